Context: an optimization exercise on an open-source flow, tuned for small area, a short achievable clock period and few clock cycles per item. The choices shown serve that exercise and are no tape-out recipe.
Function was checked by simulation only, so behaviour that the tests miss may differ from the original.
The runs stand in the order in which they began. Some may have run side by side, so a run need not build on the results above it, and the first need not be the original design.
Some runs may be left out. An edit can pass the tests and still lose a function that they never use.
The clock port is modelled as an ideal driver; clocking choices that lean on that would not hold on a real chip.

==> flow/design.v <==
module quik_frame_parser (
    input  wire         clk,
    input  wire         rst_n,
    input  wire         start_valid,
    output wire         start_ready,
    input  wire [15:0]  start_len,
    input  wire         in_valid,
    output wire         in_ready,
    input  wire [7:0]   in_data,
    output wire         out_valid,
    input  wire         out_ready,
    output wire [2:0]   out_res,
    output wire [4:0]   out_kind,
    output wire [61:0]  out_type,
    output wire [61:0]  out_f0,
    output wire [61:0]  out_f1,
    output wire [61:0]  out_f2,
    output wire [61:0]  out_f3,
    output wire [61:0]  out_f4,
    output wire [61:0]  out_f5,
    output wire [61:0]  out_f6,
    output wire         out_fin,
    output wire         out_off_p,
    output wire         out_len_p,
    output wire         out_ecn_p,
    output wire         out_ft_p,
    output wire [15:0]  out_data_start,
    output wire [15:0]  out_data_len,
    output wire [4:0]   out_cid_len,
    output wire [159:0] out_cid,
    output wire [127:0] out_srt,
    output wire [63:0]  out_pdata,
    output wire [2:0]   out_err_kind,
    output wire [7:0]   out_err_sub,
    output wire [15:0]  out_err_pos
);
    localparam [2:0] RES_FRAME = 3'd1, RES_END = 3'd2, RES_ERROR = 3'd3, RES_RANGE = 3'd4;
    localparam [3:0] S_IDLE  = 4'd0,    
                     S_TYPE  = 4'd1,    
                     S_VAR   = 4'd2,    
                     S_CHECK = 4'd3,    
                     S_SKIP  = 4'd4,    
                     S_CIDL  = 4'd5,    
                     S_CID   = 4'd6,    
                     S_FIXED = 4'd7,    
                     S_ERRW  = 4'd8,    
                     S_DRAIN = 4'd9,    
                     S_EMITF = 4'd10;   
    localparam [3:0] F_0 = 4'd0, F_1 = 4'd1, F_2 = 4'd2, F_3 = 4'd3, F_4 = 4'd4,
                     F_5 = 4'd5, F_6 = 4'd6, F_GAP = 4'd7, F_RLEN = 4'd8;
    localparam [2:0] E_VEOF = 3'd0, E_CLEOF = 3'd1, E_CTL = 3'd2, E_CEOF = 3'd3,
                     E_FEOF = 3'd4, E_DEOF = 3'd5, E_UNK = 3'd6;
    reg [3:0]   st;
    reg [3:0]   fld;
    reg         vfirst;       
    reg [2:0]   lane;         
    reg [15:0]  rem;          
    reg         rem_z;        
    reg [15:0]  pos;          
    reg [4:0]   T;            
    reg         thi;          
    reg [3:0]   errd;         
    reg [2:0]   ecode;
    reg         dz;           
    reg         vz;           
    reg [4:0]   fcnt;         
    reg [4:0]   cidlen;
    reg [14:0]  rleft;        
    reg         pend;         
    reg [1:0]   pcls;         
    reg [61:0]  R0, R1, R2, R3, R4, R5, R6;
    reg [7:0]   E;
    reg         ov;
    reg [2:0]   o_res;
    reg [4:0]   o_T, o_kind;
    reg         o_fin, o_offp, o_lenp, o_ecnp, o_ftp;
    reg         g_f0, g_f1, g_f2, g_f3, g_ecn, g_data, g_cid, g_pd, g_rng, g_err;
    reg         o_all;        
    function [4:0] kind_of;
        input [4:0] t;
        begin
            case (t)
                5'h00: kind_of = 5'd1;
                5'h01: kind_of = 5'd2;
                5'h02, 5'h03: kind_of = 5'd3;
                5'h04: kind_of = 5'd4;
                5'h05: kind_of = 5'd5;
                5'h06: kind_of = 5'd6;
                5'h07: kind_of = 5'd7;
                5'h08, 5'h09, 5'h0a, 5'h0b, 5'h0c, 5'h0d, 5'h0e, 5'h0f: kind_of = 5'd8;
                5'h10: kind_of = 5'd9;
                5'h11: kind_of = 5'd10;
                5'h12, 5'h13: kind_of = 5'd11;
                5'h14: kind_of = 5'd12;
                5'h15: kind_of = 5'd13;
                5'h16, 5'h17: kind_of = 5'd14;
                5'h18: kind_of = 5'd15;
                5'h19: kind_of = 5'd16;
                5'h1a: kind_of = 5'd17;
                5'h1b: kind_of = 5'd18;
                5'h1c, 5'h1d: kind_of = 5'd19;
                5'h1e: kind_of = 5'd20;
                default: kind_of = 5'd0;
            endcase
        end
    endfunction
    wire t_ack    = (T[4:1] == 4'b0001);
    wire t_stream = (T[4:3] == 2'b01);
    wire t_crypto = (T == 5'h06);
    wire t_ntok   = (T == 5'h07);
    wire t_cc     = (T[4:1] == 4'b1110);
    wire t_ncid   = (T == 5'h18);
    wire t_path   = (T[4:1] == 4'b1101);
    wire [7:0]  b   = in_data;
    wire [1:0]  c   = b[7:6];
    wire        lt2  = (rem[15:1] == 15'd0);
    wire        lt4  = (rem[15:2] == 14'd0);
    wire        lt8  = (rem[15:3] == 13'd0);
    wire        lt16 = (rem[15:4] == 12'd0);
    wire        vshort = (c == 2'd1 & lt2) | (c == 2'd2 & lt4) | (c == 2'd3 & lt8);
    wire [2:0]  nm2  = (c == 2'd1) ? 3'd0 : (c == 2'd2) ? 3'd2 : 3'd6;    
    wire [3:0]  nbytes = (c == 2'd1) ? 4'd2 : (c == 2'd2) ? 4'd4 : 4'd8;
    wire        bz  = (b == 8'd0);
    wire        bz6 = (b[5:0] == 6'd0);
    wire [2:0] tgt = (fld == F_GAP) ? 3'd5 : (fld == F_RLEN) ? 3'd6 : fld[2:0];
    wire blocked = ov & ((o_all & (st != S_TYPE) & (st != S_IDLE) & (st != S_DRAIN) &
                                  (st != S_ERRW) & (st != S_EMITF)) |
                         (g_rng & (st == S_VAR) & ((tgt == 3'd5) | (tgt == 3'd6))));
    wire hold = pend | blocked;
    wire        to_end  = t_stream & ~T[1];
    wire [61:0] d_off   = t_crypto ? R0 : (t_stream & T[2]) ? R1 : 62'd0;
    wire [61:0] d_len   = t_crypto ? R1 : t_ntok ? R0 : R2;
    wire        offhi   = |d_off[61:16];
    wire        lenhi   = |d_len[61:16];
    wire [16:0] dsum    = {1'b0, d_off[15:0]} + {1'b0, d_len[15:0]};
    wire        d_bad   = offhi | (to_end ? (d_off[15:0] > rem)
                                          : (lenhi | (dsum > {1'b0, rem})));
    wire [15:0] d_cnt   = to_end ? rem : dsum[15:0];
    wire [15:0] addend  = (st == S_CHECK) ? d_off[15:0] : (16'd0 - {12'd0, errd});
    wire [15:0] comp_lo = pos + addend;                           
    wire [15:0] comp_hi = to_end ? (rem - d_off[15:0]) : d_len[15:0];    
    wire [15:0] endpos  = R3[15:0] + R3[31:16];
    wire [15:0] pos1    = pos + 16'd1;
    wire chk_take = to_end | ~dz;
    assign in_ready = ~rem_z & ~hold &
                      ((st == S_TYPE) | (st == S_VAR) | (st == S_SKIP) | (st == S_CIDL) |
                       (st == S_CID) | (st == S_FIXED) | (st == S_DRAIN) |
                       ((st == S_CHECK) & chk_take));
    assign start_ready = ~pend & ((st == S_IDLE) |
                                  (((st == S_TYPE) & vfirst) | (st == S_DRAIN)) & rem_z);
    wire take  = in_valid & in_ready;
    wire start = start_valid & start_ready;
    wire slot_free = ~ov | out_ready;
    reg [3:0]  n_st, n_fld;
    reg        n_vfirst;
    reg [2:0]  n_lane;
    reg [4:0]  n_T;
    reg        n_thi, n_dz, n_vz;
    reg [3:0]  n_errd;
    reg [2:0]  n_ecode;
    reg [4:0]  n_fcnt, n_cidlen;
    reg [14:0] n_rleft;
    reg        rec_frame, rec_range, rec_end;
    reg        wr_comp;
    reg        fdone, fzero;
    reg        err;
    task dispatch;
        input [4:0] t;
        begin
            n_T      = t;
            n_vfirst = 1'b1;
            n_dz     = 1'b1;
            case (t)
                5'h00, 5'h01, 5'h1e: begin rec_frame = 1'b1; n_st = S_TYPE; end
                5'h1a, 5'h1b:        begin n_fcnt = 5'd0; n_st = S_FIXED; end
                default:             begin n_fld = F_0; n_st = S_VAR; end
            endcase
        end
    endtask
    task error;
        input [2:0] code;
        input [3:0] d;
        begin
            err      = 1'b1;
            n_vfirst = 1'b1;
            n_ecode  = code;
            n_errd  = d;
            n_st    = S_ERRW;
        end
    endtask
    always @* begin
        n_st = st; n_fld = fld; n_vfirst = vfirst; n_lane = lane; n_T = T; n_thi = thi;
        n_dz = dz; n_vz = vz; n_errd = errd; n_ecode = ecode; n_fcnt = fcnt;
        n_cidlen = cidlen; n_rleft = rleft;
        rec_frame = 1'b0; rec_range = 1'b0; rec_end = 1'b0; wr_comp = 1'b0;
        fdone = 1'b0; fzero = 1'b0; err = 1'b0;
        if (!hold) begin
            case (st)
                S_IDLE: begin
                    if (start) n_st = S_TYPE;
                end
                S_TYPE: begin
                    if (rem_z) begin
                        rec_end = 1'b1;
                        n_st = start ? S_TYPE : S_IDLE;
                    end else if (take) begin
                        if (vfirst) begin
                            if (vshort)
                                error(E_VEOF, 4'd1);
                            else if (c == 2'd0) begin
                                if (b[5] | (b[4:0] == 5'h1f)) error(E_UNK, 4'd1);
                                else dispatch(b[4:0]);
                            end else begin
                                n_thi    = ~bz6;
                                n_lane   = nm2;
                                n_vfirst = 1'b0;
                                n_errd   = nbytes;
                            end
                        end else begin
                            if (lane == 3'd0) begin
                                if (thi | (b[7:5] != 3'd0) | (b[4:0] == 5'h1f)) error(E_UNK, errd);
                                else dispatch(b[4:0]);
                            end else begin
                                n_thi  = thi | ~bz;
                                n_lane = lane - 3'd1;
                            end
                        end
                    end
                end
                S_VAR: begin
                    if (vfirst & rem_z)
                        error(E_VEOF, 4'd0);
                    else if (take) begin
                        if (vfirst) begin
                            if (vshort)
                                error(E_VEOF, 4'd1);
                            else if (c == 2'd0) begin
                                fdone = 1'b1; fzero = bz6;
                            end else begin
                                n_lane   = nm2;
                                n_vfirst = 1'b0;
                                n_vz     = bz6;
                            end
                        end else begin
                            n_vz = vz & bz;
                            if (lane == 3'd0) begin
                                fdone = 1'b1; fzero = vz & bz;
                            end else
                                n_lane = lane - 3'd1;
                        end
                    end
                    if (fdone) begin
                        n_vfirst = 1'b1;
                        if ((t_crypto & (fld == F_0 | fld == F_1)) | (t_ntok & fld == F_0) |
                            (t_stream & (fld == F_1 | fld == F_2)) | (t_cc & fld == F_2))
                            n_dz = dz & fzero;
                        if (t_ack) begin
                            case (fld)
                                F_0: n_fld = F_1;
                                F_1: n_fld = F_2;
                                F_2: n_fld = F_3;
                                F_3: begin
                                    n_rleft = (|R2[61:15]) ? 15'h7fff : R2[14:0];
                                    if (R2 != 62'd0) n_fld = F_GAP;
                                    else if (T[0]) n_fld = F_4;
                                    else begin rec_frame = 1'b1; n_st = S_TYPE; end
                                end
                                F_GAP: n_fld = F_RLEN;
                                F_RLEN: begin
                                    rec_range = 1'b1;
                                    n_rleft = rleft - 15'd1;
                                    if (rleft != 15'd1) n_fld = F_GAP;
                                    else if (T[0]) n_fld = F_4;
                                    else n_st = S_EMITF;
                                end
                                F_4: n_fld = F_5;
                                F_5: n_fld = F_6;
                                default: begin rec_frame = 1'b1; n_st = S_TYPE; end
                            endcase
                        end else if (T == 5'h04) begin
                            if (fld == F_0) n_fld = F_1;
                            else if (fld == F_1) n_fld = F_2;
                            else begin rec_frame = 1'b1; n_st = S_TYPE; end
                        end else if (T == 5'h05 || T == 5'h11 || T == 5'h15) begin
                            if (fld == F_0) n_fld = F_1;
                            else begin rec_frame = 1'b1; n_st = S_TYPE; end
                        end else if (t_crypto) begin
                            if (fld == F_0) n_fld = F_1;
                            else n_st = S_CHECK;
                        end else if (t_ntok) begin
                            n_st = S_CHECK;
                        end else if (t_stream) begin
                            if (fld == F_0 & T[2]) n_fld = F_1;
                            else if ((fld == F_0 | fld == F_1) & T[1]) n_fld = F_2;
                            else n_st = S_CHECK;
                        end else if (t_ncid) begin
                            if (fld == F_0) n_fld = F_1;
                            else n_st = S_CIDL;
                        end else if (t_cc) begin
                            if (fld == F_0) n_fld = T[0] ? F_2 : F_1;
                            else if (fld == F_1) n_fld = F_2;
                            else n_st = S_CHECK;
                        end else begin
                            rec_frame = 1'b1; n_st = S_TYPE;
                        end
                    end
                end
                S_CHECK: begin
                    if (d_bad)
                        error(E_DEOF, {3'd0, take});
                    else begin
                        wr_comp = 1'b1;
                        if ((to_end ? rem_z : dz) | (take & (d_cnt == 16'd1))) begin
                            rec_frame = 1'b1; n_st = S_TYPE;
                        end else
                            n_st = S_SKIP;
                    end
                end
                S_SKIP: begin
                    if (take & (pos1 == endpos)) begin
                        rec_frame = 1'b1; n_st = S_TYPE;
                    end
                end
                S_CIDL: begin
                    if (rem_z)
                        error(E_CLEOF, 4'd0);
                    else if (take) begin
                        n_fcnt = 5'd0;
                        if (b > 8'd20)
                            error(E_CTL, 4'd1);
                        else if ({8'd0, b} >= rem)
                            error(E_CEOF, 4'd1);
                        else begin
                            n_cidlen = b[4:0];
                            n_st = (b[4:0] == 5'd0) ? S_FIXED : S_CID;
                        end
                    end
                end
                S_CID: begin
                    if (take) begin
                        if (fcnt + 5'd1 == cidlen) begin
                            n_fcnt = 5'd0; n_st = S_FIXED;
                        end else
                            n_fcnt = fcnt + 5'd1;
                    end
                end
                S_FIXED: begin
                    if (fcnt == 5'd0 & (t_ncid ? lt16 : lt8))
                        error(E_FEOF, {3'd0, take});
                    else if (take) begin
                        n_fcnt = fcnt + 5'd1;
                        if (fcnt == (t_ncid ? 5'd15 : 5'd7)) begin
                            rec_frame = 1'b1; n_st = S_TYPE;
                        end
                    end
                end
                S_ERRW: begin
                    if (!ov) begin
                        wr_comp = 1'b1;
                        n_st = S_DRAIN;
                    end
                end
                S_DRAIN: begin
                    if (rem_z) begin
                        rec_end = 1'b1;
                        n_st = start ? S_TYPE : S_IDLE;
                    end
                end
                S_EMITF: begin
                    rec_frame = 1'b1; n_st = S_TYPE;
                end
                default: n_st = S_IDLE;
            endcase
        end
    end
    wire        rec_any  = rec_frame | rec_range | rec_end;
    wire        err_ld   = (st == S_ERRW) & ~ov;
    wire        ld_now   = rec_any & slot_free;
    wire        ld_pend  = pend & slot_free;
    wire        ld       = ld_now | ld_pend;
    wire [1:0]  cls_now  = rec_range ? 2'd1 : rec_end ? 2'd2 : 2'd0;
    wire [1:0]  ld_cls   = pend ? pcls : cls_now;
    wire [4:0]  tsrc     = ((st == S_TYPE) & ~pend) ? b[4:0] : T;
    wire s_str = (tsrc[4:3] == 2'b01);
    wire s_ack = (tsrc[4:1] == 4'b0001);
    wire        vf_mode = (st == S_VAR) & vfirst;
    wire        zmode   = (st == S_CIDL);
    wire [7:0]  bus [0:6];
    wire [5:0]  bus7 = zmode ? 6'd0 : (vf_mode & (c != 2'd3)) ? 6'd0 : b[5:0];
    wire [2:0]  nm1 = (c == 2'd0) ? 3'd0 : (c == 2'd1) ? 3'd1 : (c == 2'd2) ? 3'd3 : 3'd7;
    genvar gl;
    generate
        for (gl = 0; gl < 7; gl = gl + 1) begin : g_bus
            assign bus[gl] = zmode ? 8'd0 :
                             vf_mode ? ((nm1 == gl) ? {2'b00, b[5:0]} : 8'd0) : b;
        end
    endgenerate
    wire        wr_ok = ~hold;
    wire [7:0]  var_en [0:6];
    genvar gr;
    generate
        for (gr = 0; gr < 7; gr = gr + 1) begin : g_ven
            for (gl = 0; gl < 8; gl = gl + 1) begin : g_vl
                assign var_en[gr][gl] = wr_ok & (st == S_VAR) & (tgt == gr) &
                                        (vfirst | (lane == gl));
            end
        end
    endgenerate
    wire [19:0] cid_en;
    wire [15:0] srt_en;
    generate
        for (gl = 0; gl < 20; gl = gl + 1) begin : g_cen
            assign cid_en[gl] = wr_ok & ((st == S_CIDL) |
                                         (((st == S_CID) | ((st == S_FIXED) & t_path)) & (fcnt == gl)));
        end
        for (gl = 0; gl < 16; gl = gl + 1) begin : g_sen
            assign srt_en[gl] = wr_ok & (st == S_FIXED) & t_ncid & (fcnt == gl);
        end
    endgenerate
    wire [7:0] en0 = var_en[0];
    wire [7:0] en1 = var_en[1];
    wire [7:0] en2 = var_en[2] | {1'b0, cid_en[6:0]};
    wire [7:0] en3 = var_en[3] | {1'b0, cid_en[13:7]};
    wire [7:0] en4 = var_en[4] | {1'b0, srt_en[0], cid_en[19:14]};
    wire [7:0] en5 = var_en[5] | {1'b0, srt_en[7:1]};
    wire [7:0] en6 = var_en[6] | {1'b0, srt_en[14:8]};
    wire       enE = srt_en[15];
    wire       comp_en = wr_ok & wr_comp;
    wire [61:0] busw = {bus7, bus[6], bus[5], bus[4], bus[3], bus[2], bus[1], bus[0]};
    integer k;
    always @(posedge clk) begin
        for (k = 0; k < 7; k = k + 1) begin
            if (en0[k]) R0[8*k +: 8] <= busw[8*k +: 8];
            if (en1[k]) R1[8*k +: 8] <= busw[8*k +: 8];
            if (en2[k]) R2[8*k +: 8] <= busw[8*k +: 8];
            if (en3[k]) R3[8*k +: 8] <= busw[8*k +: 8];
            if (en4[k]) R4[8*k +: 8] <= busw[8*k +: 8];
            if (en5[k]) R5[8*k +: 8] <= busw[8*k +: 8];
            if (en6[k]) R6[8*k +: 8] <= busw[8*k +: 8];
        end
        if (en0[7]) R0[61:56] <= bus7;
        if (en1[7]) R1[61:56] <= bus7;
        if (en2[7]) R2[61:56] <= bus7;
        if (en3[7]) R3[61:56] <= bus7;
        if (en4[7]) R4[61:56] <= bus7;
        if (en5[7]) R5[61:56] <= bus7;
        if (en6[7]) R6[61:56] <= bus7;
        if (enE) E <= b;
        if (comp_en) R3[31:0] <= {comp_hi, comp_lo};
    end
    always @(posedge clk) begin
        if (!rst_n) begin
            st     <= S_IDLE;
            vfirst <= 1'b1;
            rem    <= 16'd0;
            rem_z  <= 1'b1;
            pos    <= 16'd0;
            pend   <= 1'b0;
            ov     <= 1'b0;
        end else begin
            st <= n_st; fld <= n_fld; vfirst <= n_vfirst; lane <= n_lane; T <= n_T;
            thi <= n_thi; dz <= n_dz; vz <= n_vz; errd <= n_errd; ecode <= n_ecode;
            fcnt <= n_fcnt; cidlen <= n_cidlen; rleft <= n_rleft;
            if (start) begin
                rem   <= start_len;
                rem_z <= (start_len == 16'd0);
                pos   <= 16'd0;
            end else if (take) begin
                rem   <= rem - 16'd1;
                rem_z <= (rem == 16'd1);
                pos   <= pos1;
            end
            if (ld_pend)
                pend <= 1'b0;
            else if (rec_any & ~slot_free) begin
                pend <= 1'b1;
                pcls <= cls_now;
            end
            if (ld | err_ld)
                ov <= 1'b1;
            else if (out_ready)
                ov <= 1'b0;
            if (err_ld) begin
                o_res <= RES_ERROR; o_T <= 5'd0; o_kind <= 5'd0;
                o_fin <= 1'b0; o_offp <= 1'b0; o_lenp <= 1'b0; o_ecnp <= 1'b0; o_ftp <= 1'b0;
                g_f0 <= 1'b0; g_f1 <= 1'b0; g_f2 <= 1'b0; g_f3 <= 1'b0; g_ecn <= 1'b0;
                g_data <= 1'b0; g_cid <= 1'b0; g_pd <= 1'b0; g_rng <= 1'b0; g_err <= 1'b1;
                o_all <= 1'b0;
            end else if (ld) begin
                g_err <= 1'b0;
                case (ld_cls)
                    2'd0: begin    
                        o_res  <= RES_FRAME;
                        o_T    <= tsrc;
                        o_kind <= kind_of(tsrc);
                        o_fin  <= s_str & tsrc[0];
                        o_lenp <= s_str & tsrc[1];
                        o_offp <= s_str & tsrc[2];
                        o_ecnp <= (tsrc == 5'h03);
                        o_ftp  <= (tsrc == 5'h1c);
                        g_f0   <= ~(tsrc == 5'h00 | tsrc == 5'h01 | tsrc == 5'h1a |
                                    tsrc == 5'h1b | tsrc == 5'h1e);
                        g_f1   <= s_ack | tsrc == 5'h04 | tsrc == 5'h05 | tsrc == 5'h06 |
                                  (s_str & tsrc[2]) | tsrc == 5'h11 | tsrc == 5'h15 |
                                  tsrc == 5'h18 | tsrc == 5'h1c;
                        g_f2   <= s_ack | tsrc == 5'h04 | (s_str & tsrc[1]) |
                                  tsrc == 5'h1c | tsrc == 5'h1d;
                        g_f3   <= s_ack;
                        g_ecn  <= (tsrc == 5'h03);
                        g_data <= tsrc == 5'h06 | tsrc == 5'h07 | s_str |
                                  tsrc == 5'h1c | tsrc == 5'h1d;
                        g_cid  <= (tsrc == 5'h18);
                        g_pd   <= (tsrc[4:1] == 4'b1101);
                        g_rng  <= 1'b0;
                        o_all  <= ~(tsrc == 5'h00 | tsrc == 5'h01 | tsrc == 5'h1e);
                    end
                    2'd1: begin    
                        o_res  <= RES_RANGE;
                        o_T    <= T;
                        o_kind <= 5'd3;
                        o_fin <= 1'b0; o_offp <= 1'b0; o_lenp <= 1'b0; o_ecnp <= 1'b0; o_ftp <= 1'b0;
                        g_f0 <= 1'b0; g_f1 <= 1'b0; g_f2 <= 1'b0; g_f3 <= 1'b0; g_ecn <= 1'b0;
                        g_data <= 1'b0; g_cid <= 1'b0; g_pd <= 1'b0; g_rng <= 1'b1;
                        o_all  <= 1'b0;
                    end
                    default: begin    
                        o_res  <= RES_END;
                        o_T    <= 5'd0;
                        o_kind <= 5'd0;
                        o_fin <= 1'b0; o_offp <= 1'b0; o_lenp <= 1'b0; o_ecnp <= 1'b0; o_ftp <= 1'b0;
                        g_f0 <= 1'b0; g_f1 <= 1'b0; g_f2 <= 1'b0; g_f3 <= 1'b0; g_ecn <= 1'b0;
                        g_data <= 1'b0; g_cid <= 1'b0; g_pd <= 1'b0; g_rng <= 1'b0;
                        o_all  <= 1'b0;
                    end
                endcase
            end
        end
    end
    wire [159:0] cid_w = {R2[7:0], R2[15:8], R2[23:16], R2[31:24], R2[39:32], R2[47:40], R2[55:48],
                          R3[7:0], R3[15:8], R3[23:16], R3[31:24], R3[39:32], R3[47:40], R3[55:48],
                          R4[7:0], R4[15:8], R4[23:16], R4[31:24], R4[39:32], R4[47:40]};
    wire [127:0] srt_w = {R4[55:48],
                          R5[7:0], R5[15:8], R5[23:16], R5[31:24], R5[39:32], R5[47:40], R5[55:48],
                          R6[7:0], R6[15:8], R6[23:16], R6[31:24], R6[39:32], R6[47:40], R6[55:48],
                          E};
    reg [2:0] ek;
    reg [7:0] es;
    always @* begin
        case (ecode)
            E_VEOF:  begin ek = 3'd1; es = 8'h01; end
            E_CLEOF: begin ek = 3'd1; es = 8'h02; end
            E_CTL:   begin ek = 3'd1; es = 8'h03; end
            E_CEOF:  begin ek = 3'd1; es = 8'h04; end
            E_FEOF:  begin ek = 3'd1; es = 8'h0B; end
            E_DEOF:  begin ek = 3'd1; es = 8'h0C; end
            default: begin ek = 3'd2; es = 8'h01; end
        endcase
    end
    assign out_valid      = ov;
    assign out_res        = o_res;
    assign out_kind       = o_kind;
    assign out_type       = {57'd0, o_T};
    assign out_f0         = ({62{g_f0}} & R0) | ({62{g_rng}} & R5);
    assign out_f1         = ({62{g_f1}} & R1) | ({62{g_rng}} & R6);
    assign out_f2         = {62{g_f2}} & R2;
    assign out_f3         = {62{g_f3}} & R3;
    assign out_f4         = {62{g_ecn}} & R4;
    assign out_f5         = {62{g_ecn}} & R5;
    assign out_f6         = {62{g_ecn}} & R6;
    assign out_fin        = o_fin;
    assign out_off_p      = o_offp;
    assign out_len_p      = o_lenp;
    assign out_ecn_p      = o_ecnp;
    assign out_ft_p       = o_ftp;
    assign out_data_start = {16{g_data}} & R3[15:0];
    assign out_data_len   = {16{g_data}} & R3[31:16];
    assign out_cid_len    = {5{g_cid}} & cidlen;
    assign out_cid        = {160{g_cid}} & cid_w;
    assign out_srt        = {128{g_cid}} & srt_w;
    assign out_pdata      = {64{g_pd}} & cid_w[159:96];
    assign out_err_kind   = {3{g_err}} & ek;
    assign out_err_sub    = {8{g_err}} & es;
    assign out_err_pos    = {16{g_err}} & R3[15:0];
endmodule
==> flow/run.sh <==
#!/bin/bash
# synth_recipe.tcl (not shown) runs the flow's synth.tcl, then flattens the netlist and writes it again
# the make line also repeats each setting of config.mk as NAME=value (left out here)
make -C /OpenROAD-flow-scripts/flow DESIGN_CONFIG=/design/flow/config.mk WORK_HOME=/design/flow/orfs CLKGATE_MAP_FILE= SYNTH_SCRIPT=/design/flow/synth_recipe.tcl finish
==> flow/config.mk <==
export PLATFORM = sky130hd
export DESIGN_NAME = quik_frame_parser
export DESIGN_NICKNAME = quik_frame_parser
export VERILOG_FILES = /design/flow/design.v
export SDC_FILE = /design/flow/constraint.sdc
export NUM_CORES = 4
export LEC_CHECK = 0
export CAP_MARGIN = 20
export CORE_MARGIN = 2
export CORE_UTILIZATION = 40
export SLEW_MARGIN = 20
==> flow/constraint.sdc <==
create_clock -name core_clock -period 10.0 [get_ports {clk}]
set_input_delay 2.0000 -clock core_clock [delete_from_list [all_inputs] [get_ports {clk}]]
set_output_delay 2.0000 -clock core_clock [all_outputs]
set_load 0.01 [all_outputs]
==> impl_summary.log, run 1 <==
INFO  metric tritoncts = built
INFO  metric synth_seq_cells = 558
INFO  metric firstDrtPassIters = 8
INFO  metric timing_worst_setup_path_type = flip-flop to flip-flop
INFO  metric synth_enable_flop_cells = just over 500
INFO  metric timing.hold.worst.class = flip-flop to flip-flop
INFO  metric timing_worst_slew_pin_value = roughly 1.2 ns
INFO  metric grt_use_total = roughly two fifths
INFO  metric total_wirelength_of_the_detailed_routed_design = around 190000 µm
INFO  metric leading_cell_type_in_the_layout_fill_and_taps_excluded = clkdlybuf4s50_1
INFO  metric ys_top_cells_by_area = edfxtp_1, and2_1, ha_1
INFO  metric numCtsBuffers = 60
INFO  metric worst_r2r_endpoint = R3[4]$_DFFE_PP_
INFO  metric hold_viol_final = 0
INFO  metric placeableCoreArea = approximately 84000 µm²
INFO  metric synth_top_cell_by_area = edfxtp_1
INFO  metric fin_setup_tns = 0 ns
INFO  metric number_of_setup_violations_in_the_final_report = 0
INFO  metric drt-initial-drc-count = 4175
INFO  metric worst_slew_margin_rel = between 10% and 20%
INFO  metric critical_path.reg2reg.startpoint = T[3]$_DFFE_PP_
INFO  metric met2_length = between 80000 and 90000 µm
INFO  metric cts_setup_buffers = 0
INFO  metric grt_start_max_net_pins = 210
INFO  metric reg2reg_setup_slack = 2.50 ns
INFO  metric setup.worst_path.end_class = flip-flop
INFO  metric num-nets-final = 4320
INFO  metric final_design_area_no_fill = roughly 46000 µm²
INFO  metric syn-instance-count = roughly 3400
INFO  metric whs_path_depth = 2
INFO  metric final.min_clock_period = between 7 and 8 ns
INFO  metric timing.critical_path.from = T[3]$_DFFE_PP_
INFO  metric finish.cell_count_without_fillers = approximately 5400
INFO  metric ys.warnings.count = 1
INFO  metric crit_path_start_kind = flip-flop
INFO  metric die-area = between 80000 and 90000 µm²
INFO  metric floorplan.initialDensity = 40.48%
INFO  metric clk-insertion-delay-late = between 0.6 and 0.7 ns
INFO  metric rows = roughly 110
INFO  metric asyncSetResetFlopFracSynth = 0%
INFO  metric post_drt_wl_per_cell = ~34 µm
INFO  metric dp.final_hpwl = 145600 µm
INFO  metric drive_gt1_share = about 5.2%
INFO  metric chip_width = slightly below 300 µm
INFO  metric floorplan.die.height = between 200 and 300 µm
INFO  metric timing.clock.skew = ~0.058 ns
INFO  metric place.detailed.instances = about 5200
INFO  metric gp_congestion = between 1 and 1.5
INFO  metric antenna_found_initial = 8
INFO  metric antenna_violating_nets_post_route = 0
INFO  metric placedInstanceArea = about 44000 µm²
INFO  metric synthesis.area_per_instance = slightly above 10 µm²
INFO  metric worstHoldStart = pos[15]$_SDFFE_PP0P_
INFO  metric num_io_pins = around 960
INFO  metric rsz0062_at_grt = false
INFO  metric critical_path.max_fanout = 24
INFO  metric synth.yosys.seq_area_share = between 40 and 50%
INFO  metric clockRootBuffer = clkbuf_16
INFO  metric clock_sink_count = between 500 and 600
INFO  metric port_buffers = approximately 900
INFO  metric critPathRequiredTime = between 10 and 15 ns
INFO  metric drc_errors = 0
INFO  metric h-tree-depth = 2
INFO  metric grt_overflow = 0
INFO  metric grt_first_pass_wirelength = 246100 µm
INFO  metric worst-endpoint-arrival = 7.72 ns
INFO  metric number_of_global_route_vias_before_repair = 28645
INFO  metric synthesis.area = ~34000 µm²
INFO  metric top_layer_used = met4
INFO  metric layout.filler_cells = between 7000 and 8000
INFO  metric slew_viol_final = 0
INFO  metric layout_common_cells = clkdlybuf4s50_1, and2_1, edfxtp_1, nor2_1, a21oi_1
INFO  metric cts_repair_resize_count = 0
INFO  metric timing.hold.ws = between 0.5 and 0.6 ns
INFO  metric wl_met3 = around 25000 µm
INFO  metric ys_dominant_reg_cell = edfxtp_1
INFO  metric wl_met1 = 73140 µm
INFO  metric route.detailed.vias_per_inst = between 5 and 6
INFO  metric clk_pin_slew = approximately 0.060 ns
INFO  metric worst_hold_path.endpoint = pos[15]$_SDFFE_PP0P_
INFO  metric syn_to_final_growth = 35.71%
INFO  metric synthDominantCellAreaShare = between 40 and 50%
INFO  metric max-cap-violations = 0
INFO  metric clock.fmax = about 130 MHz
INFO  metric cts_hold_buffers = 0
INFO  metric yosysUniqueCellTypes = 95
INFO  metric ff2ff_path_depth = 23
INFO  metric num_vias = 31630
INFO  metric fin_crit_sh = 74.97%
INFO  metric status = complete, no violations
INFO  metric clockBufferDepth = 3
==> metrics by stage <==
stage	util, %	setup WS, ns
6_report	54.93	2.503
5_1_grt	54.91	2.074
4_1_cts	54.89	2.378
3_5_place_dp	52.30	2.412
3_3_place_gp	52.29	2.454
2_1_floorplan	-	3.705
==> flip-flops by register name, indices dropped and copies added (netlist names), 5 cells and up <==
| register | count |
|---|---|
| R0 | 62 |
| R1 | 62 |
| R2 | 62 |
| R3 | 62 |
| R4 | 62 |
| R5 | 62 |
| R6 | 62 |
| pos | 16 |
| rem | 16 |
| rleft | 15 |
| E | 8 |
| T | 5 |
| cidlen | 5 |
| fcnt | 5 |
| o_T | 5 |
| o_kind | 5 |
==> critical path, cell delays in order, from the launching register on <==
cell	delay, ns
edfxtp_1	0.32
buf_4	0.27
nor2b_1	0.42
and2_1	0.77
a22oi_1	0.31
inv_1	0.18
ha_1	0.24
a211oi_1	0.42
o211ai_2	0.24
a211oi_1	0.50
nor3_1	0.12
o21a_1	0.19
nor2_1	0.11
xnor2_1	0.10
ha_1	0.30
and3_1	0.19
o21ai_0	0.09
o21ai_0	0.17
o211ai_1	0.21
and2_1	0.22
a32oi_1	0.48
a21oi_4	0.15
inv_1	0.45
o221ai_1	0.57
==> cells by family (layout without fill, tap and decap cells) <==
family	count (synthesis)	in the layout	synth area share [%]
AO/OA/AOI/OAI	675	675	13.78
XOR/XNOR	111	111	2.906
adder cells (fa/ha/maj)	120	120	4.514
buffers and inverters	340	1149	4.488
flip-flops	558	558	48.21
multiplexers	39	39	1.195
other	1	70	0.01105
AND/OR/NAND/NOR	1508	1508	24.90
==> cell usage after synthesis, types with 53 or more instances <==
cell type  number
and2_1        737
edfxtp_1      518
nor2_1        261
clkbuf_1      174
a21oi_1       169
nand2_1       153
a22o_1        128
ha_1          116
o21ai_0        97
nor3_1         91
inv_1          80
xnor2_1        74
buf_4          63
nor4_1         53
==> layer usage <==
layer	track usage (%)	up-vias
li1	-	13637
met1	54.19	15790
met2	60.94	1949
met3	16.23	254
met4	14.13	0
met5	0	-
==> layout make-up <==
| cell class | count | area [µm²] | share of cell area, % |
|---|---|---|---|
| Clock inverter | 41 | 619.3 | 1.345 |
| Inverter | 80 | 300.3 | 0.6522 |
| Multi-Input combinational cell | 2515 | 16350 | 35.50 |
| Sequential cell | 558 | 16360 | 35.52 |
| Timing Repair Buffer | 956 | 9427 | 20.47 |
| Clock buffer | 72 | 1556 | 3.380 |
| Antenna cell | 8 | 20.02 | 0.04348 |
| Tap cell | 1134 | 1419 | 3.082 |
==> worst max path at each step <==
| stage | to | cells after the start |
|---|---|---|
| after floorplan | rleft[0]$_DFFE_PP_ | 8 |
| after global placement | g_cid$_SDFFCE_PP0P_ | 23 |
| after detailed placement | o_kind[4]$_SDFFCE_PP0P_ | 23 |
| after CTS | o_T[2]$_SDFFCE_PP0P_ | 23 |
| after global routing | R3[1]$_DFFE_PP_ | 23 |
| final | R3[4]$_DFFE_PP_ | 23 |
Testbench counts, summed over its fixed seeds: cycles 163,598, bytes 160,634.
Power of run 1 is not shown: the default activity estimate is doubtful for this run.
==> run 2: changes to the inputs <==
--- a/flow/design.v
+++ b/flow/design.v
@@ -68,13 +68,16 @@
     reg [14:0]  rleft;        
     reg         pend;         
     reg [1:0]   pcls;         
-    reg [61:0]  R0, R1, R2, R3, R4, R5, R6;
-    reg [7:0]   E;
+    reg [61:0]  R0n, R1n, R2n, R3n, R4n, R5n, R6n;
+    reg [7:0]   En;
+    wire [61:0] R0 = ~R0n, R1 = ~R1n, R2 = ~R2n, R3 = ~R3n, R4 = ~R4n, R5 = ~R5n, R6 = ~R6n;
+    wire [7:0]  E = ~En;
     reg         ov;
     reg [2:0]   o_res;
     reg [4:0]   o_T, o_kind;
     reg         o_fin, o_offp, o_lenp, o_ecnp, o_ftp;
-    reg         g_f0, g_f1, g_f2, g_f3, g_ecn, g_data, g_cid, g_pd, g_rng, g_err;
+    reg         gn_f0, gn_f1, gn_f2, gn_f3, gn_ecn, gn_data, gn_cid, gn_pd, gn_rng, gn_err;   
+    wire        g_rng = ~gn_rng, g_cid = ~gn_cid, g_err = ~gn_err;
     reg         o_all;        
     function [4:0] kind_of;
         input [4:0] t;
@@ -430,23 +433,23 @@
     integer k;
     always @(posedge clk) begin
         for (k = 0; k < 7; k = k + 1) begin
-            if (en0[k]) R0[8*k +: 8] <= busw[8*k +: 8];
-            if (en1[k]) R1[8*k +: 8] <= busw[8*k +: 8];
-            if (en2[k]) R2[8*k +: 8] <= busw[8*k +: 8];
-            if (en3[k]) R3[8*k +: 8] <= busw[8*k +: 8];
-            if (en4[k]) R4[8*k +: 8] <= busw[8*k +: 8];
-            if (en5[k]) R5[8*k +: 8] <= busw[8*k +: 8];
-            if (en6[k]) R6[8*k +: 8] <= busw[8*k +: 8];
+            if (en0[k]) R0n[8*k +: 8] <= ~busw[8*k +: 8];
+            if (en1[k]) R1n[8*k +: 8] <= ~busw[8*k +: 8];
+            if (en2[k]) R2n[8*k +: 8] <= ~busw[8*k +: 8];
+            if (en3[k]) R3n[8*k +: 8] <= ~busw[8*k +: 8];
+            if (en4[k]) R4n[8*k +: 8] <= ~busw[8*k +: 8];
+            if (en5[k]) R5n[8*k +: 8] <= ~busw[8*k +: 8];
+            if (en6[k]) R6n[8*k +: 8] <= ~busw[8*k +: 8];
         end
-        if (en0[7]) R0[61:56] <= bus7;
-        if (en1[7]) R1[61:56] <= bus7;
-        if (en2[7]) R2[61:56] <= bus7;
-        if (en3[7]) R3[61:56] <= bus7;
-        if (en4[7]) R4[61:56] <= bus7;
-        if (en5[7]) R5[61:56] <= bus7;
-        if (en6[7]) R6[61:56] <= bus7;
-        if (enE) E <= b;
-        if (comp_en) R3[31:0] <= {comp_hi, comp_lo};
+        if (en0[7]) R0n[61:56] <= ~bus7;
+        if (en1[7]) R1n[61:56] <= ~bus7;
+        if (en2[7]) R2n[61:56] <= ~bus7;
+        if (en3[7]) R3n[61:56] <= ~bus7;
+        if (en4[7]) R4n[61:56] <= ~bus7;
+        if (en5[7]) R5n[61:56] <= ~bus7;
+        if (en6[7]) R6n[61:56] <= ~bus7;
+        if (enE) En <= ~b;
+        if (comp_en) R3n[31:0] <= ~{comp_hi, comp_lo};
     end
     always @(posedge clk) begin
         if (!rst_n) begin
@@ -483,11 +486,11 @@
             if (err_ld) begin
                 o_res <= RES_ERROR; o_T <= 5'd0; o_kind <= 5'd0;
                 o_fin <= 1'b0; o_offp <= 1'b0; o_lenp <= 1'b0; o_ecnp <= 1'b0; o_ftp <= 1'b0;
-                g_f0 <= 1'b0; g_f1 <= 1'b0; g_f2 <= 1'b0; g_f3 <= 1'b0; g_ecn <= 1'b0;
-                g_data <= 1'b0; g_cid <= 1'b0; g_pd <= 1'b0; g_rng <= 1'b0; g_err <= 1'b1;
+                gn_f0 <= ~(1'b0); gn_f1 <= ~(1'b0); gn_f2 <= ~(1'b0); gn_f3 <= ~(1'b0); gn_ecn <= ~(1'b0);
+                gn_data <= ~(1'b0); gn_cid <= ~(1'b0); gn_pd <= ~(1'b0); gn_rng <= ~(1'b0); gn_err <= ~(1'b1);
                 o_all <= 1'b0;
             end else if (ld) begin
-                g_err <= 1'b0;
+                gn_err <= ~(1'b0);
                 case (ld_cls)
                     2'd0: begin    
                         o_res  <= RES_FRAME;
@@ -498,20 +501,20 @@
                         o_offp <= s_str & tsrc[2];
                         o_ecnp <= (tsrc == 5'h03);
                         o_ftp  <= (tsrc == 5'h1c);
-                        g_f0   <= ~(tsrc == 5'h00 | tsrc == 5'h01 | tsrc == 5'h1a |
-                                    tsrc == 5'h1b | tsrc == 5'h1e);
-                        g_f1   <= s_ack | tsrc == 5'h04 | tsrc == 5'h05 | tsrc == 5'h06 |
+                        gn_f0 <= ~(~(tsrc == 5'h00 | tsrc == 5'h01 | tsrc == 5'h1a |
+                                    tsrc == 5'h1b | tsrc == 5'h1e));
+                        gn_f1 <= ~(s_ack | tsrc == 5'h04 | tsrc == 5'h05 | tsrc == 5'h06 |
                                   (s_str & tsrc[2]) | tsrc == 5'h11 | tsrc == 5'h15 |
-                                  tsrc == 5'h18 | tsrc == 5'h1c;
-                        g_f2   <= s_ack | tsrc == 5'h04 | (s_str & tsrc[1]) |
-                                  tsrc == 5'h1c | tsrc == 5'h1d;
-                        g_f3   <= s_ack;
-                        g_ecn  <= (tsrc == 5'h03);
-                        g_data <= tsrc == 5'h06 | tsrc == 5'h07 | s_str |
-                                  tsrc == 5'h1c | tsrc == 5'h1d;
-                        g_cid  <= (tsrc == 5'h18);
-                        g_pd   <= (tsrc[4:1] == 4'b1101);
-                        g_rng  <= 1'b0;
+                                  tsrc == 5'h18 | tsrc == 5'h1c);
+                        gn_f2 <= ~(s_ack | tsrc == 5'h04 | (s_str & tsrc[1]) |
+                                  tsrc == 5'h1c | tsrc == 5'h1d);
+                        gn_f3 <= ~(s_ack);
+                        gn_ecn <= ~((tsrc == 5'h03));
+                        gn_data <= ~(tsrc == 5'h06 | tsrc == 5'h07 | s_str |
+                                  tsrc == 5'h1c | tsrc == 5'h1d);
+                        gn_cid <= ~((tsrc == 5'h18));
+                        gn_pd <= ~((tsrc[4:1] == 4'b1101));
+                        gn_rng <= ~(1'b0);
                         o_all  <= ~(tsrc == 5'h00 | tsrc == 5'h01 | tsrc == 5'h1e);
                     end
                     2'd1: begin    
@@ -519,8 +522,8 @@
                         o_T    <= T;
                         o_kind <= 5'd3;
                         o_fin <= 1'b0; o_offp <= 1'b0; o_lenp <= 1'b0; o_ecnp <= 1'b0; o_ftp <= 1'b0;
-                        g_f0 <= 1'b0; g_f1 <= 1'b0; g_f2 <= 1'b0; g_f3 <= 1'b0; g_ecn <= 1'b0;
-                        g_data <= 1'b0; g_cid <= 1'b0; g_pd <= 1'b0; g_rng <= 1'b1;
+                        gn_f0 <= ~(1'b0); gn_f1 <= ~(1'b0); gn_f2 <= ~(1'b0); gn_f3 <= ~(1'b0); gn_ecn <= ~(1'b0);
+                        gn_data <= ~(1'b0); gn_cid <= ~(1'b0); gn_pd <= ~(1'b0); gn_rng <= ~(1'b1);
                         o_all  <= 1'b0;
                     end
                     default: begin    
@@ -528,8 +531,8 @@
                         o_T    <= 5'd0;
                         o_kind <= 5'd0;
                         o_fin <= 1'b0; o_offp <= 1'b0; o_lenp <= 1'b0; o_ecnp <= 1'b0; o_ftp <= 1'b0;
-                        g_f0 <= 1'b0; g_f1 <= 1'b0; g_f2 <= 1'b0; g_f3 <= 1'b0; g_ecn <= 1'b0;
-                        g_data <= 1'b0; g_cid <= 1'b0; g_pd <= 1'b0; g_rng <= 1'b0;
+                        gn_f0 <= ~(1'b0); gn_f1 <= ~(1'b0); gn_f2 <= ~(1'b0); gn_f3 <= ~(1'b0); gn_ecn <= ~(1'b0);
+                        gn_data <= ~(1'b0); gn_cid <= ~(1'b0); gn_pd <= ~(1'b0); gn_rng <= ~(1'b0);
                         o_all  <= 1'b0;
                     end
                 endcase
@@ -556,29 +559,31 @@
             default: begin ek = 3'd2; es = 8'h01; end
         endcase
     end
+    wire [159:0] cid_wn = ~cid_w;
+    wire [127:0] srt_wn = ~srt_w;
     assign out_valid      = ov;
     assign out_res        = o_res;
     assign out_kind       = o_kind;
     assign out_type       = {57'd0, o_T};
-    assign out_f0         = ({62{g_f0}} & R0) | ({62{g_rng}} & R5);
-    assign out_f1         = ({62{g_f1}} & R1) | ({62{g_rng}} & R6);
-    assign out_f2         = {62{g_f2}} & R2;
-    assign out_f3         = {62{g_f3}} & R3;
-    assign out_f4         = {62{g_ecn}} & R4;
-    assign out_f5         = {62{g_ecn}} & R5;
-    assign out_f6         = {62{g_ecn}} & R6;
+    assign out_f0         = ~(({62{gn_f0}} | R0n) & ({62{gn_rng}} | R5n));
+    assign out_f1         = ~(({62{gn_f1}} | R1n) & ({62{gn_rng}} | R6n));
+    assign out_f2         = ~({62{gn_f2}} | R2n);
+    assign out_f3         = ~({62{gn_f3}} | R3n);
+    assign out_f4         = ~({62{gn_ecn}} | R4n);
+    assign out_f5         = ~({62{gn_ecn}} | R5n);
+    assign out_f6         = ~({62{gn_ecn}} | R6n);
     assign out_fin        = o_fin;
     assign out_off_p      = o_offp;
     assign out_len_p      = o_lenp;
     assign out_ecn_p      = o_ecnp;
     assign out_ft_p       = o_ftp;
-    assign out_data_start = {16{g_data}} & R3[15:0];
-    assign out_data_len   = {16{g_data}} & R3[31:16];
+    assign out_data_start = ~({16{gn_data}} | R3n[15:0]);
+    assign out_data_len   = ~({16{gn_data}} | R3n[31:16]);
     assign out_cid_len    = {5{g_cid}} & cidlen;
-    assign out_cid        = {160{g_cid}} & cid_w;
-    assign out_srt        = {128{g_cid}} & srt_w;
-    assign out_pdata      = {64{g_pd}} & cid_w[159:96];
+    assign out_cid        = ~({160{gn_cid}} | cid_wn);
+    assign out_srt        = ~({128{gn_cid}} | srt_wn);
+    assign out_pdata      = ~({64{gn_pd}} | cid_wn[159:96]);
     assign out_err_kind   = {3{g_err}} & ek;
     assign out_err_sub    = {8{g_err}} & es;
-    assign out_err_pos    = {16{g_err}} & R3[15:0];
+    assign out_err_pos    = ~({16{gn_err}} | R3n[15:0]);
 endmodule
==> run 2 against run 1 <==
Final cell count decreased by 0.69%; design area down 4.9%; non-clock buffer count up 3; global-route usage grew 2.4 points; register-to-register slack better by 0.16 ns; highest routed layer is now met5.
==> impl_summary.log, run 2 <==
INFO  metric syn_to_final_growth = 36.95%
INFO  metric placeableCoreArea = ~79000 µm²
INFO  metric num-nets-final = between 4000 and 5000
INFO  metric critical_path.reg2reg.startpoint = T[4]$_DFFE_PP_
INFO  metric netlist_top_cells_count = nor2_1, edfxtp_1, nand2_1
INFO  metric timing.hold.worst.class = flip-flop to flip-flop
INFO  metric timing.hold.ws = 0.5391 ns
INFO  metric antenna_violating_nets_post_route = 0
INFO  metric status = complete, no violations
INFO  metric synthesis.area_per_instance = 9.373 µm²
INFO  metric max-cap-violations = 0
INFO  metric critical_path.max_fanout = 29
INFO  metric timing.critical_path.from = T[4]$_DFFE_PP_
INFO  metric synth_top_cell_by_area = edfxtp_1
INFO  metric slew_viol_final = 0
INFO  metric clock_sink_count = between 500 and 600
INFO  metric fin_setup_tns = 0 ns
INFO  metric grt_first_pass_wirelength = between 200000 and 250000 µm
INFO  metric layout_common_cells = nor2_1, clkdlybuf4s50_1, edfxtp_1, nand2_1
INFO  metric die-area = ~82000 µm²
INFO  metric number_of_setup_violations_in_the_final_report = 0
INFO  metric num_vias = roughly 33000
INFO  metric rsz0062_at_grt = false
INFO  metric clk_pin_slew = around 0.070 ns
INFO  metric grt_overflow = 0
INFO  metric reg2reg_setup_slack = ~2.7 ns
INFO  metric grt_start_max_net_pins = approximately 120
INFO  metric leading_cell_type_in_the_layout_fill_and_taps_excluded = nor2_1
INFO  metric ys_top_cells_by_area = edfxtp_1, nor2_1, ha_1
INFO  metric drive_gt1_share = under 10%
INFO  metric num_io_pins = around 960
INFO  metric rows = between 100 and 150
INFO  metric whs_path_depth = 2
INFO  metric clockBufferDepth = 3
INFO  metric worst-endpoint-arrival = approximately 7.7 ns
INFO  metric critPathRequiredTime = about 10 ns
INFO  metric total_wirelength_of_the_detailed_routed_design = around 190000 µm
INFO  metric worstHoldStart = rem[15]$_SDFFE_PN0P_
INFO  metric timing_worst_setup_path_type = flip-flop to flip-flop
INFO  metric number_of_global_route_vias_before_repair = between 20000 and 30000
INFO  metric setup.worst_path.end_class = flip-flop
INFO  metric yosysUniqueCellTypes = 94
INFO  metric clk-insertion-delay-late = ~0.68 ns
INFO  metric antenna_found_initial = 7
INFO  metric grt_use_total = 43.36%
INFO  metric multi_input_area = ~14000 µm²
INFO  metric synth_enable_flop_cells = between 500 and 600
INFO  metric floorplan.initialDensity = 40.46%
INFO  metric chip_width = ~290 µm
INFO  metric numCtsBuffers = a little under 60
INFO  metric gp_congestion = approximately 1.0
INFO  metric dp.final_hpwl = between 100000 and 150000 µm
INFO  metric floorplan.die.height = approximately 290 µm
INFO  metric port_buffers = a little under 900
INFO  metric firstDrtPassIters = 7
INFO  metric h-tree-depth = 2
INFO  metric timing_worst_slew_pin_value = ~1.3 ns
INFO  metric ff2ff_path_depth = 24
INFO  metric cts_repair_resize_count = 0
INFO  metric synth.yosys.seq_area_share = 51.36%
INFO  metric timing.clock.skew = approximately 0.060 ns
INFO  metric most_repeated_cell_in_the_gate_level_netlist_after_synthesis = nor2_1
INFO  metric synthesis.area = around 32000 µm²
INFO  metric ys_dominant_reg_cell = edfxtp_1
INFO  metric hold_viol_final = 0
INFO  metric crit_path_start_kind = flip-flop
INFO  metric fin_crit_sh = 73.41%
INFO  metric post_drt_wl_per_cell = around 35 µm
INFO  metric synthDominantCellAreaShare = 48.85%
INFO  metric clock.fmax = about 140 MHz
INFO  metric tritoncts = built
INFO  metric clockRootBuffer = clkbuf_16
INFO  metric cts_setup_buffers = 0
INFO  metric route.detailed.vias_per_inst = 6.191
INFO  metric synth_seq_cells = 560
INFO  metric syn-instance-count = 3410
INFO  metric seq_area = 16420 µm²
INFO  metric ys.warnings.count = 1
INFO  metric asyncSetResetFlopFracSynth = 0%
INFO  metric drt-initial-drc-count = about 5500
INFO  metric cts_hold_buffers = 0
INFO  metric layout.filler_cells = 7266
INFO  metric worst_slew_margin_rel = approximately 14%
INFO  metric final.min_clock_period = between 7 and 8 ns
INFO  metric drc_errors = 0
INFO  metric worst_r2r_endpoint = o_res[2]$_SDFFCE_PP0P_
INFO  metric worst_hold_path.endpoint = rem[15]$_SDFFE_PN0P_
run 2: changes by cell type after synthesis, moves of 9 or more:
cell | before | now
nand4_1 | 27 | 60
a22oi_1 | 21 | 11
o21ai_0 | 97 | 120
nand2_1 | 153 | 196
nor4_1 | 53 | 27
o22ai_1 | 39 | 178
nand3_1 | 35 | 56
and2_1 | 737 | 13
a22o_1 | 128 | 2
inv_1 | 80 | 115
nor2_1 | 261 | 920
nor3_1 | 91 | 73
o31ai_1 | 14 | 5
run 2: worst max-delay path by stage:
stage	endpoint	slack, ns	depth (start not counted)
after floorplan	gn_cid$_SDFFCE_PP1P_	3.46	25
after global placement	o_T[1]$_SDFFCE_PP0P_	2.92	22
after detailed placement	o_T[1]$_SDFFCE_PP0P_	2.85	24
after CTS	gn_ecn$_SDFFCE_PP1P_	2.80	25
after global routing	gn_data$_SDFFCE_PP1P_	2.20	25
final	o_res[2]$_SDFFCE_PP0P_	2.66	24
run 2: cells by family after synthesis:
logic type / count (synthesis) / share of synthesized area (%)
AOI/OAI and AO/OA: 703 / 13.89
xor gates and xnor gates: 110 / 3.014
adders and majority gates: 120 / 4.791
buffers and inverters: 380 / 5.234
DFF: 560 / 51.36
muxes: 34 / 1.088
other: 1 / 0.01173
and+or+nand+nor: 1502 / 20.61
run 2: layer usage:
metal | routed length (µm) | GRT usage (%) | vias up
met2 | 73650 | 58.29 | 2596
met3 | 31070 | 18.69 | 263
met4 | 5002 | 10.03 | 4
li1 | - | - | 13778
met5 | 33 | 0 | -
met1 | 76310 | 63.60 | 16337
run 2: critical path, stage by stage, from the launching register on:
cell	delay [ns]
edfxtp_1	0.86
nor2b_1	0.26
nand2_1	0.60
o22ai_1	0.25
ha_1	0.29
fa_1	0.44
a211oi_1	0.31
o21bai_1	0.26
a311oi_1	0.35
o21ai_0	0.24
nand2_1	0.13
nand2_1	0.05
a21oi_1	0.16
xnor2_1	0.16
ha_1	0.27
a21o_1	0.16
a21oi_1	0.16
o311a_1	0.19
o21a_1	0.12
a22o_1	0.20
nand3_4	0.21
or3_1	0.50
a31oi_2	0.29
o31a_1	0.17
buf_4	0.35
run 2: metrics by stage:
stage | utilization, % | area, µm² | setup WS [ns] | std cells
6_report | 55.41 | 43770 | 2.659 | 5327
3_3_place_gp | 52.88 | 41770 | 2.916 | 5215
2_1_floorplan | - | 32190 | 3.455 | 3471
5_1_grt | 55.40 | 43760 | 2.195 | 5322
4_1_cts | 55.33 | 43710 | 2.799 | 5320
3_5_place_dp | 52.89 | 41780 | 2.849 | 5215
run 2: final cells by class:
class                   instances  area share [%]
repair buffers                959           21.63
clock inverters                31          0.8603
multi-input cells            2531           32.43
diodes                          6         0.03430
inverters                     116          0.9947
well taps                    1050           3.001
flip-flops and latches        560           37.50
clock buffers                  74           3.544
Testbench counts for the RTL of run 2, summed over its fixed seeds: cycles 163,598, bytes 160,634.
Power of run 2 is not shown: the default activity estimate is doubtful for this run.
==> run 3: changes to the inputs <==
==> flow/flow/run.sh (new file) <==
#!/bin/bash
# Standard ORFS layout, with the port buffers made of sky130_fd_sc_hd__buf_1
# instead of the buffer buffer_ports would pick by itself.
set -euo pipefail
export BUFFER_PORTS_ARGS="-buffer_cell sky130_fd_sc_hd__buf_1"
bash standard.sh synth > synth.log 2>&1
bash standard.sh > layout.log 2>&1
==> flow/standard.sh (new file) <==
#!/bin/bash
# synth_recipe.tcl (not shown) runs the flow's synth.tcl, then flattens the netlist and writes it again
# the make line also repeats each setting of config.mk as NAME=value (left out here)
make -C /OpenROAD-flow-scripts/flow DESIGN_CONFIG=/design/flow/config.mk WORK_HOME=/design/flow/orfs CLKGATE_MAP_FILE= SYNTH_SCRIPT=/design/flow/synth_recipe.tcl "${@:-finish}"
removed: flow/run.sh
==> run 3 against run 2 <==
First-iteration DRC count rose by 3.2%; non-clock buffer count is the same; flip-flop and latch count stayed put; critical path type unchanged; critical endpoint is now o_kind[1]$_SDFFCE_PP0P_.
==> impl_summary.log, run 3 <==
INFO  metric tritoncts = built
INFO  metric critical_path.max_fanout = 35
INFO  metric die-area = about 82000 µm²
INFO  metric gp_congestion = 1.014
INFO  metric synthesis.area = 31960 µm²
INFO  metric max-cap-violations = 0
INFO  metric rsz0062_at_grt = false
INFO  metric drc_errors = 0
INFO  metric num-nets-final = roughly 4400
INFO  metric timing_worst_setup_path_type = flip-flop to flip-flop
INFO  metric grt_first_pass_wirelength = roughly 240000 µm
INFO  metric number_of_setup_violations_in_the_final_report = 0
INFO  metric syn_to_final_growth = 19.11%
INFO  metric ys_dominant_reg_cell = edfxtp_1
INFO  metric worst-endpoint-arrival = about 8.0 ns
INFO  metric rows = 103
INFO  metric cts_setup_buffers = 0
INFO  metric clk_pin_slew = around 0.06 ns
INFO  metric clock_sink_count = 560
INFO  metric worst_slew_margin_rel = approximately 15%
INFO  metric hold_viol_final = 0
INFO  metric final.min_clock_period = roughly 7.7 ns
INFO  metric post_drt_wl_per_cell = between 30 and 40 µm
INFO  metric crit_path_start_kind = flip-flop
INFO  metric clockRootBuffer = clkbuf_16
INFO  metric asyncSetResetFlopFracSynth = 0%
INFO  metric ys.warnings.count = 1
INFO  metric setup.worst_path.end_class = flip-flop
INFO  metric synth_top_cell_by_area = edfxtp_1
INFO  metric floorplan.initialDensity = about two fifths
INFO  metric antenna_found_initial = 7
INFO  metric port_buffers = 894
INFO  metric yosysUniqueCellTypes = between 90 and 100
INFO  metric num_vias = around 33000
INFO  metric synthesis.area_per_instance = 9.373 µm²
INFO  metric leading_cell_type_in_the_layout_fill_and_taps_excluded = nor2_1
INFO  metric synthDominantCellAreaShare = 48.85%
INFO  metric layout_common_cells = nor2_1, buf_1, edfxtp_1, nand2_1, a21oi_1
INFO  metric clock.fmax = 130.7 MHz
INFO  metric critPathRequiredTime = between 10 and 15 ns
INFO  metric layout.filler_cells = between 7000 and 8000
INFO  metric ys_top_cells_by_area = edfxtp_1, nor2_1, ha_1
INFO  metric floorplan.die.height = between 200 and 300 µm
INFO  metric route.detailed.vias_per_inst = slightly above 6
INFO  metric status = complete, no violations
INFO  metric drt-initial-drc-count = ~5600
INFO  metric total_wirelength_of_the_detailed_routed_design = between 150000 and 200000 µm
INFO  metric clockBufferDepth = 3
INFO  metric syn-instance-count = around 3400
INFO  metric fin_setup_tns = 0 ns
INFO  metric fin_crit_sh = between 70% and 80%
INFO  metric placeableCoreArea = between 70000 and 80000 µm²
INFO  metric firstDrtPassIters = 6
INFO  metric slew_viol_final = 0
INFO  metric chip_width = between 200 and 300 µm
INFO  metric grt_start_max_net_pins = 163
INFO  metric numCtsBuffers = 59
INFO  metric synth_seq_cells = 560
INFO  metric num_io_pins = roughly 960
INFO  metric netlist_top_cells_count = nor2_1, edfxtp_1, nand2_1
INFO  metric synth.yosys.seq_area_share = between 50% and 60%
INFO  metric most_repeated_cell_in_the_gate_level_netlist_after_synthesis = nor2_1
INFO  metric clk-insertion-delay-late = roughly 0.65 ns
INFO  metric cts_repair_resize_count = 0
INFO  metric h-tree-depth = 2
INFO  metric drive_gt1_share = 4.703%
INFO  metric number_of_global_route_vias_before_repair = between 20000 and 30000
INFO  metric grt_use_total = between 40 and 50%
INFO  metric dp.final_hpwl = between 100000 and 150000 µm
INFO  metric timing.hold.worst.class = flip-flop to flip-flop
INFO  metric grt_overflow = 0
INFO  metric antenna_violating_nets_post_route = 0
INFO  metric timing.clock.skew = 0.02542 ns
INFO  metric cts_hold_buffers = 0
INFO  metric timing_worst_slew_pin_value = approximately 1.3 ns
INFO  metric synth_enable_flop_cells = 520
-- run 3: cell counts after synthesis --
Identical to the previous run, type by type.
-- run 3: worst max-delay path, cell delays in order (launching register included) --
cell and delay, ns:
edfxtp_1 0.75, nor4bb_4 0.38, buf_4 0.36, nand2_1 0.56, o22ai_1 0.45, ha_1 0.26, fa_1 0.26, a211oi_1 0.11
o21bai_1 0.49, a311oi_1 0.18, o21ai_0 0.49, nand2_1 0.10, nand2_1 0.08, a21oi_1 0.07, xnor2_1 0.18, ha_1 0.27
a21o_1 0.16, a21oi_1 0.14, o311a_1 0.17, o21a_1 0.11, a22o_1 0.19, nand3_4 0.19, or3_1 0.50, a31oi_2 0.27
o31a_1 0.17, buf_4 0.34
-- run 3: logic make-up after synthesis --
family / count (synthesis) / share of synthesized area (%)
AO/OA/AOI/OAI: 703 / 13.89
XOR/XNOR: 110 / 3.014
adder cells (fa/ha/maj): 120 / 4.791
buffers and inverters: 380 / 5.234
flip-flops: 560 / 51.36
multiplexers: 34 / 1.088
other: 1 / 0.01173
AND/OR/NAND/NOR: 1502 / 20.61
-- run 3: worst paths after layout --
check	slack, ns	to	from	cells past startpoint
max	2.35	o_kind[1]$_SDFFCE_PP0P_	T[2]$_DFFE_PP_	25
min	0.54	rem[14]$_SDFFE_PN0P_	rem[14]$_SDFFE_PN0P_	2
max reg2reg	2.35	o_kind[1]$_SDFFCE_PP0P_	T[2]$_DFFE_PP_	25
min reg2reg	0.54	rem[14]$_SDFFE_PN0P_	rem[14]$_SDFFE_PN0P_	2
-- run 3: cell type report --
cell class / instances / area (µm²) / area share, %
antenna: 2 / 5.005 / 0.01315
clock buffer: 70 / 1518 / 3.987
clock inverter: 38 / 327.8 / 0.8611
inverter: 116 / 435.4 / 1.144
multi-input combinational: 2531 / 14200 / 37.30
sequential: 560 / 16420 / 43.12
tap: 1050 / 1314 / 3.451
timing repair buffer: 959 / 3856 / 10.13
-- run 3: stage by stage --
stage | worst slack (ns) | hold slack (ns) | std cells | util [%] | area (µm²)
2_1_floorplan | 3.455 | 0.4802 | 3471 | - | 32190
3_3_place_gp | 2.639 | 0.5185 | 5215 | 45.78 | 36170
3_5_place_dp | 2.597 | 0.5274 | 5216 | 45.79 | 36170
4_1_cts | 2.553 | 0.5372 | 5324 | 48.13 | 38020
5_1_grt | 1.908 | 0.5494 | 5324 | 48.18 | 38070
6_report | 2.348 | 0.5413 | 5326 | 48.19 | 38070
-- run 3: per-layer routing --
layer  vias up  part of all wire, %  track usage [%]
li1      13783                    -                -
met1     16163                   40            60.24
met2      2509                   39            55.01
met3       264                   18            20.18
met4         4                  2.8            9.764
met5         -                0.019                0
Power of run 3 is not shown: the default activity estimate is doubtful for this run.
==> run 4: changes to the inputs <==
--- a/flow/design.v
+++ b/flow/design.v
@@ -45,11 +45,12 @@
                      S_FIXED = 4'd7,    
                      S_ERRW  = 4'd8,    
                      S_DRAIN = 4'd9,    
-                     S_EMITF = 4'd10;   
+                     S_EMITF = 4'd10,   
+                     S_CHK2  = 4'd11;   
     localparam [3:0] F_0 = 4'd0, F_1 = 4'd1, F_2 = 4'd2, F_3 = 4'd3, F_4 = 4'd4,
                      F_5 = 4'd5, F_6 = 4'd6, F_GAP = 4'd7, F_RLEN = 4'd8;
-    localparam [2:0] E_VEOF = 3'd0, E_CLEOF = 3'd1, E_CTL = 3'd2, E_CEOF = 3'd3,
-                     E_FEOF = 3'd4, E_DEOF = 3'd5, E_UNK = 3'd6;
+    localparam [4:0] E_VEOF = 5'h01, E_CLEOF = 5'h02, E_CTL = 5'h03, E_CEOF = 5'h04,
+                     E_FEOF = 5'h0B, E_DEOF = 5'h0C, E_UNK = 5'h11;
     reg [3:0]   st;
     reg [3:0]   fld;
     reg         vfirst;       
@@ -60,12 +61,17 @@
     reg [4:0]   T;            
     reg         thi;          
     reg [3:0]   errd;         
-    reg [2:0]   ecode;
+    reg [4:0]   ecode;        
     reg         dz;           
     reg         vz;           
+    reg         vhi;          
+    reg         dhi;          
+    reg         sel_off0, sel_off1, sel_len0, sel_len1, to_end;
+    reg         f_blk, f_vt56, f_ok, f_idle, f_end;
     reg [4:0]   fcnt;         
     reg [4:0]   cidlen;
-    reg [14:0]  rleft;        
+    reg         chi;          
+    reg         r2z;          
     reg         pend;         
     reg [1:0]   pcls;         
     reg [61:0]  R0n, R1n, R2n, R3n, R4n, R5n, R6n;
@@ -126,31 +132,24 @@
     wire        bz  = (b == 8'd0);
     wire        bz6 = (b[5:0] == 6'd0);
     wire [2:0] tgt = (fld == F_GAP) ? 3'd5 : (fld == F_RLEN) ? 3'd6 : fld[2:0];
-    wire blocked = ov & ((o_all & (st != S_TYPE) & (st != S_IDLE) & (st != S_DRAIN) &
-                                  (st != S_ERRW) & (st != S_EMITF)) |
-                         (g_rng & (st == S_VAR) & ((tgt == 3'd5) | (tgt == 3'd6))));
+    wire blocked = ov & ((o_all & f_blk) | (g_rng & f_vt56));
     wire hold = pend | blocked;
-    wire        to_end  = t_stream & ~T[1];
-    wire [61:0] d_off   = t_crypto ? R0 : (t_stream & T[2]) ? R1 : 62'd0;
-    wire [61:0] d_len   = t_crypto ? R1 : t_ntok ? R0 : R2;
-    wire        offhi   = |d_off[61:16];
-    wire        lenhi   = |d_len[61:16];
-    wire [16:0] dsum    = {1'b0, d_off[15:0]} + {1'b0, d_len[15:0]};
-    wire        d_bad   = offhi | (to_end ? (d_off[15:0] > rem)
-                                          : (lenhi | (dsum > {1'b0, rem})));
-    wire [15:0] d_cnt   = to_end ? rem : dsum[15:0];
-    wire [15:0] addend  = (st == S_CHECK) ? d_off[15:0] : (16'd0 - {12'd0, errd});
+    wire [15:0] d_off   = ({16{sel_off0}} & R0[15:0]) | ({16{sel_off1}} & R1[15:0]);
+    wire [15:0] d_len   = sel_len0 ? R0[15:0] : sel_len1 ? R1[15:0] : R2[15:0];
+    wire [16:0] dsum    = {1'b0, d_off} + {1'b0, d_len};
+    wire        n_chi_w = dhi | (to_end & (d_off > rem));
+    wire [16:0] d_cnt   = to_end ? {1'b0, rem} : dsum;
+    wire [16:0] cnt     = R4[16:0];
+    wire        cnt1    = (cnt == 17'd1);
+    wire        cnt0    = (cnt == 17'd0);
+    wire [16:0] cnt_dec = cnt - 17'd1;
+    wire        d_bad   = chi | (cnt > {1'b0, rem});
+    wire [15:0] addend  = (st == S_CHECK) ? d_off : (16'd0 - {12'd0, errd});
     wire [15:0] comp_lo = pos + addend;                           
-    wire [15:0] comp_hi = to_end ? (rem - d_off[15:0]) : d_len[15:0];    
-    wire [15:0] endpos  = R3[15:0] + R3[31:16];
+    wire [15:0] comp_hi = to_end ? (rem - d_off) : d_len;         
     wire [15:0] pos1    = pos + 16'd1;
-    wire chk_take = to_end | ~dz;
-    assign in_ready = ~rem_z & ~hold &
-                      ((st == S_TYPE) | (st == S_VAR) | (st == S_SKIP) | (st == S_CIDL) |
-                       (st == S_CID) | (st == S_FIXED) | (st == S_DRAIN) |
-                       ((st == S_CHECK) & chk_take));
-    assign start_ready = ~pend & ((st == S_IDLE) |
-                                  (((st == S_TYPE) & vfirst) | (st == S_DRAIN)) & rem_z);
+    assign in_ready = ~rem_z & ~hold & f_ok;
+    assign start_ready = ~pend & (f_idle | (f_end & rem_z));
     wire take  = in_valid & in_ready;
     wire start = start_valid & start_ready;
     wire slot_free = ~ov | out_ready;
@@ -158,11 +157,13 @@
     reg        n_vfirst;
     reg [2:0]  n_lane;
     reg [4:0]  n_T;
-    reg        n_thi, n_dz, n_vz;
+    reg        n_thi, n_dz, n_vz, n_vhi, n_dhi;
     reg [3:0]  n_errd;
-    reg [2:0]  n_ecode;
+    reg [4:0]  n_ecode;
     reg [4:0]  n_fcnt, n_cidlen;
-    reg [14:0] n_rleft;
+    reg        n_chi, n_r2z;
+    reg        cnt_ld, cnt_dec_en;
+    reg [16:0] cnt_val;
     reg        rec_frame, rec_range, rec_end;
     reg        wr_comp;
     reg        fdone, fzero;
@@ -173,6 +174,7 @@
             n_T      = t;
             n_vfirst = 1'b1;
             n_dz     = 1'b1;
+            n_dhi    = 1'b0;
             case (t)
                 5'h00, 5'h01, 5'h1e: begin rec_frame = 1'b1; n_st = S_TYPE; end
                 5'h1a, 5'h1b:        begin n_fcnt = 5'd0; n_st = S_FIXED; end
@@ -181,7 +183,7 @@
         end
     endtask
     task error;
-        input [2:0] code;
+        input [4:0] code;
         input [3:0] d;
         begin
             err      = 1'b1;
@@ -193,8 +195,9 @@
     endtask
     always @* begin
         n_st = st; n_fld = fld; n_vfirst = vfirst; n_lane = lane; n_T = T; n_thi = thi;
-        n_dz = dz; n_vz = vz; n_errd = errd; n_ecode = ecode; n_fcnt = fcnt;
-        n_cidlen = cidlen; n_rleft = rleft;
+        n_dz = dz; n_vz = vz; n_vhi = vhi; n_dhi = dhi; n_errd = errd; n_ecode = ecode; n_fcnt = fcnt;
+        n_cidlen = cidlen; n_chi = chi; n_r2z = r2z;
+        cnt_ld = 1'b0; cnt_dec_en = 1'b0; cnt_val = d_cnt;
         rec_frame = 1'b0; rec_range = 1'b0; rec_end = 1'b0; wr_comp = 1'b0;
         fdone = 1'b0; fzero = 1'b0; err = 1'b0;
         if (!hold) begin
@@ -231,6 +234,12 @@
                     end
                 end
                 S_VAR: begin
+                    if (t_ack & (fld == F_3)) begin
+                        cnt_ld  = 1'b1;
+                        cnt_val = {2'b00, (|R2[61:15]) ? 15'h7fff : R2[14:0]};
+                    end
+                    if ((fld == F_RLEN) & vfirst & take)
+                        cnt_dec_en = 1'b1;
                     if (vfirst & rem_z)
                         error(E_VEOF, 4'd0);
                     else if (take) begin
@@ -243,9 +252,11 @@
                                 n_lane   = nm2;
                                 n_vfirst = 1'b0;
                                 n_vz     = bz6;
+                                n_vhi    = c[1] & ~bz6;
                             end
                         end else begin
                             n_vz = vz & bz;
+                            n_vhi = vhi | ((lane[2:1] != 2'd0) & ~bz);
                             if (lane == 3'd0) begin
                                 fdone = 1'b1; fzero = vz & bz;
                             end else
@@ -256,23 +267,24 @@
                         n_vfirst = 1'b1;
                         if ((t_crypto & (fld == F_0 | fld == F_1)) | (t_ntok & fld == F_0) |
                             (t_stream & (fld == F_1 | fld == F_2)) | (t_cc & fld == F_2))
-                            n_dz = dz & fzero;
+                        begin
+                            n_dz  = dz & fzero;
+                            n_dhi = dhi | (~vfirst & vhi);
+                        end
                         if (t_ack) begin
                             case (fld)
                                 F_0: n_fld = F_1;
                                 F_1: n_fld = F_2;
-                                F_2: n_fld = F_3;
+                                F_2: begin n_fld = F_3; n_r2z = fzero; end
                                 F_3: begin
-                                    n_rleft = (|R2[61:15]) ? 15'h7fff : R2[14:0];
-                                    if (R2 != 62'd0) n_fld = F_GAP;
+                                    if (!r2z) n_fld = F_GAP;
                                     else if (T[0]) n_fld = F_4;
                                     else begin rec_frame = 1'b1; n_st = S_TYPE; end
                                 end
                                 F_GAP: n_fld = F_RLEN;
                                 F_RLEN: begin
                                     rec_range = 1'b1;
-                                    n_rleft = rleft - 15'd1;
-                                    if (rleft != 15'd1) n_fld = F_GAP;
+                                    if (vfirst ? !cnt1 : !cnt0) n_fld = F_GAP;
                                     else if (T[0]) n_fld = F_4;
                                     else n_st = S_EMITF;
                                 end
@@ -309,18 +321,23 @@
                     end
                 end
                 S_CHECK: begin
+                    wr_comp = 1'b1;
+                    cnt_ld  = 1'b1;
+                    n_chi   = n_chi_w;
+                    n_st    = S_CHK2;
+                end
+                S_CHK2: begin
+                    cnt_dec_en = take;
                     if (d_bad)
                         error(E_DEOF, {3'd0, take});
-                    else begin
-                        wr_comp = 1'b1;
-                        if ((to_end ? rem_z : dz) | (take & (d_cnt == 16'd1))) begin
-                            rec_frame = 1'b1; n_st = S_TYPE;
-                        end else
-                            n_st = S_SKIP;
-                    end
+                    else if ((to_end ? rem_z : dz) | (take & cnt1)) begin
+                        rec_frame = 1'b1; n_st = S_TYPE;
+                    end else
+                        n_st = S_SKIP;
                 end
                 S_SKIP: begin
-                    if (take & (pos1 == endpos)) begin
+                    cnt_dec_en = take;
+                    if (take & cnt1) begin
                         rec_frame = 1'b1; n_st = S_TYPE;
                     end
                 end
@@ -378,11 +395,9 @@
     end
     wire        rec_any  = rec_frame | rec_range | rec_end;
     wire        err_ld   = (st == S_ERRW) & ~ov;
-    wire        ld_now   = rec_any & slot_free;
-    wire        ld_pend  = pend & slot_free;
-    wire        ld       = ld_now | ld_pend;
     wire [1:0]  cls_now  = rec_range ? 2'd1 : rec_end ? 2'd2 : 2'd0;
-    wire [1:0]  ld_cls   = pend ? pcls : cls_now;
+    wire [1:0]  ld_cls   = pend ? pcls : (st == S_ERRW) ? 2'd3 : cls_now;
+    wire        ld_valid = pend | rec_any | err_ld;
     wire [4:0]  tsrc     = ((st == S_TYPE) & ~pend) ? b[4:0] : T;
     wire s_str = (tsrc[4:3] == 2'b01);
     wire s_ack = (tsrc[4:1] == 4'b0001);
@@ -450,6 +465,7 @@
         if (en6[7]) R6n[61:56] <= ~bus7;
         if (enE) En <= ~b;
         if (comp_en) R3n[31:0] <= ~{comp_hi, comp_lo};
+        if (wr_ok & (cnt_ld | cnt_dec_en)) R4n[16:0] <= ~(cnt_ld ? cnt_val : cnt_dec);
     end
     always @(posedge clk) begin
         if (!rst_n) begin
@@ -460,10 +476,29 @@
             pos    <= 16'd0;
             pend   <= 1'b0;
             ov     <= 1'b0;
+            f_blk  <= 1'b0;
+            f_vt56 <= 1'b0;
+            f_ok   <= 1'b0;
+            f_idle <= 1'b1;
+            f_end  <= 1'b0;
         end else begin
             st <= n_st; fld <= n_fld; vfirst <= n_vfirst; lane <= n_lane; T <= n_T;
-            thi <= n_thi; dz <= n_dz; vz <= n_vz; errd <= n_errd; ecode <= n_ecode;
-            fcnt <= n_fcnt; cidlen <= n_cidlen; rleft <= n_rleft;
+            thi <= n_thi; dz <= n_dz; vz <= n_vz; vhi <= n_vhi; dhi <= n_dhi;
+            sel_off0 <= (n_T == 5'h06);
+            sel_off1 <= (n_T[4:3] == 2'b01) & n_T[2];
+            sel_len0 <= (n_T == 5'h07);
+            sel_len1 <= (n_T == 5'h06);
+            to_end   <= (n_T[4:3] == 2'b01) & ~n_T[1];
+            f_blk    <= ~((n_st == S_TYPE) | (n_st == S_IDLE) | (n_st == S_DRAIN) |
+                          (n_st == S_ERRW) | (n_st == S_EMITF));
+            f_vt56   <= (n_st == S_VAR) & ((n_fld == F_5) | (n_fld == F_6) |
+                                           (n_fld == F_GAP) | (n_fld == F_RLEN));
+            f_ok     <= (n_st == S_TYPE) | (n_st == S_VAR) | (n_st == S_SKIP) | (n_st == S_CIDL) |
+                        (n_st == S_CID) | (n_st == S_FIXED) | (n_st == S_DRAIN) |
+                        ((n_st == S_CHK2) & (((n_T[4:3] == 2'b01) & ~n_T[1]) | ~n_dz));
+            f_idle   <= (n_st == S_IDLE);
+            f_end    <= ((n_st == S_TYPE) & n_vfirst) | (n_st == S_DRAIN); errd <= n_errd; ecode <= n_ecode;
+            fcnt <= n_fcnt; cidlen <= n_cidlen; chi <= n_chi; r2z <= n_r2z;
             if (start) begin
                 rem   <= start_len;
                 rem_z <= (start_len == 16'd0);
@@ -473,70 +508,47 @@
                 rem_z <= (rem == 16'd1);
                 pos   <= pos1;
             end
-            if (ld_pend)
+            if (pend & slot_free)
                 pend <= 1'b0;
             else if (rec_any & ~slot_free) begin
                 pend <= 1'b1;
                 pcls <= cls_now;
             end
-            if (ld | err_ld)
-                ov <= 1'b1;
-            else if (out_ready)
-                ov <= 1'b0;
-            if (err_ld) begin
-                o_res <= RES_ERROR; o_T <= 5'd0; o_kind <= 5'd0;
-                o_fin <= 1'b0; o_offp <= 1'b0; o_lenp <= 1'b0; o_ecnp <= 1'b0; o_ftp <= 1'b0;
-                gn_f0 <= ~(1'b0); gn_f1 <= ~(1'b0); gn_f2 <= ~(1'b0); gn_f3 <= ~(1'b0); gn_ecn <= ~(1'b0);
-                gn_data <= ~(1'b0); gn_cid <= ~(1'b0); gn_pd <= ~(1'b0); gn_rng <= ~(1'b0); gn_err <= ~(1'b1);
+            if (slot_free)
+                ov <= ld_valid;
+        end
+    end
+    always @(posedge clk) begin
+        if (slot_free) begin
+            o_res   <= (ld_cls == 2'd0) ? RES_FRAME : (ld_cls == 2'd1) ? RES_RANGE :
+                       (ld_cls == 2'd2) ? RES_END : RES_ERROR;
+            o_T     <= (ld_cls[1] == 1'b0) ? tsrc : 5'd0;
+            o_kind  <= (ld_cls == 2'd0) ? kind_of(tsrc) : (ld_cls == 2'd1) ? 5'd3 : 5'd0;
+            if (ld_cls == 2'd0) begin
+                o_fin  <= s_str & tsrc[0];
+                o_lenp <= s_str & tsrc[1];
+                o_offp <= s_str & tsrc[2];
+                o_ecnp <= (tsrc == 5'h03);
+                o_ftp  <= (tsrc == 5'h1c);
+                gn_f0  <= (tsrc == 5'h00 | tsrc == 5'h01 | tsrc == 5'h1a | tsrc == 5'h1b | tsrc == 5'h1e);
+                gn_f1  <= ~(s_ack | tsrc == 5'h04 | tsrc == 5'h05 | tsrc == 5'h06 |
+                            (s_str & tsrc[2]) | tsrc == 5'h11 | tsrc == 5'h15 |
+                            tsrc == 5'h18 | tsrc == 5'h1c);
+                gn_f2  <= ~(s_ack | tsrc == 5'h04 | (s_str & tsrc[1]) | tsrc == 5'h1c | tsrc == 5'h1d);
+                gn_f3  <= ~s_ack;
+                gn_ecn <= ~(tsrc == 5'h03);
+                gn_data <= ~(tsrc == 5'h06 | tsrc == 5'h07 | s_str | tsrc == 5'h1c | tsrc == 5'h1d);
+                gn_cid <= ~(tsrc == 5'h18);
+                gn_pd  <= ~(tsrc[4:1] == 4'b1101);
+                o_all  <= ~(tsrc == 5'h00 | tsrc == 5'h01 | tsrc == 5'h1e);
+            end else begin
+                o_fin <= 1'b0; o_lenp <= 1'b0; o_offp <= 1'b0; o_ecnp <= 1'b0; o_ftp <= 1'b0;
+                gn_f0 <= 1'b1; gn_f1 <= 1'b1; gn_f2 <= 1'b1; gn_f3 <= 1'b1; gn_ecn <= 1'b1;
+                gn_data <= 1'b1; gn_cid <= 1'b1; gn_pd <= 1'b1;
                 o_all <= 1'b0;
-            end else if (ld) begin
-                gn_err <= ~(1'b0);
-                case (ld_cls)
-                    2'd0: begin    
-                        o_res  <= RES_FRAME;
-                        o_T    <= tsrc;
-                        o_kind <= kind_of(tsrc);
-                        o_fin  <= s_str & tsrc[0];
-                        o_lenp <= s_str & tsrc[1];
-                        o_offp <= s_str & tsrc[2];
-                        o_ecnp <= (tsrc == 5'h03);
-                        o_ftp  <= (tsrc == 5'h1c);
-                        gn_f0 <= ~(~(tsrc == 5'h00 | tsrc == 5'h01 | tsrc == 5'h1a |
-                                    tsrc == 5'h1b | tsrc == 5'h1e));
-                        gn_f1 <= ~(s_ack | tsrc == 5'h04 | tsrc == 5'h05 | tsrc == 5'h06 |
-                                  (s_str & tsrc[2]) | tsrc == 5'h11 | tsrc == 5'h15 |
-                                  tsrc == 5'h18 | tsrc == 5'h1c);
-                        gn_f2 <= ~(s_ack | tsrc == 5'h04 | (s_str & tsrc[1]) |
-                                  tsrc == 5'h1c | tsrc == 5'h1d);
-                        gn_f3 <= ~(s_ack);
-                        gn_ecn <= ~((tsrc == 5'h03));
-                        gn_data <= ~(tsrc == 5'h06 | tsrc == 5'h07 | s_str |
-                                  tsrc == 5'h1c | tsrc == 5'h1d);
-                        gn_cid <= ~((tsrc == 5'h18));
-                        gn_pd <= ~((tsrc[4:1] == 4'b1101));
-                        gn_rng <= ~(1'b0);
-                        o_all  <= ~(tsrc == 5'h00 | tsrc == 5'h01 | tsrc == 5'h1e);
-                    end
-                    2'd1: begin    
-                        o_res  <= RES_RANGE;
-                        o_T    <= T;
-                        o_kind <= 5'd3;
-                        o_fin <= 1'b0; o_offp <= 1'b0; o_lenp <= 1'b0; o_ecnp <= 1'b0; o_ftp <= 1'b0;
-                        gn_f0 <= ~(1'b0); gn_f1 <= ~(1'b0); gn_f2 <= ~(1'b0); gn_f3 <= ~(1'b0); gn_ecn <= ~(1'b0);
-                        gn_data <= ~(1'b0); gn_cid <= ~(1'b0); gn_pd <= ~(1'b0); gn_rng <= ~(1'b1);
-                        o_all  <= 1'b0;
-                    end
-                    default: begin    
-                        o_res  <= RES_END;
-                        o_T    <= 5'd0;
-                        o_kind <= 5'd0;
-                        o_fin <= 1'b0; o_offp <= 1'b0; o_lenp <= 1'b0; o_ecnp <= 1'b0; o_ftp <= 1'b0;
-                        gn_f0 <= ~(1'b0); gn_f1 <= ~(1'b0); gn_f2 <= ~(1'b0); gn_f3 <= ~(1'b0); gn_ecn <= ~(1'b0);
-                        gn_data <= ~(1'b0); gn_cid <= ~(1'b0); gn_pd <= ~(1'b0); gn_rng <= ~(1'b0);
-                        o_all  <= 1'b0;
-                    end
-                endcase
             end
+            gn_rng <= ~(ld_cls == 2'd1);
+            gn_err <= ~(ld_cls == 2'd3);
         end
     end
     wire [159:0] cid_w = {R2[7:0], R2[15:8], R2[23:16], R2[31:24], R2[39:32], R2[47:40], R2[55:48],
@@ -546,19 +558,6 @@
                           R5[7:0], R5[15:8], R5[23:16], R5[31:24], R5[39:32], R5[47:40], R5[55:48],
                           R6[7:0], R6[15:8], R6[23:16], R6[31:24], R6[39:32], R6[47:40], R6[55:48],
                           E};
-    reg [2:0] ek;
-    reg [7:0] es;
-    always @* begin
-        case (ecode)
-            E_VEOF:  begin ek = 3'd1; es = 8'h01; end
-            E_CLEOF: begin ek = 3'd1; es = 8'h02; end
-            E_CTL:   begin ek = 3'd1; es = 8'h03; end
-            E_CEOF:  begin ek = 3'd1; es = 8'h04; end
-            E_FEOF:  begin ek = 3'd1; es = 8'h0B; end
-            E_DEOF:  begin ek = 3'd1; es = 8'h0C; end
-            default: begin ek = 3'd2; es = 8'h01; end
-        endcase
-    end
     wire [159:0] cid_wn = ~cid_w;
     wire [127:0] srt_wn = ~srt_w;
     assign out_valid      = ov;
@@ -583,7 +582,7 @@
     assign out_cid        = ~({160{gn_cid}} | cid_wn);
     assign out_srt        = ~({128{gn_cid}} | srt_wn);
     assign out_pdata      = ~({64{gn_pd}} | cid_wn[159:96]);
-    assign out_err_kind   = {3{g_err}} & ek;
-    assign out_err_sub    = {8{g_err}} & es;
+    assign out_err_kind   = {1'b0, g_err & ecode[4], g_err & ~ecode[4]};
+    assign out_err_sub    = {4'd0, {4{g_err}} & ecode[3:0]};
     assign out_err_pos    = ~({16{gn_err}} | R3n[15:0]);
 endmodule
--- a/flow/config.mk
+++ b/flow/config.mk
@@ -7,5 +7,5 @@
 export LEC_CHECK = 0
 export CAP_MARGIN = 20
 export CORE_MARGIN = 2
-export CORE_UTILIZATION = 40
+export CORE_UTILIZATION = 50
 export SLEW_MARGIN = 20
==> run 4 against run 3 <==
The flow now stops in 3_2_place_iop; synthesized area shrank 2.7%; synthesized cell count shrank 3.4%.
==> impl_summary.log, run 4 <==
INFO  metric asyncSetResetFlopFracSynth = 0%
INFO  metric synthesis.area_per_instance = about 9.4 µm²
INFO  metric synthDominantCellAreaShare = between 40% and 50%
INFO  metric synth.yosys.seq_area_share = roughly 53%
INFO  metric floorplan.initialDensity = 50.46%
INFO  metric status = aborted with a tool error
INFO  metric ys_dominant_reg_cell = edfxtp_1
INFO  metric chip_width = approximately 250 µm
INFO  metric synthesis.area = 31080 µm²
INFO  metric stop_stage = 3_2_place_iop
INFO  metric ys.warnings.count = 1
INFO  metric ys_top_cells_by_area = edfxtp_1, nor2_1, ha_1
INFO  metric rows = 91
INFO  metric syn-instance-count = approximately 3300
INFO  metric most_repeated_cell_in_the_gate_level_netlist_after_synthesis = nor2_1
INFO  metric toolErrorMsg = [ERROR PPL-0024] Number of IO pins (957) exceeds maximum number of available positions (912). Increase the die perimeter from 1013.36um to 1301.52um.
INFO  metric synth_top_cell_by_area = edfxtp_1
INFO  metric floorplan.die.height = roughly 250 µm
INFO  metric netlist_top_cells_count = nor2_1, edfxtp_1, clkbuf_1
INFO  metric yosysUniqueCellTypes = between 90 and 100
INFO  metric synth_seq_cells = 560
INFO  metric synth_enable_flop_cells = around 520
run 4: cell count changes after synthesis, moves of 21 or more:
cell,before,now
xnor2_1,77,46
nor3_1,73,52
clkbuf_1,178,200
nand4_1,60,38
o21ai_0,120,91
nand2_1,196,169
run 4: cells by family after synthesis:
logic type	count (synthesis)	share of synthesized area, %
AOI/OAI and AO/OA	665	13.68
xor gates and xnor gates	89	2.508
adders and majority gates	105	4.299
buffers and inverters	388	5.486
DFF	560	52.65
muxes	35	1.159
other	1	0.01206
and+or+nand+nor	1450	20.21
Testbench counts for the RTL of run 4, summed over its fixed seeds: cycles 166,662, bytes 160,634.
==> run 5: changes to the inputs <==
--- a/flow/config.mk
+++ b/flow/config.mk
@@ -5,6 +5,7 @@
 export SDC_FILE = /design/flow/constraint.sdc
 export NUM_CORES = 4
 export LEC_CHECK = 0
+export ABC_CLOCK_PERIOD_IN_PS = 3000
 export CAP_MARGIN = 20
 export CORE_MARGIN = 2
 export CORE_UTILIZATION = 50
==> run 5 against run 4 <==
The run again fails in 3_2_place_iop; synthesized cell count unchanged; synthesized area did not move.
==> impl_summary.log, run 5 <==
INFO  metric status = aborted with a tool error
INFO  metric stop_stage = 3_2_place_iop
INFO  metric toolErrorMsg = [ERROR PPL-0024] Number of IO pins (957) exceeds maximum number of available positions (912). Increase the die perimeter from 1013.36um to 1301.52um.
INFO  metric asyncSetResetFlopFracSynth = 0%
INFO  metric synth_enable_flop_cells = approximately 520
INFO  metric most_repeated_cell_in_the_gate_level_netlist_after_synthesis = nor2_1
INFO  metric synthesis.area_per_instance = around 9.4 µm²
INFO  metric synthDominantCellAreaShare = around half
INFO  metric syn-instance-count = around 3300
INFO  metric rows = 91
INFO  metric ys_dominant_reg_cell = edfxtp_1
INFO  metric synth_seq_cells = 560
INFO  metric yosysUniqueCellTypes = slightly above 90
INFO  metric synth_top_cell_by_area = edfxtp_1
INFO  metric chip_width = 253.3 µm
INFO  metric floorplan.die.height = ~250 µm
INFO  metric floorplan.initialDensity = between 50% and 60%
INFO  metric netlist_top_cells_count = nor2_1, edfxtp_1, clkbuf_1
INFO  metric synthesis.area = roughly 31000 µm²
INFO  metric ys.warnings.count = 1
INFO  metric synth.yosys.seq_area_share = a little over half
INFO  metric ys_top_cells_by_area = edfxtp_1, nor2_1, ha_1
[run 5: cell counts after synthesis]
No cell type changed its count.
[run 5: logic make-up after synthesis]
kind of cell,Yosys count,share of synthesized area [%]
AND/OR/NAND/NOR,1450,20.21
AO/OA/AOI/OAI,665,13.68
flip-flops,560,52.65
buffers and inverters,388,5.486
adder cells (fa/ha/maj),105,4.299
XOR/XNOR,89,2.508
multiplexers,35,1.159
other,1,0.01206
==> run 6: changes to the inputs <==
--- a/flow/config.mk
+++ b/flow/config.mk
@@ -5,8 +5,7 @@
 export SDC_FILE = /design/flow/constraint.sdc
 export NUM_CORES = 4
 export LEC_CHECK = 0
-export ABC_CLOCK_PERIOD_IN_PS = 3000
 export CAP_MARGIN = 20
 export CORE_MARGIN = 2
-export CORE_UTILIZATION = 50
+export CORE_UTILIZATION = 40
 export SLEW_MARGIN = 20
==> run 6 against run 5 <==
The run now finishes clean; synthesized cell count is the same; synthesized area is the same.
==> impl_summary.log, run 6 <==
INFO  metric yosysUniqueCellTypes = 91
INFO  metric route.detailed.vias_per_inst = between 6 and 7
INFO  metric reg2reg_setup_slack = 5.13 ns
INFO  metric num_io_pins = 957
INFO  metric layout.filler_cells = about 7600
INFO  metric h-tree-depth = 3
INFO  metric yosys-mux-area-fraction = under 10%
INFO  metric grt_use_total = about 41%
INFO  metric timing.critical_path.from = in_data[7]
INFO  metric final_core_utilization = just under 50%
INFO  metric crit_path_start_kind = input port
INFO  metric crit_chain = buf_1, inv_1, ha_1, a221o_1, nand4_2, nand3_2, or2_2, nor3_1, nor2_1, o21ai_0, inv_1, ha_1, or2_2
INFO  metric cts_repair_resize_count = 0
INFO  metric num_vias = 31329
INFO  metric fin_setup_tns = 0 ns
INFO  metric rows = 102
INFO  metric total_wirelength_of_the_detailed_routed_design = 172200 µm
INFO  metric max-cap-violations = 0
INFO  metric cts_hold_buffers = 0
INFO  metric synth.yosys.seq_area_share = 52.65%
INFO  metric synth_seq_cells = 560
INFO  metric port_buffers = approximately 890
INFO  metric numCtsBuffers = 66
INFO  metric number_of_global_route_vias_before_repair = 26375
INFO  metric ys.warnings.count = 1
INFO  metric antenna_violating_nets_post_route = 0
INFO  metric gp_congestion = 1.068
INFO  metric ys_top_cells_by_area = edfxtp_1, nor2_1, ha_1
INFO  metric synth_top_cell_by_area = edfxtp_1
INFO  metric leading_cell_type_in_the_layout_fill_and_taps_excluded = nor2_1
INFO  metric syn-instance-count = around 3300
INFO  metric ys_dominant_reg_cell = edfxtp_1
INFO  metric synthDominantCellAreaShare = between 40% and 50%
INFO  metric clockRootBuffer = clkbuf_16
INFO  metric rsz0062_at_grt = false
INFO  metric post_drt_wl_per_cell = 33.21 µm
INFO  metric firstDrtPassIters = 7
INFO  metric critPathRequiredTime = about 10 ns
INFO  metric critical_path.max_stage_delay = about 0.43 ns
INFO  metric cts_setup_buffers = 0
INFO  metric floorplan.die.height = ~280 µm
INFO  metric hold_viol_final = 0
INFO  metric status = complete, no violations
INFO  metric slew_viol_final = 0
INFO  metric drt-initial-drc-count = ~4600
INFO  metric largest_family_of_logic_cells_by_synthesized_area = simple AND/OR/NAND/NOR gates
INFO  metric synth_simple_gate_area_share = between 20 and 25%
INFO  metric timing.hold.worst.class = flip-flop to flip-flop
INFO  metric number_of_setup_violations_in_the_final_report = 0
INFO  metric timing_worst_setup_path_type = input port to flip-flop
INFO  metric synthesis.area_per_instance = approximately 9.4 µm²
INFO  metric netlist_top_cells_count = nor2_1, edfxtp_1, clkbuf_1
INFO  metric clockBufferDepth = 3
INFO  metric chip_width = around 280 µm
INFO  metric grt_overflow = 0
INFO  metric grt_start_max_net_pins = around 190
INFO  metric asyncSetResetFlopFracSynth = 0%
INFO  metric tritoncts = built
INFO  metric dp.final_hpwl = between 100000 and 150000 µm
INFO  metric synthAdderAreaFrac = under 10%
INFO  metric clk-insertion-delay-late = about 0.63 ns
INFO  metric worst-endpoint-arrival = roughly 6.0 ns
INFO  metric syn_to_final_growth = 20.17%
INFO  metric layout_common_cells = nor2_1, buf_1, edfxtp_1, a21oi_1, o22ai_1
INFO  metric clk_pin_slew = around 0.06 ns
INFO  metric final.min_clock_period = about 5.6 ns
INFO  metric worst_slew_margin_rel = roughly 20%
INFO  metric drive_gt1_share = 5.141%
INFO  metric grt_first_pass_wirelength = roughly 220000 µm
INFO  metric timing.clock.skew = 0.01998 ns
INFO  metric clock.fmax = roughly 180 MHz
INFO  metric synthesis.area = about 31000 µm²
INFO  metric critical_path.max_fanout = 20
INFO  metric drc_errors = 0
INFO  metric synthXorXnorAreaFrac = ~2.5%
INFO  metric timing_worst_slew_pin_value = between 1 and 1.5 ns
INFO  metric most_repeated_cell_in_the_gate_level_netlist_after_synthesis = nor2_1
INFO  metric die-area = about 80000 µm²
INFO  metric compound_gate_fraction_of_synth_area = 13.68%
INFO  metric worstHoldStart = pos[6]$_SDFFE_PP0N_
INFO  metric clock_sink_count = 560
INFO  metric fin_crit_sh = a little under three fifths
INFO  metric synth_enable_flop_cells = around 520
INFO  metric num-nets-final = 4227
INFO  metric critical_path.reg2reg.startpoint = sel_off0$_DFFE_PP_
INFO  metric cp_slowest_cell = buf_1
INFO  metric antenna_found_initial = 9
INFO  metric placeableCoreArea = about 77000 µm²
INFO  metric floorplan.initialDensity = between 40% and 50%
INFO  metric setup.worst_path.end_class = flip-flop
-- run 6: cell counts after synthesis --
Identical to the previous run, type by type.
-- run 6: metrics by stage --
step	setup slack, ns	hold WS (ns)	instances	area [µm²]
floorplan	5.092	0.4823	3354	31310
detailed placement	3.864	0.5507	5065	35160
global route	4.217	0.5957	5183	37350
global placement	3.962	0.5233	5065	35160
CTS	4.522	0.5618	5183	37330
finish	4.408	0.5540	5185	37360
-- run 6: layout make-up --
type / instances / area (µm²) / area share (%)
Clock inverter: 38 / 387.9 / 1.038
Clock buffer: 80 / 1778 / 4.760
Multi-Input combinational cell: 2406 / 13300 / 35.59
Tap cell: 1040 / 1301 / 3.483
Sequential cell: 560 / 16370 / 43.81
Antenna cell: 2 / 5.005 / 0.01340
Timing Repair Buffer: 953 / 3825 / 10.24
Inverter: 106 / 397.9 / 1.065
-- run 6: cell families after synthesis --
group | after synthesis
xor gates and xnor gates | 89
DFF | 560
other | 1
and+or+nand+nor | 1450
buffers and inverters | 388
muxes | 35
AOI/OAI and AO/OA | 665
adders and majority gates | 105
-- run 6: routing by layer --
layer / vias up / global-route usage [%] / wire [µm]
met4: 8 / 14.19 / 6942
met1: 15427 / 56.44 / 68080
li1: 13210 / - / -
met3: 329 / 20.20 / 28290
met2: 2355 / 55.18 / 68700
met5: - / 1.160 / 168
-- run 6: final timing paths --
check,end,cells past startpoint
worst max-delay path,o_res[0]$_SDFFCE_PN1N_,13
worst min-delay path,pos[6]$_SDFFE_PP0N_,2
worst max register to register,R4n[14]$_DFFE_PP_,15
worst min register to register,pos[6]$_SDFFE_PP0N_,2
-- run 6: critical path: cells and delay by family --
family | cells | cell delay [ns]
simple gates | 6 | 1.74
fa+ha+maj | 2 | 0.75
compound gates | 2 | 0.71
buf+inv | 3 | 0.73
Power of run 6 is not shown: the default activity estimate is doubtful for this run.
==> run 7: changes to the inputs <==
--- a/flow/design.v
+++ b/flow/design.v
@@ -67,7 +67,7 @@
     reg         vhi;          
     reg         dhi;          
     reg         sel_off0, sel_off1, sel_len0, sel_len1, to_end;
-    reg         f_blk, f_vt56, f_ok, f_idle, f_end;
+    reg         f_fld56;      
     reg [4:0]   fcnt;         
     reg [4:0]   cidlen;
     reg         chi;          
@@ -132,7 +132,8 @@
     wire        bz  = (b == 8'd0);
     wire        bz6 = (b[5:0] == 6'd0);
     wire [2:0] tgt = (fld == F_GAP) ? 3'd5 : (fld == F_RLEN) ? 3'd6 : fld[2:0];
-    wire blocked = ov & ((o_all & f_blk) | (g_rng & f_vt56));
+    wire st_blk  = ~((st == S_TYPE) | (st == S_IDLE) | (st == S_DRAIN) | (st == S_ERRW) | (st == S_EMITF));
+    wire blocked = ov & ((o_all & st_blk) | (g_rng & (st == S_VAR) & f_fld56));
     wire hold = pend | blocked;
     wire [15:0] d_off   = ({16{sel_off0}} & R0[15:0]) | ({16{sel_off1}} & R1[15:0]);
     wire [15:0] d_len   = sel_len0 ? R0[15:0] : sel_len1 ? R1[15:0] : R2[15:0];
@@ -148,8 +149,12 @@
     wire [15:0] comp_lo = pos + addend;                           
     wire [15:0] comp_hi = to_end ? (rem - d_off) : d_len;         
     wire [15:0] pos1    = pos + 16'd1;
-    assign in_ready = ~rem_z & ~hold & f_ok;
-    assign start_ready = ~pend & (f_idle | (f_end & rem_z));
+    assign in_ready = ~rem_z & ~hold &
+                      ((st == S_TYPE) | (st == S_VAR) | (st == S_SKIP) | (st == S_CIDL) |
+                       (st == S_CID) | (st == S_FIXED) | (st == S_DRAIN) |
+                       ((st == S_CHK2) & (to_end | ~dz)));
+    assign start_ready = ~pend & ((st == S_IDLE) |
+                                  (((st == S_TYPE) & vfirst) | (st == S_DRAIN)) & rem_z);
     wire take  = in_valid & in_ready;
     wire start = start_valid & start_ready;
     wire slot_free = ~ov | out_ready;
@@ -348,8 +353,6 @@
                         n_fcnt = 5'd0;
                         if (b > 8'd20)
                             error(E_CTL, 4'd1);
-                        else if ({8'd0, b} >= rem)
-                            error(E_CEOF, 4'd1);
                         else begin
                             n_cidlen = b[4:0];
                             n_st = (b[4:0] == 5'd0) ? S_FIXED : S_CID;
@@ -357,7 +360,9 @@
                     end
                 end
                 S_CID: begin
-                    if (take) begin
+                    if ((fcnt == 5'd0) & ({11'd0, cidlen} > rem))
+                        error(E_CEOF, 4'd1);
+                    else if (take) begin
                         if (fcnt + 5'd1 == cidlen) begin
                             n_fcnt = 5'd0; n_st = S_FIXED;
                         end else
@@ -393,9 +398,37 @@
             endcase
         end
     end
-    wire        rec_any  = rec_frame | rec_range | rec_end;
+    wire        last_var = t_ack ? (((fld == F_3) & r2z & ~T[0]) | (fld == F_6)) :
+                           (T == 5'h04) ? (fld == F_2) :
+                           ((T == 5'h05) | (T == 5'h11) | (T == 5'h15)) ? (fld == F_1) :
+                           ~(t_crypto | t_ntok | t_stream | t_ncid | t_cc);
+    wire        fdone_v  = (st == S_VAR) & take & (vfirst ? (c == 2'd0) : (lane == 3'd0));
+    wire        t1_rec   = (b[4:0] == 5'h00) | (b[4:0] == 5'h01) | (b[4:0] == 5'h1e);
+    wire        rec_t    = (st == S_TYPE) & take & t1_rec &
+                           (vfirst ? ((c == 2'd0) & ~b[5]) : ((lane == 3'd0) & ~thi & (b[7:5] == 3'd0)));
+    wire        rec_chk2 = (st == S_CHK2) & ~d_bad & ((to_end ? rem_z : dz) | (take & cnt1));
+    wire        rec_skip = (st == S_SKIP) & take & cnt1;
+    wire        rec_fix  = (st == S_FIXED) & take & ~((fcnt == 5'd0) & (t_ncid ? lt16 : lt8)) &
+                           (fcnt == (t_ncid ? 5'd15 : 5'd7));
+    wire        rec_fr_f = rec_t | (fdone_v & last_var) | (~hold & (rec_chk2 | (st == S_EMITF))) |
+                           rec_skip | rec_fix;
+    wire        rec_rg_f = fdone_v & (fld == F_RLEN);
+    wire        rec_en_f = ~pend & rem_z & (((st == S_TYPE) & vfirst) | (st == S_DRAIN));
+    wire        rec_any  = rec_fr_f | rec_rg_f | rec_en_f;
+    wire        err_wr   = ~hold & (st != S_ERRW) & (st != S_DRAIN) & (st != S_IDLE) &
+                           ~((st == S_TYPE) & ~vfirst);
+    wire [4:0]  err_code = (st == S_TYPE) ? (vshort ? E_VEOF : E_UNK) :
+                           (st == S_VAR) ? E_VEOF :
+                           (st == S_CIDL) ? (rem_z ? E_CLEOF : E_CTL) :
+                           (st == S_CID) ? E_CEOF :
+                           (st == S_FIXED) ? E_FEOF : E_DEOF;
+    wire [3:0]  err_d    = (st == S_TYPE) ? ((vshort | (c == 2'd0)) ? 4'd1 : nbytes) :
+                           (st == S_VAR) ? {3'd0, ~rem_z} :
+                           (st == S_CIDL) ? {3'd0, ~rem_z} :
+                           (st == S_CID) ? {2'd0, take, ~take} : {3'd0, take};
     wire        err_ld   = (st == S_ERRW) & ~ov;
-    wire [1:0]  cls_now  = rec_range ? 2'd1 : rec_end ? 2'd2 : 2'd0;
+    wire [1:0]  cls_now  = ((st == S_VAR) & (fld == F_RLEN)) ? 2'd1 :
+                           ((st == S_TYPE) & rem_z) | (st == S_DRAIN) ? 2'd2 : 2'd0;
     wire [1:0]  ld_cls   = pend ? pcls : (st == S_ERRW) ? 2'd3 : cls_now;
     wire        ld_valid = pend | rec_any | err_ld;
     wire [4:0]  tsrc     = ((st == S_TYPE) & ~pend) ? b[4:0] : T;
@@ -476,11 +509,6 @@
             pos    <= 16'd0;
             pend   <= 1'b0;
             ov     <= 1'b0;
-            f_blk  <= 1'b0;
-            f_vt56 <= 1'b0;
-            f_ok   <= 1'b0;
-            f_idle <= 1'b1;
-            f_end  <= 1'b0;
         end else begin
             st <= n_st; fld <= n_fld; vfirst <= n_vfirst; lane <= n_lane; T <= n_T;
             thi <= n_thi; dz <= n_dz; vz <= n_vz; vhi <= n_vhi; dhi <= n_dhi;
@@ -489,15 +517,7 @@
             sel_len0 <= (n_T == 5'h07);
             sel_len1 <= (n_T == 5'h06);
             to_end   <= (n_T[4:3] == 2'b01) & ~n_T[1];
-            f_blk    <= ~((n_st == S_TYPE) | (n_st == S_IDLE) | (n_st == S_DRAIN) |
-                          (n_st == S_ERRW) | (n_st == S_EMITF));
-            f_vt56   <= (n_st == S_VAR) & ((n_fld == F_5) | (n_fld == F_6) |
-                                           (n_fld == F_GAP) | (n_fld == F_RLEN));
-            f_ok     <= (n_st == S_TYPE) | (n_st == S_VAR) | (n_st == S_SKIP) | (n_st == S_CIDL) |
-                        (n_st == S_CID) | (n_st == S_FIXED) | (n_st == S_DRAIN) |
-                        ((n_st == S_CHK2) & (((n_T[4:3] == 2'b01) & ~n_T[1]) | ~n_dz));
-            f_idle   <= (n_st == S_IDLE);
-            f_end    <= ((n_st == S_TYPE) & n_vfirst) | (n_st == S_DRAIN); errd <= n_errd; ecode <= n_ecode;
+            f_fld56  <= (n_fld == F_5) | (n_fld == F_6) | (n_fld == F_GAP) | (n_fld == F_RLEN); 
             fcnt <= n_fcnt; cidlen <= n_cidlen; chi <= n_chi; r2z <= n_r2z;
             if (start) begin
                 rem   <= start_len;
@@ -516,6 +536,10 @@
             end
             if (slot_free)
                 ov <= ld_valid;
+            if (err_wr) begin
+                ecode <= err_code;
+                errd  <= err_d;
+            end
         end
     end
     always @(posedge clk) begin
==> flow/flow/run.sh (replaced) <==
#!/bin/bash
# Standard ORFS layout, with the port buffers made of sky130_fd_sc_hd__buf_1 instead of
# the buffer buffer_ports would pick by itself; the input port buffers are then made
# sky130_fd_sc_hd__buf_4 after global placement (flow/post_gp.tcl).
set -euo pipefail
export BUFFER_PORTS_ARGS="-buffer_cell sky130_fd_sc_hd__buf_1"
export POST_GLOBAL_PLACE_TCL="$(pwd)/flow/post_gp.tcl"
bash standard.sh synth > synth.log 2>&1
bash standard.sh > layout.log 2>&1
==> flow/flow/post_gp.tcl (new file) <==
# Give the input ports a stronger buffer than the output ports: each input fans out
# to many cells, each output drives only its pin's load.
set n 0
foreach inst [get_cells input*] {
  if { [get_property $inst ref_name] == "sky130_fd_sc_hd__buf_1" } {
    replace_cell $inst sky130_fd_sc_hd__buf_4
    incr n
  }
}
puts "post_gp.tcl: resized $n input buffers to buf_4"
==> run 7 against run 6 <==
Critical path type is now flip-flop to primary output; final cell count is 0.60% lower; register-to-register slack worse by 0.10 ns; critical endpoint is now out_f1[5]; flip-flop and latch count decreased by 4; die area is 0.58% lower; global-route usage decreased by 0.22 points; highest routed layer unchanged.
==> impl_summary.log, run 7 <==
INFO  metric synthesis.area_per_instance = about 9.4 µm²
INFO  metric critical_path.max_stage_delay = ~0.73 ns
INFO  metric syn_to_final_growth = 20.09%
INFO  metric layout.filler_cells = approximately 7500
INFO  metric final.min_clock_period = between 5 and 6 ns
INFO  metric drive_gt1_share = roughly 5.4%
INFO  metric fin_crit_sh = 52.14%
INFO  metric yosysUniqueCellTypes = between 80 and 90
INFO  metric clk_pin_slew = ~0.060 ns
INFO  metric antenna_violating_nets_post_route = 0
INFO  metric synthDominantCellAreaShare = about 50%
INFO  metric route.detailed.vias_per_inst = between 6 and 7
INFO  metric floorplan.initialDensity = roughly two fifths
INFO  metric h-tree-depth = 2
INFO  metric clock_sink_count = around 560
INFO  metric fin_setup_tns = 0 ns
INFO  metric clockBufferDepth = 3
INFO  metric numCtsBuffers = 60
INFO  metric placeableCoreArea = 76200 µm²
INFO  metric synthXorXnorAreaFrac = ~2.0%
INFO  metric dp.final_hpwl = 131400 µm
INFO  metric synthesis.area = just over 30000 µm²
INFO  metric firstDrtPassIters = 9
INFO  metric status = complete, no violations
INFO  metric cts_hold_buffers = 0
INFO  metric ys_dominant_reg_cell = edfxtp_1
INFO  metric critPathRequiredTime = 8.00 ns
INFO  metric leading_cell_type_in_the_layout_fill_and_taps_excluded = nor2_1
INFO  metric number_of_global_route_vias_before_repair = about 27000
INFO  metric number_of_setup_violations_in_the_final_report = 0
INFO  metric drc_errors = 0
INFO  metric cts_repair_resize_count = 0
INFO  metric cp_slowest_cell = buf_4
INFO  metric rsz0062_at_grt = false
INFO  metric tritoncts = built
INFO  metric crit_path_start_kind = flip-flop
INFO  metric asyncSetResetFlopFracSynth = 0%
INFO  metric die-area = between 70000 and 80000 µm²
INFO  metric grt_start_max_net_pins = approximately 150
INFO  metric timing_worst_slew_pin_value = 1.209 ns
INFO  metric cts_setup_buffers = 0
INFO  metric synth_simple_gate_area_share = 19.96%
INFO  metric worst-endpoint-arrival = 3.21 ns
INFO  metric grt_first_pass_wirelength = 222200 µm
INFO  metric post_drt_wl_per_cell = ~33 µm
INFO  metric synthAdderAreaFrac = under 10%
INFO  metric drt-initial-drc-count = between 4000 and 5000
INFO  metric timing.hold.worst.class = flip-flop to flip-flop
INFO  metric most_repeated_cell_in_the_gate_level_netlist_after_synthesis = nor2_1
INFO  metric num_vias = around 32000
INFO  metric max-cap-violations = 0
INFO  metric worst_slew_margin_rel = between 10% and 20%
INFO  metric slew_viol_final = 0
INFO  metric clock.fmax = about 190 MHz
INFO  metric critPathMostFrequentCell = buf_4
INFO  metric grt_use_total = just over 40%
INFO  metric clk-insertion-delay-late = between 0.6 and 0.7 ns
INFO  metric synth.yosys.seq_area_share = 52.73%
INFO  metric rows = just over 100
INFO  metric hold_viol_final = 0
INFO  metric crit_chain = buf_4, buf_4, o22ai_1, buf_1
INFO  metric layout_common_cells = nor2_1, buf_1, edfxtp_1, a21oi_1, nand2_1
INFO  metric synth_enable_flop_cells = between 500 and 600
INFO  metric synth_top_cell_by_area = edfxtp_1
INFO  metric timing.clock.skew = around 0.064 ns
INFO  metric seq_area = 16300 µm²
INFO  metric ys.warnings.count = 1
INFO  metric num-nets-final = approximately 4200
INFO  metric synth_seq_cells = around 560
INFO  metric antenna_found_initial = 8
INFO  metric crit_path_buffers_inverters = 3
INFO  metric ys_top_cells_by_area = edfxtp_1, nor2_1, ha_1
INFO  metric grt_overflow = 0
INFO  metric num_io_pins = about 960
INFO  metric total_wirelength_of_the_detailed_routed_design = ~170000 µm
INFO  metric clockRootBuffer = clkbuf_16
INFO  metric critical_path.max_fanout = 69
INFO  metric largest_family_of_logic_cells_by_synthesized_area = simple AND/OR/NAND/NOR gates
INFO  metric multi_input_area = about 13000 µm²
INFO  metric chip_width = 282.0 µm
INFO  metric floorplan.die.height = 282.0 µm
INFO  metric compound_gate_fraction_of_synth_area = between 10% and 20%
INFO  metric critPathTopFamily = buffers and inverters
INFO  metric setup.worst_path.end_class = primary output
INFO  metric port_buffers = 894
INFO  metric yosys-mux-area-fraction = between 1 and 1.5%
INFO  metric syn-instance-count = 3276
INFO  metric netlist_top_cells_count = nor2_1, edfxtp_1, a21oi_1
INFO  metric timing_worst_setup_path_type = flip-flop to primary output
## run 7: final cells by class
type                    instances  area share, %
diodes                          1       0.006743
clock buffers                  67          4.174
clock inverters                45          1.342
inverters                     104          1.059
multi-input cells            2400          35.52
flip-flops and latches        556          43.91
well taps                    1030          3.473
repair buffers                951          10.51
## run 7: cell families (layout without fill, tap and decap cells)
group | count (synthesis) | in the layout
buffers and inverters | 381 | 1167
muxes | 43 | 43
xor gates and xnor gates | 69 | 69
AOI/OAI and AO/OA | 690 | 690
other | 1 | 63
DFF | 556 | 556
and+or+nand+nor | 1431 | 1431
adders and majority gates | 105 | 105
## run 7: worst register-to-register path: stages, from the launching register on
cell	delay, ns
edfxtp_1	0.32
buf_4	0.44
inv_2	0.44
a311oi_1	0.67
o21ai_0	0.27
nor3_4	0.15
buf_4	0.37
inv_4	0.29
nor2_2	0.92
nor2_1	0.26
o221ai_1	0.41
## run 7: stage by stage
step                      instances  worst slack (ns)  hold WS (ns)  cell area (µm²)  util [%]
after CTS                      5152             4.923        0.5265            37100     48.69
after global placement         5039             4.702        0.5068            34930     45.84
after global routing           5154             4.778        0.5573            37110     48.70
after detailed placement       5040             4.970        0.5157            35050     46.00
final                          5154             4.786        0.5216            37110     48.70
after floorplan                3337             5.736        0.4710            31130         -
## run 7: path summary, 6_finish.rpt
kind	from	endpoint	slack [ns]	cells after the start
min reg2reg	pos[5]$_SDFFE_PP0N_	pos[5]$_SDFFE_PP0N_	0.52	2
max reg2reg	to_end$_DFFE_PP_	R4n[7]$_DFFE_PP_	5.03	10
min	pos[5]$_SDFFE_PP0N_	pos[5]$_SDFFE_PP0N_	0.52	2
max	gn_rng$_DFFE_PN_	out_f1[5]	4.79	4
## run 7: routing by layer
layer	global-route usage, %	wire length [µm]	vias up
met5	3.236	373	-
met4	14.18	7028	8
met3	21.77	29070	340
met2	55.75	68610	2469
met1	54.06	65370	15553
li1	-	-	13209
Testbench counts for the RTL of run 7, summed over its fixed seeds: cycles 166,662, bytes 160,634.
Power of run 7 is not shown: the default activity estimate is doubtful for this run.
==> run 8: changes to the inputs <==
--- a/flow/config.mk
+++ b/flow/config.mk
@@ -8,4 +8,5 @@
 export CAP_MARGIN = 20
 export CORE_MARGIN = 2
 export CORE_UTILIZATION = 40
+export SETUP_SLACK_MARGIN = 5
 export SLEW_MARGIN = 20
==> run 8 against run 7 <==
Register-to-register slack better by 0.18 ns; clock skew is 0.0062 ns higher; non-clock buffer count stayed put; critical path type unchanged.
==> impl_summary.log, run 8 <==
INFO  metric chip_width = roughly 280 µm
INFO  metric yosys-mux-area-fraction = between 1 and 1.5%
INFO  metric max-cap-violations = 0
INFO  metric synthesis.area = between 30000 and 40000 µm²
INFO  metric leading_cell_type_in_the_layout_fill_and_taps_excluded = nor2_1
INFO  metric netlist_top_cells_count = nor2_1, edfxtp_1, a21oi_1
INFO  metric slew_viol_final = 0
INFO  metric clk_pin_slew = around 0.060 ns
INFO  metric layout.filler_cells = 7484
INFO  metric grt_overflow = 0
INFO  metric grt_start_max_net_pins = ~150
INFO  metric synthesis.area_per_instance = 9.433 µm²
INFO  metric post_layout_worst_setup_margin = between 5 and 6 ns
INFO  metric timing.critical_path.from = gn_rng$_DFFE_PN_
INFO  metric worstHoldStart = pos[5]$_SDFFE_PP0N_
INFO  metric numCtsBuffers = 60
INFO  metric yosysUniqueCellTypes = just under 90
INFO  metric synth_enable_flop_cells = between 500 and 600
INFO  metric port_buffers = around 890
INFO  metric floorplan.die.height = between 200 and 300 µm
INFO  metric crit_chain = buf_4, buf_6, o22ai_1, buf_1
INFO  metric syn_to_final_growth = 20.16%
INFO  metric cts_hold_buffers = 0
INFO  metric post_drt_wl_per_cell = 33.03 µm
INFO  metric hold_viol_final = 0
INFO  metric most_repeated_cell_in_the_gate_level_netlist_after_synthesis = nor2_1
INFO  metric clock_sink_count = about 560
INFO  metric dp.final_hpwl = roughly 130000 µm
INFO  metric cts_setup_buffers = 0
INFO  metric setup_slack_at_placement = between 4 and 5 ns
INFO  metric clockBufferDepth = 3
INFO  metric drive_gt1_share = 5.433%
INFO  metric number_of_setup_violations_in_the_final_report = 0
INFO  metric synth_simple_gate_area_share = about a fifth
INFO  metric route.detailed.vias_per_inst = roughly 6.1
INFO  metric compound_gate_fraction_of_synth_area = ~14%
INFO  metric timing_worst_slew_pin_value = approximately 1.2 ns
INFO  metric crit_path_buffers_inverters = 3
INFO  metric num_vias = 31430
INFO  metric worst_slew_margin_rel = about 20%
INFO  metric synthXorXnorAreaFrac = roughly 2%
INFO  metric rows = roughly 100
INFO  metric ys.warnings.count = 1
INFO  metric rsz0062_at_grt = false
INFO  metric clockRootBuffer = clkbuf_16
INFO  metric fin_setup_tns = 0 ns
INFO  metric timing_worst_setup_path_type = flip-flop to primary output
INFO  metric num-nets-final = approximately 4200
INFO  metric synthDominantCellAreaShare = 50.14%
INFO  metric synthAdderAreaFrac = under 10%
INFO  metric setup.worst_path.end_class = primary output
INFO  metric asyncSetResetFlopFracSynth = 0%
INFO  metric clk-insertion-delay-late = ~0.67 ns
INFO  metric tritoncts = built
INFO  metric timing.clock.skew = ~0.070 ns
INFO  metric drc_errors = 0
INFO  metric final.min_clock_period = around 5.0 ns
INFO  metric grt_first_pass_wirelength = between 200000 and 250000 µm
INFO  metric largest_family_of_logic_cells_by_synthesized_area = simple AND/OR/NAND/NOR gates
INFO  metric floorplan.initialDensity = between 40% and 50%
INFO  metric syn-instance-count = ~3300
INFO  metric critical_path.reg2reg.startpoint = sel_off1$_DFFE_PP_
INFO  metric critPathTopFamily = buffers and inverters
INFO  metric synth_seq_cells = around 560
INFO  metric h-tree-depth = 2
INFO  metric number_of_global_route_vias_before_repair = between 20000 and 30000
INFO  metric fin_crit_sh = 49.76%
INFO  metric seq_area = approximately 16000 µm²
INFO  metric drt-initial-drc-count = 4983
INFO  metric status = complete, no violations
INFO  metric antenna_found_initial = 8
INFO  metric worst-endpoint-arrival = approximately 3.0 ns
INFO  metric total_wirelength_of_the_detailed_routed_design = between 150000 and 200000 µm
INFO  metric synth_top_cell_by_area = edfxtp_1
INFO  metric timing.hold.worst.class = flip-flop to flip-flop
INFO  metric layout_common_cells = nor2_1, buf_1, edfxtp_1, a21oi_1, nand2_1
INFO  metric clock.fmax = between 200 and 250 MHz
INFO  metric cp_slowest_cell = buf_4
INFO  metric synth.yosys.seq_area_share = between 50% and 60%
INFO  metric die-area = 79500 µm²
INFO  metric critPathRequiredTime = 8.00 ns
INFO  metric critical_path.max_fanout = a little under 70
INFO  metric ys_dominant_reg_cell = edfxtp_1
INFO  metric firstDrtPassIters = 7
INFO  metric critical_path.max_stage_delay = roughly 0.6 ns
INFO  metric antenna_violating_nets_post_route = 0
INFO  metric placeableCoreArea = 76200 µm²
INFO  metric crit_path_start_kind = flip-flop
INFO  metric ys_top_cells_by_area = edfxtp_1, nor2_1, ha_1
INFO  metric multi_input_area = 13200 µm²
INFO  metric num_io_pins = between 900 and 1000
INFO  metric grt_use_total = 40.76%
[run 8: cell counts after synthesis]
Identical to the previous run, type by type.
[run 8: metrics by stage]
| step | hold WS [ns] | utilization (%) | cell area (µm²) | std cells |
|---|---|---|---|---|
| floorplan | 0.4710 | - | 31130 | 3337 |
| global placement | 0.5068 | 45.84 | 34930 | 5039 |
| detailed placement | 0.5157 | 46.00 | 35050 | 5040 |
| CTS | 0.5265 | 48.69 | 37110 | 5152 |
| global route | 0.5573 | 48.73 | 37130 | 5154 |
| finish | 0.5251 | 48.73 | 37130 | 5155 |
[run 8: timing repair]
| item | in CTS | in global routing |
|---|---|---|
| endpoints found under the hold margin | 0 | 0 |
| setup endpoints to repair | 5 | 18 |
| gates resized for setup | 1 | 3 |
[run 8: cell type report]
class                           count  share of cell area, %
Sequential cell                   556                  43.88
Multi-Input combinational cell   2400                  35.53
Timing Repair Buffer              951                  10.52
Clock buffer                       67                  4.171
Tap cell                         1030                  3.471
Clock inverter                     45                  1.341
Inverter                          104                  1.068
Antenna cell                        2                0.01348
[run 8: per-layer routing]
layer / up-vias / share of wire, % / track usage, %
met5: - / 0.22 / 3.236
met4: 8 / 4.0 / 14.18
met3: 332 / 17 / 21.77
met2: 2327 / 40 / 55.77
met1: 15546 / 38 / 54.03
li1: 13217 / - / -
[run 8: final timing paths]
check / depth (start not counted) / to / slack (ns)
max reg2reg: 12 / R4n[14]$_DFFE_PP_ / 5.21
min reg2reg: 2 / pos[5]$_SDFFE_PP0N_ / 0.53
max: 4 / out_f1[5] / 5.02
min: 2 / pos[5]$_SDFFE_PP0N_ / 0.53
[run 8: worst reg2reg max path, cell delays in order, from the launching register on]
cell      delay (ns)
edfxtp_1        0.47
inv_1           0.53
o22ai_1         0.36
ha_1            0.35
fa_1            0.44
a211oi_1        0.28
o21bai_1        0.17
a31o_2          0.29
a41oi_1         0.35
a211oi_1        0.17
or4b_2          0.62
a41oi_1         0.32
o21ai_0         0.13
[run 8: cell families after synthesis]
logic type      Yosys count
xor+xnor                 69
buf+inv                 381
flops                   556
fa+ha+maj               105
mux                      43
compound gates          690
simple gates           1431
other cells               1
Power of run 8 is not shown: the default activity estimate is doubtful for this run.
==> run 9: changes to the inputs <==
--- a/flow/design.v
+++ b/flow/design.v
@@ -70,6 +70,7 @@
     reg         f_fld56;      
     reg [4:0]   fcnt;         
     reg [4:0]   cidlen;
+    reg         tk;           
     reg         chi;          
     reg         r2z;          
     reg         pend;         
@@ -140,6 +141,8 @@
     wire [16:0] dsum    = {1'b0, d_off} + {1'b0, d_len};
     wire        n_chi_w = dhi | (to_end & (d_off > rem));
     wire [16:0] d_cnt   = to_end ? {1'b0, rem} : dsum;
+    wire [16:0] d_cnt_m = to_end ? {1'b0, rem - 16'd1} : ({1'b0, d_off} + {1'b0, d_len} + 17'h1ffff);
+    wire        chk_one = ~dhi & (to_end ? ((rem == 16'd1) & (d_off[15:1] == 15'd0)) : (dsum == 17'd1));
     wire [16:0] cnt     = R4[16:0];
     wire        cnt1    = (cnt == 17'd1);
     wire        cnt0    = (cnt == 17'd0);
@@ -152,7 +155,7 @@
     assign in_ready = ~rem_z & ~hold &
                       ((st == S_TYPE) | (st == S_VAR) | (st == S_SKIP) | (st == S_CIDL) |
                        (st == S_CID) | (st == S_FIXED) | (st == S_DRAIN) |
-                       ((st == S_CHK2) & (to_end | ~dz)));
+                       (((st == S_CHECK) | (st == S_CHK2)) & (to_end | ~dz)));
     assign start_ready = ~pend & ((st == S_IDLE) |
                                   (((st == S_TYPE) & vfirst) | (st == S_DRAIN)) & rem_z);
     wire take  = in_valid & in_ready;
@@ -328,13 +331,17 @@
                 S_CHECK: begin
                     wr_comp = 1'b1;
                     cnt_ld  = 1'b1;
+                    if (take) cnt_val = d_cnt_m;
                     n_chi   = n_chi_w;
-                    n_st    = S_CHK2;
+                    if (take & chk_one) begin
+                        rec_frame = 1'b1; n_st = S_TYPE;
+                    end else
+                        n_st = S_CHK2;
                 end
                 S_CHK2: begin
                     cnt_dec_en = take;
                     if (d_bad)
-                        error(E_DEOF, {3'd0, take});
+                        error(E_DEOF, {2'd0, take & tk, take ^ tk});
                     else if ((to_end ? rem_z : dz) | (take & cnt1)) begin
                         rec_frame = 1'b1; n_st = S_TYPE;
                     end else
@@ -407,7 +414,7 @@
     wire        rec_t    = (st == S_TYPE) & take & t1_rec &
                            (vfirst ? ((c == 2'd0) & ~b[5]) : ((lane == 3'd0) & ~thi & (b[7:5] == 3'd0)));
     wire        rec_chk2 = (st == S_CHK2) & ~d_bad & ((to_end ? rem_z : dz) | (take & cnt1));
-    wire        rec_skip = (st == S_SKIP) & take & cnt1;
+    wire        rec_skip = ((st == S_SKIP) & take & cnt1) | ((st == S_CHECK) & take & chk_one);
     wire        rec_fix  = (st == S_FIXED) & take & ~((fcnt == 5'd0) & (t_ncid ? lt16 : lt8)) &
                            (fcnt == (t_ncid ? 5'd15 : 5'd7));
     wire        rec_fr_f = rec_t | (fdone_v & last_var) | (~hold & (rec_chk2 | (st == S_EMITF))) |
@@ -425,7 +432,8 @@
     wire [3:0]  err_d    = (st == S_TYPE) ? ((vshort | (c == 2'd0)) ? 4'd1 : nbytes) :
                            (st == S_VAR) ? {3'd0, ~rem_z} :
                            (st == S_CIDL) ? {3'd0, ~rem_z} :
-                           (st == S_CID) ? {2'd0, take, ~take} : {3'd0, take};
+                           (st == S_CID) ? {2'd0, take, ~take} :
+                           (st == S_CHK2) ? {2'd0, take & tk, take ^ tk} : {3'd0, take};
     wire        err_ld   = (st == S_ERRW) & ~ov;
     wire [1:0]  cls_now  = ((st == S_VAR) & (fld == F_RLEN)) ? 2'd1 :
                            ((st == S_TYPE) & rem_z) | (st == S_DRAIN) ? 2'd2 : 2'd0;
@@ -536,44 +544,45 @@
             end
             if (slot_free)
                 ov <= ld_valid;
+            tk <= (st == S_CHECK) & take;
             if (err_wr) begin
                 ecode <= err_code;
                 errd  <= err_d;
             end
         end
     end
+    reg  [1:0] o_cls;
+    wire [1:0] nx_cls = slot_free ? ld_cls : o_cls;
+    wire [4:0] nx_T   = slot_free ? ((ld_cls[1] == 1'b0) ? tsrc : 5'd0) : o_T;
+    wire       nx_str = (nx_T[4:3] == 2'b01);
+    wire       nx_ack = (nx_T[4:1] == 4'b0001);
+    wire       nx_fr  = (nx_cls == 2'd0);
     always @(posedge clk) begin
-        if (slot_free) begin
-            o_res   <= (ld_cls == 2'd0) ? RES_FRAME : (ld_cls == 2'd1) ? RES_RANGE :
-                       (ld_cls == 2'd2) ? RES_END : RES_ERROR;
-            o_T     <= (ld_cls[1] == 1'b0) ? tsrc : 5'd0;
-            o_kind  <= (ld_cls == 2'd0) ? kind_of(tsrc) : (ld_cls == 2'd1) ? 5'd3 : 5'd0;
-            if (ld_cls == 2'd0) begin
-                o_fin  <= s_str & tsrc[0];
-                o_lenp <= s_str & tsrc[1];
-                o_offp <= s_str & tsrc[2];
-                o_ecnp <= (tsrc == 5'h03);
-                o_ftp  <= (tsrc == 5'h1c);
-                gn_f0  <= (tsrc == 5'h00 | tsrc == 5'h01 | tsrc == 5'h1a | tsrc == 5'h1b | tsrc == 5'h1e);
-                gn_f1  <= ~(s_ack | tsrc == 5'h04 | tsrc == 5'h05 | tsrc == 5'h06 |
-                            (s_str & tsrc[2]) | tsrc == 5'h11 | tsrc == 5'h15 |
-                            tsrc == 5'h18 | tsrc == 5'h1c);
-                gn_f2  <= ~(s_ack | tsrc == 5'h04 | (s_str & tsrc[1]) | tsrc == 5'h1c | tsrc == 5'h1d);
-                gn_f3  <= ~s_ack;
-                gn_ecn <= ~(tsrc == 5'h03);
-                gn_data <= ~(tsrc == 5'h06 | tsrc == 5'h07 | s_str | tsrc == 5'h1c | tsrc == 5'h1d);
-                gn_cid <= ~(tsrc == 5'h18);
-                gn_pd  <= ~(tsrc[4:1] == 4'b1101);
-                o_all  <= ~(tsrc == 5'h00 | tsrc == 5'h01 | tsrc == 5'h1e);
-            end else begin
-                o_fin <= 1'b0; o_lenp <= 1'b0; o_offp <= 1'b0; o_ecnp <= 1'b0; o_ftp <= 1'b0;
-                gn_f0 <= 1'b1; gn_f1 <= 1'b1; gn_f2 <= 1'b1; gn_f3 <= 1'b1; gn_ecn <= 1'b1;
-                gn_data <= 1'b1; gn_cid <= 1'b1; gn_pd <= 1'b1;
-                o_all <= 1'b0;
-            end
-            gn_rng <= ~(ld_cls == 2'd1);
-            gn_err <= ~(ld_cls == 2'd3);
-        end
+        o_cls   <= nx_cls;
+        o_T     <= nx_T;
+        o_res   <= (nx_cls == 2'd0) ? RES_FRAME : (nx_cls == 2'd1) ? RES_RANGE :
+                   (nx_cls == 2'd2) ? RES_END : RES_ERROR;
+        o_kind  <= nx_fr ? kind_of(nx_T) : (nx_cls == 2'd1) ? 5'd3 : 5'd0;
+        o_fin   <= nx_fr & nx_str & nx_T[0];
+        o_lenp  <= nx_fr & nx_str & nx_T[1];
+        o_offp  <= nx_fr & nx_str & nx_T[2];
+        o_ecnp  <= nx_fr & (nx_T == 5'h03);
+        o_ftp   <= nx_fr & (nx_T == 5'h1c);
+        gn_f0   <= ~(nx_fr & ~(nx_T == 5'h00 | nx_T == 5'h01 | nx_T == 5'h1a | nx_T == 5'h1b |
+                               nx_T == 5'h1e));
+        gn_f1   <= ~(nx_fr & (nx_ack | nx_T == 5'h04 | nx_T == 5'h05 | nx_T == 5'h06 |
+                              (nx_str & nx_T[2]) | nx_T == 5'h11 | nx_T == 5'h15 |
+                              nx_T == 5'h18 | nx_T == 5'h1c));
+        gn_f2   <= ~(nx_fr & (nx_ack | nx_T == 5'h04 | (nx_str & nx_T[1]) | nx_T == 5'h1c |
+                              nx_T == 5'h1d));
+        gn_f3   <= ~(nx_fr & nx_ack);
+        gn_ecn  <= ~(nx_fr & (nx_T == 5'h03));
+        gn_data <= ~(nx_fr & (nx_T == 5'h06 | nx_T == 5'h07 | nx_str | nx_T == 5'h1c | nx_T == 5'h1d));
+        gn_cid  <= ~(nx_fr & (nx_T == 5'h18));
+        gn_pd   <= ~(nx_fr & (nx_T[4:1] == 4'b1101));
+        o_all   <= nx_fr & ~(nx_T == 5'h00 | nx_T == 5'h01 | nx_T == 5'h1e);
+        gn_rng  <= ~(nx_cls == 2'd1);
+        gn_err  <= ~(nx_cls == 2'd3);
     end
     wire [159:0] cid_w = {R2[7:0], R2[15:8], R2[23:16], R2[31:24], R2[39:32], R2[47:40], R2[55:48],
                           R3[7:0], R3[15:8], R3[23:16], R3[31:24], R3[39:32], R3[47:40], R3[55:48],
==> run 9 against run 8 <==
Still clean on timing, DRC and antenna; synthesized area rose by 2.9%; via count increased by 4.8%; wire length rose by 6.6%; setup slack worse by 0.023 ns; utilization decreased by 0.088 points; clock-buffer cell count is 4 higher; global-route usage is 1.4 points higher; synthesized cell count grew 6.1%; sequential share of layout area decreased by 1.9 points; final cell count up 4.6%; clock skew down 0.022 ns; highest routed layer unchanged.
==> impl_summary.log, run 9 <==
INFO  metric rsz0062_at_grt = true
INFO  metric synthDominantCellAreaShare = approximately 46%
INFO  metric clock.fmax = approximately 200 MHz
INFO  metric floorplan.die.height = 286.0 µm
INFO  metric status = complete, no violations
INFO  metric max-cap-violations = 0
INFO  metric asyncSetResetFlopFracSynth = 0%
INFO  metric timing.clock.skew = about 0.048 ns
INFO  metric yosysUniqueCellTypes = 94
INFO  metric leading_cell_type_in_the_layout_fill_and_taps_excluded = nor2_1
INFO  metric antenna_found_initial = 9
INFO  metric dp.final_hpwl = roughly 140000 µm
INFO  metric layout_common_cells = nor2_1, buf_1, edfxtp_1, nand2_1, a21oi_1
INFO  metric floorplan.initialDensity = between 40 and 50%
INFO  metric final.min_clock_period = between 4 and 5 ns
INFO  metric critPathRequiredTime = 10.26 ns
INFO  metric fin_setup_tns = 0 ns
INFO  metric timing_worst_setup_path_type = flip-flop to flip-flop
INFO  metric setup.worst_path.end_class = flip-flop
INFO  metric number_of_setup_violations_in_the_final_report = 0
INFO  metric synth_enable_flop_cells = roughly 500
INFO  metric drt-initial-drc-count = between 5000 and 6000
INFO  metric grt_overflow = 0
INFO  metric clk_pin_slew = 0.06 ns
INFO  metric timing_worst_slew_pin_value = 1.253 ns
INFO  metric hold_viol_final = 0
INFO  metric timing.hold.worst.class = flip-flop to flip-flop
INFO  metric num-nets-final = 4422
INFO  metric chip_width = between 200 and 300 µm
INFO  metric ys.warnings.count = 1
INFO  metric synthesis.area_per_instance = a little over 9 µm²
INFO  metric seq_area = 16100 µm²
INFO  metric number_of_global_route_vias_before_repair = around 29000
INFO  metric synthesis.area = about 32000 µm²
INFO  metric die-area = a little over 80000 µm²
INFO  metric multi_input_area = between 10000 and 15000 µm²
INFO  metric layout.filler_cells = slightly below 8000
INFO  metric worst-endpoint-arrival = between 5 and 6 ns
INFO  metric synth_seq_cells = roughly 560
INFO  metric grt_start_max_net_pins = between 150 and 200
INFO  metric total_wirelength_of_the_detailed_routed_design = roughly 180000 µm
INFO  metric ys_dominant_reg_cell = edfxtp_1
INFO  metric final_core_utilization = approximately half
INFO  metric clockBufferDepth = 3
INFO  metric clk-insertion-delay-late = 0.68 ns
INFO  metric grt_first_pass_wirelength = approximately 240000 µm
INFO  metric clock_sink_count = between 500 and 600
INFO  metric placeableCoreArea = approximately 79000 µm²
INFO  metric worst_slew_margin_rel = 16.44%
INFO  metric drive_gt1_share = between 6 and 7%
INFO  metric num_io_pins = 957
INFO  metric syn_to_final_growth = 20.61%
INFO  metric most_repeated_cell_in_the_gate_level_netlist_after_synthesis = nor2_1
INFO  metric post_layout_worst_setup_margin = 5.001 ns
INFO  metric route.detailed.vias_per_inst = just over 6
INFO  metric ys_top_cells_by_area = edfxtp_1, nor2_1, dfxtp_1
INFO  metric port_buffers = about 890
INFO  metric netlist_top_cells_count = nor2_1, edfxtp_1, nand2_1
INFO  metric numCtsBuffers = 60
INFO  metric antenna_violating_nets_post_route = 0
INFO  metric tritoncts = built
INFO  metric crit_path_start_kind = flip-flop
INFO  metric slew_viol_final = 0
INFO  metric grt_use_total = around 42%
INFO  metric rows = slightly above 100
INFO  metric post_drt_wl_per_cell = 33.67 µm
INFO  metric setup_slack_at_placement = 4.969 ns
INFO  metric synth_top_cell_by_area = edfxtp_1
INFO  metric clockRootBuffer = clkbuf_16
INFO  metric firstDrtPassIters = 8
INFO  metric critical_path.max_fanout = 53
INFO  metric timing.hold.ws = between 0.5 and 0.6 ns
INFO  metric synth.yosys.seq_area_share = between 50% and 60%
INFO  metric fin_crit_sh = approximately 50%
INFO  metric syn-instance-count = ~3500
INFO  metric num_vias = around 33000
INFO  metric drc_errors = 0
INFO  metric h-tree-depth = 2
run 9: cell count changes after synthesis, moves of 7 or more:
cell      change
a221oi_1      +7
xnor2_1      +19
dfxtp_1      +31
nor2_1        +7
clkbuf_1      +7
o22ai_1       +8
nand3_1      +27
o211ai_1      -9
nand2_1      +47
inv_1        +13
a21oi_1      +29
edfxtp_1     -28
nor3_1       +10
run 9: stage by stage:
step,instances,instance area [µm²]
floorplan,3537,32040
global placement,5273,36060
detailed placement,5274,36190
CTS,5388,38330
global route,5389,38360
finish,5390,38360
run 9: repair_timing:
action	in CTS	in global routing
gates resized for setup	7	2
gates cloned	0	0
endpoints found under the setup margin	98	28
hold buffers	0	0
setup buffers	0	1
run 9: critical path: stages, from the launching register on:
cell and delay, ns:
dfxtp_4 0.33, buf_4 0.64, and3b_1 0.28, a2111oi_0 0.37
o21ai_1 0.45, nor2_1 0.65, and2_1 0.24, nand2_1 0.44
o221ai_1 1.05
run 9: path summary, 6_finish.rpt:
path	startpoint	end	slack, ns	cells past startpoint
hold / removal	pos[6]$_SDFFE_PP0N_	pos[6]$_SDFFE_PP0N_	0.52	2
hold reg to reg	pos[6]$_SDFFE_PP0N_	pos[6]$_SDFFE_PP0N_	0.52	2
setup reg to reg	gn_rng$_DFF_P_	R4n[13]$_DFFE_PP_	5.00	8
setup / recovery	gn_rng$_DFF_P_	R4n[13]$_DFFE_PP_	5.00	8
run 9: final cells by class:
cell class / instances / area share, %
Inverter: 118 / 1.158
Tap cell: 1050 / 3.424
Timing Repair Buffer: 967 / 10.60
Clock inverter: 43 / 1.233
Multi-Input combinational cell: 2581 / 37.35
Clock buffer: 71 / 4.272
Antenna cell: 1 / 0.006523
Sequential cell: 559 / 41.95
run 9: layer usage:
| layer | global-route usage (%) | vias up | wire [µm] |
|---|---|---|---|
| met5 | 0 | - | 13 |
| met4 | 10.09 | 2 | 4908 |
| met3 | 22.03 | 283 | 31750 |
| met2 | 56.35 | 2509 | 71460 |
| met1 | 59.46 | 16210 | 73330 |
| li1 | - | 13938 | - |
run 9: kinds of logic (layout without fill, tap and decap cells):
family	Yosys count	after routing	synth area share (%)
buffers and inverters	397	1199	5.499
adders and majority gates	106	106	4.240
other	1	63	0.01179
DFF	559	559	50.54
AOI/OAI and AO/OA	751	751	15.07
and+or+nand+nor	1534	1534	20.94
muxes	37	37	1.188
xor gates and xnor gates	91	91	2.506
Testbench counts for the RTL of run 9, summed over its fixed seeds: cycles 163,681, bytes 160,634.
Power of run 9 is not shown: the default activity estimate is doubtful for this run.
==> run 10: changes to the inputs <==
==> flow/flow/run.sh (replaced) <==
#!/bin/bash
# Standard ORFS layout, with:
#  - the port buffers made of sky130_fd_sc_hd__buf_1 instead of the buffer buffer_ports
#    would pick by itself, and the input port buffers then made sky130_fd_sc_hd__buf_4
#    after global placement (flow/post_gp.tcl);
#  - one more setup repair after CTS toward a tighter target (flow/post_cts.tcl).
set -euo pipefail
export BUFFER_PORTS_ARGS="-buffer_cell sky130_fd_sc_hd__buf_1"
export POST_GLOBAL_PLACE_TCL="$(pwd)/flow/post_gp.tcl"
export POST_CTS_TCL="$(pwd)/flow/post_cts.tcl"
bash standard.sh synth > synth.log 2>&1
bash standard.sh > layout.log 2>&1
==> flow/flow/post_cts.tcl (new file) <==
repair_timing -setup -setup_margin 6.2 -repair_tns 100 -verbose
detailed_placement
check_placement -verbose
==> run 10 against run 9 <==
Clock-buffer cell count stayed put; clock skew is 0.0085 ns higher; design area is 9.1% higher.
==> impl_summary.log, run 10 <==
INFO  metric worst-endpoint-arrival = around 4.5 ns
INFO  metric grt_first_pass_wirelength = between 200000 and 300000 µm
INFO  metric total_wirelength_of_the_detailed_routed_design = 192100 µm
INFO  metric yosysUniqueCellTypes = 94
INFO  metric critical_path.max_fanout = 17
INFO  metric final.min_clock_period = between 4 and 5 ns
INFO  metric layout.filler_cells = 7497
INFO  metric fin_setup_tns = 0 ns
INFO  metric netlist_top_cells_count = nor2_1, edfxtp_1, nand2_1
INFO  metric route.detailed.vias_per_inst = around 6.2
INFO  metric dp.final_hpwl = between 100000 and 150000 µm
INFO  metric seq_area = approximately 16000 µm²
INFO  metric layout_common_cells = nor2_1, buf_1, edfxtp_1, nand2_1, clkbuf_2
INFO  metric num_vias = 34198
INFO  metric timing.clock.skew = 0.05698 ns
INFO  metric die-area = 81790 µm²
INFO  metric placeableCoreArea = between 70000 and 80000 µm²
INFO  metric ys_dominant_reg_cell = edfxtp_1
INFO  metric critical_path.max_stage_delay = ~0.43 ns
INFO  metric port_buffers = around 890
INFO  metric synth_top_cell_by_area = edfxtp_1
INFO  metric crit_path_buffers_inverters = 3
INFO  metric synth_enable_flop_cells = ~490
INFO  metric synth.yosys.seq_area_share = ~51%
INFO  metric floorplan.die.height = ~290 µm
INFO  metric num-nets-final = 4531
INFO  metric timing_worst_slew_pin_value = 1.252 ns
INFO  metric rows = 103
INFO  metric hold_viol_final = 0
INFO  metric critPathRequiredTime = 10.36 ns
INFO  metric synthDominantCellAreaShare = between 40% and 50%
INFO  metric rsz0062_at_grt = false
INFO  metric syn-instance-count = 3476
INFO  metric worst_slew_margin_rel = between 15 and 20%
INFO  metric drc_errors = 0
INFO  metric post_drt_wl_per_cell = approximately 35 µm
INFO  metric cp_slowest_cell = edfxtp_1
INFO  metric synthesis.area = about 32000 µm²
INFO  metric num_io_pins = 957
INFO  metric drt-initial-drc-count = between 5000 and 6000
INFO  metric number_of_setup_violations_in_the_final_report = 0
INFO  metric asyncSetResetFlopFracSynth = 0%
INFO  metric synthesis.area_per_instance = 9.151 µm²
INFO  metric firstDrtPassIters = 6
INFO  metric ys_top_cells_by_area = edfxtp_1, nor2_1, dfxtp_1
INFO  metric leading_cell_type_in_the_layout_fill_and_taps_excluded = nor2_1
INFO  metric drive_gt1_share = approximately a fifth
INFO  metric crit_path_start_kind = flip-flop
INFO  metric antenna_violating_nets_post_route = 0
INFO  metric floorplan.initialDensity = roughly 40%
INFO  metric multi_input_area = approximately 16000 µm²
INFO  metric timing.hold.worst.class = flip-flop to flip-flop
INFO  metric setup.worst_path.end_class = flip-flop
INFO  metric clock.fmax = 243.4 MHz
INFO  metric antenna_found_initial = 13
INFO  metric timing_worst_setup_path_type = flip-flop to flip-flop
INFO  metric clock_sink_count = 559
INFO  metric max-cap-violations = 0
INFO  metric grt_use_total = 44.88%
INFO  metric status = complete, no violations
INFO  metric grt_overflow = 0
INFO  metric slew_viol_final = 0
INFO  metric most_repeated_cell_in_the_gate_level_netlist_after_synthesis = nor2_1
INFO  metric chip_width = ~290 µm
INFO  metric final_core_utilization = ~53%
INFO  metric critPathTopFamily = compound AO/OA/AOI/OAI gates
INFO  metric grt_start_max_net_pins = 77
INFO  metric timing.hold.ws = between 0.5 and 0.6 ns
INFO  metric synth_seq_cells = ~560
INFO  metric tritoncts = built
INFO  metric fin_crit_sh = roughly two fifths
INFO  metric clk-insertion-delay-late = 0.69 ns
INFO  metric clk_pin_slew = 0.07 ns
INFO  metric syn_to_final_growth = 31.61%
INFO  metric number_of_global_route_vias_before_repair = 30023
INFO  metric crit_chain = buf_12, inv_6, o22a_1, inv_1, ha_1, a211oi_2, o211a_1, o211ai_1, a211oi_4, nand4_1, nor4_4, a31o_1, and3_4
INFO  metric ys.warnings.count = 1
[run 10: cell count changes in the layout (fill, tap and decap cells not counted), sizes merged]
| cell | change |
|---|---|
| buf | -126 |
| clkbuf | +235 |
| clkinv | -1 |
| clkinvlp | +1 |
[run 10: kinds of logic (layout without fill, tap and decap cells)]
kind of cell               Yosys count  in the layout  synth area share [%]
and+or+nand+nor                   1534           1534                 20.94
AOI/OAI and AO/OA                  751            751                 15.07
DFF                                559            559                 50.54
buffers and inverters              397           1308                 5.499
adders and majority gates          106            106                 4.240
xor gates and xnor gates            91             91                 2.506
muxes                               37             37                 1.188
other                                1             63               0.01179
[run 10: layout make-up]
type / count / area share [%]
diodes: 1 / 0.005977
clock buffers: 71 / 3.915
clock inverters: 43 / 1.130
inverters: 118 / 1.079
multi-input cells: 2581 / 37.40
flip-flops and latches: 559 / 38.49
well taps: 1050 / 3.138
repair buffers: 1076 / 14.84
[run 10: path summary, 6_finish.rpt]
path	start	endpoint	slack [ns]	depth (start not counted)
setup reg to reg	sel_len1$_DFFE_PP_	pcls[0]$_DFFE_PP_	5.89	13
setup / recovery	sel_len1$_DFFE_PP_	pcls[0]$_DFFE_PP_	5.89	13
hold reg to reg	pos[6]$_SDFFE_PP0N_	pos[6]$_SDFFE_PP0N_	0.52	2
hold / removal	pos[6]$_SDFFE_PP0N_	pos[6]$_SDFFE_PP0N_	0.52	2
[run 10: through the flow]
stage / area (µm²) / setup WS [ns] / cells
2_1_floorplan: 32040 / 5.690 / 3537
3_3_place_gp: 36060 / 5.033 / 5273
3_5_place_dp: 36190 / 4.969 / 5274
5_1_grt: 41860 / 5.710 / 5499
6_report: 41860 / 5.891 / 5499
[run 10: routing by layer]
metal,wire [µm],vias to the layer above,global-route usage (%)
met4,6317,6,12.17
met2,75480,2809,59.99
li1,-,14163,-
met3,34230,361,24.42
met1,75850,16859,61.95
met5,175,-,1.279
[run 10: worst reg2reg max path, delay by kind of cell, from the launching register on]
kind	cells	cell delay, ns
flops	1	0.43
fa+ha+maj	1	0.35
simple gates	3	0.77
compound gates	6	1.80
buf+inv	3	0.44
Power of run 10 is not shown: the default activity estimate is doubtful for this run.
==> run 11: changes to the inputs <==
--- a/flow/design.v
+++ b/flow/design.v
@@ -70,7 +70,6 @@
     reg         f_fld56;      
     reg [4:0]   fcnt;         
     reg [4:0]   cidlen;
-    reg         tk;           
     reg         chi;          
     reg         r2z;          
     reg         pend;         
@@ -141,8 +140,6 @@
     wire [16:0] dsum    = {1'b0, d_off} + {1'b0, d_len};
     wire        n_chi_w = dhi | (to_end & (d_off > rem));
     wire [16:0] d_cnt   = to_end ? {1'b0, rem} : dsum;
-    wire [16:0] d_cnt_m = to_end ? {1'b0, rem - 16'd1} : ({1'b0, d_off} + {1'b0, d_len} + 17'h1ffff);
-    wire        chk_one = ~dhi & (to_end ? ((rem == 16'd1) & (d_off[15:1] == 15'd0)) : (dsum == 17'd1));
     wire [16:0] cnt     = R4[16:0];
     wire        cnt1    = (cnt == 17'd1);
     wire        cnt0    = (cnt == 17'd0);
@@ -152,12 +149,9 @@
     wire [15:0] comp_lo = pos + addend;                           
     wire [15:0] comp_hi = to_end ? (rem - d_off) : d_len;         
     wire [15:0] pos1    = pos + 16'd1;
-    assign in_ready = ~rem_z & ~hold &
-                      ((st == S_TYPE) | (st == S_VAR) | (st == S_SKIP) | (st == S_CIDL) |
-                       (st == S_CID) | (st == S_FIXED) | (st == S_DRAIN) |
-                       (((st == S_CHECK) | (st == S_CHK2)) & (to_end | ~dz)));
-    assign start_ready = ~pend & ((st == S_IDLE) |
-                                  (((st == S_TYPE) & vfirst) | (st == S_DRAIN)) & rem_z);
+    reg  in_ready_r, start_ready_r;
+    assign in_ready    = in_ready_r;
+    assign start_ready = start_ready_r;
     wire take  = in_valid & in_ready;
     wire start = start_valid & start_ready;
     wire slot_free = ~ov | out_ready;
@@ -331,17 +325,13 @@
                 S_CHECK: begin
                     wr_comp = 1'b1;
                     cnt_ld  = 1'b1;
-                    if (take) cnt_val = d_cnt_m;
                     n_chi   = n_chi_w;
-                    if (take & chk_one) begin
-                        rec_frame = 1'b1; n_st = S_TYPE;
-                    end else
-                        n_st = S_CHK2;
+                    n_st    = S_CHK2;
                 end
                 S_CHK2: begin
                     cnt_dec_en = take;
                     if (d_bad)
-                        error(E_DEOF, {2'd0, take & tk, take ^ tk});
+                        error(E_DEOF, {3'd0, take});
                     else if ((to_end ? rem_z : dz) | (take & cnt1)) begin
                         rec_frame = 1'b1; n_st = S_TYPE;
                     end else
@@ -414,7 +404,7 @@
     wire        rec_t    = (st == S_TYPE) & take & t1_rec &
                            (vfirst ? ((c == 2'd0) & ~b[5]) : ((lane == 3'd0) & ~thi & (b[7:5] == 3'd0)));
     wire        rec_chk2 = (st == S_CHK2) & ~d_bad & ((to_end ? rem_z : dz) | (take & cnt1));
-    wire        rec_skip = ((st == S_SKIP) & take & cnt1) | ((st == S_CHECK) & take & chk_one);
+    wire        rec_skip = (st == S_SKIP) & take & cnt1;
     wire        rec_fix  = (st == S_FIXED) & take & ~((fcnt == 5'd0) & (t_ncid ? lt16 : lt8)) &
                            (fcnt == (t_ncid ? 5'd15 : 5'd7));
     wire        rec_fr_f = rec_t | (fdone_v & last_var) | (~hold & (rec_chk2 | (st == S_EMITF))) |
@@ -432,8 +422,7 @@
     wire [3:0]  err_d    = (st == S_TYPE) ? ((vshort | (c == 2'd0)) ? 4'd1 : nbytes) :
                            (st == S_VAR) ? {3'd0, ~rem_z} :
                            (st == S_CIDL) ? {3'd0, ~rem_z} :
-                           (st == S_CID) ? {2'd0, take, ~take} :
-                           (st == S_CHK2) ? {2'd0, take & tk, take ^ tk} : {3'd0, take};
+                           (st == S_CID) ? {2'd0, take, ~take} : {3'd0, take};
     wire        err_ld   = (st == S_ERRW) & ~ov;
     wire [1:0]  cls_now  = ((st == S_VAR) & (fld == F_RLEN)) ? 2'd1 :
                            ((st == S_TYPE) & rem_z) | (st == S_DRAIN) ? 2'd2 : 2'd0;
@@ -544,7 +533,6 @@
             end
             if (slot_free)
                 ov <= ld_valid;
-            tk <= (st == S_CHECK) & take;
             if (err_wr) begin
                 ecode <= err_code;
                 errd  <= err_d;
@@ -584,6 +572,29 @@
         gn_rng  <= ~(nx_cls == 2'd1);
         gn_err  <= ~(nx_cls == 2'd3);
     end
+    wire n_rem_z   = start ? (start_len == 16'd0) : take ? (rem == 16'd1) : rem_z;
+    wire n_pend    = (pend & slot_free) ? 1'b0 : (rec_any & ~slot_free) ? 1'b1 : pend;
+    wire n_ov      = slot_free ? ld_valid : ov;
+    wire n_o_all   = nx_fr & ~(nx_T == 5'h00 | nx_T == 5'h01 | nx_T == 5'h1e);
+    wire n_g_rng   = (nx_cls == 2'd1);
+    wire n_fld56   = (n_fld == F_5) | (n_fld == F_6) | (n_fld == F_GAP) | (n_fld == F_RLEN);
+    wire n_to_end  = (n_T[4:3] == 2'b01) & ~n_T[1];
+    wire n_st_blk  = ~((n_st == S_TYPE) | (n_st == S_IDLE) | (n_st == S_DRAIN) |
+                       (n_st == S_ERRW) | (n_st == S_EMITF));
+    wire n_blocked = n_ov & ((n_o_all & n_st_blk) | (n_g_rng & (n_st == S_VAR) & n_fld56));
+    wire n_st_ok   = (n_st == S_TYPE) | (n_st == S_VAR) | (n_st == S_SKIP) | (n_st == S_CIDL) |
+                     (n_st == S_CID) | (n_st == S_FIXED) | (n_st == S_DRAIN) |
+                     ((n_st == S_CHK2) & (n_to_end | ~n_dz));
+    always @(posedge clk) begin
+        if (!rst_n) begin
+            in_ready_r    <= 1'b0;
+            start_ready_r <= 1'b1;
+        end else begin
+            in_ready_r    <= ~n_rem_z & ~n_pend & ~n_blocked & n_st_ok;
+            start_ready_r <= ~n_pend & ((n_st == S_IDLE) |
+                                        (((n_st == S_TYPE) & n_vfirst) | (n_st == S_DRAIN)) & n_rem_z);
+        end
+    end
     wire [159:0] cid_w = {R2[7:0], R2[15:8], R2[23:16], R2[31:24], R2[39:32], R2[47:40], R2[55:48],
                           R3[7:0], R3[15:8], R3[23:16], R3[31:24], R3[39:32], R3[47:40], R3[55:48],
                           R4[7:0], R4[15:8], R4[23:16], R4[31:24], R4[39:32], R4[47:40]};
==> run 11 against run 10 <==
First-iteration DRC count shrank 7.0%; final cell count is 3.1% lower; clock skew shrank 0.0066 ns; sequential share of layout area increased by 1.5 points; utilization fell by 0.92 points; synthesized cell count down 4.3%; wire length fell by 5.7%; maximum frequency grew 0.74%; global-route usage is 1.7 points lower.
==> impl_summary.log, run 11 <==
INFO  metric grt_use_total = approximately 43%
INFO  metric num_vias = around 33000
INFO  metric num_io_pins = between 900 and 1000
INFO  metric wl_met3 = slightly above 30000 µm
INFO  metric ys_top_cells_by_area = edfxtp_1, nor2_1, dfxtp_1
INFO  metric post_drt_wl_per_cell = roughly 34 µm
INFO  metric synth_enable_flop_cells = 487
INFO  metric drive_gt1_share = between 10 and 15%
INFO  metric asyncSetResetFlopFracSynth = 0%
INFO  metric most_repeated_cell_in_the_gate_level_netlist_after_synthesis = nor2_1
INFO  metric port_buffers = roughly 900
INFO  metric grt_start_max_net_pins = 63
INFO  metric clk-insertion-delay-late = 0.68 ns
INFO  metric slew_viol_final = 0
INFO  metric timing.clock.skew = 0.05035 ns
INFO  metric floorplan.die.height = between 200 and 300 µm
INFO  metric timing_worst_setup_path_type = flip-flop to flip-flop
INFO  metric crit_chain = buf_4, or4b_1, buf_4, or3_4, nor2_1, nand2_1, nor2_1
INFO  metric floorplan.initialDensity = 40.25%
INFO  metric critPathRequiredTime = ~10 ns
INFO  metric grt_first_pass_wirelength = around 240000 µm
INFO  metric wl_met1 = between 70000 and 80000 µm
INFO  metric timing_worst_slew_pin_value = between 1 and 1.5 ns
INFO  metric fin_crit_sh = about two fifths
INFO  metric leading_cell_type_in_the_layout_fill_and_taps_excluded = nor2_1
INFO  metric synth_top_cell_by_area = edfxtp_1
INFO  metric grt_overflow = 0
INFO  metric critical_path.max_fanout = 18
INFO  metric synthesis.area_per_instance = approximately 9.3 µm²
INFO  metric fin_setup_tns = 0 ns
INFO  metric die-area = between 70000 and 80000 µm²
INFO  metric worst-endpoint-arrival = ~4.4 ns
INFO  metric final.min_clock_period = slightly above 4 ns
INFO  metric clock_sink_count = 560
INFO  metric tritoncts = built
INFO  metric compound_gate_fraction_of_synth_area = ~14%
INFO  metric synthXorXnorAreaFrac = 2.472%
INFO  metric syn-instance-count = around 3300
INFO  metric layout.filler_cells = about 7300
INFO  metric layout_common_cells = nor2_1, buf_1, edfxtp_1, a21oi_1, nand2_1
INFO  metric synth_seq_cells = between 500 and 600
INFO  metric max-cap-violations = 0
INFO  metric firstDrtPassIters = 6
INFO  metric synthDominantCellAreaShare = approximately 47%
INFO  metric setup.worst_path.end_class = flip-flop
INFO  metric top_layer_used = met5
INFO  metric antenna_found_initial = 8
INFO  metric synth_simple_gate_area_share = 20.63%
INFO  metric reg2reg_setup_slack = 5.92 ns
INFO  metric status = complete, no violations
INFO  metric critical_path.max_stage_delay = 1.08 ns
INFO  metric total_wirelength_of_the_detailed_routed_design = between 150000 and 200000 µm
INFO  metric drt-initial-drc-count = just over 5000
INFO  metric placeableCoreArea = about 77000 µm²
INFO  metric crit_path_start_kind = flip-flop
INFO  metric drc_errors = 0
INFO  metric synth.yosys.seq_area_share = approximately half
INFO  metric synthesis.area = just over 30000 µm²
INFO  metric num-nets-final = between 4000 and 5000
INFO  metric route.detailed.vias_per_inst = roughly 6.1
INFO  metric ys.warnings.count = 1
INFO  metric met2_length = approximately 72000 µm
INFO  metric yosys-mux-area-fraction = approximately 1.1%
INFO  metric rsz0062_at_grt = false
INFO  metric worst_slew_margin_rel = about a fifth
INFO  metric largest_family_of_logic_cells_by_synthesized_area = simple AND/OR/NAND/NOR gates
INFO  metric timing.hold.worst.class = flip-flop to flip-flop
INFO  metric netlist_top_cells_count = nor2_1, edfxtp_1, clkbuf_1
INFO  metric syn_to_final_growth = 29.58%
INFO  metric cp_slowest_cell = nor2_1
INFO  metric synthAdderAreaFrac = ~4.3%
INFO  metric hold_viol_final = 0
INFO  metric yosysUniqueCellTypes = between 100 and 150
INFO  metric clock.fmax = around 250 MHz
INFO  metric clk_pin_slew = ~0.060 ns
INFO  metric rows = approximately 100
INFO  metric number_of_global_route_vias_before_repair = around 28000
INFO  metric antenna_violating_nets_post_route = 0
INFO  metric ys_dominant_reg_cell = edfxtp_1
INFO  metric chip_width = approximately 280 µm
INFO  metric dp.final_hpwl = between 100000 and 150000 µm
INFO  metric number_of_setup_violations_in_the_final_report = 0
==> run 11: changes by cell type in the layout (fill, tap and decap cells not counted), moves of 20 or more <==
cell      before  now
o21ai_0      115   89
buf_1        593  728
clkbuf_4      13   33
nand2_1      218  179
clkbuf_2     201   68
nand3_1       70   50
o22ai_1      107  137
a211oi_1      23   43
buf_4        160  138
==> run 11: path summary, 6_finish.rpt <==
path / from / depth (start not counted) / to
setup / recovery: st[0]$_SDFF_PN0_ / 7 / R1n[15]$_DFFE_PP_
hold / removal: o_cls[0]$_DFF_P_ / 1 / o_cls[0]$_DFF_P_
setup reg to reg: st[0]$_SDFF_PN0_ / 7 / R1n[15]$_DFFE_PP_
hold reg to reg: o_cls[0]$_DFF_P_ / 1 / o_cls[0]$_DFF_P_
==> run 11: layout make-up <==
type / instances / area [µm²] / area share (%)
tap: 1040 / 1301 / 3.231
inverter: 107 / 416.7 / 1.035
multi-input combinational: 2441 / 14240 / 35.36
clock inverter: 45 / 822.0 / 2.041
clock buffer: 67 / 1538 / 3.819
timing repair buffer: 1063 / 5829 / 14.48
sequential: 560 / 16110 / 40.01
antenna: 4 / 10.01 / 0.02486
==> run 11: kinds of logic (layout without fill, tap and decap cells) <==
logic type,after synthesis,after routing
compound gates,687,687
simple gates,1470,1470
mux,32,32
buf+inv,387,1282
fa+ha+maj,104,104
other cells,1,66
xor+xnor,86,86
flops,560,560
==> run 11: critical path, delay by kind of cell (launching register included) <==
family                 cells  cell delay (ns)
buffers and inverters      2             0.48
flip-flops                 1             0.34
AND/OR/NAND/NOR            5             2.85
==> run 11: metal layers <==
metal | vias to the layer above | global-route usage (%)
met5 | - | 1.221
met4 | 8 | 14.23
met3 | 355 | 23.02
met2 | 2593 | 58.27
met1 | 16174 | 58.56
li1 | 13588 | -
==> run 11: metrics by stage <==
stage / util (%) / setup slack [ns] / instances / hold WS, ns / instance area [µm²]
6_report: 52.16 / 5.921 / 5327 / 0.5161 / 40270
3_5_place_dp: 45.62 / 4.708 / 5097 / 0.5026 / 35230
5_1_grt: 52.14 / 5.768 / 5323 / 0.5499 / 40260
2_1_floorplan: - / 5.425 / 3388 / 0.4677 / 31310
3_3_place_gp: 45.46 / 4.690 / 5096 / 0.5041 / 35100
Testbench counts for the RTL of run 11, summed over its fixed seeds: cycles 166,662, bytes 160,634.
Power of run 11 is not shown: the default activity estimate is doubtful for this run.
==> run 12: changes to the inputs <==
==> flow/flow/run.sh (replaced) <==
#!/bin/bash
# Standard ORFS layout, with:
#  - the port buffers made of sky130_fd_sc_hd__buf_1 instead of the buffer buffer_ports
#    would pick by itself, and the input port buffers then made sky130_fd_sc_hd__buf_4
#    after global placement (flow/post_gp.tcl);
#  - one more setup repair after CTS and after global routing toward a tighter target
#    (flow/post_cts.tcl, flow/post_grt.tcl).
set -euo pipefail
export BUFFER_PORTS_ARGS="-buffer_cell sky130_fd_sc_hd__buf_1"
export POST_GLOBAL_PLACE_TCL="$(pwd)/flow/post_gp.tcl"
export POST_CTS_TCL="$(pwd)/flow/post_cts.tcl"
export POST_GLOBAL_ROUTE_TCL="$(pwd)/flow/post_grt.tcl"
bash standard.sh synth > synth.log 2>&1
bash standard.sh > layout.log 2>&1
==> flow/flow/post_cts.tcl (replaced) <==
repair_timing -setup -setup_margin 6.5 -repair_tns 0 -verbose
detailed_placement
check_placement -verbose
==> flow/flow/post_grt.tcl (new file) <==
# After global routing, repair setup timing once more with global-route parasitics
# toward the same tighter target, then re-legalize and re-route the changed nets.
estimate_parasitics -global_routing
repair_timing -setup -setup_margin 6.5 -repair_tns 0 -verbose
repair_timing -hold -hold_margin 0.05 -verbose
global_route -start_incremental
detailed_placement
global_route -end_incremental
check_placement -verbose
estimate_parasitics -global_routing
==> run 12 against run 11 <==
Still clean; design area is 2.0% lower; worst hold slack hardly changed; wire length is 1.1% lower; utilization is 1.0 points lower; clock-buffer cell count stayed put; global-route usage is 0.65 points lower; synthesized area stayed put; clock skew is 0.0034 ns higher; register-to-register slack hardly changed.
==> impl_summary.log, run 12 <==
INFO  metric slew_viol_final = 0
INFO  metric critPathRequiredTime = between 10 and 15 ns
INFO  metric synth_top_cell_by_area = edfxtp_1
INFO  metric max-cap-violations = 0
INFO  metric worst_r2r_endpoint = R1n[14]$_DFFE_PP_
INFO  metric num_io_pins = 957
INFO  metric tritoncts = built
INFO  metric crit_chain = buf_4, or4b_1, buf_4, or3_4, nor2_1, nand2_1, nor2_1
INFO  metric firstDrtPassIters = 9
INFO  metric crit_path_start_kind = flip-flop
INFO  metric ys_dominant_reg_cell = edfxtp_1
INFO  metric synthDominantCellAreaShare = a little under half
INFO  metric seq_area = around 16000 µm²
INFO  metric number_of_global_route_vias_before_repair = roughly 28000
INFO  metric rows = 102
INFO  metric synthesis.area_per_instance = roughly 9.3 µm²
INFO  metric timing.critical_path.from = st[0]$_SDFF_PN0_
INFO  metric num-nets-final = 4333
INFO  metric critPathTopFamily = simple AND/OR/NAND/NOR gates
INFO  metric leading_cell_type_in_the_layout_fill_and_taps_excluded = nor2_1
INFO  metric clk-insertion-delay-late = roughly 0.68 ns
INFO  metric ff2ff_path_depth = 7
INFO  metric drive_gt1_share = ~12%
INFO  metric clock.fmax = between 200 and 250 MHz
INFO  metric number_of_setup_violations_in_the_final_report = 0
INFO  metric fin_crit_sh = roughly two fifths
INFO  metric netlist_top_cells_count = nor2_1, edfxtp_1, clkbuf_1
INFO  metric reg2reg_setup_slack = approximately 6 ns
INFO  metric fin_setup_tns = 0 ns
INFO  metric place.detailed.instances = between 5000 and 6000
INFO  metric die-area = about 80000 µm²
INFO  metric drc_errors = 0
INFO  metric final.min_clock_period = 4.073 ns
INFO  metric grt_start_max_net_pins = 63
INFO  metric antenna_found_initial = 9
INFO  metric critical_path.max_stage_delay = roughly 1.1 ns
INFO  metric post_drt_wl_per_cell = roughly 34 µm
INFO  metric layout.filler_cells = about 7400
INFO  metric ys.warnings.count = 1
INFO  metric final_core_utilization = around 51%
INFO  metric synth_seq_cells = 560
INFO  metric worstHoldStart = o_cls[0]$_DFF_P_
INFO  metric placeableCoreArea = approximately 77000 µm²
INFO  metric finish.cell_count_without_fillers = ~5300
INFO  metric synthesis.area = 31080 µm²
INFO  metric cp_slowest_cell = nor2_1
INFO  metric chip_width = ~280 µm
INFO  metric multi_input_area = 14170 µm²
INFO  metric worst_slew_margin_rel = ~16%
INFO  metric timing.hold.worst.class = flip-flop to flip-flop
INFO  metric dp.final_hpwl = around 130000 µm
INFO  metric final_design_area_no_fill = 39470 µm²
INFO  metric antenna_violating_nets_post_route = 0
INFO  metric hold_viol_final = 0
INFO  metric worst_setup_path_endpoint = R1n[14]$_DFFE_PP_
INFO  metric timing.clock.skew = 0.05378 ns
INFO  metric grt_first_pass_wirelength = roughly 230000 µm
INFO  metric setup.worst_path.end_class = flip-flop
INFO  metric status = complete, no violations
INFO  metric num_vias = roughly 32000
INFO  metric placedInstanceArea = approximately 35000 µm²
INFO  metric most_repeated_cell_in_the_gate_level_netlist_after_synthesis = nor2_1
INFO  metric synth.yosys.seq_area_share = slightly above 50%
INFO  metric total_wirelength_of_the_detailed_routed_design = approximately 180000 µm
INFO  metric layout_common_cells = nor2_1, buf_1, edfxtp_1, a21oi_1, nand2_1
INFO  metric clk_pin_slew = around 0.07 ns
INFO  metric syn_to_final_growth = 27.02%
INFO  metric grt_overflow = 0
INFO  metric floorplan.die.height = 282.7 µm
INFO  metric timing_worst_slew_pin_value = 1.264 ns
INFO  metric crit_path_buffers_inverters = 2
INFO  metric drt-initial-drc-count = 5482
INFO  metric yosysUniqueCellTypes = between 100 and 150
INFO  metric port_buffers = between 800 and 900
INFO  metric route.detailed.vias_per_inst = 6.138
INFO  metric floorplan.initialDensity = 40.25%
INFO  metric ys_top_cells_by_area = edfxtp_1, nor2_1, dfxtp_1
INFO  metric asyncSetResetFlopFracSynth = 0%
INFO  metric timing_worst_setup_path_type = flip-flop to flip-flop
INFO  metric clock_sink_count = 560
INFO  metric critical_path.max_fanout = 18
INFO  metric grt_use_total = 42.57%
INFO  metric critical_path.reg2reg.startpoint = st[0]$_SDFF_PN0_
INFO  metric syn-instance-count = between 3000 and 4000
INFO  metric synth_enable_flop_cells = just under 500
INFO  metric worst-endpoint-arrival = about 4.4 ns
INFO  metric path_depth = 7
run 12: cell count changes in the layout (fill, tap and decap cells not counted), moves of 12 or more:
cell	before	now
buf_1	728	793
clkbuf_4	33	1
buf_4	138	116
nor2_1	891	912
buf_2	21	5
nor2_4	28	12
buf_6	27	12
buf_12	21	9
run 12: kinds of logic (layout without fill, tap and decap cells):
logic type                 Yosys count  count (layout)  synth area share [%]
xor gates and xnor gates            86              86                 2.472
and+or+nand+nor                   1470            1471                 20.63
DFF                                560             560                 51.76
buffers and inverters              387            1248                 5.600
muxes                               32              32                 1.059
other                                1              64               0.01207
adders and majority gates          104             104                 4.260
AOI/OAI and AO/OA                  687             687                 14.20
run 12: final cells by class:
class	count	share of cell area (%)
inverters	107	1.056
well taps	1040	3.297
diodes	2	0.01268
multi-input cells	2442	35.89
flip-flops and latches	560	40.82
repair buffers	1029	12.95
clock buffers	67	3.896
clock inverters	45	2.083
run 12: routing by layer:
layer | GRT usage, % | vias to the layer above | wire length, µm
met5 | 1.160 | - | 108
met4 | 13.85 | 4 | 6884
met1 | 58.33 | 16092 | 70830
met3 | 22.58 | 332 | 30750
met2 | 56.80 | 2551 | 70580
li1 | - | 13502 | -
run 12: how the worst min path moves through the flow:
stage                                   to  slack [ns]  cells after the start
after floorplan           o_cls[0]$_DFF_P_        0.47                      1
after global placement    o_cls[0]$_DFF_P_        0.50                      1
after detailed placement  o_cls[0]$_DFF_P_        0.50                      1
final                     o_cls[0]$_DFF_P_        0.52                      1
run 12: through the flow:
step                hold slack (ns)  setup WS (ns)
floorplan                    0.4677          5.425
global placement             0.5041          4.690
detailed placement           0.5026          4.708
finish                       0.5158          5.927
Power of run 12 is not shown: the default activity estimate is doubtful for this run.
==> run 13: changes to the inputs <==
--- a/flow/design.v
+++ b/flow/design.v
@@ -134,7 +134,8 @@
     wire [2:0] tgt = (fld == F_GAP) ? 3'd5 : (fld == F_RLEN) ? 3'd6 : fld[2:0];
     wire st_blk  = ~((st == S_TYPE) | (st == S_IDLE) | (st == S_DRAIN) | (st == S_ERRW) | (st == S_EMITF));
     wire blocked = ov & ((o_all & st_blk) | (g_rng & (st == S_VAR) & f_fld56));
-    wire hold = pend | blocked;
+    reg  hold_r;
+    wire hold = hold_r;
     wire [15:0] d_off   = ({16{sel_off0}} & R0[15:0]) | ({16{sel_off1}} & R1[15:0]);
     wire [15:0] d_len   = sel_len0 ? R0[15:0] : sel_len1 ? R1[15:0] : R2[15:0];
     wire [16:0] dsum    = {1'b0, d_off} + {1'b0, d_len};
@@ -507,13 +508,16 @@
             pend   <= 1'b0;
             ov     <= 1'b0;
         end else begin
-            st <= n_st; fld <= n_fld; vfirst <= n_vfirst; lane <= n_lane; T <= n_T;
+            st <= n_st; fld <= n_fld; vfirst <= n_vfirst; lane <= n_lane;
             thi <= n_thi; dz <= n_dz; vz <= n_vz; vhi <= n_vhi; dhi <= n_dhi;
-            sel_off0 <= (n_T == 5'h06);
-            sel_off1 <= (n_T[4:3] == 2'b01) & n_T[2];
-            sel_len0 <= (n_T == 5'h07);
-            sel_len1 <= (n_T == 5'h06);
-            to_end   <= (n_T[4:3] == 2'b01) & ~n_T[1];
+            if ((st == S_TYPE) & take) begin
+                T        <= b[4:0];
+                sel_off0 <= (b[4:0] == 5'h06);
+                sel_off1 <= (b[4:3] == 2'b01) & b[2];
+                sel_len0 <= (b[4:0] == 5'h07);
+                sel_len1 <= (b[4:0] == 5'h06);
+                to_end   <= (b[4:3] == 2'b01) & ~b[1];
+            end
             f_fld56  <= (n_fld == F_5) | (n_fld == F_6) | (n_fld == F_GAP) | (n_fld == F_RLEN); 
             fcnt <= n_fcnt; cidlen <= n_cidlen; chi <= n_chi; r2z <= n_r2z;
             if (start) begin
@@ -578,7 +582,7 @@
     wire n_o_all   = nx_fr & ~(nx_T == 5'h00 | nx_T == 5'h01 | nx_T == 5'h1e);
     wire n_g_rng   = (nx_cls == 2'd1);
     wire n_fld56   = (n_fld == F_5) | (n_fld == F_6) | (n_fld == F_GAP) | (n_fld == F_RLEN);
-    wire n_to_end  = (n_T[4:3] == 2'b01) & ~n_T[1];
+    wire n_to_end  = ((st == S_TYPE) & take) ? ((b[4:3] == 2'b01) & ~b[1]) : to_end;
     wire n_st_blk  = ~((n_st == S_TYPE) | (n_st == S_IDLE) | (n_st == S_DRAIN) |
                        (n_st == S_ERRW) | (n_st == S_EMITF));
     wire n_blocked = n_ov & ((n_o_all & n_st_blk) | (n_g_rng & (n_st == S_VAR) & n_fld56));
@@ -589,8 +593,10 @@
         if (!rst_n) begin
             in_ready_r    <= 1'b0;
             start_ready_r <= 1'b1;
+            hold_r        <= 1'b0;
         end else begin
             in_ready_r    <= ~n_rem_z & ~n_pend & ~n_blocked & n_st_ok;
+            hold_r        <= n_pend | n_blocked;
             start_ready_r <= ~n_pend & ((n_st == S_IDLE) |
                                         (((n_st == S_TYPE) & n_vfirst) | (n_st == S_DRAIN)) & n_rem_z);
         end
==> run 13 against run 12 <==
Global-route usage up 0.36 points; setup slack got worse by 0.16 ns; clock-buffer cell count grew 8; first-iteration DRC count shrank 19%; register-to-register slack got worse by 0.02 ns; synthesized area fell by 1.3%; design area fell by 4.5%; clock skew decreased by 0.0057 ns; die area fell by 1.3%; critical path depth decreased by 4; critical path type is now flip-flop to primary output.
==> impl_summary.log, run 13 <==
INFO  metric max-cap-violations = 0
INFO  metric ys.warnings.count = 1
INFO  metric hold_viol_final = 0
INFO  metric synth_enable_flop_cells = 486
INFO  metric netlist_top_cells_count = nor2_1, edfxtp_1, clkbuf_1, nand2_1, a21oi_1
INFO  metric post_drt_wl_per_cell = roughly 34 µm
INFO  metric route.detailed.vias_per_inst = a little over 6
INFO  metric num_io_pins = 957
INFO  metric clk_pin_slew = around 0.06 ns
INFO  metric multi_input_area = 13450 µm²
INFO  metric synth_seq_cells = 559
INFO  metric synthesis.area = ~31000 µm²
INFO  metric critical_path.max_stage_delay = approximately 0.6 ns
INFO  metric placeableCoreArea = ~76000 µm²
INFO  metric drt-initial-drc-count = approximately 4500
INFO  metric number_of_setup_violations_in_the_final_report = 0
INFO  metric whs_path_depth = 1
INFO  metric setup.worst_path.end_class = primary output
INFO  metric path_depth = 3
INFO  metric ys_top_cells_by_area = edfxtp_1, nor2_1, dfxtp_1
INFO  metric fin_crit_sh = a little over two fifths
INFO  metric timing.hold.worst.class = flip-flop to flip-flop
INFO  metric ys_dominant_reg_cell = edfxtp_1
INFO  metric num_vias = 31843
INFO  metric crit_path_buffers_inverters = 2
INFO  metric synthesis.area_per_instance = just over 9 µm²
INFO  metric crit_chain = buf_16, nor2_1, buf_1
INFO  metric firstDrtPassIters = 6
INFO  metric layout.filler_cells = about 7500
INFO  metric drive_gt1_share = 7.528%
INFO  metric worst_slew_margin_rel = a little under a fifth
INFO  metric antenna_found_initial = 8
INFO  metric ff2ff_path_depth = 15
INFO  metric final.min_clock_period = approximately 4.2 ns
INFO  metric critPathTopFamily = buffers and inverters
INFO  metric grt_overflow = 0
INFO  metric dp.final_hpwl = between 100000 and 150000 µm
INFO  metric floorplan.die.height = 280.9 µm
INFO  metric timing.clock.skew = just under 0.05 ns
INFO  metric critical_path.max_fanout = 77
INFO  metric leading_cell_type_in_the_layout_fill_and_taps_excluded = nor2_1
INFO  metric grt_use_total = between 40% and 50%
INFO  metric syn-instance-count = 3280
INFO  metric syn_to_final_growth = 22.94%
INFO  metric clock.fmax = 236.5 MHz
INFO  metric fin_setup_tns = 0 ns
INFO  metric die-area = between 70000 and 80000 µm²
INFO  metric drc_errors = 0
INFO  metric grt_start_max_net_pins = 99
INFO  metric layout_common_cells = nor2_1, buf_1, edfxtp_1, nand2_1, a21oi_1
INFO  metric critPathRequiredTime = 8.00 ns
INFO  metric cp_slowest_cell = buf_1
INFO  metric tritoncts = built
INFO  metric yosysUniqueCellTypes = 83
INFO  metric most_repeated_cell_in_the_gate_level_netlist_after_synthesis = nor2_1
INFO  metric grt_first_pass_wirelength = about 230000 µm
INFO  metric total_wirelength_of_the_detailed_routed_design = approximately 180000 µm
INFO  metric synthDominantCellAreaShare = between 40 and 50%
INFO  metric worst-endpoint-arrival = about 2.2 ns
INFO  metric port_buffers = between 800 and 900
INFO  metric seq_area = ~16000 µm²
INFO  metric number_of_global_route_vias_before_repair = 27284
INFO  metric antenna_violating_nets_post_route = 0
INFO  metric floorplan.initialDensity = around two fifths
INFO  metric slew_viol_final = 0
INFO  metric num-nets-final = 4251
INFO  metric clock_sink_count = about 560
INFO  metric synth_top_cell_by_area = edfxtp_1
INFO  metric timing_worst_slew_pin_value = about 1.2 ns
INFO  metric rows = between 100 and 150
INFO  metric status = complete, no violations
INFO  metric asyncSetResetFlopFracSynth = 0%
INFO  metric chip_width = between 200 and 300 µm
INFO  metric timing_worst_setup_path_type = flip-flop to primary output
INFO  metric crit_path_start_kind = flip-flop
INFO  metric synth.yosys.seq_area_share = approximately 52%
INFO  metric clk-insertion-delay-late = 0.69 ns
[run 13: changes by cell type after synthesis, sizes merged, moves of 8 or more]
| cell | previous run | this run |
|---|---|---|
| a211oi | 47 | 24 |
| a21oi | 191 | 171 |
| nand2 | 185 | 193 |
| nand3 | 52 | 67 |
| nor2 | 948 | 916 |
| o211a | 0 | 15 |
| o211ai | 20 | 12 |
| or2 | 15 | 7 |
[run 13: through the flow]
step,worst slack [ns],hold WS [ns],utilization [%],cell area [µm²],std cells
final,5.772,0.5035,49.65,37710,5203
after detailed placement,4.403,0.4977,45.83,34800,5039
after global placement,4.177,0.4932,45.68,34690,5038
after floorplan,5.309,0.4677,-,30900,3341
[run 13: path summary, 6_finish.rpt]
path / slack (ns) / start / to
worst max-delay path: 5.77 / gn_cid$_DFF_P_ / out_srt[52]
worst min-delay path: 0.50 / o_cls[0]$_DFF_P_ / o_cls[0]$_DFF_P_
worst max register to register: 5.91 / sel_off0$_DFFE_PP_ / R3n[30]$_DFFE_PP_
worst min register to register: 0.50 / o_cls[0]$_DFF_P_ / o_cls[0]$_DFF_P_
[run 13: cell type report]
cell class                 instances  share of cell area, %
clock inverter                    41                  1.228
timing repair buffer             992                  11.62
clock buffer                      75                  4.326
sequential                       559                  42.63
tap                             1030                  3.417
inverter                         106                  1.095
antenna                            2                0.01327
multi-input combinational       2398                  35.68
[run 13: cell families (layout without fill, tap and decap cells)]
logic type	after synthesis	in the layout	synth area share, %
buffers and inverters	384	1214	5.523
XOR/XNOR	84	84	2.398
AND/OR/NAND/NOR	1453	1453	20.54
adder cells (fa/ha/maj)	104	104	4.315
AO/OA/AOI/OAI	662	662	13.76
other	1	64	0.01222
flip-flops	559	559	52.34
multiplexers	33	33	1.114
[run 13: per-layer routing]
layer | global-route usage, % | wire [µm] | vias to the layer above
met5 | 0.6879 | 73 | -
met4 | 14.44 | 7011 | 6
met3 | 24.61 | 31430 | 337
met2 | 56.91 | 69370 | 2460
met1 | 57.69 | 69690 | 15779
li1 | - | - | 13261
Testbench counts for the RTL of run 13, summed over its fixed seeds: cycles 166,662, bytes 160,634.
Power of run 13 is not shown: the default activity estimate is doubtful for this run.
==> run 14: changes to the inputs <==
--- a/flow/design.v
+++ b/flow/design.v
@@ -151,6 +151,8 @@
     wire [15:0] comp_hi = to_end ? (rem - d_off) : d_len;         
     wire [15:0] pos1    = pos + 16'd1;
     reg  in_ready_r, start_ready_r;
+    reg        e_var, e_cidl, e_cid, e_srt;
+    reg  [6:0] e_tgt;
     assign in_ready    = in_ready_r;
     assign start_ready = start_ready_r;
     wire take  = in_valid & in_ready;
@@ -450,8 +452,7 @@
     generate
         for (gr = 0; gr < 7; gr = gr + 1) begin : g_ven
             for (gl = 0; gl < 8; gl = gl + 1) begin : g_vl
-                assign var_en[gr][gl] = wr_ok & (st == S_VAR) & (tgt == gr) &
-                                        (vfirst | (lane == gl));
+                assign var_en[gr][gl] = e_var & e_tgt[gr] & (vfirst | (lane == gl));
             end
         end
     endgenerate
@@ -459,11 +460,10 @@
     wire [15:0] srt_en;
     generate
         for (gl = 0; gl < 20; gl = gl + 1) begin : g_cen
-            assign cid_en[gl] = wr_ok & ((st == S_CIDL) |
-                                         (((st == S_CID) | ((st == S_FIXED) & t_path)) & (fcnt == gl)));
+            assign cid_en[gl] = e_cidl | (e_cid & (fcnt == gl));
         end
         for (gl = 0; gl < 16; gl = gl + 1) begin : g_sen
-            assign srt_en[gl] = wr_ok & (st == S_FIXED) & t_ncid & (fcnt == gl);
+            assign srt_en[gl] = e_srt & (fcnt == gl);
         end
     endgenerate
     wire [7:0] en0 = var_en[0];
@@ -583,6 +583,7 @@
     wire n_g_rng   = (nx_cls == 2'd1);
     wire n_fld56   = (n_fld == F_5) | (n_fld == F_6) | (n_fld == F_GAP) | (n_fld == F_RLEN);
     wire n_to_end  = ((st == S_TYPE) & take) ? ((b[4:3] == 2'b01) & ~b[1]) : to_end;
+    wire [4:0] n_Tt = ((st == S_TYPE) & take) ? b[4:0] : T;
     wire n_st_blk  = ~((n_st == S_TYPE) | (n_st == S_IDLE) | (n_st == S_DRAIN) |
                        (n_st == S_ERRW) | (n_st == S_EMITF));
     wire n_blocked = n_ov & ((n_o_all & n_st_blk) | (n_g_rng & (n_st == S_VAR) & n_fld56));
@@ -594,9 +595,18 @@
             in_ready_r    <= 1'b0;
             start_ready_r <= 1'b1;
             hold_r        <= 1'b0;
+            e_var         <= 1'b0;
+            e_cidl        <= 1'b0;
+            e_cid         <= 1'b0;
+            e_srt         <= 1'b0;
         end else begin
             in_ready_r    <= ~n_rem_z & ~n_pend & ~n_blocked & n_st_ok;
             hold_r        <= n_pend | n_blocked;
+            e_var         <= ~(n_pend | n_blocked) & (n_st == S_VAR);
+            e_tgt         <= 7'd1 << ((n_fld == F_GAP) ? 3'd5 : (n_fld == F_RLEN) ? 3'd6 : n_fld[2:0]);
+            e_cidl        <= ~(n_pend | n_blocked) & (n_st == S_CIDL);
+            e_cid         <= ~(n_pend | n_blocked) & ((n_st == S_CID) | ((n_st == S_FIXED) & (n_Tt[4:1] == 4'b1101)));
+            e_srt         <= ~(n_pend | n_blocked) & (n_st == S_FIXED) & (n_Tt == 5'h18);
             start_ready_r <= ~n_pend & ((n_st == S_IDLE) |
                                         (((n_st == S_TYPE) & n_vfirst) | (n_st == S_DRAIN)) & n_rem_z);
         end
==> run 14 against run 13 <==
Non-clock buffer count shrank 14; utilization shrank 0.37 points; final cell count grew 1.1%; worst hold slack gained 0.040 ns; design area grew 0.91%; clock-buffer cell count shrank 1; critical path type is now input port to flip-flop.
==> impl_summary.log, run 14 <==
INFO  metric rows = 102
INFO  metric port_buffers = around 890
INFO  metric num_io_pins = around 960
INFO  metric place.detailed.instances = slightly above 5000
INFO  metric placeableCoreArea = approximately 77000 µm²
INFO  metric critical_path.reg2reg.startpoint = sel_off0$_DFFE_PP_
INFO  metric drive_gt1_share = about 7.2%
INFO  metric clk_pin_slew = 0.06 ns
INFO  metric yosysUniqueCellTypes = between 90 and 100
INFO  metric slew_viol_final = 0
INFO  metric antenna_found_initial = 22
INFO  metric num_vias = between 30000 and 40000
INFO  metric fin_setup_tns = 0 ns
INFO  metric whs_path_depth = 2
INFO  metric grt_overflow = 0
INFO  metric synth_seq_cells = 570
INFO  metric ys_dominant_reg_cell = edfxtp_1
INFO  metric asyncSetResetFlopFracSynth = 0%
INFO  metric fin_crit_sh = a little over two fifths
INFO  metric seq_area = between 15000 and 20000 µm²
INFO  metric drt-initial-drc-count = between 4000 and 5000
INFO  metric critPathMostFrequentCell = buf_4
INFO  metric critical_path.max_stage_delay = roughly 0.45 ns
INFO  metric worst_slew_margin_rel = 16.14%
INFO  metric route.detailed.vias_per_inst = 5.986
INFO  metric grt_start_max_net_pins = 93
INFO  metric cp_slowest_cell = o32ai_4
INFO  metric final_design_area_no_fill = ~38000 µm²
INFO  metric timing.hold.worst.class = flip-flop to flip-flop
INFO  metric dp.final_hpwl = 133500 µm
INFO  metric most_repeated_cell_in_the_gate_level_netlist_after_synthesis = nor2_1
INFO  metric critical_path.max_fanout = 17
INFO  metric drc_errors = 0
INFO  metric worst-endpoint-arrival = 4.94 ns
INFO  metric crit_chain = buf_4, nand2_1, buf_4, clkinvlp_4, buf_4, nand3_1, o32ai_4, a2bb2oi_1, nor4_1, a221o_2, or2_4, a211o_1, a211oi_4, nor4_1
INFO  metric worst_hold_path.endpoint = pos[14]$_SDFFE_PP0P_
INFO  metric synthesis.area = 31120 µm²
INFO  metric die-area = roughly 80000 µm²
INFO  metric timing.clock.skew = between 0.03 and 0.04 ns
INFO  metric clock_sink_count = 570
INFO  metric netlist_top_cells_count = nor2_1, edfxtp_1, clkbuf_1
INFO  metric synthDominantCellAreaShare = between 40% and 50%
INFO  metric timing_worst_slew_pin_value = roughly 1.3 ns
INFO  metric ys.warnings.count = 1
INFO  metric synthesis.area_per_instance = 9.350 µm²
INFO  metric syn_to_final_growth = 22.30%
INFO  metric post_drt_wl_per_cell = 33.27 µm
INFO  metric hold_viol_final = 0
INFO  metric max-cap-violations = 0
INFO  metric leading_cell_type_in_the_layout_fill_and_taps_excluded = nor2_1
INFO  metric floorplan.initialDensity = ~40%
INFO  metric syn-instance-count = 3328
INFO  metric chip_width = approximately 280 µm
INFO  metric total_wirelength_of_the_detailed_routed_design = roughly 170000 µm
INFO  metric ys_top_cells_by_area = edfxtp_1, nor2_1, dfxtp_1
INFO  metric ff2ff_path_depth = 14
INFO  metric antenna_violating_nets_post_route = 0
INFO  metric floorplan.die.height = between 200 and 300 µm
INFO  metric grt_first_pass_wirelength = 232200 µm
INFO  metric placedInstanceArea = approximately 35000 µm²
INFO  metric tritoncts = built
INFO  metric crit_path_start_kind = input port
INFO  metric layout.filler_cells = ~7600
INFO  metric setup.worst_path.end_class = flip-flop
INFO  metric timing.hold.ws = about 0.54 ns
INFO  metric number_of_setup_violations_in_the_final_report = 0
INFO  metric layout_common_cells = nor2_1, buf_1, edfxtp_1, nand2_1, a21oi_1
INFO  metric clk-insertion-delay-late = 0.68 ns
INFO  metric critPathRequiredTime = ~11 ns
INFO  metric final.min_clock_period = 4.391 ns
INFO  metric timing_worst_setup_path_type = input port to flip-flop
INFO  metric synth_enable_flop_cells = 493
INFO  metric synth.yosys.seq_area_share = a little over half
INFO  metric clock.fmax = 227.8 MHz
INFO  metric firstDrtPassIters = 6
INFO  metric synth_top_cell_by_area = edfxtp_1
INFO  metric multi_input_area = approximately 14000 µm²
INFO  metric grt_use_total = a little over two fifths
INFO  metric worst_r2r_endpoint = R4n[14]$_DFFE_PP_
INFO  metric finish.cell_count_without_fillers = about 5300
INFO  metric worstHoldStart = pos[14]$_SDFFE_PP0P_
INFO  metric num-nets-final = roughly 4300
INFO  metric status = complete, no violations
INFO  metric number_of_global_route_vias_before_repair = around 28000
INFO  metric reg2reg_setup_slack = about 5.7 ns
## run 14: cell count changes after synthesis, sizes merged, moves of 11 or more
cell / change
nor2: +37
o21ai: +18
o22ai: -16
a211oi: +14
o211a: -13
nand2: -12
nor4: +12
a211o: +11
## run 14: cells by family after synthesis
logic type / count (synthesis) / synth area share, %
DFF: 570 / 52.53
other: 1 / 0.01205
AOI/OAI and AO/OA: 686 / 14.13
and+or+nand+nor: 1465 / 20.30
buffers and inverters: 391 / 5.537
muxes: 26 / 0.8404
adders and majority gates: 104 / 4.254
xor gates and xnor gates: 85 / 2.392
## run 14: area by class of cell
class | instances | area share, %
clock inverters | 42 | 1.134
repair buffers | 978 | 11.08
multi-input cells | 2428 | 35.84
flip-flops and latches | 570 | 43.00
well taps | 1040 | 3.419
inverters | 119 | 1.203
diodes | 7 | 0.04603
clock buffers | 74 | 4.274
## run 14: worst max path at each step
stage,to,slack (ns),startpoint,depth (start not counted)
global placement,e_cid$_SDFF_PN0_,4.21,in_data[6],13
finish,in_ready_r$_SDFF_PN0_,5.61,in_valid,14
floorplan,e_cidl$_SDFF_PN0_,5.09,in_data[7],13
detailed placement,e_cidl$_SDFF_PN0_,4.24,in_valid,14
## run 14: stage by stage
stage	setup slack, ns	utilization, %
6_report	5.609	49.29
3_5_place_dp	4.240	45.79
3_3_place_gp	4.212	45.62
2_1_floorplan	5.094	-
## run 14: layer usage
layer	GRT usage [%]	wire (µm)	part of all wire, %
met5	0	90	0.051
met4	20.90	10130	5.8
met3	16.07	24040	14
met2	62.87	76470	44
met1	52.16	64200	37
## run 14: worst max-delay path: cells and delay by family
kind | cells | cell delay (ns)
AOI/OAI and AO/OA | 5 | 1.62
and+or+nand+nor | 5 | 0.65
buffers and inverters | 4 | 0.65
Testbench counts for the RTL of run 14, summed over its fixed seeds: cycles 166,662, bytes 160,634.
Power of run 14 is not shown: the default activity estimate is doubtful for this run.
==> run 15: changes to the inputs <==
==> flow/design.v: back to that of run 13 <==
==> flow/flow/post_cts.tcl (replaced) <==
repair_timing -setup -setup_margin 7.0 -repair_tns 0 -verbose
detailed_placement
check_placement -verbose
==> flow/flow/post_grt.tcl (replaced) <==
# After global routing, repair setup timing once more with global-route parasitics
# toward the same tighter target, then re-legalize and re-route the changed nets.
estimate_parasitics -global_routing
repair_timing -setup -setup_margin 7.0 -repair_tns 0 -verbose
repair_timing -hold -hold_margin 0.05 -verbose
global_route -start_incremental
detailed_placement
global_route -end_incremental
check_placement -verbose
estimate_parasitics -global_routing
==> run 15 against run 14 <==
Clock-buffer cell count grew 1; die area shrank 1.4%; wire length grew 1.5%; worst hold slack lost 0.040 ns; sequential share of layout area shrank 0.37 points; synthesized cell count shrank 1.4%; setup slack gained 0.16 ns; flip-flop and latch count shrank 11; synthesized area shrank 1.4%; final cell count shrank 1.0%; via count grew 1.2%; design area shrank 0.90%.
==> impl_summary.log, run 15 <==
INFO  metric status = complete, no violations
INFO  metric grt_use_total = between 40 and 50%
INFO  metric clk-insertion-delay-late = approximately 0.69 ns
INFO  metric asyncSetResetFlopFracSynth = 0%
INFO  metric crit_chain = buf_16, nor2_1, buf_1
INFO  metric num-nets-final = ~4300
INFO  metric drt-initial-drc-count = roughly 4500
INFO  metric port_buffers = between 800 and 900
INFO  metric post_drt_wl_per_cell = ~34 µm
INFO  metric die-area = between 70000 and 80000 µm²
INFO  metric clock.fmax = ~240 MHz
INFO  metric critPathTopFamily = buffers and inverters
INFO  metric firstDrtPassIters = 6
INFO  metric final_design_area_no_fill = 37710 µm²
INFO  metric path_depth = 3
INFO  metric route.detailed.vias_per_inst = around 6.1
INFO  metric setup_slack_at_placement = 4.403 ns
INFO  metric post_layout_worst_setup_margin = 5.772 ns
INFO  metric ys_top_cells_by_area = edfxtp_1, nor2_1, dfxtp_1
INFO  metric number_of_setup_violations_in_the_final_report = 0
INFO  metric timing.hold.worst.class = flip-flop to flip-flop
INFO  metric num_vias = ~32000
INFO  metric clk_pin_slew = 0.06 ns
INFO  metric synthAdderAreaFrac = roughly 4.3%
INFO  metric hold_viol_final = 0
INFO  metric setup.worst_path.end_class = primary output
INFO  metric syn-instance-count = about 3300
INFO  metric antenna_violating_nets_post_route = 0
INFO  metric layout_common_cells = nor2_1, buf_1, edfxtp_1, nand2_1, a21oi_1
INFO  metric synthesis.area = 30680 µm²
INFO  metric antenna_found_initial = 8
INFO  metric cp_slowest_cell = buf_1
INFO  metric worst_slew_margin_rel = between 10% and 20%
INFO  metric critPathRequiredTime = about 8.0 ns
INFO  metric largest_family_of_logic_cells_by_synthesized_area = simple AND/OR/NAND/NOR gates
INFO  metric fin_crit_sh = 42.28%
INFO  metric reg2reg_setup_slack = about 6 ns
INFO  metric timing_worst_setup_path_type = flip-flop to primary output
INFO  metric worst-endpoint-arrival = between 2 and 2.5 ns
INFO  metric final.min_clock_period = around 4.2 ns
INFO  metric synthDominantCellAreaShare = a little under half
INFO  metric chip_width = approximately 280 µm
INFO  metric leading_cell_type_in_the_layout_fill_and_taps_excluded = nor2_1
INFO  metric floorplan.die.height = around 280 µm
INFO  metric grt_first_pass_wirelength = between 200000 and 250000 µm
INFO  metric synthesis.area_per_instance = about 9.4 µm²
INFO  metric synth.yosys.seq_area_share = 52.34%
INFO  metric placeableCoreArea = between 70000 and 80000 µm²
INFO  metric worst_r2r_endpoint = R3n[30]$_DFFE_PP_
INFO  metric synth_enable_flop_cells = a little under 500
INFO  metric ys.warnings.count = 1
INFO  metric whs_path_depth = 1
INFO  metric drive_gt1_share = under 10%
INFO  metric slew_viol_final = 0
INFO  metric grt_overflow = 0
INFO  metric clock_sink_count = between 500 and 600
INFO  metric total_wirelength_of_the_detailed_routed_design = about 180000 µm
INFO  metric num_io_pins = 957
INFO  metric netlist_top_cells_count = nor2_1, edfxtp_1, clkbuf_1, nand2_1, a21oi_1
INFO  metric critical_path.reg2reg.startpoint = sel_off0$_DFFE_PP_
INFO  metric synth_seq_cells = 559
INFO  metric synthXorXnorAreaFrac = between 2 and 2.5%
INFO  metric synth_top_cell_by_area = edfxtp_1
INFO  metric timing.clock.skew = around 0.048 ns
INFO  metric yosysUniqueCellTypes = a little over 80
INFO  metric grt_start_max_net_pins = 99
INFO  metric dp.final_hpwl = about 140000 µm
INFO  metric compound_gate_fraction_of_synth_area = between 10 and 15%
INFO  metric worst_setup_path_endpoint = out_srt[52]
INFO  metric timing.critical_path.from = gn_cid$_DFF_P_
INFO  metric placedInstanceArea = 34800 µm²
INFO  metric timing_worst_slew_pin_value = between 1 and 1.5 ns
INFO  metric critical_path.max_fanout = just under 80
INFO  metric synth_simple_gate_area_share = 20.54%
INFO  metric fin_setup_tns = 0 ns
INFO  metric most_repeated_cell_in_the_gate_level_netlist_after_synthesis = nor2_1
INFO  metric crit_path_buffers_inverters = 2
INFO  metric critical_path.max_stage_delay = approximately 0.6 ns
INFO  metric drc_errors = 0
INFO  metric number_of_global_route_vias_before_repair = about 27000
INFO  metric ff2ff_path_depth = 15
INFO  metric syn_to_final_growth = 22.94%
INFO  metric rows = 101
INFO  metric crit_path_start_kind = flip-flop
INFO  metric floorplan.initialDensity = slightly above 40%
INFO  metric tritoncts = built
INFO  metric ys_dominant_reg_cell = edfxtp_1
INFO  metric max-cap-violations = 0
INFO  metric yosys-mux-area-fraction = 1.114%
==> run 15: metal layers <==
metal	vias up	GRT usage, %	wire [µm]
met2	2460	56.91	69370
li1	13261	-	-
met5	-	0.6879	73
met4	6	14.44	7011
met3	337	24.61	31430
met1	15779	57.69	69690
==> run 15: worst min path at each step <==
stage / startpoint / end / slack (ns)
after floorplan: o_cls[0]$_DFF_P_ / o_cls[0]$_DFF_P_ / 0.47
after global placement: o_cls[0]$_DFF_P_ / o_cls[0]$_DFF_P_ / 0.49
after detailed placement: o_cls[0]$_DFF_P_ / o_cls[0]$_DFF_P_ / 0.50
final: o_cls[0]$_DFF_P_ / o_cls[0]$_DFF_P_ / 0.50
==> run 15: kinds of logic after synthesis <==
group / count (synthesis)
AOI/OAI and AO/OA: 662
xor gates and xnor gates: 84
adders and majority gates: 104
buffers and inverters: 384
DFF: 559
muxes: 33
other: 1
and+or+nand+nor: 1453
==> run 15: worst register-to-register path: cells and delay by family, from the launching register on <==
kind                     cells  cell delay (ns)
AO/OA/AOI/OAI                9             2.04
buffers and inverters        3             0.68
XOR/XNOR                     1             0.37
flip-flops                   1             0.36
adder cells (fa/ha/maj)      1             0.35
AND/OR/NAND/NOR              1             0.14
==> run 15: area by class of cell <==
class / instances / area [µm²]
Clock inverter: 41 / 462.9
Clock buffer: 75 / 1632
Fill cell: 7470 / 38240
Antenna cell: 2 / 5.005
Timing Repair Buffer: 992 / 4380
Tap cell: 1030 / 1289
Inverter: 106 / 412.9
Sequential cell: 559 / 16080
Multi-Input combinational cell: 2398 / 13450
==> run 15: stage by stage <==
step,utilization [%],cells,hold WS (ns)
final,49.65,5203,0.5035
after global placement,45.68,5038,0.4932
after floorplan,-,3341,0.4677
after detailed placement,45.83,5039,0.4977
Testbench counts for the RTL of run 15, summed over its fixed seeds: cycles 166,662, bytes 160,634.
Power of run 15 is not shown: the default activity estimate is doubtful for this run.

[separate check: timing with driven ports]
How much do the figures lean on ideal ports? The routed layouts below were timed once more, with nothing changed but the port constraints.
Step 1, drivers: a clkbuf_16 drives clk and a buf_2 each remaining input, both assumed.
Step 2 moves the port delays by t, midway between the first and last clock arrival at a register: inputs arrive t later, outputs are due t later. That takes back most of the time a late clock gives input paths.
a / b / c = ideal ports / drivers / drivers and shift; a / b = the first two.
run | shift t [ns] | setup slack, ns | slew at the worst register clock pin (ns) | worst slew at a driven data input, ns
run 1 | 0.731 | 2.503 / 2.503 / 2.503 | 0.07 / 0.07 | 0.06
run 2 | 0.722 | 2.659 / 2.659 / 2.659 | 0.08 / 0.08 | 0.09
run 3 | 0.708 | 2.348 / 2.348 / 2.348 | 0.07 / 0.07 | 0.06
run 6 | 0.691 | 4.408 / 4.430 / 3.739 | 0.07 / 0.07 | 0.08
run 7 | 0.706 | 4.786 / 4.714 / 4.844 | 0.07 / 0.07 | 0.07
run 8 | 0.705 | 5.024 / 4.952 / 4.824 | 0.07 / 0.07 | 0.07
run 9 | 0.725 | 5.001 / 5.001 / 5.001 | 0.07 / 0.07 | 0.09
run 10 | 0.728 | 5.891 / 5.870 / 5.339 | 0.07 / 0.07 | 0.09
run 11 | 0.722 | 5.921 / 5.921 / 5.346 | 0.08 / 0.08 | 0.09
run 12 | 0.724 | 5.927 / 5.927 / 5.307 | 0.08 / 0.08 | 0.08
run 13 | 0.726 | 5.772 / 5.697 / 4.970 | 0.07 / 0.07 | 0.17
run 14 | 0.735 | 5.609 / 5.562 / 4.863 | 0.07 / 0.07 | 0.11
run 15 | 0.726 | 5.772 / 5.697 / 4.970 | 0.07 / 0.07 | 0.17
After both steps setup and hold are still met in every run listed.
